Background: an optimization exercise with open tools, aiming at small area, a short achievable clock period and few clock cycles. Do not read the settings as production practice. In this exercise RTL edits were held to simulation tests only and were not proved equivalent to the original. The runs stand in the order in which they began. Some may have run side by side, so a run need not build on the results above it, and the first need not be the original design. Some runs may be left out. An edit can pass the tests and still lose a function that they never use. Power and IR drop assume default switching activity.

`design/flow/run.sh`:
```
#!/bin/bash
# synth_recipe.tcl (not shown) runs the flow's synth.tcl, then flattens the netlist and writes it again
# the make line also repeats each setting of config.mk as NAME=value (left out here)
make -C /OpenROAD-flow-scripts/flow DESIGN_CONFIG=/design/flow/config.mk WORK_HOME=/design/flow/orfs CLKGATE_MAP_FILE= SYNTH_SCRIPT=/design/flow/synth_recipe.tcl finish
```
`design/flow/config.mk`:
```
export PLATFORM = sky130hd
export DESIGN_NAME = dbc3_blit
export DESIGN_NICKNAME = dbc3_blit
export VERILOG_FILES = /design/flow/design.v
export SDC_FILE = /design/flow/constraint.sdc
export NUM_CORES = 4
export LEC_CHECK = 0
export CAP_MARGIN = 20
export CORE_MARGIN = 2
export CORE_UTILIZATION = 40
export PLACE_DENSITY = 0.6
export SLEW_MARGIN = 20
```
`design/flow/constraint.sdc`:
```
create_clock -name core_clock -period 8.0 [get_ports {clk}]
set_input_delay 1.6000 -clock core_clock [delete_from_list [all_inputs] [get_ports {clk}]]
set_output_delay 1.6000 -clock core_clock [all_outputs]
set_load 0.01 [all_outputs]
```
`design/flow/design.v`:
```
module dbc3_blit (
    input  wire        clk,
    input  wire        rst,
    input  wire        start,
    output wire        ready,
    output reg         done,
    input  wire [23:0] src_addr,
    input  wire [8:0]  blit_x,
    input  wire [8:0]  blit_y,
    input  wire        flip_x,
    input  wire        flip_y,
    input  wire [7:0]  pen,
    input  wire        pen_mode,
    input  wire [9:0]  clip_x,
    input  wire [9:0]  clip_y,
    input  wire [9:0]  clip_width,
    input  wire [9:0]  clip_height,
    input  wire [3:0]  clip_ctrl,
    input  wire [23:0] rom_len,
    output reg  [23:0] end_src_addr,
    output reg  [8:0]  end_blit_y,
    output reg         anom_oor,
    output reg  [7:0]  anom_unk,
    output wire        rom_req,
    output wire [23:0] rom_addr,
    input  wire        rom_gnt,
    input  wire [7:0]  rom_rdata,
    output wire        pix_valid,
    input  wire        pix_ready,
    output wire [8:0]  pix_x,
    output wire [8:0]  pix_y,
    output wire [7:0]  pix_pen
);
    localparam [2:0] OP_NEXT = 3'd0, OP_LINE = 3'd1, OP_COPY = 3'd2,
                     OP_SKIP = 3'd3, OP_UNUSED = 3'd4, OP_CHGA = 3'd5,
                     OP_CHGP = 3'd6, OP_STOP = 3'd7;
    localparam [2:0] S_IDLE  = 3'd0,
                     S_FIELD = 3'd1,    
                     S_REQ   = 3'd2,    
                     S_WAIT  = 3'd3,    
                     S_PIX   = 3'd4,    
                     S_STOP  = 3'd5;
    localparam [3:0] F_HP     = 4'd0,
                     F_HA     = 4'd1,
                     F_OP     = 4'd2,
                     F_LINE_N = 4'd3,
                     F_LINE_P = 4'd4,
                     F_COPY_N = 4'd5,
                     F_COPY_P = 4'd6,
                     F_SKIP_N = 4'd7,
                     F_CHGA   = 4'd8,
                     F_CHGP   = 4'd9;
    reg [2:0]  state;
    reg [3:0]  fkind;
    reg [4:0]  fbits;        
    reg [15:0] facc;         
    reg [23:0] len_r;
    reg        flip_x_r;
    reg        flip_y_r;
    reg [7:0]  pen_r;
    reg        pen_mode_r;
    reg [9:0]  clip_x_r, clip_y_r, clip_w_r, clip_h_r;
    reg [3:0]  clip_ctrl_r;
    reg [26:0] cursor;       
    reg [8:0]  x_start;
    reg [8:0]  x_work;
    reg [8:0]  y_work;
    reg [3:0]  pen_size;     
    reg [4:0]  arg_size;     
    reg [16:0] pix_left;     
    reg        is_copy;
    reg [7:0]  color;
    reg        buf_valid;
    reg [23:0] buf_addr;
    reg [7:0]  buf_data;
    wire [23:0] byte_addr = cursor[26:3];
    wire        in_range  = (cursor[26:3] < len_r);
    wire        buf_hit   = buf_valid && (buf_addr == byte_addr);
    wire        bit_avail = !in_range || buf_hit;
    wire        bit_val   = in_range ? buf_data[3'd7 - cursor[2:0]] : 1'b1;
    wire [15:0] fval      = {facc[14:0], bit_val};
    wire        last_bit  = (fbits == 5'd1);
    assign rom_req  = (state == S_REQ);
    assign rom_addr = byte_addr;
    wire [10:0] clip_right  = {1'b0, clip_x_r} + {1'b0, clip_w_r};
    wire [10:0] clip_bottom = {1'b0, clip_y_r} + {1'b0, clip_h_r};
    wire xclip = ({1'b0, x_work} < clip_x_r) || ({2'b0, x_work} > clip_right);
    wire yclip = ({1'b0, y_work} < clip_y_r) || ({2'b0, y_work} > clip_bottom);
    wire ax = (clip_ctrl_r[0] && !xclip) || (clip_ctrl_r[1] && xclip);
    wire ay = (clip_ctrl_r[2] && !yclip) || (clip_ctrl_r[3] && yclip);
    wire accept = ax && ay;
    assign pix_valid = (state == S_PIX) && accept;
    assign pix_x     = x_work;
    assign pix_y     = y_work;
    assign pix_pen   = color;
    function [7:0] resolve;
        input [7:0] p;
        reg   [7:0] v;
        begin
            v = p;
            if (pen_mode_r)
                v = {v[7:4], pen_r[3:0]};
            resolve = v | {pen_r[7:4], 4'h0};
        end
    endfunction
    wire [7:0] pen_field = fval[7:0];
    wire [8:0] xstep = flip_x_r ? 9'h1FF : 9'h001;
    wire [8:0] ystep = flip_y_r ? 9'h1FF : 9'h001;
    assign ready = (state == S_IDLE);
    function [23:0] cursor_to_addr;
        input [26:0] c;
        reg   [27:0] s;
        begin
            s = {1'b0, c} + 28'd7;
            cursor_to_addr = s[26:3];
        end
    endfunction
    task begin_field;
        input [3:0] kind;
        input [4:0] w;
        begin
            fkind <= kind;
            fbits <= w;
            facc  <= 16'd0;
            state <= S_FIELD;
        end
    endtask
    always @(posedge clk) begin
        if (rst) begin
            state     <= S_IDLE;
            done      <= 1'b0;
            buf_valid <= 1'b0;
        end else begin
            done <= 1'b0;
            case (state)
                S_IDLE: begin
                    if (start) begin
                        len_r       <= rom_len;
                        flip_x_r    <= flip_x;
                        flip_y_r    <= flip_y;
                        pen_r       <= pen;
                        pen_mode_r  <= pen_mode;
                        clip_x_r    <= clip_x;
                        clip_y_r    <= clip_y;
                        clip_w_r    <= clip_width;
                        clip_h_r    <= clip_height;
                        clip_ctrl_r <= clip_ctrl;
                        cursor      <= {src_addr, 3'b000};
                        x_start     <= blit_x;
                        x_work      <= blit_x;
                        y_work      <= blit_y;
                        anom_oor    <= 1'b0;
                        anom_unk    <= 8'd0;
                        buf_valid   <= 1'b0;
                        begin_field(F_HP, 5'd4);
                    end
                end
                S_REQ: begin
                    if (rom_gnt) begin
                        buf_addr <= byte_addr;
                        state    <= S_WAIT;
                    end
                end
                S_WAIT: begin
                    buf_data  <= rom_rdata;
                    buf_valid <= 1'b1;
                    state     <= S_FIELD;
                end
                S_FIELD: begin
                    if (!bit_avail) begin
                        state <= S_REQ;
                    end else begin
                        if (in_range)
                            cursor <= cursor + 27'd1;
                        else
                            anom_oor <= 1'b1;
                        facc  <= fval;
                        fbits <= fbits - 5'd1;
                        if (last_bit) begin
                            case (fkind)
                                F_HP: begin
                                    pen_size <= {1'b0, fval[2:0]} + 4'd1;
                                    begin_field(F_HA, 5'd4);
                                end
                                F_HA: begin
                                    arg_size <= {1'b0, fval[3:0]} + 5'd1;
                                    begin_field(F_OP, 5'd3);
                                end
                                F_OP: begin
                                    case (fval[2:0])
                                        OP_NEXT: begin
                                            y_work <= y_work + ystep;
                                            x_work <= x_start;
                                            begin_field(F_OP, 5'd3);
                                        end
                                        OP_LINE: begin_field(F_LINE_N, arg_size);
                                        OP_COPY: begin_field(F_COPY_N, arg_size);
                                        OP_SKIP: begin_field(F_SKIP_N, arg_size);
                                        OP_CHGA: begin_field(F_CHGA, 5'd4);
                                        OP_CHGP: begin_field(F_CHGP, 5'd3);
                                        OP_STOP: state <= S_STOP;
                                        OP_UNUSED: begin
                                            if (anom_unk != 8'hFF)
                                                anom_unk <= anom_unk + 8'd1;
                                            begin_field(F_OP, 5'd3);
                                        end
                                    endcase
                                end
                                F_LINE_N: begin
                                    pix_left <= {1'b0, fval} + 17'd1;
                                    begin_field(F_LINE_P, {1'b0, pen_size});
                                end
                                F_LINE_P: begin
                                    color   <= resolve(pen_field);
                                    is_copy <= 1'b0;
                                    state   <= S_PIX;
                                end
                                F_COPY_N: begin
                                    pix_left <= {1'b0, fval} + 17'd1;
                                    begin_field(F_COPY_P, {1'b0, pen_size});
                                end
                                F_COPY_P: begin
                                    color   <= resolve(pen_field);
                                    is_copy <= 1'b1;
                                    state   <= S_PIX;
                                end
                                F_SKIP_N: begin
                                    if (flip_x_r)
                                        x_work <= x_work - fval[8:0];
                                    else
                                        x_work <= x_work + fval[8:0];
                                    begin_field(F_OP, 5'd3);
                                end
                                F_CHGA: begin
                                    arg_size <= {1'b0, fval[3:0]} + 5'd1;
                                    begin_field(F_OP, 5'd3);
                                end
                                F_CHGP: begin
                                    pen_size <= {1'b0, fval[2:0]} + 4'd1;
                                    begin_field(F_OP, 5'd3);
                                end
                                default: begin_field(F_OP, 5'd3);
                            endcase
                        end
                    end
                end
                S_PIX: begin
                    if (!accept || pix_ready) begin
                        x_work   <= x_work + xstep;
                        pix_left <= pix_left - 17'd1;
                        if (pix_left == 17'd1)
                            begin_field(F_OP, 5'd3);
                        else if (is_copy)
                            begin_field(F_COPY_P, {1'b0, pen_size});
                    end
                end
                S_STOP: begin
                    end_src_addr <= cursor_to_addr(cursor);
                    end_blit_y   <= y_work;
                    done         <= 1'b1;
                    state        <= S_IDLE;
                end
                default: state <= S_IDLE;
            endcase
        end
    end
endmodule
```
==> impl_metrics.prom, run 1 <==
# TYPE chip_impl_metric gauge
chip_impl_info{name="status",value="complete, no violations"} 1
chip_impl_metric{name="power.leakage",unit="nW"} 7.14
chip_impl_metric{name="grtUsageMet1",unit=""} 0.260
chip_impl_metric{name="yosys.cell_types.count",unit=""} 78
chip_impl_metric{name="finalWeightedCongestion",unit=""} 0.799
chip_impl_info{name="post-synth-top-count-cell",value="sky130_fd_sc_hd__edfxtp_1"} 1
chip_impl_metric{name="totalWireLength",unit="µm"} 39400
chip_impl_metric{name="cp.arrival",unit="ps"} 4870
chip_impl_metric{name="critPathRequiredTime",unit="ps"} 6400
chip_impl_metric{name="p_total",unit="W"} 0.00425
chip_impl_info{name="most_used_flip_flop_cell_after_synthesis",value="sky130_fd_sc_hd__edfxtp_1"} 1
chip_impl_metric{name="finalSetupTns",unit="ps"} 0
chip_impl_info{name="critPathLaunch",value="clip_y_r[0]"} 1
chip_impl_metric{name="first_global_vias",unit=""} 10900
chip_impl_metric{name="peakVddDrop",unit="mV"} 0.151
chip_impl_metric{name="multi_input_area",unit="µm²"} 6680
chip_impl_info{name="min-delay-path-class",value="flop to flop"} 1
chip_impl_metric{name="fp-row-count",unit=""} 71
chip_impl_metric{name="largest_net_degree_at_the_start_of_global_routing",unit=""} 88
chip_impl_metric{name="numCtsBuffers",unit=""} 34
chip_impl_metric{name="dieArea",unit="µm²"} 40100
chip_impl_metric{name="ff2ff_setup_slack",unit="ps"} 2740
chip_impl_metric{name="drc",unit=""} 0
chip_impl_metric{name="seqCellArea",unit="µm²"} 8090
chip_impl_metric{name="wire_per_inst",unit="µm"} 18.8
chip_impl_info{name="synth_area_leader_cell",value="sky130_fd_sc_hd__edfxtp_1"} 1
chip_impl_metric{name="synth_area_per_cell",unit="µm²"} 11.3
chip_impl_metric{name="via_per_inst",unit=""} 5.22
chip_impl_metric{name="netlist.area_leader.share",unit=""} 0.518
chip_impl_metric{name="synth.yosys.warnings",unit=""} 1
chip_impl_metric{name="ys_seq_area_frac",unit=""} 0.525
chip_impl_metric{name="ys_seq_elements",unit=""} 271
chip_impl_metric{name="tightestPinTransition",unit="ps"} 1050
chip_impl_metric{name="fin_crit",unit="ps"} 6470
chip_impl_metric{name="synthesis.nets",unit=""} 1615
chip_impl_info{name="critical_path.cell_chain",value="ha_1 > fa_1 > a211oi_1 > o21bai_1 > a21oi_1 > xor2_1 > ha_1 > a2111oi_0 > a211oi_1 > o21ai_0 > a21boi_2 > a221oi_2 > mux2i_1 > nor3_2 > clkdlybuf4s50_1"} 1
chip_impl_metric{name="final_layout_size_suffix_gt1_frac",unit=""} 0.0623
chip_impl_metric{name="groute.usage.overall",unit=""} 0.195
chip_impl_metric{name="drt_first_iter_violations",unit=""} 657
chip_impl_metric{name="antenna_cells_inserted",unit=""} 0
chip_impl_metric{name="ctsHoldBuffers",unit=""} 0
chip_impl_metric{name="antenna_found_initial",unit=""} 0
chip_impl_info{name="critPathCapture",value="pix_valid"} 1
chip_impl_metric{name="dieWidth",unit="µm"} 200
chip_impl_metric{name="max_stage_delay",unit="ps"} 600
chip_impl_info{name="timing_worst_setup_path_type",value="flop to output pin"} 1
chip_impl_metric{name="globalRouteOverflowTotal",unit=""} 0
chip_impl_info{name="clock_tree.root_cell",value="sky130_fd_sc_hd__clkbuf_16"} 1
chip_impl_metric{name="worst_clock_skew",unit="ps"} 19.0
chip_impl_info{name="hold_start",value="pen_r[5]"} 1
chip_impl_metric{name="final.period_utilization",unit=""} 0.809
chip_impl_metric{name="synth_edf_count",unit=""} 266
chip_impl_metric{name="setup_viol",unit=""} 0
chip_impl_info{name="commonest_cells_in_the_netlist",value="sky130_fd_sc_hd__edfxtp_1, sky130_fd_sc_hd__nand2_1, sky130_fd_sc_hd__ha_1"} 1
chip_impl_info{name="reg2reg_from",value="cursor[10]"} 1
chip_impl_metric{name="cts_num_sinks",unit=""} 271
chip_impl_metric{name="port_buffers",unit=""} 229
chip_impl_metric{name="clock_latency",unit="ps"} 540
chip_impl_info{name="gr-max-usage-layer",value="met2"} 1
chip_impl_metric{name="floorplan.die.height",unit="µm"} 200
chip_impl_metric{name="boundaryPins",unit=""} 230
chip_impl_metric{name="clock_tree.buffer_depth",unit=""} 3
chip_impl_metric{name="async_reset_ff_frac",unit=""} 0
chip_impl_metric{name="ant_nets",unit=""} 0
chip_impl_metric{name="relSlewSlack",unit=""} 0.299
chip_impl_metric{name="timing_hold_violations_final",unit=""} 0
chip_impl_metric{name="clk_pin_slew_worst_paths",unit="ps"} 60
chip_impl_info{name="critical_path.endpoint_type",value="output pin"} 1
chip_impl_metric{name="detailedPlacementHpwl",unit="µm"} 28200
chip_impl_metric{name="grt_pass1_wl",unit="µm"} 62000
chip_impl_info{name="critical_path.top_delay_family",value="compound AO/OA/AOI/OAI gates"} 1
chip_impl_metric{name="post-cts-setup-buffer-count",unit=""} 0
chip_impl_metric{name="cp.buffers_inverters",unit=""} 1
chip_impl_metric{name="fmax",unit="MHz"} 155
chip_impl_metric{name="design.core.area",unit="µm²"} 37800
chip_impl_info{name="unrepaired_setup_endpoints_after_global_routing",value="no"} 1
chip_impl_metric{name="grt.met2_usage",unit=""} 0.324
chip_impl_metric{name="ff2ff_path_depth",unit=""} 20
chip_impl_metric{name="syn-cell-area",unit="µm²"} 15400
chip_impl_metric{name="grt_util_met3",unit=""} 0.0379
chip_impl_metric{name="vias",unit=""} 11000
chip_impl_metric{name="postCtsResizedCells",unit=""} 0
chip_impl_metric{name="maxCapViolCount",unit=""} 0
chip_impl_metric{name="ctsHtreeMaxLevel",unit=""} 2
chip_impl_info{name="timing.rr.end",value="x_work[8]"} 1
chip_impl_info{name="yosys-top-cells-area",value="sky130_fd_sc_hd__edfxtp_1, sky130_fd_sc_hd__ha_1, sky130_fd_sc_hd__xor2_1"} 1
chip_impl_info{name="timing.critical_path.slowest_stage_cell",value="sky130_fd_sc_hd__clkdlybuf4s50_1"} 1
chip_impl_metric{name="final.fill_count",unit=""} 3470
chip_impl_metric{name="critical_path_depth",unit=""} 15
chip_impl_metric{name="detailedRoute.firstPassIterationCount",unit=""} 5
chip_impl_metric{name="number_of_instances_in_the_synthesized_netlist",unit=""} 1363
chip_impl_metric{name="timing_max_transition_violations_final",unit=""} 0
chip_impl_metric{name="critical_path.max_fanout",unit=""} 4
chip_impl_metric{name="finalNetCount",unit=""} 1817
chip_impl_info{name="cts_tree",value="done"} 1
chip_impl_metric{name="syn_to_final_growth",unit="%"} 24.5
chip_impl_metric{name="power_density",unit="nW/µm²"} 221
chip_impl_info{name="crit_start_category",value="flop"} 1
chip_impl_metric{name="initial_core_util",unit=""} 0.407
metrics by stage:
stage | setup slack [ps] | cells | area [µm²] | hold WS (ps) | util
floorplan | 1130 | 1363 | 15400 | 453 | -
global placement | 2110 | 2040 | 18100 | 483 | 0.478
detailed placement | 2020 | 2040 | 18100 | 490 | 0.478
CTS | 1440 | 2099 | 19200 | 496 | 0.507
global route | 1120 | 2099 | 19200 | 516 | 0.507
finish | 1530 | 2099 | 19200 | 496 | 0.507
area by class of cell:
type / count / area share
clock buffer: 46 / 0.0488
tap: 511 / 0.0333
clock inverter: 13 / 0.00854
timing repair buffer: 240 / 0.124
sequential: 271 / 0.422
multi-input combinational: 936 / 0.348
inverter: 82 / 0.0160
worst reg2reg max path, stage by stage, from the launching register on:
cell	delay, ps
sky130_fd_sc_hd__edfxtp_1	560
sky130_fd_sc_hd__ha_1	380
sky130_fd_sc_hd__a211oi_1	230
sky130_fd_sc_hd__o21ai_0	120
sky130_fd_sc_hd__a41oi_1	190
sky130_fd_sc_hd__o21ai_1	170
sky130_fd_sc_hd__a21oi_1	300
sky130_fd_sc_hd__nand2b_1	330
sky130_fd_sc_hd__inv_2	360
sky130_fd_sc_hd__ha_1	310
sky130_fd_sc_hd__ha_1	270
sky130_fd_sc_hd__mux2i_1	140
sky130_fd_sc_hd__ha_1	260
sky130_fd_sc_hd__nor2b_1	150
sky130_fd_sc_hd__o21ai_0	180
sky130_fd_sc_hd__a21boi_0	160
sky130_fd_sc_hd__o21a_1	220
sky130_fd_sc_hd__o211ai_1	220
sky130_fd_sc_hd__a21oi_1	100
sky130_fd_sc_hd__nor3b_1	220
sky130_fd_sc_hd__o31ai_1	100
registers in the layout, indices dropped and copies added, names as in the netlist, 9 cells and up:
register,count
clip_h_r,10
y_work,9
len_r,24
x_start,9
end_src_addr,24
clip_y_r,10
buf_addr,24
x_work,9
end_blit_y,9
facc,15
cursor,27
clip_w_r,10
clip_x_r,10
pix_left,17
placed cells by master, fill, tap and decap left out, types with 27 or more instances in the layout:
master / instances
sky130_fd_sc_hd__edfxtp_1: 266
sky130_fd_sc_hd__clkdlybuf4s50_1: 229
sky130_fd_sc_hd__nand2_1: 116
sky130_fd_sc_hd__ha_1: 113
sky130_fd_sc_hd__nor2_1: 90
sky130_fd_sc_hd__o21ai_0: 85
sky130_fd_sc_hd__inv_1: 81
sky130_fd_sc_hd__xor2_1: 75
sky130_fd_sc_hd__xnor2_1: 68
sky130_fd_sc_hd__a21oi_1: 60
sky130_fd_sc_hd__clkbuf_16: 35
sky130_fd_sc_hd__nand3_1: 31
sky130_fd_sc_hd__nor3_1: 27
kinds of logic after synthesis:
group,after synthesis,synth area share
simple gates,387,0.124
compound gates,275,0.116
flops,271,0.525
buf+inv,156,0.0455
xor+xnor,143,0.0812
fa+ha+maj,118,0.0982
mux,13,0.0105
layer usage:
| layer | part of all wire | routed length, µm |
|---|---|---|
| met5 | 0 | 0 |
| met4 | 0.018 | 698 |
| met3 | 0.058 | 2290 |
| met2 | 0.48 | 18800 |
| met1 | 0.45 | 17700 |
power breakdown:
group	switching (W)	total (W)	internal (W)	leakage, nW
clock	0.000601	0.00155	0.000948	0.539
sequential	0.000131	0.00183	0.00170	2.49
combinational	0.000470	0.000867	0.000397	4.11
how the worst min path moves through the flow:
stage                        to  slack (ps)  cells after the start
CTS                    color[5]         500                      1
global route           color[5]         520                      1
detailed placement     color[5]         490                      1
global placement       color[5]         480                      1
finish                 color[5]         500                      1
floorplan           buf_addr[0]         450                      0
Testbench counts, summed over its fixed seeds: cycles 228,191.
==> inputs of run 2 (changes only) <==
==> design/flow/design.v (replaced) <==
module dbc3_blit (
    input  wire        clk,
    input  wire        rst,
    input  wire        start,
    output wire        ready,
    output reg         done,
    input  wire [23:0] src_addr,
    input  wire [8:0]  blit_x,
    input  wire [8:0]  blit_y,
    input  wire        flip_x,
    input  wire        flip_y,
    input  wire [7:0]  pen,
    input  wire        pen_mode,
    input  wire [9:0]  clip_x,
    input  wire [9:0]  clip_y,
    input  wire [9:0]  clip_width,
    input  wire [9:0]  clip_height,
    input  wire [3:0]  clip_ctrl,
    input  wire [23:0] rom_len,
    output wire [23:0] end_src_addr,
    output wire [8:0]  end_blit_y,
    output reg         anom_oor,
    output reg  [7:0]  anom_unk,
    output wire        rom_req,
    output wire [23:0] rom_addr,
    input  wire        rom_gnt,
    input  wire [7:0]  rom_rdata,
    output wire        pix_valid,
    input  wire        pix_ready,
    output wire [8:0]  pix_x,
    output wire [8:0]  pix_y,
    output wire [7:0]  pix_pen
);
    localparam [2:0] OP_NEXT = 3'd0, OP_LINE = 3'd1, OP_COPY = 3'd2,
                     OP_SKIP = 3'd3, OP_UNUSED = 3'd4, OP_CHGA = 3'd5,
                     OP_CHGP = 3'd6, OP_STOP = 3'd7;
    localparam [2:0] S_IDLE = 3'd0,
                     S_HDR  = 3'd1,     
                     S_OP   = 3'd2,     
                     S_PIX  = 3'd3,     
                     S_FIN  = 3'd4;     
    reg [2:0]  state;
    reg        ready_r;
    reg [23:0] len_r;
    reg        flip_x_r, flip_y_r;
    reg [7:0]  pen_r;
    reg        pen_mode_r;
    reg [9:0]  cx_r, cy_r;        
    reg [8:0]  cr_r, cb_r;        
    reg [3:0]  ctrl_r;
    reg [8:0]  x_start, x_r, y_r;
    reg [2:0]  ps1;               
    reg [3:0]  as1;               
    reg [15:0] cnt;               
    reg        is_copy, first;
    reg [23:0] fa;                
    reg        req;               
    reg        dv;                
    reg        endf;              
    reg [31:0] sb;
    reg [4:0]  rd;                
    reg [5:0]  bc;                
    reg [1:0]  wslot;             
    reg        pv_r;
    reg [8:0]  px_r;
    reg [7:0]  pp_r;
    assign ready        = ready_r;
    assign rom_req      = req;
    assign rom_addr     = fa;
    assign pix_valid    = pv_r;
    assign pix_x        = px_r;
    assign pix_y        = y_r;
    assign pix_pen      = pp_r;
    assign end_src_addr = fa;
    assign end_blit_y   = y_r;
    wire        exh = endf & ~dv;         
    wire [63:0] sb2 = {sb, sb};
    wire [63:0] rot = sb2 >> rd;
    reg  [18:0] h;                        
    integer j;
    always @(*) begin
        for (j = 0; j < 19; j = j + 1)
            h[j] = rot[j] | (exh & (bc <= j));
    end
    wire [2:0]  op   = {h[0], h[1], h[2]};
    wire [15:0] tfld = {h[3], h[4], h[5], h[6], h[7], h[8], h[9], h[10],
                        h[11], h[12], h[13], h[14], h[15], h[16], h[17], h[18]};
    wire [15:0] nval = tfld >> (4'd15 - as1);
    wire [7:0]  qfld = {h[0], h[1], h[2], h[3], h[4], h[5], h[6], h[7]};
    wire [7:0]  pval = qfld >> (3'd7 - ps1);
    wire ge3 = bc >= 6'd3;
    wire ge6 = bc >= 6'd6;
    wire ge7 = bc >= 6'd7;
    wire ge8 = bc >= 6'd8;
    wire geA = bc >= ({2'b0, as1} + 6'd4);
    wire geP = bc >= ({3'b0, ps1} + 6'd1);
    wire xclip = ({1'b0, x_r} < cx_r) || (x_r > cr_r);
    wire yclip = ({1'b0, y_r} < cy_r) || (y_r > cb_r);
    wire ax = (ctrl_r[0] & ~xclip) | (ctrl_r[1] & xclip);
    wire ay = (ctrl_r[2] & ~yclip) | (ctrl_r[3] & yclip);
    wire [7:0] color = (pen_mode_r ? {pval[7:4], pen_r[3:0]} : pval)
                       | {pen_r[7:4], 4'h0};
    wire [8:0] xstep = flip_x_r ? 9'h1FF : 9'h001;
    wire [8:0] ystep = flip_y_r ? 9'h1FF : 9'h001;
    wire [8:0] xskip = x_r + (flip_x_r ? (~nval[8:0] + 9'd1) : nval[8:0]);
    wire pv_hold = pv_r & ~pix_ready;
    reg        go;                
    reg [4:0]  w;                 
    reg        bits_ok;
    always @(*) begin
        w = 5'd0;
        bits_ok = 1'b1;
        go = 1'b0;
        case (state)
            S_HDR: begin
                w = 5'd8;
                bits_ok = ge8;
                go = 1'b1;
            end
            S_OP: begin
                case (op)
                    OP_LINE, OP_COPY, OP_SKIP: begin
                        w = {1'b0, as1} + 5'd4;
                        bits_ok = geA;
                    end
                    OP_CHGA: begin w = 5'd7; bits_ok = ge7; end
                    OP_CHGP: begin w = 5'd6; bits_ok = ge6; end
                    default: begin w = 5'd3; bits_ok = ge3; end
                endcase
                go = !(op == OP_NEXT && pv_hold);
            end
            S_PIX: begin
                if (is_copy | first) begin
                    w = {2'b0, ps1} + 5'd1;
                    bits_ok = geP;
                end
                go = !pv_hold;
            end
            default: ;
        endcase
        if (!(bits_ok | exh)) go = 1'b0;
    end
    wire [5:0] cons = !go ? 6'd0 : (bits_ok ? {1'b0, w} : bc);
    wire       oor_now = go & ~bits_ok;
    wire        gnt_now = req & rom_gnt;
    wire [5:0]  bc_next = bc - cons + (dv ? 6'd8 : 6'd0);
    wire        fin_go  = (state == S_FIN) & ~req & ~dv & ~pv_hold;
    wire [23:0] fa_inc  = fa + 24'd1;
    always @(posedge clk) begin
        if (rst) begin
            state   <= S_IDLE;
            ready_r <= 1'b1;
            done    <= 1'b0;
            req     <= 1'b0;
            dv      <= 1'b0;
            pv_r    <= 1'b0;
        end else begin
            done <= 1'b0;
            dv <= gnt_now;
            if (dv) begin
                case (wslot)
                    2'd0: sb[7:0]   <= {rom_rdata[0], rom_rdata[1], rom_rdata[2], rom_rdata[3], rom_rdata[4], rom_rdata[5], rom_rdata[6], rom_rdata[7]};
                    2'd1: sb[15:8]  <= {rom_rdata[0], rom_rdata[1], rom_rdata[2], rom_rdata[3], rom_rdata[4], rom_rdata[5], rom_rdata[6], rom_rdata[7]};
                    2'd2: sb[23:16] <= {rom_rdata[0], rom_rdata[1], rom_rdata[2], rom_rdata[3], rom_rdata[4], rom_rdata[5], rom_rdata[6], rom_rdata[7]};
                    2'd3: sb[31:24] <= {rom_rdata[0], rom_rdata[1], rom_rdata[2], rom_rdata[3], rom_rdata[4], rom_rdata[5], rom_rdata[6], rom_rdata[7]};
                endcase
                wslot <= wslot + 2'd1;
            end
            bc <= bc_next;
            rd <= rd + cons[4:0];
            if (oor_now) anom_oor <= 1'b1;
            if (gnt_now) begin
                fa <= fa_inc;
                if (fa_inc == len_r) endf <= 1'b1;
            end
            req <= (state == S_HDR || state == S_OP || state == S_PIX)
                   && !(state == S_OP && go && op == OP_STOP)
                   && !endf && !(gnt_now && fa_inc == len_r)
                   && (bc_next + (gnt_now ? 6'd16 : 6'd8) <= 6'd32);
            if (pv_r && pix_ready) pv_r <= 1'b0;
            case (state)
                S_IDLE: begin
                    if (start) begin
                        ready_r    <= 1'b0;
                        len_r      <= rom_len;
                        flip_x_r   <= flip_x;
                        flip_y_r   <= flip_y;
                        pen_r      <= pen;
                        pen_mode_r <= pen_mode;
                        cx_r       <= clip_x;
                        cy_r       <= clip_y;
                        cr_r       <= (({1'b0, clip_x} + {1'b0, clip_width}) > 11'd511)
                                      ? 9'd511 : (clip_x[8:0] + clip_width[8:0]);
                        cb_r       <= (({1'b0, clip_y} + {1'b0, clip_height}) > 11'd511)
                                      ? 9'd511 : (clip_y[8:0] + clip_height[8:0]);
                        ctrl_r     <= clip_ctrl;
                        x_start    <= blit_x;
                        x_r        <= blit_x;
                        y_r        <= blit_y;
                        fa         <= src_addr;
                        endf       <= (src_addr >= rom_len);
                        req        <= (src_addr < rom_len);
                        bc         <= 6'd0;
                        rd         <= 5'd0;
                        wslot      <= 2'd0;
                        anom_oor   <= 1'b0;
                        anom_unk   <= 8'd0;
                        state      <= S_HDR;
                    end
                end
                S_HDR: if (go) begin
                    ps1   <= {h[1], h[2], h[3]};
                    as1   <= {h[4], h[5], h[6], h[7]};
                    state <= S_OP;
                end
                S_OP: if (go) begin
                    case (op)
                        OP_NEXT: begin
                            y_r <= y_r + ystep;
                            x_r <= x_start;
                        end
                        OP_LINE, OP_COPY: begin
                            is_copy <= (op == OP_COPY);
                            first   <= 1'b1;
                            state   <= S_PIX;
                            if (op == OP_LINE && !ay) begin
                                x_r <= xskip;
                                cnt <= 16'd0;
                            end else begin
                                cnt <= nval;
                            end
                        end
                        OP_SKIP: x_r <= xskip;
                        OP_UNUSED: if (anom_unk != 8'hFF) anom_unk <= anom_unk + 8'd1;
                        OP_CHGA: as1 <= {h[3], h[4], h[5], h[6]};
                        OP_CHGP: ps1 <= {h[3], h[4], h[5]};
                        OP_STOP: state <= S_FIN;
                    endcase
                end
                S_PIX: if (go) begin
                    pv_r  <= ax & ay;
                    px_r  <= x_r;
                    if (is_copy | first) pp_r <= color;
                    x_r   <= x_r + xstep;
                    cnt   <= cnt - 16'd1;
                    first <= 1'b0;
                    if (cnt == 16'd0) state <= S_OP;
                end
                S_FIN: if (fin_go) begin
                    fa      <= fa - {21'd0, bc[5:3]};
                    done    <= 1'b1;
                    ready_r <= 1'b1;
                    state   <= S_IDLE;
                end
                default: state <= S_IDLE;
            endcase
        end
    end
endmodule
==> impl_metrics.prom, run 2 <==
# TYPE chip_impl_metric gauge
chip_impl_metric{name="postPlaceCellArea",unit="µm²"} 21300
chip_impl_metric{name="via_per_inst",unit=""} 5.75
chip_impl_metric{name="ff2ff_setup_slack",unit="ps"} 870
chip_impl_metric{name="detailedRoute.firstPassIterationCount",unit=""} 5
chip_impl_info{name="commonest_cells_in_the_netlist",value="sky130_fd_sc_hd__edfxtp_1, sky130_fd_sc_hd__nand2_1, sky130_fd_sc_hd__ha_1"} 1
chip_impl_info{name="layout_commonest_cell",value="sky130_fd_sc_hd__clkdlybuf4s50_1"} 1
chip_impl_metric{name="finalNetCount",unit=""} 2300
chip_impl_info{name="post-synth-top-count-cell",value="sky130_fd_sc_hd__edfxtp_1"} 1
chip_impl_metric{name="fin_crit",unit="ps"} 7130
chip_impl_metric{name="finalWeightedCongestion",unit=""} 0.889
chip_impl_metric{name="ant_nets",unit=""} 0
chip_impl_metric{name="postCtsResizedCells",unit=""} 0
chip_impl_metric{name="cp.arrival",unit="ps"} 7620
chip_impl_metric{name="drc",unit=""} 0
chip_impl_info{name="timing.rr.end",value="req"} 1
chip_impl_metric{name="groute.usage.overall",unit=""} 0.217
chip_impl_metric{name="dieWidth",unit="µm"} 220
chip_impl_metric{name="seqCellArea",unit="µm²"} 6920
chip_impl_metric{name="number_of_instances_in_the_synthesized_netlist",unit=""} 1868
chip_impl_metric{name="clk_pin_slew_worst_paths",unit="ps"} 70
chip_impl_metric{name="power_density",unit="nW/µm²"} 377
chip_impl_metric{name="syn-cell-area",unit="µm²"} 18700
chip_impl_metric{name="setup_viol",unit=""} 0
chip_impl_metric{name="drt_first_iter_violations",unit=""} 1232
chip_impl_metric{name="detailedPlacementHpwl",unit="µm"} 40100
chip_impl_metric{name="netlist.area_leader.share",unit=""} 0.361
chip_impl_info{name="layout_top_registers",value="sb x32, fa x24, len_r x24"} 1
chip_impl_metric{name="cts_num_sinks",unit=""} 233
chip_impl_info{name="layout_common_cells",value="sky130_fd_sc_hd__clkdlybuf4s50_1, sky130_fd_sc_hd__edfxtp_1, sky130_fd_sc_hd__nand2_1"} 1
chip_impl_metric{name="initial_core_util",unit=""} 0.404
chip_impl_info{name="timing_worst_setup_path_type",value="flop to flop"} 1
chip_impl_metric{name="synth_edf_count",unit=""} 225
chip_impl_metric{name="clock_latency",unit="ps"} 570
chip_impl_metric{name="first_global_vias",unit=""} 15000
chip_impl_metric{name="async_reset_ff_frac",unit=""} 0
chip_impl_metric{name="vias",unit=""} 15200
chip_impl_metric{name="critPathRequiredTime",unit="ps"} 8500
chip_impl_info{name="cts_tree",value="done"} 1
chip_impl_metric{name="yosys.cell_types.count",unit=""} 91
chip_impl_metric{name="totalWireLength",unit="µm"} 53400
chip_impl_metric{name="power.leakage",unit="nW"} 8.44
chip_impl_metric{name="final.period_utilization",unit=""} 0.891
chip_impl_info{name="unrepaired_setup_endpoints_after_global_routing",value="no"} 1
chip_impl_metric{name="maxCapViolCount",unit=""} 0
chip_impl_info{name="crit_start_category",value="flop"} 1
chip_impl_metric{name="ctsHtreeMaxLevel",unit=""} 1
chip_impl_metric{name="floorplan.die.height",unit="µm"} 220
chip_impl_metric{name="wire_per_inst",unit="µm"} 20.2
chip_impl_info{name="yosys-top-cells-area",value="sky130_fd_sc_hd__edfxtp_1, sky130_fd_sc_hd__ha_1, sky130_fd_sc_hd__mux4_2"} 1
chip_impl_metric{name="critical_path.max_fanout",unit=""} 16
chip_impl_metric{name="grt_pass1_wl",unit="µm"} 83300
chip_impl_metric{name="ys_seq_area_frac",unit=""} 0.370
chip_impl_info{name="status",value="complete, no violations"} 1
chip_impl_metric{name="design.core.area",unit="µm²"} 46400
chip_impl_metric{name="clock_tree.buffer_depth",unit=""} 3
chip_impl_metric{name="ctsHoldBuffers",unit=""} 0
chip_impl_info{name="register_with_the_most_flip_flops",value="sb"} 1
chip_impl_metric{name="worst_clock_skew",unit="ps"} 14.6
chip_impl_info{name="reg2reg_from",value="rd[0]"} 1
chip_impl_metric{name="place.detailed.instances",unit=""} 2598
chip_impl_metric{name="port_buffers",unit=""} 229
chip_impl_metric{name="final.fill_count",unit=""} 4275
chip_impl_info{name="clock_tree.root_cell",value="sky130_fd_sc_hd__clkbuf_16"} 1
chip_impl_metric{name="tightestPinTransition",unit="ps"} 997
chip_impl_metric{name="final_layout_size_suffix_gt1_frac",unit=""} 0.0804
chip_impl_metric{name="timing_hold_violations_final",unit=""} 0
chip_impl_info{name="critPathLaunch",value="rd[0]"} 1
chip_impl_metric{name="boundaryPins",unit=""} 230
chip_impl_info{name="min-delay-path-class",value="flop to flop"} 1
chip_impl_metric{name="globalRouteOverflowTotal",unit=""} 0
chip_impl_metric{name="antenna_cells_inserted",unit=""} 0
chip_impl_metric{name="post-cts-setup-buffer-count",unit=""} 0
chip_impl_metric{name="fmax",unit="MHz"} 140
chip_impl_metric{name="numCtsBuffers",unit=""} 28
chip_impl_metric{name="stdcell_count",unit=""} 2646
chip_impl_metric{name="multi_input_area",unit="µm²"} 10600
chip_impl_metric{name="finalSetupTns",unit="ps"} 0
chip_impl_info{name="most_used_flip_flop_cell_after_synthesis",value="sky130_fd_sc_hd__edfxtp_1"} 1
chip_impl_metric{name="ff2ff_path_depth",unit=""} 23
chip_impl_metric{name="antenna_found_initial",unit=""} 0
chip_impl_metric{name="dieArea",unit="µm²"} 48500
chip_impl_metric{name="synthesis.nets",unit=""} 2147
chip_impl_metric{name="fp-row-count",unit=""} 79
chip_impl_metric{name="synth.yosys.warnings",unit=""} 1
chip_impl_metric{name="timing_max_transition_violations_final",unit=""} 0
chip_impl_metric{name="relSlewSlack",unit=""} 0.333
chip_impl_metric{name="max_reg_flops",unit=""} 32
chip_impl_info{name="synth_area_leader_cell",value="sky130_fd_sc_hd__edfxtp_1"} 1
chip_impl_metric{name="largest_net_degree_at_the_start_of_global_routing",unit=""} 50
chip_impl_info{name="critical_path.endpoint_type",value="flop"} 1
chip_impl_info{name="critPathCapture",value="req"} 1
chip_impl_metric{name="ys_seq_elements",unit=""} 233
chip_impl_metric{name="synth_area_per_cell",unit="µm²"} 10.0
chip_impl_metric{name="whs_path_depth",unit=""} 2
chip_impl_metric{name="peakVddDrop",unit="mV"} 0.192
chip_impl_metric{name="layout.cell_area.non_filler",unit="µm²"} 22100
chip_impl_metric{name="syn_to_final_growth",unit="%"} 18.1
[run 2: cell families (layout without fill, tap and decap cells)]
| logic type | Yosys count | count (layout) | synth area share |
|---|---|---|---|
| buf+inv | 253 | 424 | 0.0625 |
| compound gates | 454 | 454 | 0.163 |
| mux | 156 | 156 | 0.113 |
| simple gates | 514 | 514 | 0.138 |
| fa+ha+maj | 145 | 145 | 0.101 |
| xor+xnor | 113 | 113 | 0.0529 |
| flops | 233 | 233 | 0.370 |
[run 2: power breakdown]
part           switching (W)  internal, W
Combinational        0.00276      0.00227
Clock               0.000535     0.000676
Sequential          0.000398      0.00170
[run 2: final cells by class]
class,count,share of cell area
clock buffers,33,0.0326
clock inverters,15,0.00589
inverters,125,0.0212
multi-input cells,1382,0.481
flip-flops and latches,233,0.313
well taps,607,0.0344
repair buffers,251,0.112
[run 2: per-layer routing]
| layer | global-route usage | up-vias | part of all wire | routed length [µm] |
|---|---|---|---|---|
| met5 | 0 | - | 0 | 0 |
| met4 | 0.0749 | 0 | 0.034 | 1820 |
| met3 | 0.0291 | 113 | 0.062 | 3330 |
| met2 | 0.356 | 523 | 0.47 | 25400 |
| met1 | 0.296 | 7348 | 0.43 | 22900 |
| li1 | - | 7227 | - | - |
[run 2: critical path: stages, from the launching register on]
cell and delay, ps:
sky130_fd_sc_hd__edfxtp_1 860, sky130_fd_sc_hd__mux4_2 580, sky130_fd_sc_hd__mux4_2 500, sky130_fd_sc_hd__mux2_2 320
sky130_fd_sc_hd__a21o_1 210, sky130_fd_sc_hd__or2_4 290, sky130_fd_sc_hd__nand4_2 120, sky130_fd_sc_hd__nand4_2 150
sky130_fd_sc_hd__a31oi_4 370, sky130_fd_sc_hd__inv_2 70, sky130_fd_sc_hd__or3_1 450, sky130_fd_sc_hd__a211oi_1 380
sky130_fd_sc_hd__fa_1 480, sky130_fd_sc_hd__inv_1 70, sky130_fd_sc_hd__ha_1 250, sky130_fd_sc_hd__xnor2_1 220
sky130_fd_sc_hd__ha_1 180, sky130_fd_sc_hd__inv_1 50, sky130_fd_sc_hd__fa_1 480, sky130_fd_sc_hd__nor4bb_1 260
sky130_fd_sc_hd__a21oi_1 90, sky130_fd_sc_hd__or4_1 390, sky130_fd_sc_hd__a21oi_1 130, sky130_fd_sc_hd__o2bb2ai_1 130
[run 2: how the worst min path moves through the flow]
stage	from	end	slack, ps
2_1_floorplan	pen_r[4]	pp_r[4]	470
3_5_place_dp	ready_r	ready_r	460
5_1_grt	ready_r	ready_r	520
6_report	ready_r	ready_r	480
3_3_place_gp	ready_r	ready_r	470
4_1_cts	ready_r	ready_r	480
[run 2: metrics by stage]
stage / setup WS, ps / util / hold WS [ps] / power (W)
2_1_floorplan: 1630 / - / 474 / 0.00583
3_3_place_gp: 944 / 0.458 / 472 / 0.00705
3_5_place_dp: 864 / 0.458 / 457 / 0.00711
4_1_cts: 829 / 0.477 / 479 / 0.00836
5_1_grt: 451 / 0.477 / 523 / 0.00900
6_report: 873 / 0.477 / 479 / 0.00834
Testbench counts for the RTL of run 2, summed over its fixed seeds: cycles 37,183.
==> inputs of run 3 (changes only) <==
==> design/flow/design.v (replaced) <==
module dbc3_blit (
    input  wire        clk,
    input  wire        rst,
    input  wire        start,
    output wire        ready,
    output reg         done,
    input  wire [23:0] src_addr,
    input  wire [8:0]  blit_x,
    input  wire [8:0]  blit_y,
    input  wire        flip_x,
    input  wire        flip_y,
    input  wire [7:0]  pen,
    input  wire        pen_mode,
    input  wire [9:0]  clip_x,
    input  wire [9:0]  clip_y,
    input  wire [9:0]  clip_width,
    input  wire [9:0]  clip_height,
    input  wire [3:0]  clip_ctrl,
    input  wire [23:0] rom_len,
    output wire [23:0] end_src_addr,
    output wire [8:0]  end_blit_y,
    output reg         anom_oor,
    output reg  [7:0]  anom_unk,
    output wire        rom_req,
    output wire [23:0] rom_addr,
    input  wire        rom_gnt,
    input  wire [7:0]  rom_rdata,
    output wire        pix_valid,
    input  wire        pix_ready,
    output wire [8:0]  pix_x,
    output wire [8:0]  pix_y,
    output wire [7:0]  pix_pen
);
    localparam [2:0] OP_NEXT = 3'd0, OP_LINE = 3'd1, OP_COPY = 3'd2,
                     OP_SKIP = 3'd3, OP_UNUSED = 3'd4, OP_CHGA = 3'd5,
                     OP_CHGP = 3'd6, OP_STOP = 3'd7;
    reg        s_idle, s_hdr, s_op, s_pix, s_fin;
    reg [23:0] lenm1;             
    reg        flip_x_r, flip_y_r;
    reg [7:0]  pen_r;
    reg        pen_mode_r;
    reg [9:0]  cx_r, cy_r;        
    reg [8:0]  cr_r, cb_r;        
    reg [3:0]  ctrl_r;
    reg [8:0]  xsm_r;             
    reg [8:0]  x_r;               
    reg [8:0]  y_r;
    reg [2:0]  ps1;               
    reg [3:0]  as1;               
    reg [15:0] cnt;               
    reg        is_copy, first;
    reg        pskip;             
    reg [23:0] fa;                
    reg        req;               
    reg        dv;                
    reg        endf;              
    reg [31:0] sb;
    reg [5:0]  rd;                
    reg [5:0]  wpos;              
    reg [5:0]  lim;               
    reg        pv_r;
    reg [7:0]  pp_r;
    assign ready        = s_idle;
    assign rom_req      = req;
    assign rom_addr     = fa;
    assign pix_valid    = pv_r;
    assign pix_x        = x_r;
    assign pix_y        = y_r;
    assign pix_pen      = pp_r;
    assign end_src_addr = fa;
    assign end_blit_y   = y_r;
    wire [5:0] bc  = wpos - rd;           
    wire [5:0] rbc = lim - rd;            
    wire       exh = endf & ~dv;          
    wire [5:0] u   = bc + (dv ? 6'd8 : 6'd0) + (req ? 6'd8 : 6'd0);
    wire [5:0] cA = {2'b0, as1} + 6'd4;   
    wire [5:0] cP = {3'b0, ps1} + 6'd1;   
    wire [5:0] rd3 = rd + 6'd3;
    wire [5:0] rd6 = rd + 6'd6;
    wire [5:0] rd7 = rd + 6'd7;
    wire [5:0] rd8 = rd + 6'd8;
    wire [5:0] rdA = rd + cA;
    wire [5:0] rdP = rd + cP;
    wire ok3 = bc >= 6'd3;
    wire ok6 = bc >= 6'd6;
    wire ok7 = bc >= 6'd7;
    wire ok8 = bc >= 6'd8;
    wire okA = bc >= cA;
    wire okP = bc >= cP;
    wire rq0 = u <= 6'd24;
    wire rq3 = u <= 6'd27;
    wire rq6 = u <= 6'd30;
    wire rq7 = u <= 6'd31;
    wire rq8 = u <= 6'd32;
    wire rqA = {1'b0, u} <= {1'b0, cA} + 7'd24;
    wire rqP = {1'b0, u} <= {1'b0, cP} + 7'd24;
    wire ov3 = 6'd3 > rbc;
    wire ov6 = 6'd6 > rbc;
    wire ov7 = 6'd7 > rbc;
    wire ov8 = 6'd8 > rbc;
    wire ovA = cA > rbc;
    wire ovP = cP > rbc;
    wire [63:0] sb2 = {sb, sb};
    wire [31:0] rot = sb2 >> rd[4:0];
    wire [7:0]  h   = rot[7:0];           
    wire [2:0]  op   = {h[0], h[1], h[2]};
    wire [7:0]  qfld = {h[0], h[1], h[2], h[3], h[4], h[5], h[6], h[7]};
    wire [7:0]  pval = qfld >> (3'd7 - ps1);
    wire [4:0]  nsh  = rdA[4:0] ^ 5'd16;
    wire [31:0] rotn = sb2 >> nsh;
    reg  [15:0] nval;
    integer i;
    always @(*) begin
        for (i = 0; i < 16; i = i + 1)
            nval[i] = rotn[15 - i] & (i <= as1);
    end
    wire pv_hold = pv_r & ~pix_ready;
    wire       xs_cnt = pskip | (s_pix & ~is_copy);
    wire [8:0] xm     = xs_cnt ? cnt[8:0] : 9'd0;
    wire [8:0] xn     = x_r + (flip_x_r ? ~xm : xm) + {8'd0, flip_x_r ^ s_pix};
    wire yclip = ({1'b0, y_r} < cy_r) || (y_r > cb_r);
    wire ay = (ctrl_r[2] & ~yclip) | (ctrl_r[3] & yclip);
    wire lskip = ~is_copy & ~ay;
    wire [8:0] xp = x_r + (flip_x_r ? 9'h1FF : 9'h001);
    wire [8:0] x_pix = lskip ? xn : xp;
    wire xclip_p = ({1'b0, xp} < cx_r) || (xp > cr_r);
    wire ax_p = (ctrl_r[0] & ~xclip_p) | (ctrl_r[1] & xclip_p);
    wire [7:0] color = (pen_mode_r ? {pval[7:4], pen_r[3:0]} : pval)
                       | {pen_r[7:4], 4'h0};
    wire op_arg  = (op == OP_LINE) | (op == OP_COPY) | (op == OP_SKIP);
    wire op_xy   = (op == OP_NEXT) | (op == OP_SKIP);
    wire need_p  = is_copy | first;
    wire go_op   = s_op & ~(op_xy & pv_hold)
                   & (op_arg ? okA : (op == OP_CHGA) ? ok7 : (op == OP_CHGP) ? ok6 : ok3);
    wire go_hdr  = s_hdr & ok8;
    wire go_pix  = s_pix & ~pv_hold & (~need_p | okP);
    wire k3  = go_op & ((op == OP_NEXT) | (op == OP_UNUSED));
    wire kS  = go_op & (op == OP_STOP);
    wire kA  = go_op & op_arg;
    wire k7  = go_op & (op == OP_CHGA);
    wire k6  = go_op & (op == OP_CHGP);
    wire k8  = go_hdr;
    wire kP  = go_pix & need_p;
    wire k0  = ~(k3 | kS | kA | k7 | k6 | k8 | kP);
    wire [5:0] rd_next = ({6{k3 | kS}} & rd3) | ({6{kA}} & rdA) | ({6{k7}} & rd7)
                       | ({6{k6}} & rd6) | ({6{k8}} & rd8) | ({6{kP}} & rdP)
                       | ({6{k0}} & rd);
    wire room = (k3 & rq3) | (kA & rqA) | (k7 & rq7) | (k6 & rq6) | (k8 & rq8)
              | (kP & rqP) | (k0 & rq0);
    wire oor_now = exh & ((k3 & ov3) | (kS & ov3) | (kA & ovA) | (k7 & ov7)
                        | (k6 & ov6) | (k8 & ov8) | (kP & ovP));
    wire        last   = (fa == lenm1);
    wire        fake   = exh & (bc <= 6'd24);     
    wire        wr     = dv | fake;
    wire [7:0]  wbyte  = dv ? rom_rdata : 8'hFF;
    wire [7:0]  wbits  = {wbyte[0], wbyte[1], wbyte[2], wbyte[3],
                          wbyte[4], wbyte[5], wbyte[6], wbyte[7]};
    wire        fin_go = s_fin & ~req & ~dv & ~pv_hold;
    wire [2:0]  unread = anom_oor ? 3'd0 : rbc[5:3];    
    wire [23:0] fa_add = s_fin ? (24'd0 - {21'd0, unread}) : 24'd1;
    always @(posedge clk) begin
        if (rst) begin
            s_idle <= 1'b1;
            s_hdr  <= 1'b0;
            s_op   <= 1'b0;
            s_pix  <= 1'b0;
            s_fin  <= 1'b0;
            done   <= 1'b0;
            req    <= 1'b0;
            dv     <= 1'b0;
            pv_r   <= 1'b0;
        end else begin
            done <= 1'b0;
            dv <= req & rom_gnt;
            if (wr) begin
                case (wpos[4:3])
                    2'd0: sb[7:0]   <= wbits;
                    2'd1: sb[15:8]  <= wbits;
                    2'd2: sb[23:16] <= wbits;
                    2'd3: sb[31:24] <= wbits;
                endcase
                wpos <= wpos + 6'd8;
            end
            if (dv) lim <= wpos + 6'd8;
            rd <= rd_next;
            if (oor_now) anom_oor <= 1'b1;
            if ((req & rom_gnt) | fin_go) fa <= fa + fa_add;
            if (req & rom_gnt & last) endf <= 1'b1;
            req <= (s_hdr | s_op | s_pix) & ~kS & ~endf & ~(req & last) & room;
            if (pv_r & pix_ready) pv_r <= 1'b0;
            if (pskip) x_r <= xn;
            pskip <= 1'b0;
            if (s_idle & start) begin
                s_idle     <= 1'b0;
                s_hdr      <= 1'b1;
                lenm1      <= rom_len - 24'd1;
                flip_x_r   <= flip_x;
                flip_y_r   <= flip_y;
                pen_r      <= pen;
                pen_mode_r <= pen_mode;
                cx_r       <= clip_x;
                cy_r       <= clip_y;
                cr_r       <= (({1'b0, clip_x} + {1'b0, clip_width}) > 11'd511)
                              ? 9'd511 : (clip_x[8:0] + clip_width[8:0]);
                cb_r       <= (({1'b0, clip_y} + {1'b0, clip_height}) > 11'd511)
                              ? 9'd511 : (clip_y[8:0] + clip_height[8:0]);
                ctrl_r     <= clip_ctrl;
                xsm_r      <= flip_x ? blit_x + 9'd1 : blit_x - 9'd1;
                x_r        <= flip_x ? blit_x + 9'd1 : blit_x - 9'd1;
                y_r        <= blit_y;
                fa         <= src_addr;
                endf       <= (src_addr >= rom_len);
                req        <= (src_addr < rom_len);
                rd         <= 6'd0;
                wpos       <= 6'd0;
                lim        <= 6'd0;
                anom_oor   <= 1'b0;
                anom_unk   <= 8'd0;
                pskip      <= 1'b0;
            end
            if (go_hdr) begin
                ps1   <= {h[1], h[2], h[3]};
                as1   <= {h[4], h[5], h[6], h[7]};
                s_hdr <= 1'b0;
                s_op  <= 1'b1;
            end
            if (go_op) begin
                case (op)
                    OP_NEXT: begin
                        y_r <= y_r + (flip_y_r ? 9'h1FF : 9'h001);
                        x_r <= xsm_r;
                    end
                    OP_LINE, OP_COPY: begin
                        cnt     <= nval;
                        is_copy <= (op == OP_COPY);
                        first   <= 1'b1;
                        s_op    <= 1'b0;
                        s_pix   <= 1'b1;
                    end
                    OP_SKIP: begin
                        cnt   <= nval;
                        pskip <= 1'b1;
                    end
                    OP_UNUSED: if (anom_unk != 8'hFF) anom_unk <= anom_unk + 8'd1;
                    OP_CHGA: as1 <= {h[3], h[4], h[5], h[6]};
                    OP_CHGP: ps1 <= {h[3], h[4], h[5]};
                    OP_STOP: begin
                        s_op  <= 1'b0;
                        s_fin <= 1'b1;
                    end
                endcase
            end
            if (go_pix) begin
                pv_r  <= ax_p & ay;
                x_r   <= x_pix;
                if (need_p) pp_r <= color;
                cnt   <= cnt - 16'd1;
                first <= 1'b0;
                if (cnt == 16'd0 || lskip) begin
                    s_pix <= 1'b0;
                    s_op  <= 1'b1;
                end
            end
            if (fin_go) begin
                done   <= 1'b1;
                s_fin  <= 1'b0;
                s_idle <= 1'b1;
            end
        end
    end
endmodule
==> impl_metrics.prom, run 3 <==
# TYPE chip_impl_metric gauge
chip_impl_metric{name="dieWidth",unit="µm"} 225
chip_impl_metric{name="ys_seq_elements",unit=""} 225
chip_impl_info{name="layout_common_cells",value="sky130_fd_sc_hd__clkdlybuf4s50_1, sky130_fd_sc_hd__edfxtp_1, sky130_fd_sc_hd__ha_1"} 1
chip_impl_info{name="min-delay-path-class",value="flop to flop"} 1
chip_impl_info{name="post-synth-top-count-cell",value="sky130_fd_sc_hd__edfxtp_1"} 1
chip_impl_metric{name="ant_nets",unit=""} 0
chip_impl_info{name="clock_tree.root_cell",value="sky130_fd_sc_hd__clkbuf_16"} 1
chip_impl_metric{name="clock_latency",unit="ps"} 570
chip_impl_metric{name="drc",unit=""} 0
chip_impl_metric{name="timing_hold_violations_final",unit=""} 0
chip_impl_info{name="critPathCapture",value="fa[23]"} 1
chip_impl_metric{name="maxCapViolCount",unit=""} 0
chip_impl_metric{name="ctsHtreeMaxLevel",unit=""} 1
chip_impl_info{name="layout_top_registers",value="sb x32, fa x24, lenm1 x24"} 1
chip_impl_metric{name="antenna_found_initial",unit=""} 0
chip_impl_info{name="synth_area_leader_cell",value="sky130_fd_sc_hd__edfxtp_1"} 1
chip_impl_metric{name="wire_per_inst",unit="µm"} 20.7
chip_impl_metric{name="postLayoutCoreUtil",unit=""} 0.485
chip_impl_metric{name="cp.arrival",unit="ps"} 6180
chip_impl_metric{name="totalWireLength",unit="µm"} 58100
chip_impl_metric{name="finalWeightedCongestion",unit=""} 0.929
chip_impl_metric{name="async_reset_ff_frac",unit=""} 0
chip_impl_metric{name="peakVddDrop",unit="mV"} 0.329
chip_impl_metric{name="detailedPlacementHpwl",unit="µm"} 44200
chip_impl_metric{name="critPathRequiredTime",unit="ps"} 8370
chip_impl_metric{name="post-cts-setup-buffer-count",unit=""} 0
chip_impl_metric{name="initial_core_util",unit=""} 0.407
chip_impl_info{name="critPathLaunch",value="rd[3]"} 1
chip_impl_info{name="cts_tree",value="done"} 1
chip_impl_metric{name="yosys.cell_types.count",unit=""} 82
chip_impl_metric{name="largest_net_degree_at_the_start_of_global_routing",unit=""} 66
chip_impl_metric{name="numCtsBuffers",unit=""} 28
chip_impl_metric{name="detailedRoute.firstPassIterationCount",unit=""} 5
chip_impl_metric{name="finalNetCount",unit=""} 2509
chip_impl_metric{name="floorplan.die.height",unit="µm"} 225
chip_impl_info{name="register_with_the_most_flip_flops",value="sb"} 1
chip_impl_metric{name="port_buffers",unit=""} 229
chip_impl_metric{name="finalSetupTns",unit="ps"} 0
chip_impl_metric{name="power.leakage",unit="nW"} 9.19
chip_impl_metric{name="dieArea",unit="µm²"} 50600
chip_impl_metric{name="cts_num_sinks",unit=""} 225
chip_impl_metric{name="first_global_vias",unit=""} 16000
chip_impl_metric{name="synth_edf_count",unit=""} 216
chip_impl_metric{name="ctsHoldBuffers",unit=""} 0
chip_impl_metric{name="via_per_inst",unit=""} 5.72
chip_impl_info{name="most_used_flip_flop_cell_after_synthesis",value="sky130_fd_sc_hd__edfxtp_1"} 1
chip_impl_metric{name="synthesis.nets",unit=""} 2330
chip_impl_info{name="crit_start_category",value="flop"} 1
chip_impl_info{name="yosys-top-cells-area",value="sky130_fd_sc_hd__edfxtp_1, sky130_fd_sc_hd__ha_1, sky130_fd_sc_hd__mux4_2"} 1
chip_impl_metric{name="max_reg_flops",unit=""} 32
chip_impl_metric{name="design.core.area",unit="µm²"} 47900
chip_impl_metric{name="syn-cell-area",unit="µm²"} 19500
chip_impl_metric{name="synth.yosys.warnings",unit=""} 1
chip_impl_metric{name="number_of_instances_in_the_synthesized_netlist",unit=""} 1994
chip_impl_info{name="layout_commonest_cell",value="sky130_fd_sc_hd__clkdlybuf4s50_1"} 1
chip_impl_metric{name="clock_tree.buffer_depth",unit=""} 3
chip_impl_metric{name="power_density",unit="nW/µm²"} 380
chip_impl_metric{name="final.fill_count",unit=""} 4457
chip_impl_info{name="critical_path.endpoint_type",value="flop"} 1
chip_impl_metric{name="setup_viol",unit=""} 0
chip_impl_metric{name="groute.usage.overall",unit=""} 0.227
chip_impl_metric{name="tightestPinTransition",unit="ps"} 1000
chip_impl_metric{name="syn_to_final_growth",unit="%"} 19.0
chip_impl_info{name="commonest_cells_in_the_netlist",value="sky130_fd_sc_hd__edfxtp_1, sky130_fd_sc_hd__ha_1, sky130_fd_sc_hd__a21oi_1"} 1
chip_impl_metric{name="fp-row-count",unit=""} 80
chip_impl_metric{name="fin_crit",unit="ps"} 5810
chip_impl_info{name="timing.rr.end",value="fa[23]"} 1
chip_impl_metric{name="vias",unit=""} 16100
chip_impl_info{name="unrepaired_setup_endpoints_after_global_routing",value="no"} 1
chip_impl_metric{name="netlist.area_leader.share",unit=""} 0.332
chip_impl_info{name="timing_worst_setup_path_type",value="flop to flop"} 1
chip_impl_metric{name="timing_max_transition_violations_final",unit=""} 0
chip_impl_metric{name="worst_clock_skew",unit="ps"} 24.0
chip_impl_metric{name="final_layout_size_suffix_gt1_frac",unit=""} 0.0770
chip_impl_metric{name="final.period_utilization",unit=""} 0.726
chip_impl_metric{name="ff2ff_setup_slack",unit="ps"} 2190
chip_impl_metric{name="whs_path_depth",unit=""} 2
chip_impl_metric{name="postCtsResizedCells",unit=""} 0
chip_impl_info{name="status",value="complete, no violations"} 1
chip_impl_metric{name="boundaryPins",unit=""} 230
chip_impl_metric{name="grt_pass1_wl",unit="µm"} 90000
chip_impl_metric{name="globalRouteOverflowTotal",unit=""} 0
chip_impl_metric{name="synth_area_per_cell",unit="µm²"} 9.79
chip_impl_metric{name="critical_path.max_fanout",unit=""} 17
chip_impl_info{name="reg2reg_from",value="rd[3]"} 1
chip_impl_metric{name="ff2ff_path_depth",unit=""} 19
chip_impl_metric{name="antenna_cells_inserted",unit=""} 0
chip_impl_metric{name="relSlewSlack",unit=""} 0.332
chip_impl_metric{name="clk_pin_slew_worst_paths",unit="ps"} 60
chip_impl_metric{name="ys_seq_area_frac",unit=""} 0.341
chip_impl_metric{name="fmax",unit="MHz"} 172
chip_impl_metric{name="drt_first_iter_violations",unit=""} 1455
-- run 3: per-layer routing --
metal | up-vias | track usage | share of wire
met4 | 0 | 0.0654 | 0.027
met5 | - | 0 | 0
met1 | 7721 | 0.313 | 0.44
met3 | 92 | 0.0430 | 0.076
met2 | 562 | 0.363 | 0.45
li1 | 7696 | - | -
-- run 3: how the worst min path moves through the flow --
| stage | from | to | slack [ps] |
|---|---|---|---|
| after floorplan | pen_r[4] | pp_r[4] | 470 |
| after detailed placement | s_idle | s_idle | 480 |
| after global routing | pen_r[7] | pp_r[7] | 510 |
| after global placement | s_idle | s_idle | 470 |
| after CTS | s_idle | s_idle | 490 |
| final | s_idle | s_idle | 490 |
-- run 3: per-stage QoR --
step | cell area [µm²] | instances | total power, W | setup slack [ps] | hold slack, ps
after detailed placement | 22300 | 2758 | 0.00742 | 2280 | 475
final | 23200 | 2810 | 0.00882 | 2190 | 485
after global routing | 23200 | 2810 | 0.00952 | 1790 | 507
after CTS | 23200 | 2810 | 0.00881 | 2220 | 489
after floorplan | 19500 | 1994 | 0.00574 | 1690 | 474
after global placement | 22300 | 2758 | 0.00734 | 2440 | 466
-- run 3: where the power goes --
group / switching [W] / internal (W)
Sequential: 0.000279 / 0.00160
Combinational: 0.00331 / 0.00230
Clock: 0.000516 / 0.000824
-- run 3: cell type report --
class | count | area (µm²) | area share
Clock buffer | 38 | 800 | 0.0344
Clock inverter | 14 | 175 | 0.00753
Inverter | 150 | 563 | 0.0242
Multi-Input combinational cell | 1514 | 11800 | 0.507
Sequential cell | 225 | 6670 | 0.287
Tap cell | 615 | 769 | 0.0331
Timing Repair Buffer | 254 | 2480 | 0.107
-- run 3: worst max-delay path, stage by stage, from the launching register on --
cell,delay (ps)
sky130_fd_sc_hd__edfxtp_1,790
sky130_fd_sc_hd__clkinv_1,500
sky130_fd_sc_hd__ha_1,480
sky130_fd_sc_hd__a31oi_1,120
sky130_fd_sc_hd__xnor2_1,350
sky130_fd_sc_hd__nand2b_1,110
sky130_fd_sc_hd__ha_1,300
sky130_fd_sc_hd__nand2_1,120
sky130_fd_sc_hd__inv_1,60
sky130_fd_sc_hd__ha_1,270
sky130_fd_sc_hd__a21o_1,180
sky130_fd_sc_hd__a21oi_1,230
sky130_fd_sc_hd__o21ai_0,140
sky130_fd_sc_hd__a2111o_1,440
sky130_fd_sc_hd__a31o_2,270
sky130_fd_sc_hd__a221o_1,420
sky130_fd_sc_hd__a211oi_1,350
sky130_fd_sc_hd__nand2b_1,180
sky130_fd_sc_hd__nor4_1,50
sky130_fd_sc_hd__a221oi_1,240
-- run 3: logic make-up (layout without fill, tap and decap cells) --
logic type               after synthesis  in the layout  share of synthesized area
AND/OR/NAND/NOR                      517            517                      0.129
XOR/XNOR                             144            144                     0.0646
adder cells (fa/ha/maj)              203            203                      0.134
AO/OA/AOI/OAI                        508            508                      0.163
multiplexers                         142            142                      0.111
buffers and inverters                255            456                     0.0568
flip-flops                           225            225                      0.341
Testbench counts for the RTL of run 3, summed over its fixed seeds: cycles 37,183.
==> inputs of run 4 (changes only) <==
--- a/design/flow/design.v
+++ b/design/flow/design.v
@@ -34,13 +34,13 @@
     localparam [2:0] OP_NEXT = 3'd0, OP_LINE = 3'd1, OP_COPY = 3'd2,
                      OP_SKIP = 3'd3, OP_UNUSED = 3'd4, OP_CHGA = 3'd5,
                      OP_CHGP = 3'd6, OP_STOP = 3'd7;
-    reg        s_idle, s_hdr, s_op, s_pix, s_fin;
-    reg [23:0] lenm1;             
+    reg        s_idle, s_init, s_hdr, s_op, s_pix, s_fin, s_fin2;
+    reg [23:0] len_r;
     reg        flip_x_r, flip_y_r;
     reg [7:0]  pen_r;
     reg        pen_mode_r;
     reg [9:0]  cx_r, cy_r;        
-    reg [8:0]  cr_r, cb_r;        
+    reg [9:0]  cr_r, cb_r;        
     reg [3:0]  ctrl_r;
     reg [8:0]  xsm_r;             
     reg [8:0]  x_r;               
@@ -56,8 +56,10 @@
     reg        endf;              
     reg [31:0] sb;
     reg [5:0]  rd;                
-    reg [5:0]  wpos;              
+    reg [5:0]  bc;                
+    reg [1:0]  wslot;             
     reg [5:0]  lim;               
+    reg [2:0]  ub;                
     reg        pv_r;
     reg [7:0]  pp_r;
     assign ready        = s_idle;
@@ -69,10 +71,13 @@
     assign pix_pen      = pp_r;
     assign end_src_addr = fa;
     assign end_blit_y   = y_r;
-    wire [5:0] bc  = wpos - rd;           
     wire [5:0] rbc = lim - rd;            
+    wire       rneg = rbc[5] & (|rbc[4:0]);   
     wire       exh = endf & ~dv;          
-    wire [5:0] u   = bc + (dv ? 6'd8 : 6'd0) + (req ? 6'd8 : 6'd0);
+    wire       fake = exh & (bc <= 6'd24);    
+    wire       wr   = dv | fake;
+    wire [5:0] bcw = bc + (wr ? 6'd8 : 6'd0);
+    wire [5:0] u   = bcw + (req ? 6'd8 : 6'd0);
     wire [5:0] cA = {2'b0, as1} + 6'd4;   
     wire [5:0] cP = {3'b0, ps1} + 6'd1;   
     wire [5:0] rd3 = rd + 6'd3;
@@ -81,6 +86,12 @@
     wire [5:0] rd8 = rd + 6'd8;
     wire [5:0] rdA = rd + cA;
     wire [5:0] rdP = rd + cP;
+    wire [5:0] bc3 = bcw - 6'd3;
+    wire [5:0] bc6 = bcw - 6'd6;
+    wire [5:0] bc7 = bcw - 6'd7;
+    wire [5:0] bc8 = bcw - 6'd8;
+    wire [5:0] bcA = bcw - cA;
+    wire [5:0] bcP = bcw - cP;
     wire ok3 = bc >= 6'd3;
     wire ok6 = bc >= 6'd6;
     wire ok7 = bc >= 6'd7;
@@ -94,12 +105,6 @@
     wire rq8 = u <= 6'd32;
     wire rqA = {1'b0, u} <= {1'b0, cA} + 7'd24;
     wire rqP = {1'b0, u} <= {1'b0, cP} + 7'd24;
-    wire ov3 = 6'd3 > rbc;
-    wire ov6 = 6'd6 > rbc;
-    wire ov7 = 6'd7 > rbc;
-    wire ov8 = 6'd8 > rbc;
-    wire ovA = cA > rbc;
-    wire ovP = cP > rbc;
     wire [63:0] sb2 = {sb, sb};
     wire [31:0] rot = sb2 >> rd[4:0];
     wire [7:0]  h   = rot[7:0];           
@@ -147,24 +152,33 @@
                        | ({6{k0}} & rd);
     wire room = (k3 & rq3) | (kA & rqA) | (k7 & rq7) | (k6 & rq6) | (k8 & rq8)
               | (kP & rqP) | (k0 & rq0);
-    wire oor_now = exh & ((k3 & ov3) | (kS & ov3) | (kA & ovA) | (k7 & ov7)
-                        | (k6 & ov6) | (k8 & ov8) | (kP & ovP));
-    wire        last   = (fa == lenm1);
-    wire        fake   = exh & (bc <= 6'd24);     
-    wire        wr     = dv | fake;
+    wire [5:0] bc_next = ({6{k3 | kS}} & bc3) | ({6{kA}} & bcA) | ({6{k7}} & bc7)
+                       | ({6{k6}} & bc6) | ({6{k8}} & bc8) | ({6{kP}} & bcP)
+                       | ({6{k0}} & bcw);
+    wire        fdec   = s_fin2;
+    wire [23:0] fq     = fa ^ {24{fdec}};
+    reg  [23:0] ft;
+    integer b;
+    always @(*) begin
+        ft[0] = 1'b1;
+        for (b = 1; b < 24; b = b + 1)
+            ft[b] = ft[b - 1] & fq[b - 1];
+    end
+    wire [23:0] fa_n   = fa ^ ft;
+    wire        last   = (fa_n == len_r);
     wire [7:0]  wbyte  = dv ? rom_rdata : 8'hFF;
     wire [7:0]  wbits  = {wbyte[0], wbyte[1], wbyte[2], wbyte[3],
                           wbyte[4], wbyte[5], wbyte[6], wbyte[7]};
-    wire        fin_go = s_fin & ~req & ~dv & ~pv_hold;
-    wire [2:0]  unread = anom_oor ? 3'd0 : rbc[5:3];    
-    wire [23:0] fa_add = s_fin ? (24'd0 - {21'd0, unread}) : 24'd1;
+    wire        fin_go = s_fin2 & (ub == 3'd0) & ~pv_hold;
     always @(posedge clk) begin
         if (rst) begin
             s_idle <= 1'b1;
+            s_init <= 1'b0;
             s_hdr  <= 1'b0;
             s_op   <= 1'b0;
             s_pix  <= 1'b0;
             s_fin  <= 1'b0;
+            s_fin2 <= 1'b0;
             done   <= 1'b0;
             req    <= 1'b0;
             dv     <= 1'b0;
@@ -173,37 +187,36 @@
             done <= 1'b0;
             dv <= req & rom_gnt;
             if (wr) begin
-                case (wpos[4:3])
+                case (wslot)
                     2'd0: sb[7:0]   <= wbits;
                     2'd1: sb[15:8]  <= wbits;
                     2'd2: sb[23:16] <= wbits;
                     2'd3: sb[31:24] <= wbits;
                 endcase
-                wpos <= wpos + 6'd8;
-            end
-            if (dv) lim <= wpos + 6'd8;
+                wslot <= wslot + 2'd1;
+            end
+            if (dv) lim <= lim + 6'd8;
             rd <= rd_next;
-            if (oor_now) anom_oor <= 1'b1;
-            if ((req & rom_gnt) | fin_go) fa <= fa + fa_add;
+            bc <= bc_next;
+            if (rneg) anom_oor <= 1'b1;
+            if ((req & rom_gnt) | (s_fin2 & (ub != 3'd0))) fa <= fa_n;
             if (req & rom_gnt & last) endf <= 1'b1;
-            req <= (s_hdr | s_op | s_pix) & ~kS & ~endf & ~(req & last) & room;
+            req <= (s_init | s_hdr | s_op | s_pix) & ~kS & ~endf & ~(req & last) & room;
             if (pv_r & pix_ready) pv_r <= 1'b0;
             if (pskip) x_r <= xn;
             pskip <= 1'b0;
             if (s_idle & start) begin
                 s_idle     <= 1'b0;
-                s_hdr      <= 1'b1;
-                lenm1      <= rom_len - 24'd1;
+                s_init     <= 1'b1;
+                len_r      <= rom_len;
                 flip_x_r   <= flip_x;
                 flip_y_r   <= flip_y;
                 pen_r      <= pen;
                 pen_mode_r <= pen_mode;
                 cx_r       <= clip_x;
                 cy_r       <= clip_y;
-                cr_r       <= (({1'b0, clip_x} + {1'b0, clip_width}) > 11'd511)
-                              ? 9'd511 : (clip_x[8:0] + clip_width[8:0]);
-                cb_r       <= (({1'b0, clip_y} + {1'b0, clip_height}) > 11'd511)
-                              ? 9'd511 : (clip_y[8:0] + clip_height[8:0]);
+                cr_r       <= clip_width;
+                cb_r       <= clip_height;
                 ctrl_r     <= clip_ctrl;
                 xsm_r      <= flip_x ? blit_x + 9'd1 : blit_x - 9'd1;
                 x_r        <= flip_x ? blit_x + 9'd1 : blit_x - 9'd1;
@@ -212,11 +225,20 @@
                 endf       <= (src_addr >= rom_len);
                 req        <= (src_addr < rom_len);
                 rd         <= 6'd0;
-                wpos       <= 6'd0;
+                bc         <= 6'd0;
+                wslot      <= 2'd0;
                 lim        <= 6'd0;
                 anom_oor   <= 1'b0;
                 anom_unk   <= 8'd0;
                 pskip      <= 1'b0;
+            end
+            if (s_init) begin
+                cr_r   <= (({1'b0, cx_r} + {1'b0, cr_r}) > 11'd511)
+                          ? 10'd511 : {1'b0, cx_r[8:0] + cr_r[8:0]};
+                cb_r   <= (({1'b0, cy_r} + {1'b0, cb_r}) > 11'd511)
+                          ? 10'd511 : {1'b0, cy_r[8:0] + cb_r[8:0]};
+                s_init <= 1'b0;
+                s_hdr  <= 1'b1;
             end
             if (go_hdr) begin
                 ps1   <= {h[1], h[2], h[3]};
@@ -261,9 +283,15 @@
                     s_op  <= 1'b1;
                 end
             end
+            if (s_fin) begin
+                ub     <= (anom_oor | rneg) ? 3'd0 : (rbc[5:3] + {2'b0, dv});
+                s_fin  <= 1'b0;
+                s_fin2 <= 1'b1;
+            end
+            if (s_fin2 && ub != 3'd0) ub <= ub - 3'd1;
             if (fin_go) begin
                 done   <= 1'b1;
-                s_fin  <= 1'b0;
+                s_fin2 <= 1'b0;
                 s_idle <= 1'b1;
             end
         end
--- a/design/flow/config.mk
+++ b/design/flow/config.mk
@@ -9,4 +9,5 @@
 export CORE_MARGIN = 2
 export CORE_UTILIZATION = 40
 export PLACE_DENSITY = 0.6
+export SETUP_SLACK_MARGIN = 4
 export SLEW_MARGIN = 20
==> impl_metrics.prom, run 4 <==
# TYPE chip_impl_metric gauge
chip_impl_info{name="status",value="complete, no violations"} 1
chip_impl_metric{name="detailedPlacementHpwl",unit="µm"} 44600
chip_impl_info{name="cts_tree",value="done"} 1
chip_impl_metric{name="clock_latency",unit="ps"} 560
chip_impl_metric{name="stdcell_count",unit=""} 2958
chip_impl_metric{name="dieWidth",unit="µm"} 229
chip_impl_metric{name="cp.buffers_inverters",unit=""} 2
chip_impl_info{name="timing.critical_path.slowest_stage_cell",value="sky130_fd_sc_hd__clkdlybuf4s50_1"} 1
chip_impl_metric{name="wire_per_inst",unit="µm"} 20.8
chip_impl_metric{name="antenna_cells_inserted",unit=""} 0
chip_impl_metric{name="drc",unit=""} 0
chip_impl_info{name="synth_comb_area_leader",value="compound AO/OA/AOI/OAI gates"} 1
chip_impl_metric{name="cp.arrival",unit="ps"} 4230
chip_impl_metric{name="peakVddDrop",unit="mV"} 0.155
chip_impl_metric{name="worst_clock_skew",unit="ps"} 14.3
chip_impl_metric{name="synthAdderAreaFrac",unit=""} 0.117
chip_impl_metric{name="fp-row-count",unit=""} 82
chip_impl_metric{name="boundaryPins",unit=""} 230
chip_impl_metric{name="power.net_switching",unit="W"} 0.00184
chip_impl_metric{name="globalRouteOverflowTotal",unit=""} 0
chip_impl_metric{name="groute.usage.overall",unit=""} 0.228
chip_impl_metric{name="first_global_vias",unit=""} 16500
chip_impl_metric{name="p_sw_frac",unit=""} 0.364
chip_impl_metric{name="max_stage_delay",unit="ps"} 480
chip_impl_metric{name="clk_pin_slew_worst_paths",unit="ps"} 60
chip_impl_metric{name="share_comb_of_total_power",unit=""} 0.421
chip_impl_metric{name="via_per_inst",unit=""} 5.68
chip_impl_info{name="critical_path.cell_chain",value="clkdlybuf4s50_1 > inv_1 > ha_1 > nor2b_1 > o21a_1 > o21a_1 > o21a_1 > o21a_1 > o21a_1 > o21a_1 > o21ai_2 > nand4_1 > a21o_1"} 1
chip_impl_info{name="post-synth-top-count-cell",value="sky130_fd_sc_hd__edfxtp_1"} 1
chip_impl_metric{name="antenna_found_initial",unit=""} 0
chip_impl_metric{name="multi_input_area",unit="µm²"} 12200
chip_impl_info{name="most_used_flip_flop_cell_after_synthesis",value="sky130_fd_sc_hd__edfxtp_1"} 1
chip_impl_metric{name="numCtsBuffers",unit=""} 29
chip_impl_metric{name="finalWeightedCongestion",unit=""} 0.930
chip_impl_info{name="critical_path.top_delay_family",value="compound AO/OA/AOI/OAI gates"} 1
chip_impl_metric{name="initial_core_util",unit=""} 0.404
chip_impl_metric{name="syn-cell-area",unit="µm²"} 20200
chip_impl_metric{name="fraction_of_synthesized_cell_area_in_xor_and_xnor_cells",unit=""} 0.0653
chip_impl_metric{name="drt_first_iter_violations",unit=""} 1551
chip_impl_metric{name="final.fill_count",unit=""} 4666
chip_impl_metric{name="synth_area_per_cell",unit="µm²"} 9.85
chip_impl_info{name="synth_area_leader_cell",value="sky130_fd_sc_hd__edfxtp_1"} 1
chip_impl_metric{name="finalNetCount",unit=""} 2580
chip_impl_metric{name="power.leakage",unit="nW"} 9.57
chip_impl_info{name="timing_worst_setup_path_type",value="primary input to flop"} 1
chip_impl_metric{name="ant_nets",unit=""} 0
chip_impl_metric{name="final.period_utilization",unit=""} 0.490
chip_impl_info{name="layout_top_registers",value="sb x32, fa x24, len_r x24"} 1
chip_impl_info{name="unrepaired_setup_endpoints_after_global_routing",value="yes"} 1
chip_impl_info{name="layout_common_cells",value="sky130_fd_sc_hd__clkdlybuf4s50_1, sky130_fd_sc_hd__edfxtp_1, sky130_fd_sc_hd__ha_1"} 1
chip_impl_metric{name="async_reset_ff_frac",unit=""} 0
chip_impl_metric{name="ctsHtreeMaxLevel",unit=""} 1
chip_impl_metric{name="synth_compound_gate_area_share",unit=""} 0.169
chip_impl_metric{name="ys_seq_area_frac",unit=""} 0.347
chip_impl_metric{name="power_density",unit="nW/µm²"} 206
chip_impl_metric{name="design.core.area",unit="µm²"} 50100
chip_impl_metric{name="share_seq_of_total_power",unit=""} 0.312
chip_impl_metric{name="clock_tree.buffer_depth",unit=""} 3
chip_impl_info{name="crit_start_category",value="primary input"} 1
chip_impl_metric{name="number_of_instances_in_the_synthesized_netlist",unit=""} 2052
chip_impl_metric{name="netlist.area_leader.share",unit=""} 0.336
chip_impl_metric{name="final.setup.worst_slack",unit="ps"} 4080
chip_impl_info{name="layout_commonest_cell",value="sky130_fd_sc_hd__clkdlybuf4s50_1"} 1
chip_impl_metric{name="maxCapViolCount",unit=""} 0
chip_impl_metric{name="fin_crit",unit="ps"} 3920
chip_impl_metric{name="critical_path.max_fanout",unit=""} 2
chip_impl_metric{name="synth.yosys.warnings",unit=""} 1
chip_impl_metric{name="tightestPinTransition",unit="ps"} 1080
chip_impl_metric{name="critPathRequiredTime",unit="ps"} 8310
chip_impl_metric{name="dieArea",unit="µm²"} 52300
chip_impl_metric{name="syn_to_final_growth",unit="%"} 21.4
chip_impl_metric{name="setup_viol",unit=""} 0
chip_impl_metric{name="p_int",unit="W"} 0.00322
chip_impl_metric{name="yosys.cell_types.count",unit=""} 93
chip_impl_metric{name="floorplan.die.height",unit="µm"} 229
chip_impl_info{name="critical-path-top-cell-by-count",value="sky130_fd_sc_hd__o21a_1"} 1
chip_impl_info{name="min-delay-path-class",value="flop to flop"} 1
chip_impl_metric{name="cts_num_sinks",unit=""} 237
chip_impl_metric{name="place_ws",unit="ps"} 2520
chip_impl_metric{name="seqCellArea",unit="µm²"} 7010
chip_impl_metric{name="muxShareOfSynthArea",unit=""} 0.111
chip_impl_metric{name="grt_pass1_wl",unit="µm"} 95300
chip_impl_info{name="commonest_cells_in_the_netlist",value="sky130_fd_sc_hd__edfxtp_1, sky130_fd_sc_hd__ha_1, sky130_fd_sc_hd__nand2_1"} 1
chip_impl_metric{name="max_reg_flops",unit=""} 32
chip_impl_metric{name="relSlewSlack",unit=""} 0.276
chip_impl_metric{name="totalWireLength",unit="µm"} 61400
chip_impl_metric{name="ys_seq_elements",unit=""} 237
chip_impl_info{name="critical_path.endpoint_type",value="flop"} 1
chip_impl_metric{name="final_layout_size_suffix_gt1_frac",unit=""} 0.113
chip_impl_metric{name="port_buffers",unit=""} 229
chip_impl_metric{name="timing_hold_violations_final",unit=""} 0
chip_impl_metric{name="detailedRoute.firstPassIterationCount",unit=""} 5
chip_impl_info{name="register_with_the_most_flip_flops",value="sb"} 1
chip_impl_info{name="yosys-top-cells-area",value="sky130_fd_sc_hd__edfxtp_1, sky130_fd_sc_hd__ha_1, sky130_fd_sc_hd__mux4_2"} 1
chip_impl_metric{name="finalSetupTns",unit="ps"} 0
chip_impl_metric{name="largest_net_degree_at_the_start_of_global_routing",unit=""} 62
chip_impl_metric{name="fmax",unit="MHz"} 255
chip_impl_metric{name="place.detailed.instances",unit=""} 2857
chip_impl_metric{name="vias",unit=""} 16800
chip_impl_metric{name="clock_power_share",unit=""} 0.267
chip_impl_metric{name="timing_max_transition_violations_final",unit=""} 0
chip_impl_metric{name="synth-simple-area-share",unit=""} 0.130
chip_impl_metric{name="synthesis.nets",unit=""} 2368
chip_impl_info{name="clock_tree.root_cell",value="sky130_fd_sc_hd__clkbuf_16"} 1
chip_impl_metric{name="synth_edf_count",unit=""} 226
run 4: power groups by stage:
| stage | sequential (W) | clock (W) | combinational [W] |
|---|---|---|---|
| floorplan | 0.00157 | 0 | 0.00147 |
| global placement | 0.00162 | 0 | 0.00198 |
| detailed placement | 0.00162 | 0 | 0.00201 |
| CTS | 0.00159 | 0.00137 | 0.00205 |
| global route | 0.00159 | 0.00142 | 0.00235 |
| finish | 0.00158 | 0.00135 | 0.00213 |
run 4: per-stage QoR:
step,cell area (µm²),hold WS [ps],total power (W),utilization
2_1_floorplan,20200,400,0.00304,-
3_3_place_gp,22900,413,0.00360,0.458
3_5_place_dp,22900,420,0.00363,0.458
4_1_cts,24100,429,0.00501,0.482
5_1_grt,24500,449,0.00536,0.490
6_report,24500,431,0.00507,0.490
run 4: final timing paths:
check / from / to / slack, ps / cells after the start
max: rom_len[1] / endf / 4080 / 13
min: s_fin / s_fin / 430 / 1
max reg2reg: rd[1] / rd[3] / 4110 / 12
min reg2reg: s_fin / s_fin / 430 / 1
run 4: cells by family (layout without fill, tap and decap cells):
logic type | after synthesis | count (layout)
AO/OA/AOI/OAI | 525 | 525
AND/OR/NAND/NOR | 535 | 535
adder cells (fa/ha/maj) | 182 | 182
buffers and inverters | 276 | 510
XOR/XNOR | 146 | 146
multiplexers | 151 | 151
flip-flops | 237 | 237
run 4: layout make-up:
class                      instances  share of cell area
clock buffer                      39              0.0336
sequential                       237               0.286
multi-input combinational       1539               0.497
timing repair inverter             1            0.000204
timing repair buffer             303               0.120
clock inverter                    14             0.00597
inverter                         153              0.0240
tap                              672              0.0343
run 4: worst reg2reg max path, delay by kind of cell, from the launching register on:
| kind | cells | cell delay (ps) |
|---|---|---|
| AND/OR/NAND/NOR | 6 | 1310 |
| buffers and inverters | 2 | 430 |
| AO/OA/AOI/OAI | 2 | 620 |
| flip-flops | 1 | 470 |
| multiplexers | 2 | 830 |
run 4: layer usage:
metal	share of wire	track usage	vias to the layer above
met1	0.45	0.320	8063
met4	0.022	0.0515	0
met2	0.46	0.373	639
met5	0	0	-
met3	0.064	0.0323	94
li1	-	-	8003
run 4: what timing repair did:
| item | CTS | global route |
|---|---|---|
| hold buffers | 0 | 0 |
| cloned | 1 | 2 |
| pin swaps | 5 | 9 |
| resized for setup | 20 | 37 |
| endpoints found under the setup margin | 52 | 42 |
| setup buffers | 16 | 29 |
Testbench counts for the RTL of run 4, summed over its fixed seeds: cycles 37,656.
==> inputs of run 5 (changes only) <==
--- a/design/flow/config.mk
+++ b/design/flow/config.mk
@@ -9,5 +9,5 @@
 export CORE_MARGIN = 2
 export CORE_UTILIZATION = 40
 export PLACE_DENSITY = 0.6
-export SETUP_SLACK_MARGIN = 4
+export SETUP_SLACK_MARGIN = 5
 export SLEW_MARGIN = 20
==> impl_metrics.prom, run 5 <==
# TYPE chip_impl_metric gauge
chip_impl_info{name="status",value="complete, no violations"} 1
chip_impl_info{name="commonest_cells_in_the_netlist",value="sky130_fd_sc_hd__edfxtp_1, sky130_fd_sc_hd__ha_1, sky130_fd_sc_hd__nand2_1"} 1
chip_impl_metric{name="max_reg_flops",unit=""} 32
chip_impl_info{name="layout_top_registers",value="sb x32, fa x24, len_r x24"} 1
chip_impl_metric{name="syn-cell-area",unit="µm²"} 20200
chip_impl_metric{name="grt_pass1_wl",unit="µm"} 108000
chip_impl_metric{name="clock_latency",unit="ps"} 600
chip_impl_metric{name="wire_per_inst",unit="µm"} 22.8
chip_impl_metric{name="floorplan.die.height",unit="µm"} 229
chip_impl_metric{name="boundaryPins",unit=""} 230
chip_impl_metric{name="globalRouteOverflowTotal",unit=""} 0
chip_impl_metric{name="clock_tree.buffer_depth",unit=""} 3
chip_impl_metric{name="ctsHtreeMaxLevel",unit=""} 1
chip_impl_info{name="layout_commonest_cell",value="sky130_fd_sc_hd__buf_4"} 1
chip_impl_metric{name="number_of_instances_in_the_synthesized_netlist",unit=""} 2052
chip_impl_metric{name="hold-worst-slack",unit="ps"} 428
chip_impl_metric{name="synth.yosys.warnings",unit=""} 1
chip_impl_metric{name="ys_seq_elements",unit=""} 237
chip_impl_metric{name="totalWireLength",unit="µm"} 74500
chip_impl_metric{name="vias",unit=""} 19100
chip_impl_info{name="timing_worst_setup_path_type",value="flop to flop"} 1
chip_impl_metric{name="finalWeightedCongestion",unit=""} 0.902
chip_impl_metric{name="place.detailed.instances",unit=""} 2851
chip_impl_info{name="layout_common_cells",value="sky130_fd_sc_hd__buf_4, sky130_fd_sc_hd__edfxtp_1, sky130_fd_sc_hd__ha_1"} 1
chip_impl_info{name="register_with_the_most_flip_flops",value="sb"} 1
chip_impl_metric{name="ff2ff_path_depth",unit=""} 14
chip_impl_info{name="synth_area_leader_cell",value="sky130_fd_sc_hd__edfxtp_1"} 1
chip_impl_info{name="critical_path.top_delay_family",value="compound AO/OA/AOI/OAI gates"} 1
chip_impl_metric{name="ctsHoldBuffers",unit=""} 0
chip_impl_metric{name="numCtsBuffers",unit=""} 29
chip_impl_metric{name="setup_viol",unit=""} 0
chip_impl_metric{name="initial_core_util",unit=""} 0.404
chip_impl_metric{name="cp.buffers_inverters",unit=""} 5
chip_impl_info{name="hold_start",value="s_fin"} 1
chip_impl_metric{name="ys_seq_area_frac",unit=""} 0.347
chip_impl_metric{name="finalSetupTns",unit="ps"} 0
chip_impl_metric{name="final_layout_size_suffix_gt1_frac",unit=""} 0.334
chip_impl_metric{name="dieWidth",unit="µm"} 229
chip_impl_metric{name="critical_path.max_fanout",unit=""} 12
chip_impl_metric{name="fin_crit",unit="ps"} 3780
chip_impl_metric{name="dieArea",unit="µm²"} 52300
chip_impl_metric{name="syn_to_final_growth",unit="%"} 46.4
chip_impl_metric{name="synth_edf_count",unit=""} 226
chip_impl_metric{name="cts_num_sinks",unit=""} 237
chip_impl_info{name="crit_start_category",value="flop"} 1
chip_impl_metric{name="synth_area_per_cell",unit="µm²"} 9.85
chip_impl_metric{name="ant_nets",unit=""} 0
chip_impl_metric{name="maxCapViolCount",unit=""} 0
chip_impl_metric{name="largest_net_degree_at_the_start_of_global_routing",unit=""} 65
chip_impl_metric{name="groute.usage.overall",unit=""} 0.262
chip_impl_metric{name="detailedRoute.firstPassIterationCount",unit=""} 8
chip_impl_info{name="unrepaired_setup_endpoints_after_global_routing",value="yes"} 1
chip_impl_metric{name="stdcell_count",unit=""} 3272
chip_impl_info{name="hold_endpoint",value="s_fin"} 1
chip_impl_metric{name="max_stage_delay",unit="ps"} 420
chip_impl_info{name="critical_path.cell_chain",value="buf_6 > buf_6 > bufbuf_16 > mux4_2 > o22ai_1 > or4_4 > o41ai_4 > buf_4 > a311oi_4 > buf_4 > nand2_4 > a21o_4 > a221oi_2 > nor2_1"} 1
chip_impl_info{name="cts_tree",value="done"} 1
chip_impl_info{name="critical_path.endpoint_type",value="flop"} 1
chip_impl_info{name="most_used_flip_flop_cell_after_synthesis",value="sky130_fd_sc_hd__edfxtp_1"} 1
chip_impl_metric{name="via_per_inst",unit=""} 5.83
chip_impl_metric{name="power.leakage",unit="nW"} 11.9
chip_impl_metric{name="async_reset_ff_frac",unit=""} 0
chip_impl_metric{name="timing_hold_violations_final",unit=""} 0
chip_impl_metric{name="detailedPlacementHpwl",unit="µm"} 45900
chip_impl_metric{name="relSlewSlack",unit=""} 0.405
chip_impl_metric{name="critPathRequiredTime",unit="ps"} 8310
chip_impl_metric{name="final.period_utilization",unit=""} 0.472
chip_impl_metric{name="yosys.cell_types.count",unit=""} 93
chip_impl_metric{name="fmax",unit="MHz"} 265
chip_impl_metric{name="fp-row-count",unit=""} 82
chip_impl_metric{name="peakVddDrop",unit="mV"} 0.175
chip_impl_info{name="timing.critical_path.slowest_stage_cell",value="sky130_fd_sc_hd__edfxtp_1"} 1
chip_impl_metric{name="drc",unit=""} 0
chip_impl_metric{name="whs_path_depth",unit=""} 1
chip_impl_metric{name="finalNetCount",unit=""} 2892
chip_impl_info{name="yosys-top-cells-area",value="sky130_fd_sc_hd__edfxtp_1, sky130_fd_sc_hd__ha_1, sky130_fd_sc_hd__mux4_2"} 1
chip_impl_metric{name="tightestPinTransition",unit="ps"} 893
chip_impl_info{name="min-delay-path-class",value="flop to flop"} 1
chip_impl_metric{name="ff2ff_setup_slack",unit="ps"} 4220
chip_impl_metric{name="synthesis.nets",unit=""} 2368
chip_impl_metric{name="power_density",unit="nW/µm²"} 202
chip_impl_metric{name="drt_first_iter_violations",unit=""} 1672
chip_impl_metric{name="cp.arrival",unit="ps"} 4080
chip_impl_info{name="clock_tree.root_cell",value="sky130_fd_sc_hd__clkbuf_16"} 1
chip_impl_metric{name="port_buffers",unit=""} 229
chip_impl_metric{name="antenna_found_initial",unit=""} 4
chip_impl_metric{name="timing_max_transition_violations_final",unit=""} 0
chip_impl_metric{name="netlist.area_leader.share",unit=""} 0.336
chip_impl_metric{name="clk_pin_slew_worst_paths",unit="ps"} 60
chip_impl_metric{name="first_global_vias",unit=""} 18700
chip_impl_info{name="timing.rr.end",value="rd[2]"} 1
chip_impl_metric{name="worst_clock_skew",unit="ps"} 21.6
chip_impl_metric{name="design.core.area",unit="µm²"} 50100
chip_impl_info{name="reg2reg_from",value="rd[1]"} 1
chip_impl_info{name="post-synth-top-count-cell",value="sky130_fd_sc_hd__edfxtp_1"} 1
## run 5: cell type report
class | count | area [µm²]
Sequential cell | 237 | 7010
Fill cell | 4213 | 20500
Tap cell | 672 | 841
Multi-Input combinational cell | 1544 | 13900
Timing Repair Buffer | 609 | 6180
Inverter | 153 | 657
Antenna cell | 2 | 5.00
Timing Repair inverter | 2 | 18.8
Clock buffer | 33 | 741
Clock inverter | 20 | 198
## run 5: worst max path at each step
stage / depth (start not counted) / start / to / slack (ps)
4_1_cts: 16 / ps1[0] / rd[3] / 4450
3_5_place_dp: 5 / start / len_r[20] / 2920
6_report: 14 / rd[1] / rd[2] / 4220
2_1_floorplan: 6 / start / endf / 4380
5_1_grt: 14 / rd[1] / rd[1] / 4210
3_3_place_gp: 5 / start / len_r[21] / 2950
## run 5: through the flow
stage	area, µm²	utilization	setup WS, ps	power (W)
floorplan	20700	-	4380	0.00309
global placement	23200	0.464	2950	0.00368
detailed placement	23200	0.464	2920	0.00371
CTS	27800	0.555	4450	0.00562
global route	29600	0.591	4210	0.00624
finish	29600	0.591	4220	0.00597
## run 5: worst register-to-register path: cells and delay by family (launching register included)
kind	cells	cell delay [ps]
compound gates	5	1370
buf+inv	5	930
flops	1	420
mux	1	350
simple gates	3	410
## run 5: cells by family (layout without fill, tap and decap cells)
kind of cell,count (synthesis),in the layout,share of synthesized area
AO/OA/AOI/OAI,525,526,0.169
XOR/XNOR,146,146,0.0653
adder cells (fa/ha/maj),182,182,0.117
buffers and inverters,276,817,0.0612
flip-flops,237,237,0.347
multiplexers,151,151,0.111
other,0,2,0
AND/OR/NAND/NOR,535,539,0.130
## run 5: power by group
part / total (W) / internal [W] / switching (W)
registers: 0.00156 / 0.00148 / 0.0000847
clock network: 0.00133 / 0.000763 / 0.000569
logic: 0.00308 / 0.00144 / 0.00163
total: 0.00597 / 0.00368 / 0.00228
## run 5: metal layers
metal  global-route usage  up-vias  routed length (µm)
li1                     -     8665                   -
met1                0.339     9255               30100
met2                0.440      938               35900
met3               0.0457      215                5520
met4               0.0954        0                2950
met5                    0        -                   0
## run 5: repair_timing
action                                  4_1_cts  5_1_grt
setup buffers                               240       99
resized for setup                           610      244
pin swaps                                   105      110
gates cloned                                 22        5
endpoints found under the setup margin      382      241
==> inputs of run 6 (changes only) <==
--- a/design/flow/config.mk
+++ b/design/flow/config.mk
@@ -7,7 +7,7 @@
 export LEC_CHECK = 0
 export CAP_MARGIN = 20
 export CORE_MARGIN = 2
-export CORE_UTILIZATION = 40
-export PLACE_DENSITY = 0.6
-export SETUP_SLACK_MARGIN = 5
+export CORE_UTILIZATION = 65
+export PLACE_DENSITY = 0.8
+export SETUP_SLACK_MARGIN = 4
 export SLEW_MARGIN = 20
==> impl_metrics.prom, run 6 <==
# TYPE chip_impl_metric gauge
chip_impl_info{name="status",value="complete, no violations"} 1
chip_impl_metric{name="wire_per_inst",unit="µm"} 21.9
chip_impl_metric{name="number_of_instances_in_the_synthesized_netlist",unit=""} 2052
chip_impl_metric{name="globalRouteOverflowTotal",unit=""} 0
chip_impl_metric{name="fin_crit",unit="ps"} 3920
chip_impl_metric{name="floorplan.die.height",unit="µm"} 180
chip_impl_metric{name="final.period_utilization",unit=""} 0.490
chip_impl_metric{name="dieWidth",unit="µm"} 180
chip_impl_info{name="layout_commonest_cell",value="sky130_fd_sc_hd__clkdlybuf4s50_1"} 1
chip_impl_metric{name="worst_clock_skew",unit="ps"} 23.1
chip_impl_metric{name="timing_max_transition_violations_final",unit=""} 0
chip_impl_info{name="timing.critical_path.slowest_stage_cell",value="sky130_fd_sc_hd__edfxtp_1"} 1
chip_impl_info{name="commonest_cells_in_the_netlist",value="sky130_fd_sc_hd__edfxtp_1, sky130_fd_sc_hd__ha_1, sky130_fd_sc_hd__nand2_1"} 1
chip_impl_metric{name="synth.yosys.warnings",unit=""} 1
chip_impl_metric{name="ff2ff_setup_slack",unit="ps"} 4080
chip_impl_metric{name="clk_pin_slew_worst_paths",unit="ps"} 70
chip_impl_metric{name="seqCellArea",unit="µm²"} 7010
chip_impl_info{name="crit_start_category",value="flop"} 1
chip_impl_metric{name="relSlewSlack",unit=""} 0.305
chip_impl_metric{name="yosys.cell_types.count",unit=""} 93
chip_impl_metric{name="max_reg_flops",unit=""} 32
chip_impl_metric{name="ff2ff_path_depth",unit=""} 17
chip_impl_metric{name="largest_net_degree_at_the_start_of_global_routing",unit=""} 70
chip_impl_metric{name="ys_seq_elements",unit=""} 237
chip_impl_metric{name="power_density",unit="nW/µm²"} 210
chip_impl_metric{name="timing_hold_violations_final",unit=""} 0
chip_impl_metric{name="async_reset_ff_frac",unit=""} 0
chip_impl_info{name="critical_path.top_delay_family",value="adder cells"} 1
chip_impl_info{name="clock_tree.root_cell",value="sky130_fd_sc_hd__clkbuf_16"} 1
chip_impl_metric{name="fmax",unit="MHz"} 255
chip_impl_metric{name="antenna_found_initial",unit=""} 0
chip_impl_metric{name="groute.usage.overall",unit=""} 0.349
chip_impl_metric{name="grt_util_met3",unit=""} 0.0560
chip_impl_metric{name="drc",unit=""} 0
chip_impl_metric{name="clock_tree.buffer_depth",unit=""} 3
chip_impl_metric{name="detailedRoute.firstPassIterationCount",unit=""} 6
chip_impl_metric{name="numCtsBuffers",unit=""} 29
chip_impl_metric{name="detailedPlacementHpwl",unit="µm"} 41400
chip_impl_metric{name="critPathRequiredTime",unit="ps"} 8400
chip_impl_metric{name="final.fill_count",unit=""} 2023
chip_impl_metric{name="drt_first_iter_violations",unit=""} 1662
chip_impl_info{name="unrepaired_setup_endpoints_after_global_routing",value="yes"} 1
chip_impl_metric{name="final_layout_size_suffix_gt1_frac",unit=""} 0.114
chip_impl_metric{name="via_per_inst",unit=""} 6.52
chip_impl_metric{name="synthesis.nets",unit=""} 2368
chip_impl_metric{name="grt_pass1_wl",unit="µm"} 91800
chip_impl_metric{name="totalWireLength",unit="µm"} 58700
chip_impl_metric{name="first_global_vias",unit=""} 17000
chip_impl_info{name="critical-path-top-cell-by-count",value="sky130_fd_sc_hd__ha_1"} 1
chip_impl_metric{name="maxCapViolCount",unit=""} 0
chip_impl_metric{name="synth_edf_count",unit=""} 226
chip_impl_metric{name="multi_input_area",unit="µm²"} 12200
chip_impl_metric{name="dieArea",unit="µm²"} 32500
chip_impl_info{name="timing.rr.end",value="req"} 1
chip_impl_info{name="post-synth-top-count-cell",value="sky130_fd_sc_hd__edfxtp_1"} 1
chip_impl_info{name="cts_tree",value="done"} 1
chip_impl_metric{name="ctsHoldBuffers",unit=""} 0
chip_impl_metric{name="boundaryPins",unit=""} 230
chip_impl_metric{name="ant_nets",unit=""} 0
chip_impl_metric{name="finalNetCount",unit=""} 2580
chip_impl_metric{name="critical_path.max_fanout",unit=""} 7
chip_impl_metric{name="fp-row-count",unit=""} 64
chip_impl_info{name="gr-max-usage-layer",value="met2"} 1
chip_impl_metric{name="ctsHtreeMaxLevel",unit=""} 1
chip_impl_info{name="layout_common_cells",value="sky130_fd_sc_hd__clkdlybuf4s50_1, sky130_fd_sc_hd__edfxtp_1, sky130_fd_sc_hd__ha_1"} 1
chip_impl_metric{name="postPlaceCellArea",unit="µm²"} 22600
chip_impl_metric{name="finalSetupTns",unit="ps"} 0
chip_impl_metric{name="setup_viol",unit=""} 0
chip_impl_info{name="reg2reg_from",value="bc[0]"} 1
chip_impl_metric{name="synth_area_per_cell",unit="µm²"} 9.85
chip_impl_info{name="min-delay-path-class",value="flop to flop"} 1
chip_impl_info{name="register_with_the_most_flip_flops",value="sb"} 1
chip_impl_metric{name="ys_seq_area_frac",unit=""} 0.347
chip_impl_metric{name="cp.buffers_inverters",unit=""} 4
chip_impl_info{name="timing_worst_setup_path_type",value="flop to flop"} 1
chip_impl_metric{name="peakVddDrop",unit="mV"} 0.198
chip_impl_info{name="critical_path.endpoint_type",value="flop"} 1
chip_impl_metric{name="finalWeightedCongestion",unit=""} 0.973
chip_impl_info{name="yosys-top-cells-area",value="sky130_fd_sc_hd__edfxtp_1, sky130_fd_sc_hd__ha_1, sky130_fd_sc_hd__mux4_2"} 1
chip_impl_metric{name="syn-cell-area",unit="µm²"} 20200
chip_impl_metric{name="grtUsageMet1",unit=""} 0.477
chip_impl_info{name="critPathCapture",value="req"} 1
chip_impl_metric{name="tightestPinTransition",unit="ps"} 1030
chip_impl_metric{name="grt.met2_usage",unit=""} 0.570
chip_impl_metric{name="cts_num_sinks",unit=""} 237
chip_impl_metric{name="port_buffers",unit=""} 229
chip_impl_metric{name="netlist.area_leader.share",unit=""} 0.336
chip_impl_metric{name="syn_to_final_growth",unit="%"} 19.6
chip_impl_metric{name="design.core.area",unit="µm²"} 30600
chip_impl_info{name="synth_area_leader_cell",value="sky130_fd_sc_hd__edfxtp_1"} 1
chip_impl_metric{name="power.leakage",unit="nW"} 9.53
chip_impl_metric{name="vias",unit=""} 17500
chip_impl_metric{name="max_stage_delay",unit="ps"} 430
chip_impl_info{name="layout_top_registers",value="sb x32, fa x24, len_r x24"} 1
chip_impl_metric{name="layout.cell_area.non_filler",unit="µm²"} 24200
chip_impl_info{name="critical_path.cell_chain",value="inv_2 > ha_1 > inv_1 > o211ai_1 > a31oi_4 > inv_1 > ha_2 > ha_1 > ha_1 > xnor2_2 > inv_1 > ha_1 > and4_1 > a31oi_1 > o211ai_1 > nor4_1 > o32ai_1"} 1
chip_impl_info{name="critPathLaunch",value="bc[0]"} 1
chip_impl_metric{name="clock_latency",unit="ps"} 570
chip_impl_metric{name="critical_path_depth",unit=""} 17
chip_impl_metric{name="cp.arrival",unit="ps"} 4320
chip_impl_info{name="most_used_flip_flop_cell_after_synthesis",value="sky130_fd_sc_hd__edfxtp_1"} 1
chip_impl_metric{name="initial_core_util",unit=""} 0.661
[run 6: cell counts after synthesis]
No cell type changed its count.
[run 6: what timing repair did]
action | in CTS | in global routing
setup buffers | 14 | 35
endpoints found under the setup margin | 34 | 45
pin swaps | 4 | 9
resized for setup | 26 | 39
gates cloned | 1 | 1
[run 6: kinds of logic after synthesis]
group           share of synthesized area
compound gates                      0.169
xor+xnor                           0.0653
fa+ha+maj                           0.117
buf+inv                            0.0612
flops                               0.347
mux                                 0.111
simple gates                        0.130
[run 6: how the worst min path moves through the flow]
| stage | from | endpoint | cells after the start |
|---|---|---|---|
| floorplan | s_fin | s_fin | 1 |
| global placement | s_fin | s_fin | 1 |
| detailed placement | s_fin | s_fin | 1 |
| CTS | s_fin | s_fin | 1 |
| global route | s_fin | s_fin | 1 |
| finish | s_fin | s_fin | 1 |
[run 6: metrics by stage]
step | util | total power, W | hold WS, ps | worst slack [ps] | cells
2_1_floorplan | - | 0.00304 | 400 | 4050 | 2052
3_3_place_gp | 0.738 | 0.00355 | 412 | 2750 | 2578
3_5_place_dp | 0.738 | 0.00360 | 416 | 2650 | 2578
4_1_cts | 0.776 | 0.00499 | 422 | 3990 | 2645
5_1_grt | 0.790 | 0.00534 | 455 | 3920 | 2681
6_report | 0.790 | 0.00509 | 419 | 4080 | 2682
[run 6: layout make-up]
class	instances	area share
diodes	1	0.000104
clock buffers	37	0.0325
clock inverters	15	0.00797
inverters	153	0.0245
multi-input cells	1539	0.504
flip-flops and latches	237	0.290
well taps	396	0.0205
repair buffers	303	0.120
repair inverters	1	0.000207
[run 6: worst register-to-register path, delay by kind of cell (launching register included)]
family / cells / cell delay [ps]
AOI/OAI and AO/OA: 5 / 930
adders and majority gates: 5 / 1240
DFF: 1 / 430
buffers and inverters: 4 / 410
and+or+nand+nor: 2 / 550
xor gates and xnor gates: 1 / 210
[run 6: power by group]
group	leakage (nW)	internal, W	total, W	switching, W
clock	0.472	0.000822	0.00136	0.000540
sequential	2.22	0.00148	0.00158	0.000105
combinational	6.84	0.000936	0.00214	0.00121
[run 6: routing by layer]
layer / share of wire / vias to the layer above / wire length, µm
li1: - / 8002 / -
met1: 0.40 / 8364 / 23500
met2: 0.47 / 968 / 27700
met3: 0.092 / 163 / 5430
met4: 0.036 / 0 / 2110
met5: 0 / - / 0
==> inputs of run 7 (changes only) <==
--- a/design/flow/design.v
+++ b/design/flow/design.v
@@ -63,7 +63,7 @@
     reg        pv_r;
     reg [7:0]  pp_r;
     assign ready        = s_idle;
-    assign rom_req      = req;
+    assign rom_req      = req & ~atlen;
     assign rom_addr     = fa;
     assign pix_valid    = pv_r;
     assign pix_x        = x_r;
@@ -73,7 +73,8 @@
     assign end_blit_y   = y_r;
     wire [5:0] rbc = lim - rd;            
     wire       rneg = rbc[5] & (|rbc[4:0]);   
-    wire       exh = endf & ~dv;          
+    wire       atlen = (fa == len_r);     
+    wire       exh = (endf | atlen) & ~dv;    
     wire       fake = exh & (bc <= 6'd24);    
     wire       wr   = dv | fake;
     wire [5:0] bcw = bc + (wr ? 6'd8 : 6'd0);
@@ -107,27 +108,24 @@
     wire rqP = {1'b0, u} <= {1'b0, cP} + 7'd24;
     wire [63:0] sb2 = {sb, sb};
     wire [31:0] rot = sb2 >> rd[4:0];
-    wire [7:0]  h   = rot[7:0];           
+    wire [18:0] h   = rot[18:0];          
     wire [2:0]  op   = {h[0], h[1], h[2]};
     wire [7:0]  qfld = {h[0], h[1], h[2], h[3], h[4], h[5], h[6], h[7]};
     wire [7:0]  pval = qfld >> (3'd7 - ps1);
-    wire [4:0]  nsh  = rdA[4:0] ^ 5'd16;
-    wire [31:0] rotn = sb2 >> nsh;
-    reg  [15:0] nval;
-    integer i;
-    always @(*) begin
-        for (i = 0; i < 16; i = i + 1)
-            nval[i] = rotn[15 - i] & (i <= as1);
-    end
+    wire [15:0] tfld = {h[3], h[4], h[5], h[6], h[7], h[8], h[9], h[10],
+                        h[11], h[12], h[13], h[14], h[15], h[16], h[17], h[18]};
+    wire [15:0] nval = tfld >> (4'd15 - as1);
     wire pv_hold = pv_r & ~pix_ready;
+    wire yclip = ({1'b0, y_r} < cy_r) || (y_r > cb_r);
+    wire ay = (ctrl_r[2] & ~yclip) | (ctrl_r[3] & yclip);
+    reg  ay_r;
+    always @(posedge clk) ay_r <= ay;
+    wire lskip = ~is_copy & ~ay_r;
     wire       xs_cnt = pskip | (s_pix & ~is_copy);
     wire [8:0] xm     = xs_cnt ? cnt[8:0] : 9'd0;
     wire [8:0] xn     = x_r + (flip_x_r ? ~xm : xm) + {8'd0, flip_x_r ^ s_pix};
-    wire yclip = ({1'b0, y_r} < cy_r) || (y_r > cb_r);
-    wire ay = (ctrl_r[2] & ~yclip) | (ctrl_r[3] & yclip);
-    wire lskip = ~is_copy & ~ay;
-    wire [8:0] xp = x_r + (flip_x_r ? 9'h1FF : 9'h001);
-    wire [8:0] x_pix = lskip ? xn : xp;
+    wire [8:0] xp     = x_r + (flip_x_r ? 9'h1FF : 9'h001);
+    wire [8:0] x_pix  = lskip ? xn : xp;
     wire xclip_p = ({1'b0, xp} < cx_r) || (xp > cr_r);
     wire ax_p = (ctrl_r[0] & ~xclip_p) | (ctrl_r[1] & xclip_p);
     wire [7:0] color = (pen_mode_r ? {pval[7:4], pen_r[3:0]} : pval)
@@ -156,20 +154,21 @@
                        | ({6{k6}} & bc6) | ({6{k8}} & bc8) | ({6{kP}} & bcP)
                        | ({6{k0}} & bcw);
     wire        fdec   = s_fin2;
+    wire [3:0]  flo    = fdec ? ({1'b0, fa[2:0]} - {1'b0, ub}) : ({1'b0, fa[2:0]} + 4'd1);
     wire [23:0] fq     = fa ^ {24{fdec}};
     reg  [23:0] ft;
     integer b;
     always @(*) begin
-        ft[0] = 1'b1;
-        for (b = 1; b < 24; b = b + 1)
+        ft[2:0] = 3'd0;
+        ft[3] = flo[3];
+        for (b = 4; b < 24; b = b + 1)
             ft[b] = ft[b - 1] & fq[b - 1];
     end
-    wire [23:0] fa_n   = fa ^ ft;
-    wire        last   = (fa_n == len_r);
+    wire [23:0] fa_n   = {fa[23:3] ^ ft[23:3], flo[2:0]};
     wire [7:0]  wbyte  = dv ? rom_rdata : 8'hFF;
     wire [7:0]  wbits  = {wbyte[0], wbyte[1], wbyte[2], wbyte[3],
                           wbyte[4], wbyte[5], wbyte[6], wbyte[7]};
-    wire        fin_go = s_fin2 & (ub == 3'd0) & ~pv_hold;
+    wire        fin_go = s_fin2 & ~pv_hold;
     always @(posedge clk) begin
         if (rst) begin
             s_idle <= 1'b1;
@@ -185,7 +184,7 @@
             pv_r   <= 1'b0;
         end else begin
             done <= 1'b0;
-            dv <= req & rom_gnt;
+            dv <= rom_req & rom_gnt;
             if (wr) begin
                 case (wslot)
                     2'd0: sb[7:0]   <= wbits;
@@ -199,9 +198,8 @@
             rd <= rd_next;
             bc <= bc_next;
             if (rneg) anom_oor <= 1'b1;
-            if ((req & rom_gnt) | (s_fin2 & (ub != 3'd0))) fa <= fa_n;
-            if (req & rom_gnt & last) endf <= 1'b1;
-            req <= (s_init | s_hdr | s_op | s_pix) & ~kS & ~endf & ~(req & last) & room;
+            if ((rom_req & rom_gnt) | fin_go) fa <= fa_n;
+            req <= (s_init | s_hdr | s_op | s_pix) & ~kS & ~endf & room;
             if (pv_r & pix_ready) pv_r <= 1'b0;
             if (pskip) x_r <= xn;
             pskip <= 1'b0;
@@ -246,6 +244,11 @@
                 s_hdr <= 1'b0;
                 s_op  <= 1'b1;
             end
+            if (s_op) begin
+                cnt     <= nval;
+                is_copy <= (op == OP_COPY);
+                first   <= 1'b1;
+            end
             if (go_op) begin
                 case (op)
                     OP_NEXT: begin
@@ -253,16 +256,10 @@
                         x_r <= xsm_r;
                     end
                     OP_LINE, OP_COPY: begin
-                        cnt     <= nval;
-                        is_copy <= (op == OP_COPY);
-                        first   <= 1'b1;
                         s_op    <= 1'b0;
                         s_pix   <= 1'b1;
                     end
-                    OP_SKIP: begin
-                        cnt   <= nval;
-                        pskip <= 1'b1;
-                    end
+                    OP_SKIP: pskip <= 1'b1;
                     OP_UNUSED: if (anom_unk != 8'hFF) anom_unk <= anom_unk + 8'd1;
                     OP_CHGA: as1 <= {h[3], h[4], h[5], h[6]};
                     OP_CHGP: ps1 <= {h[3], h[4], h[5]};
@@ -272,10 +269,10 @@
                     end
                 endcase
             end
+            if (s_pix & need_p & ~pv_hold) pp_r <= color;
             if (go_pix) begin
-                pv_r  <= ax_p & ay;
+                pv_r  <= ax_p & ay_r;
                 x_r   <= x_pix;
-                if (need_p) pp_r <= color;
                 cnt   <= cnt - 16'd1;
                 first <= 1'b0;
                 if (cnt == 16'd0 || lskip) begin
@@ -288,7 +285,6 @@
                 s_fin  <= 1'b0;
                 s_fin2 <= 1'b1;
             end
-            if (s_fin2 && ub != 3'd0) ub <= ub - 3'd1;
             if (fin_go) begin
                 done   <= 1'b1;
                 s_fin2 <= 1'b0;
--- a/design/flow/config.mk
+++ b/design/flow/config.mk
@@ -7,7 +7,7 @@
 export LEC_CHECK = 0
 export CAP_MARGIN = 20
 export CORE_MARGIN = 2
-export CORE_UTILIZATION = 65
-export PLACE_DENSITY = 0.8
+export CORE_UTILIZATION = 40
+export PLACE_DENSITY = 0.6
 export SETUP_SLACK_MARGIN = 4
 export SLEW_MARGIN = 20
==> impl_metrics.prom, run 7 <==
# TYPE chip_impl_metric gauge
chip_impl_info{name="status",value="complete, no violations"} 1
chip_impl_metric{name="first_global_vias",unit=""} 15700
chip_impl_metric{name="initial_core_util",unit=""} 0.406
chip_impl_metric{name="dieWidth",unit="µm"} 224
chip_impl_metric{name="clock_power_share",unit=""} 0.293
chip_impl_metric{name="final.fill_count",unit=""} 4345
chip_impl_metric{name="synth.yosys.warnings",unit=""} 1
chip_impl_metric{name="design.core.area",unit="µm²"} 47800
chip_impl_info{name="yosys-top-cells-area",value="sky130_fd_sc_hd__edfxtp_1, sky130_fd_sc_hd__ha_1, sky130_fd_sc_hd__mux4_2"} 1
chip_impl_metric{name="largest_net_degree_at_the_start_of_global_routing",unit=""} 69
chip_impl_metric{name="max_reg_flops",unit=""} 32
chip_impl_metric{name="detailedPlacementHpwl",unit="µm"} 41300
chip_impl_metric{name="async_reset_ff_frac",unit=""} 0
chip_impl_info{name="layout_top_registers",value="sb x32, fa x24, len_r x24"} 1
chip_impl_metric{name="fin_crit",unit="ps"} 4010
chip_impl_metric{name="fmax",unit="MHz"} 250
chip_impl_metric{name="critical_path.max_fanout",unit=""} 7
chip_impl_metric{name="critPathRequiredTime",unit="ps"} 8310
chip_impl_metric{name="ant_nets",unit=""} 0
chip_impl_metric{name="place_ws",unit="ps"} 2570
chip_impl_metric{name="final_layout_size_suffix_gt1_frac",unit=""} 0.144
chip_impl_metric{name="synth_edf_count",unit=""} 226
chip_impl_metric{name="wire_per_inst",unit="µm"} 20.7
chip_impl_metric{name="grt_pass1_wl",unit="µm"} 89400
chip_impl_metric{name="share_comb_of_total_power",unit=""} 0.360
chip_impl_metric{name="vias",unit=""} 16100
chip_impl_metric{name="max_stage_delay",unit="ps"} 580
chip_impl_info{name="cts_tree",value="done"} 1
chip_impl_metric{name="ys_seq_area_frac",unit=""} 0.362
chip_impl_info{name="layout_commonest_cell",value="sky130_fd_sc_hd__clkdlybuf4s50_1"} 1
chip_impl_metric{name="p_int",unit="W"} 0.00295
chip_impl_metric{name="worst_clock_skew",unit="ps"} 18.4
chip_impl_metric{name="detailedRoute.firstPassIterationCount",unit=""} 6
chip_impl_metric{name="p_sw_frac",unit=""} 0.344
chip_impl_metric{name="antenna_found_initial",unit=""} 1
chip_impl_metric{name="boundaryPins",unit=""} 230
chip_impl_metric{name="syn_to_final_growth",unit="%"} 25.0
chip_impl_info{name="synth_area_leader_cell",value="sky130_fd_sc_hd__edfxtp_1"} 1
chip_impl_metric{name="final.period_utilization",unit=""} 0.501
chip_impl_metric{name="maxCapViolCount",unit=""} 0
chip_impl_metric{name="tightestPinTransition",unit="ps"} 976
chip_impl_metric{name="totalWireLength",unit="µm"} 58500
chip_impl_metric{name="power.net_switching",unit="W"} 0.00154
chip_impl_info{name="clock_tree.root_cell",value="sky130_fd_sc_hd__clkbuf_16"} 1
chip_impl_info{name="critical-path-top-cell-by-count",value="sky130_fd_sc_hd__buf_4"} 1
chip_impl_metric{name="power.leakage",unit="nW"} 9.57
chip_impl_metric{name="drc",unit=""} 0
chip_impl_metric{name="ys_seq_elements",unit=""} 238
chip_impl_metric{name="timing_max_transition_violations_final",unit=""} 0
chip_impl_info{name="crit_start_category",value="flop"} 1
chip_impl_metric{name="globalRouteOverflowTotal",unit=""} 0
chip_impl_info{name="timing_worst_setup_path_type",value="flop to flop"} 1
chip_impl_metric{name="yosys.cell_types.count",unit=""} 80
chip_impl_metric{name="clock_latency",unit="ps"} 600
chip_impl_metric{name="groute.usage.overall",unit=""} 0.225
chip_impl_info{name="critical_path.cell_chain",value="buf_12 > mux4_2 > mux4_2 > a211oi_4 > buf_6 > and2_4 > buf_4 > a22oi_2 > buf_4 > o211ai_1 > buf_4 > nand2b_1 > nand3_1 > a21oi_1 > o22ai_1"} 1
chip_impl_info{name="timing.critical_path.slowest_stage_cell",value="sky130_fd_sc_hd__mux4_2"} 1
chip_impl_metric{name="number_of_instances_in_the_synthesized_netlist",unit=""} 1922
chip_impl_metric{name="syn-cell-area",unit="µm²"} 19400
chip_impl_metric{name="synthesis.nets",unit=""} 2237
chip_impl_metric{name="netlist.area_leader.share",unit=""} 0.350
chip_impl_metric{name="timing_hold_violations_final",unit=""} 0
chip_impl_metric{name="clock_tree.buffer_depth",unit=""} 3
chip_impl_metric{name="synth_area_per_cell",unit="µm²"} 10.1
chip_impl_metric{name="cts_num_sinks",unit=""} 238
chip_impl_metric{name="share_seq_of_total_power",unit=""} 0.346
chip_impl_info{name="critical_path.endpoint_type",value="flop"} 1
chip_impl_metric{name="power_density",unit="nW/µm²"} 185
chip_impl_metric{name="antenna_cells_inserted",unit=""} 0
chip_impl_metric{name="floorplan.die.height",unit="µm"} 224
chip_impl_info{name="unrepaired_setup_endpoints_after_global_routing",value="yes"} 1
chip_impl_metric{name="cp.arrival",unit="ps"} 4310
chip_impl_metric{name="ctsHtreeMaxLevel",unit=""} 1
chip_impl_metric{name="final.setup.worst_slack",unit="ps"} 3990
chip_impl_metric{name="fp-row-count",unit=""} 80
chip_impl_metric{name="finalWeightedCongestion",unit=""} 0.927
chip_impl_info{name="critical_path.top_delay_family",value="multiplexers"} 1
chip_impl_info{name="post-synth-top-count-cell",value="sky130_fd_sc_hd__edfxtp_1"} 1
chip_impl_info{name="most_used_flip_flop_cell_after_synthesis",value="sky130_fd_sc_hd__edfxtp_1"} 1
chip_impl_metric{name="cp.buffers_inverters",unit=""} 5
chip_impl_info{name="register_with_the_most_flip_flops",value="sb"} 1
chip_impl_metric{name="peakVddDrop",unit="mV"} 0.173
chip_impl_info{name="min-delay-path-class",value="flop to flop"} 1
chip_impl_metric{name="finalSetupTns",unit="ps"} 0
chip_impl_metric{name="clk_pin_slew_worst_paths",unit="ps"} 70
chip_impl_metric{name="finalNetCount",unit=""} 2500
chip_impl_metric{name="numCtsBuffers",unit=""} 30
chip_impl_metric{name="relSlewSlack",unit=""} 0.349
chip_impl_metric{name="setup_viol",unit=""} 0
chip_impl_metric{name="drt_first_iter_violations",unit=""} 1312
chip_impl_metric{name="port_buffers",unit=""} 229
chip_impl_metric{name="via_per_inst",unit=""} 5.70
chip_impl_metric{name="dieArea",unit="µm²"} 50300
chip_impl_info{name="commonest_cells_in_the_netlist",value="sky130_fd_sc_hd__edfxtp_1, sky130_fd_sc_hd__ha_1, sky130_fd_sc_hd__nand2_1"} 1
chip_impl_info{name="layout_common_cells",value="sky130_fd_sc_hd__clkdlybuf4s50_1, sky130_fd_sc_hd__edfxtp_1, sky130_fd_sc_hd__ha_1"} 1
## run 7: changes by cell type in the layout (fill, tap and decap cells not counted), sizes merged, moves of 11 or more
cell / delta
buf: +40
a211oi: -25
nand2: -22
a21oi: -18
o21ai: -18
nor3: -13
nand2b: +11
## run 7: routing by layer
layer  share of wire  up-vias  global-route usage  routed length, µm
li1                -     7586                   -                  -
met3           0.058      124              0.0291               3380
met5         0.00022        -                   0                 13
met1            0.44     7765               0.304              25700
met4           0.031        2              0.0639               1810
met2            0.47      614               0.378              27500
## run 7: path summary, 6_finish.rpt
path | startpoint | slack, ps | endpoint | cells after the start
setup / recovery | rd[3] | 3990 | rd[5] | 15
hold / removal | ctrl_r[3] | 510 | ay_r | 1
setup reg to reg | rd[3] | 3990 | rd[5] | 15
hold reg to reg | ctrl_r[3] | 510 | ay_r | 1
## run 7: stage by stage
stage	cell area, µm²	std cells	total power, W	util	hold WS, ps
after global routing	24300	2823	0.00472	0.507	525
after CTS	23600	2767	0.00441	0.493	512
final	24300	2823	0.00449	0.507	513
after detailed placement	22100	2669	0.00302	0.461	495
after floorplan	19400	1922	0.00257	-	413
after global placement	22100	2669	0.00299	0.461	483
## run 7: repair_timing
action | 4_1_cts | 5_1_grt
pin swaps | 6 | 12
setup endpoints to repair | 60 | 38
resized for setup | 42 | 51
setup buffers | 42 | 52
hold buffers | 0 | 0
cloned | 1 | 4
## run 7: worst reg2reg max path, cell delays in order (launching register included)
cell and delay (ps):
sky130_fd_sc_hd__edfxtp_1 500, sky130_fd_sc_hd__buf_12 160, sky130_fd_sc_hd__mux4_2 480, sky130_fd_sc_hd__mux4_2 580
sky130_fd_sc_hd__a211oi_4 300, sky130_fd_sc_hd__buf_6 170, sky130_fd_sc_hd__and2_4 210, sky130_fd_sc_hd__buf_4 130
sky130_fd_sc_hd__a22oi_2 90, sky130_fd_sc_hd__buf_4 180, sky130_fd_sc_hd__o211ai_1 190, sky130_fd_sc_hd__buf_4 180
sky130_fd_sc_hd__nand2b_1 110, sky130_fd_sc_hd__nand3_1 100, sky130_fd_sc_hd__a21oi_1 220, sky130_fd_sc_hd__o22ai_1 110
## run 7: logic make-up after synthesis
group | count (synthesis) | synth area share
AOI/OAI and AO/OA | 465 | 0.155
xor gates and xnor gates | 145 | 0.0654
adders and majority gates | 181 | 0.121
buffers and inverters | 255 | 0.0575
DFF | 238 | 0.362
muxes | 153 | 0.117
and+or+nand+nor | 485 | 0.121
## run 7: area by class of cell
cell class / count / area, µm² / share of cell area
inverters: 138 / 526 / 0.0217
clock inverters: 18 / 154 / 0.00634
clock buffers: 37 / 777 / 0.0320
flip-flops and latches: 238 / 7030 / 0.290
multi-input cells: 1430 / 11700 / 0.482
repair buffers: 347 / 3310 / 0.136
well taps: 615 / 769 / 0.0317
## run 7: power groups by stage
stage	Sequential, W	Combinational [W]	Clock (W)
after global routing	0.00156	0.00177	0.00139
after global placement	0.00160	0.00139	0
after detailed placement	0.00160	0.00142	0
after floorplan	0.00156	0.00102	0
after CTS	0.00156	0.00151	0.00135
final	0.00156	0.00162	0.00132
Testbench counts for the RTL of run 7, summed over its fixed seeds: cycles 37,259.
==> inputs of run 8 (changes only) <==
--- a/design/flow/design.v
+++ b/design/flow/design.v
@@ -123,7 +123,8 @@
     wire lskip = ~is_copy & ~ay_r;
     wire       xs_cnt = pskip | (s_pix & ~is_copy);
     wire [8:0] xm     = xs_cnt ? cnt[8:0] : 9'd0;
-    wire [8:0] xn     = x_r + (flip_x_r ? ~xm : xm) + {8'd0, flip_x_r ^ s_pix};
+    wire [9:0] xn2    = {x_r, 1'b1} + {(flip_x_r ? ~xm : xm), flip_x_r ^ s_pix};
+    wire [8:0] xn     = xn2[9:1];         
     wire [8:0] xp     = x_r + (flip_x_r ? 9'h1FF : 9'h001);
     wire [8:0] x_pix  = lskip ? xn : xp;
     wire xclip_p = ({1'b0, xp} < cx_r) || (xp > cr_r);
==> impl_metrics.prom, run 8 <==
# TYPE chip_impl_metric gauge
chip_impl_info{name="min-delay-path-class",value="flop to flop"} 1
chip_impl_metric{name="globalRouteOverflowTotal",unit=""} 0
chip_impl_info{name="crit_start_category",value="flop"} 1
chip_impl_info{name="unrepaired_setup_endpoints_after_global_routing",value="yes"} 1
chip_impl_metric{name="peakVddDrop",unit="mV"} 0.167
chip_impl_metric{name="wire_per_inst",unit="µm"} 20.2
chip_impl_metric{name="final.setup.worst_slack",unit="ps"} 3980
chip_impl_metric{name="final_layout_size_suffix_gt1_frac",unit=""} 0.134
chip_impl_info{name="status",value="complete, no violations"} 1
chip_impl_info{name="clock_tree.root_cell",value="sky130_fd_sc_hd__clkbuf_16"} 1
chip_impl_metric{name="fraction_of_synthesized_cell_area_in_xor_and_xnor_cells",unit=""} 0.0697
chip_impl_metric{name="critical_path.max_fanout",unit=""} 11
chip_impl_metric{name="critPathRequiredTime",unit="ps"} 8470
chip_impl_metric{name="groute.usage.overall",unit=""} 0.213
chip_impl_metric{name="place_ws",unit="ps"} 3180
chip_impl_metric{name="finalSetupTns",unit="ps"} 0
chip_impl_metric{name="drc",unit=""} 0
chip_impl_info{name="critical_path.top_delay_family",value="simple AND/OR/NAND/NOR gates"} 1
chip_impl_info{name="cts_tree",value="done"} 1
chip_impl_metric{name="synth.yosys.warnings",unit=""} 1
chip_impl_metric{name="synthesis.nets",unit=""} 2166
chip_impl_metric{name="power_density",unit="nW/µm²"} 189
chip_impl_metric{name="totalWireLength",unit="µm"} 55000
chip_impl_info{name="timing_worst_setup_path_type",value="flop to flop"} 1
chip_impl_metric{name="detailedPlacementHpwl",unit="µm"} 38900
chip_impl_metric{name="floorplan.die.height",unit="µm"} 221
chip_impl_info{name="timing.critical_path.slowest_stage_cell",value="sky130_fd_sc_hd__edfxtp_1"} 1
chip_impl_metric{name="cp.arrival",unit="ps"} 4490
chip_impl_metric{name="clock_latency",unit="ps"} 600
chip_impl_info{name="commonest_cells_in_the_netlist",value="sky130_fd_sc_hd__edfxtp_1, sky130_fd_sc_hd__ha_1, sky130_fd_sc_hd__nand2_1"} 1
chip_impl_info{name="most_used_flip_flop_cell_after_synthesis",value="sky130_fd_sc_hd__edfxtp_1"} 1
chip_impl_metric{name="ff2ff_setup_slack",unit="ps"} 3980
chip_impl_metric{name="ctsHoldBuffers",unit=""} 0
chip_impl_metric{name="async_reset_ff_frac",unit=""} 0
chip_impl_metric{name="cp.buffers_inverters",unit=""} 2
chip_impl_metric{name="timing_max_transition_violations_final",unit=""} 0
chip_impl_metric{name="finalNetCount",unit=""} 2412
chip_impl_info{name="critical_path.cell_chain",value="xnor2_2 > nand4_1 > nor4_2 > nand3_1 > nand2b_1 > a21oi_2 > inv_2 > ha_4 > ha_2 > ha_4 > xor2_4 > buf_4 > ha_1 > nand4_1 > nor2_1 > o21ai_0 > o21ai_1 > a211oi_1 > o21ai_1 > a22o_1"} 1
chip_impl_metric{name="place.detailed.instances",unit=""} 2588
chip_impl_metric{name="numCtsBuffers",unit=""} 29
chip_impl_info{name="synth_area_leader_cell",value="sky130_fd_sc_hd__edfxtp_1"} 1
chip_impl_metric{name="first_global_vias",unit=""} 15000
chip_impl_metric{name="max_stage_delay",unit="ps"} 430
chip_impl_metric{name="synth_edf_count",unit=""} 226
chip_impl_metric{name="synthAdderAreaFrac",unit=""} 0.125
chip_impl_metric{name="ys_seq_elements",unit=""} 238
chip_impl_metric{name="drt_first_iter_violations",unit=""} 895
chip_impl_metric{name="detailedRoute.firstPassIterationCount",unit=""} 5
chip_impl_metric{name="synth_compound_gate_area_share",unit=""} 0.154
chip_impl_metric{name="max_reg_flops",unit=""} 32
chip_impl_info{name="register_with_the_most_flip_flops",value="sb"} 1
chip_impl_metric{name="syn-cell-area",unit="µm²"} 18800
chip_impl_metric{name="port_buffers",unit=""} 229
chip_impl_metric{name="dieArea",unit="µm²"} 48900
chip_impl_metric{name="worst_clock_skew",unit="ps"} 18.9
chip_impl_metric{name="largest_net_degree_at_the_start_of_global_routing",unit=""} 53
chip_impl_metric{name="boundaryPins",unit=""} 230
chip_impl_info{name="layout_commonest_cell",value="sky130_fd_sc_hd__clkdlybuf4s50_1"} 1
chip_impl_metric{name="fin_crit",unit="ps"} 4020
chip_impl_metric{name="relSlewSlack",unit=""} 0.335
chip_impl_metric{name="synth_area_per_cell",unit="µm²"} 10.2
chip_impl_metric{name="grt_pass1_wl",unit="µm"} 84100
chip_impl_metric{name="design.core.area",unit="µm²"} 46600
chip_impl_metric{name="dieWidth",unit="µm"} 221
chip_impl_metric{name="antenna_cells_inserted",unit=""} 0
chip_impl_info{name="layout_common_cells",value="sky130_fd_sc_hd__clkdlybuf4s50_1, sky130_fd_sc_hd__edfxtp_1, sky130_fd_sc_hd__ha_1"} 1
chip_impl_metric{name="ant_nets",unit=""} 0
chip_impl_metric{name="synth-simple-area-share",unit=""} 0.113
chip_impl_metric{name="power.leakage",unit="nW"} 9.10
chip_impl_metric{name="clock_tree.buffer_depth",unit=""} 3
chip_impl_metric{name="netlist.area_leader.share",unit=""} 0.360
chip_impl_metric{name="final.period_utilization",unit=""} 0.503
chip_impl_metric{name="muxShareOfSynthArea",unit=""} 0.109
chip_impl_metric{name="clk_pin_slew_worst_paths",unit="ps"} 80
chip_impl_info{name="yosys-top-cells-area",value="sky130_fd_sc_hd__edfxtp_1, sky130_fd_sc_hd__ha_1, sky130_fd_sc_hd__mux4_2"} 1
chip_impl_metric{name="maxCapViolCount",unit=""} 0
chip_impl_metric{name="timing_hold_violations_final",unit=""} 0
chip_impl_metric{name="fp-row-count",unit=""} 79
chip_impl_metric{name="syn_to_final_growth",unit="%"} 24.1
chip_impl_metric{name="yosys.cell_types.count",unit=""} 73
chip_impl_metric{name="tightestPinTransition",unit="ps"} 997
chip_impl_metric{name="stdcell_count",unit=""} 2726
chip_impl_info{name="critical_path.endpoint_type",value="flop"} 1
chip_impl_metric{name="ys_seq_area_frac",unit=""} 0.373
chip_impl_metric{name="finalWeightedCongestion",unit=""} 0.894
chip_impl_info{name="layout_top_registers",value="sb x32, fa x24, len_r x24"} 1
chip_impl_metric{name="fmax",unit="MHz"} 249
chip_impl_info{name="post-synth-top-count-cell",value="sky130_fd_sc_hd__edfxtp_1"} 1
chip_impl_metric{name="number_of_instances_in_the_synthesized_netlist",unit=""} 1851
chip_impl_metric{name="setup_viol",unit=""} 0
chip_impl_metric{name="cts_num_sinks",unit=""} 238
chip_impl_metric{name="initial_core_util",unit=""} 0.405
chip_impl_metric{name="vias",unit=""} 15300
chip_impl_metric{name="ctsHtreeMaxLevel",unit=""} 1
chip_impl_metric{name="via_per_inst",unit=""} 5.63
chip_impl_metric{name="antenna_found_initial",unit=""} 0
chip_impl_info{name="synth_comb_area_leader",value="compound AO/OA/AOI/OAI gates"} 1
run 8: routing by layer:
metal  up-vias  part of all wire  global-route usage  wire (µm)
li1       7308                 -                   -          -
met1      7438              0.44               0.287      24200
met2       486              0.47               0.354      26100
met3       106             0.052              0.0284       2860
met4         0             0.033              0.0680       1800
met5         -                 0                   0          0
run 8: what timing repair did:
action | in CTS | in global routing
gates resized for setup | 20 | 56
pin swaps | 6 | 14
endpoints found under the setup margin | 101 | 78
cloned | 4 | 4
setup buffers | 32 | 45
run 8: final cells by class:
class	instances	area (µm²)
fillers	4249	23200
repair inverters	3	17.5
clock buffers	33	741
well taps	607	759
clock inverters	20	161
flip-flops and latches	238	7030
inverters	130	507
repair buffers	328	3120
multi-input cells	1367	11100
run 8: power breakdown:
group          internal, W  switching (W)
combinational     0.000750       0.000833
clock             0.000704       0.000575
sequential         0.00147      0.0000909
run 8: logic make-up (layout without fill, tap and decap cells):
logic type,Yosys count,in the layout
compound gates,455,455
mux,134,135
fa+ha+maj,181,181
flops,238,238
simple gates,445,446
buf+inv,248,514
xor+xnor,150,150
run 8: metrics by stage:
step / area (µm²) / hold slack [ps] / util / power [W]
after floorplan: 18900 / 417 / - / 0.00258
after global placement: 21500 / 478 / 0.461 / 0.00298
after detailed placement: 21500 / 484 / 0.461 / 0.00301
after CTS: 22800 / 496 / 0.489 / 0.00434
after global routing: 23400 / 507 / 0.503 / 0.00465
final: 23400 / 481 / 0.503 / 0.00442
run 8: final timing paths:
check             depth (start not counted)     start  endpoint
setup / recovery                         20    fa[17]       req
setup reg to reg                         20    fa[17]       req
hold / removal                            1  pen_r[4]   pp_r[4]
hold reg to reg                           1  pen_r[4]   pp_r[4]
Testbench counts for the RTL of run 8, summed over its fixed seeds: cycles 37,259.
==> inputs of run 9 (changes only) <==
--- a/design/flow/design.v
+++ b/design/flow/design.v
@@ -78,7 +78,6 @@
     wire       fake = exh & (bc <= 6'd24);    
     wire       wr   = dv | fake;
     wire [5:0] bcw = bc + (wr ? 6'd8 : 6'd0);
-    wire [5:0] u   = bcw + (req ? 6'd8 : 6'd0);
     wire [5:0] cA = {2'b0, as1} + 6'd4;   
     wire [5:0] cP = {3'b0, ps1} + 6'd1;   
     wire [5:0] rd3 = rd + 6'd3;
@@ -99,13 +98,6 @@
     wire ok8 = bc >= 6'd8;
     wire okA = bc >= cA;
     wire okP = bc >= cP;
-    wire rq0 = u <= 6'd24;
-    wire rq3 = u <= 6'd27;
-    wire rq6 = u <= 6'd30;
-    wire rq7 = u <= 6'd31;
-    wire rq8 = u <= 6'd32;
-    wire rqA = {1'b0, u} <= {1'b0, cA} + 7'd24;
-    wire rqP = {1'b0, u} <= {1'b0, cP} + 7'd24;
     wire [63:0] sb2 = {sb, sb};
     wire [31:0] rot = sb2 >> rd[4:0];
     wire [18:0] h   = rot[18:0];          
@@ -149,11 +141,10 @@
     wire [5:0] rd_next = ({6{k3 | kS}} & rd3) | ({6{kA}} & rdA) | ({6{k7}} & rd7)
                        | ({6{k6}} & rd6) | ({6{k8}} & rd8) | ({6{kP}} & rdP)
                        | ({6{k0}} & rd);
-    wire room = (k3 & rq3) | (kA & rqA) | (k7 & rq7) | (k6 & rq6) | (k8 & rq8)
-              | (kP & rqP) | (k0 & rq0);
     wire [5:0] bc_next = ({6{k3 | kS}} & bc3) | ({6{kA}} & bcA) | ({6{k7}} & bc7)
                        | ({6{k6}} & bc6) | ({6{k8}} & bc8) | ({6{kP}} & bcP)
                        | ({6{k0}} & bcw);
+    wire room = req ? (bc_next <= 6'd16) : (bc_next <= 6'd24);
     wire        fdec   = s_fin2;
     wire [3:0]  flo    = fdec ? ({1'b0, fa[2:0]} - {1'b0, ub}) : ({1'b0, fa[2:0]} + 4'd1);
     wire [23:0] fq     = fa ^ {24{fdec}};
==> impl_metrics.prom, run 9 <==
# TYPE chip_impl_metric gauge
chip_impl_info{name="status",value="complete, no violations"} 1
chip_impl_info{name="register_with_the_most_flip_flops",value="sb"} 1
chip_impl_metric{name="power.net_switching",unit="W"} 0.00149
chip_impl_info{name="critical_path.cell_chain",value="buf_12 > buf_4 > mux4_2 > mux2i_1 > mux4_2 > nor2_1 > a221o_1 > or3_4 > a2bb2oi_1 > o221a_1 > maj3_2 > o211ai_2 > nand2_1"} 1
chip_impl_metric{name="fp-row-count",unit=""} 79
chip_impl_metric{name="boundaryPins",unit=""} 230
chip_impl_metric{name="final.period_utilization",unit=""} 0.501
chip_impl_metric{name="whs_path_depth",unit=""} 1
chip_impl_metric{name="dieArea",unit="µm²"} 49200
chip_impl_metric{name="maxCapViolCount",unit=""} 0
chip_impl_metric{name="groute.usage.overall",unit=""} 0.219
chip_impl_metric{name="synth_compound_gate_area_share",unit=""} 0.153
chip_impl_info{name="layout_top_registers",value="sb x32, fa x24, len_r x24"} 1
chip_impl_info{name="commonest_cells_in_the_netlist",value="sky130_fd_sc_hd__edfxtp_1, sky130_fd_sc_hd__ha_1, sky130_fd_sc_hd__nand2_1"} 1
chip_impl_metric{name="largest_net_degree_at_the_start_of_global_routing",unit=""} 62
chip_impl_metric{name="fmax",unit="MHz"} 250
chip_impl_metric{name="clock_latency",unit="ps"} 600
chip_impl_info{name="unrepaired_setup_endpoints_after_global_routing",value="yes"} 1
chip_impl_metric{name="finalSetupTns",unit="ps"} 0
chip_impl_metric{name="tightestPinTransition",unit="ps"} 842
chip_impl_metric{name="cp.arrival",unit="ps"} 4480
chip_impl_info{name="post-synth-top-count-cell",value="sky130_fd_sc_hd__edfxtp_1"} 1
chip_impl_metric{name="antenna_found_initial",unit=""} 0
chip_impl_metric{name="worst_clock_skew",unit="ps"} 22.4
chip_impl_info{name="critical_path.endpoint_type",value="flop"} 1
chip_impl_metric{name="ys_seq_elements",unit=""} 238
chip_impl_metric{name="hold-worst-slack",unit="ps"} 486
chip_impl_metric{name="power_density",unit="nW/µm²"} 192
chip_impl_metric{name="critPathRequiredTime",unit="ps"} 8470
chip_impl_info{name="layout_common_cells",value="sky130_fd_sc_hd__edfxtp_1, sky130_fd_sc_hd__clkdlybuf4s50_1, sky130_fd_sc_hd__ha_1"} 1
chip_impl_metric{name="place.detailed.instances",unit=""} 2615
chip_impl_metric{name="drc",unit=""} 0
chip_impl_info{name="crit_start_category",value="flop"} 1
chip_impl_info{name="critical-path-top-cell-by-count",value="sky130_fd_sc_hd__mux4_2"} 1
chip_impl_metric{name="numCtsBuffers",unit=""} 30
chip_impl_metric{name="dieWidth",unit="µm"} 222
chip_impl_metric{name="synth-simple-area-share",unit=""} 0.121
chip_impl_info{name="hold_endpoint",value="ay_r"} 1
chip_impl_metric{name="ctsHoldBuffers",unit=""} 0
chip_impl_metric{name="number_of_instances_in_the_synthesized_netlist",unit=""} 1880
chip_impl_info{name="hold_start",value="ctrl_r[2]"} 1
chip_impl_metric{name="initial_core_util",unit=""} 0.406
chip_impl_info{name="clock_tree.root_cell",value="sky130_fd_sc_hd__clkbuf_16"} 1
chip_impl_metric{name="via_per_inst",unit=""} 5.71
chip_impl_metric{name="finalWeightedCongestion",unit=""} 0.928
chip_impl_metric{name="syn-cell-area",unit="µm²"} 19000
chip_impl_metric{name="clock_tree.buffer_depth",unit=""} 3
chip_impl_info{name="critical_path.top_delay_family",value="multiplexers"} 1
chip_impl_metric{name="globalRouteOverflowTotal",unit=""} 0
chip_impl_metric{name="peakVddDrop",unit="mV"} 0.146
chip_impl_info{name="yosys-top-cells-area",value="sky130_fd_sc_hd__edfxtp_1, sky130_fd_sc_hd__ha_1, sky130_fd_sc_hd__mux4_2"} 1
chip_impl_metric{name="totalWireLength",unit="µm"} 55100
chip_impl_metric{name="max_stage_delay",unit="ps"} 490
chip_impl_info{name="min-delay-path-class",value="flop to flop"} 1
chip_impl_metric{name="clock_power_share",unit=""} 0.310
chip_impl_info{name="timing.critical_path.slowest_stage_cell",value="sky130_fd_sc_hd__mux4_2"} 1
chip_impl_metric{name="setup_viol",unit=""} 0
chip_impl_metric{name="netlist.area_leader.share",unit=""} 0.358
chip_impl_metric{name="finalNetCount",unit=""} 2422
chip_impl_metric{name="port_buffers",unit=""} 229
chip_impl_metric{name="detailedRoute.firstPassIterationCount",unit=""} 18
chip_impl_metric{name="timing_max_transition_violations_final",unit=""} 0
chip_impl_info{name="cts_tree",value="done"} 1
chip_impl_metric{name="design.core.area",unit="µm²"} 46700
chip_impl_metric{name="final_layout_size_suffix_gt1_frac",unit=""} 0.139
chip_impl_metric{name="grt_pass1_wl",unit="µm"} 86600
chip_impl_metric{name="power.leakage",unit="nW"} 9.20
chip_impl_metric{name="synth_area_per_cell",unit="µm²"} 10.1
chip_impl_info{name="synth_comb_area_leader",value="compound AO/OA/AOI/OAI gates"} 1
chip_impl_metric{name="postPlaceCellArea",unit="µm²"} 21600
chip_impl_metric{name="muxShareOfSynthArea",unit=""} 0.114
chip_impl_metric{name="layout.cell_area.non_filler",unit="µm²"} 23700
chip_impl_metric{name="synth_edf_count",unit=""} 226
chip_impl_metric{name="floorplan.die.height",unit="µm"} 222
chip_impl_metric{name="ctsHtreeMaxLevel",unit=""} 1
chip_impl_metric{name="fraction_of_synthesized_cell_area_in_xor_and_xnor_cells",unit=""} 0.0647
chip_impl_metric{name="drt_first_iter_violations",unit=""} 1345
chip_impl_metric{name="ff2ff_path_depth",unit=""} 13
chip_impl_metric{name="async_reset_ff_frac",unit=""} 0
chip_impl_metric{name="timing_hold_violations_final",unit=""} 0
chip_impl_metric{name="max_reg_flops",unit=""} 32
chip_impl_metric{name="vias",unit=""} 15700
chip_impl_metric{name="ff2ff_setup_slack",unit="ps"} 3990
chip_impl_metric{name="p_sw_frac",unit=""} 0.328
chip_impl_metric{name="wire_per_inst",unit="µm"} 20.0
chip_impl_metric{name="share_comb_of_total_power",unit=""} 0.346
chip_impl_metric{name="share_seq_of_total_power",unit=""} 0.344
chip_impl_metric{name="final.fill_count",unit=""} 4258
chip_impl_metric{name="critical_path.max_fanout",unit=""} 12
chip_impl_info{name="reg2reg_from",value="rd[1]"} 1
chip_impl_metric{name="detailedPlacementHpwl",unit="µm"} 39500
chip_impl_info{name="synth_area_leader_cell",value="sky130_fd_sc_hd__edfxtp_1"} 1
chip_impl_metric{name="syn_to_final_growth",unit="%"} 24.9
chip_impl_metric{name="first_global_vias",unit=""} 15500
chip_impl_metric{name="stdcell_count",unit=""} 2748
chip_impl_metric{name="synth.yosys.warnings",unit=""} 1
chip_impl_metric{name="relSlewSlack",unit=""} 0.439
chip_impl_metric{name="fin_crit",unit="ps"} 4010
chip_impl_info{name="timing.rr.end",value="req"} 1
chip_impl_metric{name="synthesis.nets",unit=""} 2185
chip_impl_metric{name="ys_seq_area_frac",unit=""} 0.371
chip_impl_info{name="timing_worst_setup_path_type",value="flop to flop"} 1
chip_impl_metric{name="ant_nets",unit=""} 0
chip_impl_metric{name="cp.buffers_inverters",unit=""} 2
chip_impl_metric{name="yosys.cell_types.count",unit=""} 78
chip_impl_metric{name="clk_pin_slew_worst_paths",unit="ps"} 60
chip_impl_metric{name="synthAdderAreaFrac",unit=""} 0.118
chip_impl_metric{name="cts_num_sinks",unit=""} 238
chip_impl_metric{name="p_int",unit="W"} 0.00306
chip_impl_info{name="most_used_flip_flop_cell_after_synthesis",value="sky130_fd_sc_hd__edfxtp_1"} 1
run 9: layer usage:
metal	GRT usage	up-vias	part of all wire
li1	-	7368	-
met1	0.294	7594	0.43
met2	0.372	643	0.48
met3	0.0257	97	0.067
met4	0.0612	0	0.024
met5	0	-	0
run 9: power by group through the flow:
stage | clock, W | combinational [W] | sequential [W]
after detailed placement | 0 | 0.00139 | 0.00161
after global routing | 0.00149 | 0.00172 | 0.00157
final | 0.00141 | 0.00157 | 0.00156
after floorplan | 0 | 0.00101 | 0.00156
after CTS | 0.00144 | 0.00150 | 0.00157
after global placement | 0 | 0.00137 | 0.00161
run 9: repair_timing:
item                                    in CTS  in global routing
gates resized for setup                     47                 42
endpoints found under the setup margin     108                 26
gates cloned                                 4                  1
pin swaps                                    5                  9
setup buffers                               43                 29
hold endpoints to repair                     0                  0
run 9: how the worst max path moves through the flow:
stage | start | to | slack (ps) | depth (start not counted)
3_3_place_gp | pix_ready | bc[4] | 2620 | 11
6_report | rd[1] | req | 3990 | 13
3_5_place_dp | pix_ready | bc[4] | 2480 | 11
2_1_floorplan | rd[2] | req | 3970 | 14
4_1_cts | fa[14] | bc[4] | 3880 | 14
5_1_grt | fa[20] | bc[4] | 3890 | 14
run 9: logic make-up after synthesis:
group | count (synthesis)
xor+xnor | 140
simple gates | 492
compound gates | 450
flops | 238
buf+inv | 255
fa+ha+maj | 172
mux | 133
run 9: layout make-up:
cell class	count	area [µm²]	share of cell area
clock buffers	41	832	0.0351
well taps	607	759	0.0321
clock inverters	14	185	0.00782
multi-input cells	1388	11200	0.473
inverters	134	504	0.0213
repair buffers	325	3170	0.134
diodes	1	2.50	0.000106
flip-flops and latches	238	7030	0.297
run 9: stage by stage:
stage / total power, W / util / setup WS (ps)
6_report: 0.00455 / 0.507 / 3990
4_1_cts: 0.00452 / 0.498 / 3880
3_3_place_gp: 0.00298 / 0.462 / 2620
2_1_floorplan: 0.00257 / - / 3970
5_1_grt: 0.00479 / 0.507 / 3890
3_5_place_dp: 0.00301 / 0.463 / 2480
Testbench counts for the RTL of run 9, summed over its fixed seeds: cycles 37,259.
==> inputs of run 10 (changes only) <==
--- a/design/flow/design.v
+++ b/design/flow/design.v
@@ -86,18 +86,21 @@
     wire [5:0] rd8 = rd + 6'd8;
     wire [5:0] rdA = rd + cA;
     wire [5:0] rdP = rd + cP;
+    wire [5:0] rd2 = rd + {cP[4:0], 1'b0};
     wire [5:0] bc3 = bcw - 6'd3;
     wire [5:0] bc6 = bcw - 6'd6;
     wire [5:0] bc7 = bcw - 6'd7;
     wire [5:0] bc8 = bcw - 6'd8;
     wire [5:0] bcA = bcw - cA;
     wire [5:0] bcP = bcw - cP;
+    wire [5:0] bc2 = bcw - {cP[4:0], 1'b0};
     wire ok3 = bc >= 6'd3;
     wire ok6 = bc >= 6'd6;
     wire ok7 = bc >= 6'd7;
     wire ok8 = bc >= 6'd8;
     wire okA = bc >= cA;
     wire okP = bc >= cP;
+    wire ok2 = bc >= {cP[4:0], 1'b0};
     wire [63:0] sb2 = {sb, sb};
     wire [31:0] rot = sb2 >> rd[4:0];
     wire [18:0] h   = rot[18:0];          
@@ -118,9 +121,14 @@
     wire [9:0] xn2    = {x_r, 1'b1} + {(flip_x_r ? ~xm : xm), flip_x_r ^ s_pix};
     wire [8:0] xn     = xn2[9:1];         
     wire [8:0] xp     = x_r + (flip_x_r ? 9'h1FF : 9'h001);
-    wire [8:0] x_pix  = lskip ? xn : xp;
+    wire [8:0] xp2    = {x_r[8:1] + (flip_x_r ? 8'hFF : 8'h01), x_r[0]};
     wire xclip_p = ({1'b0, xp} < cx_r) || (xp > cr_r);
     wire ax_p = (ctrl_r[0] & ~xclip_p) | (ctrl_r[1] & xclip_p);
+    wire [9:0] xent   = flip_x_r ? cr_r : cx_r;
+    wire rej2 = ~ay_r | (~ax_p & ((ctrl_r[1:0] == 2'b00)
+                                  | ((ctrl_r[1:0] == 2'b01) & ({1'b0, xp2} != xent))));
+    wire dbl  = rej2 & (cnt != 16'd0) & (is_copy ? ok2 : ~first);
+    wire [8:0] x_pix  = lskip ? xn : dbl ? xp2 : xp;
     wire [7:0] color = (pen_mode_r ? {pval[7:4], pen_r[3:0]} : pval)
                        | {pen_r[7:4], 4'h0};
     wire op_arg  = (op == OP_LINE) | (op == OP_COPY) | (op == OP_SKIP);
@@ -136,13 +144,16 @@
     wire k7  = go_op & (op == OP_CHGA);
     wire k6  = go_op & (op == OP_CHGP);
     wire k8  = go_hdr;
-    wire kP  = go_pix & need_p;
-    wire k0  = ~(k3 | kS | kA | k7 | k6 | k8 | kP);
+    wire k2  = go_pix & is_copy & dbl;
+    wire kP  = go_pix & need_p & ~k2;
+    wire k0  = ~(k3 | kS | kA | k7 | k6 | k8 | kP | k2);
     wire [5:0] rd_next = ({6{k3 | kS}} & rd3) | ({6{kA}} & rdA) | ({6{k7}} & rd7)
                        | ({6{k6}} & rd6) | ({6{k8}} & rd8) | ({6{kP}} & rdP)
+                       | ({6{k2}} & rd2)
                        | ({6{k0}} & rd);
     wire [5:0] bc_next = ({6{k3 | kS}} & bc3) | ({6{kA}} & bcA) | ({6{k7}} & bc7)
                        | ({6{k6}} & bc6) | ({6{k8}} & bc8) | ({6{kP}} & bcP)
+                       | ({6{k2}} & bc2)
                        | ({6{k0}} & bcw);
     wire room = req ? (bc_next <= 6'd16) : (bc_next <= 6'd24);
     wire        fdec   = s_fin2;
@@ -265,9 +276,9 @@
             if (go_pix) begin
                 pv_r  <= ax_p & ay_r;
                 x_r   <= x_pix;
-                cnt   <= cnt - 16'd1;
+                cnt   <= {cnt[15:1] - {14'd0, dbl | ~cnt[0]}, cnt[0] ^ ~dbl};
                 first <= 1'b0;
-                if (cnt == 16'd0 || lskip) begin
+                if (cnt == 16'd0 || (dbl && cnt == 16'd1) || lskip) begin
                     s_pix <= 1'b0;
                     s_op  <= 1'b1;
                 end
==> impl_metrics.prom, run 10 <==
# TYPE chip_impl_metric gauge
chip_impl_info{name="status",value="complete, no violations"} 1
chip_impl_metric{name="grt_pass1_wl",unit="µm"} 95600
chip_impl_metric{name="design.core.area",unit="µm²"} 49900
chip_impl_info{name="critPathLaunch",value="flip_x_r"} 1
chip_impl_metric{name="critPathRequiredTime",unit="ps"} 8310
chip_impl_metric{name="power_density",unit="nW/µm²"} 195
chip_impl_metric{name="dieArea",unit="µm²"} 52100
chip_impl_metric{name="worst_clock_skew",unit="ps"} 17.6
chip_impl_metric{name="peakVddDrop",unit="mV"} 0.158
chip_impl_metric{name="timing_hold_violations_final",unit=""} 0
chip_impl_metric{name="ys_seq_elements",unit=""} 238
chip_impl_info{name="yosys-top-cells-area",value="sky130_fd_sc_hd__edfxtp_1, sky130_fd_sc_hd__ha_1, sky130_fd_sc_hd__mux4_2"} 1
chip_impl_metric{name="synthesis.nets",unit=""} 2320
chip_impl_metric{name="power.leakage",unit="nW"} 9.92
chip_impl_metric{name="final_layout_size_suffix_gt1_frac",unit=""} 0.168
chip_impl_metric{name="initial_core_util",unit=""} 0.404
chip_impl_metric{name="ctsHoldBuffers",unit=""} 0
chip_impl_metric{name="ant_nets",unit=""} 0
chip_impl_metric{name="maxCapViolCount",unit=""} 0
chip_impl_metric{name="detailedPlacementHpwl",unit="µm"} 44100
chip_impl_info{name="most_used_flip_flop_cell_after_synthesis",value="sky130_fd_sc_hd__edfxtp_1"} 1
chip_impl_metric{name="largest_net_degree_at_the_start_of_global_routing",unit=""} 72
chip_impl_metric{name="cts_num_sinks",unit=""} 238
chip_impl_metric{name="ctsHtreeMaxLevel",unit=""} 1
chip_impl_metric{name="fmax",unit="MHz"} 204
chip_impl_metric{name="totalWireLength",unit="µm"} 62100
chip_impl_metric{name="fp-row-count",unit=""} 82
chip_impl_metric{name="yosys.cell_types.count",unit=""} 94
chip_impl_metric{name="ff2ff_setup_slack",unit="ps"} 3090
chip_impl_metric{name="postPlaceCellArea",unit="µm²"} 22900
chip_impl_info{name="commonest_cells_in_the_netlist",value="sky130_fd_sc_hd__edfxtp_1, sky130_fd_sc_hd__ha_1, sky130_fd_sc_hd__nand2_1"} 1
chip_impl_metric{name="globalRouteOverflowTotal",unit=""} 0
chip_impl_info{name="critPathCapture",value="cnt[11]"} 1
chip_impl_metric{name="vias",unit=""} 16700
chip_impl_metric{name="fin_crit",unit="ps"} 4910
chip_impl_info{name="synth_area_leader_cell",value="sky130_fd_sc_hd__edfxtp_1"} 1
chip_impl_info{name="timing.rr.end",value="cnt[11]"} 1
chip_impl_info{name="timing_worst_setup_path_type",value="flop to flop"} 1
chip_impl_metric{name="postLayoutCoreUtil",unit=""} 0.510
chip_impl_metric{name="finalWeightedCongestion",unit=""} 0.942
chip_impl_metric{name="clk_pin_slew_worst_paths",unit="ps"} 70
chip_impl_metric{name="port_buffers",unit=""} 229
chip_impl_metric{name="power.net_switching",unit="W"} 0.00171
chip_impl_metric{name="final.period_utilization",unit=""} 0.614
chip_impl_metric{name="setup_viol",unit=""} 0
chip_impl_metric{name="drc",unit=""} 0
chip_impl_metric{name="wire_per_inst",unit="µm"} 21.0
chip_impl_metric{name="clock_tree.buffer_depth",unit=""} 3
chip_impl_metric{name="final.fill_count",unit=""} 4520
chip_impl_metric{name="async_reset_ff_frac",unit=""} 0
chip_impl_metric{name="clock_latency",unit="ps"} 580
chip_impl_info{name="min-delay-path-class",value="flop to flop"} 1
chip_impl_metric{name="clock_power_share",unit=""} 0.292
chip_impl_metric{name="share_comb_of_total_power",unit=""} 0.389
chip_impl_metric{name="ys_seq_area_frac",unit=""} 0.349
chip_impl_metric{name="ff2ff_path_depth",unit=""} 22
chip_impl_info{name="unrepaired_setup_endpoints_after_global_routing",value="yes"} 1
chip_impl_metric{name="timing_max_transition_violations_final",unit=""} 0
chip_impl_info{name="crit_start_category",value="flop"} 1
chip_impl_info{name="reg2reg_from",value="flip_x_r"} 1
chip_impl_metric{name="share_seq_of_total_power",unit=""} 0.318
chip_impl_info{name="clock_tree.root_cell",value="sky130_fd_sc_hd__clkbuf_16"} 1
chip_impl_metric{name="drt_first_iter_violations",unit=""} 1140
chip_impl_metric{name="number_of_instances_in_the_synthesized_netlist",unit=""} 2000
chip_impl_metric{name="max_reg_flops",unit=""} 32
chip_impl_metric{name="finalNetCount",unit=""} 2573
chip_impl_metric{name="antenna_found_initial",unit=""} 1
chip_impl_metric{name="dieWidth",unit="µm"} 228
chip_impl_metric{name="p_sw_frac",unit=""} 0.345
chip_impl_metric{name="relSlewSlack",unit=""} 0.397
chip_impl_info{name="critical_path.endpoint_type",value="flop"} 1
chip_impl_metric{name="netlist.area_leader.share",unit=""} 0.337
chip_impl_metric{name="numCtsBuffers",unit=""} 30
chip_impl_metric{name="synth_edf_count",unit=""} 226
chip_impl_metric{name="syn_to_final_growth",unit="%"} 26.4
chip_impl_metric{name="via_per_inst",unit=""} 5.67
chip_impl_metric{name="p_int",unit="W"} 0.00324
chip_impl_metric{name="layout.cell_area.non_filler",unit="µm²"} 25400
chip_impl_info{name="register_with_the_most_flip_flops",value="sb"} 1
chip_impl_metric{name="critical_path.max_fanout",unit=""} 6
chip_impl_info{name="post-synth-top-count-cell",value="sky130_fd_sc_hd__edfxtp_1"} 1
chip_impl_metric{name="floorplan.die.height",unit="µm"} 228
chip_impl_metric{name="cp.arrival",unit="ps"} 5220
chip_impl_metric{name="finalSetupTns",unit="ps"} 0
chip_impl_metric{name="synth.yosys.warnings",unit=""} 1
chip_impl_info{name="cts_tree",value="done"} 1
chip_impl_metric{name="multi_input_area",unit="µm²"} 12600
chip_impl_metric{name="seqCellArea",unit="µm²"} 7030
chip_impl_metric{name="tightestPinTransition",unit="ps"} 904
chip_impl_info{name="layout_commonest_cell",value="sky130_fd_sc_hd__clkdlybuf4s50_1"} 1
chip_impl_info{name="layout_top_registers",value="sb x32, fa x24, len_r x24"} 1
chip_impl_metric{name="syn-cell-area",unit="µm²"} 20100
chip_impl_metric{name="groute.usage.overall",unit=""} 0.230
chip_impl_metric{name="synth_area_per_cell",unit="µm²"} 10.1
chip_impl_info{name="layout_common_cells",value="sky130_fd_sc_hd__clkdlybuf4s50_1, sky130_fd_sc_hd__edfxtp_1, sky130_fd_sc_hd__ha_1"} 1
chip_impl_metric{name="first_global_vias",unit=""} 16800
chip_impl_metric{name="boundaryPins",unit=""} 230
chip_impl_metric{name="detailedRoute.firstPassIterationCount",unit=""} 5
run 10: power groups by stage:
stage,Clock [W],Combinational [W],Sequential (W)
floorplan,0,0.00120,0.00156
finish,0.00145,0.00193,0.00158
global route,0.00152,0.00209,0.00158
CTS,0.00147,0.00183,0.00157
global placement,0,0.00161,0.00162
detailed placement,0,0.00163,0.00162
run 10: area by class of cell:
type	count	area share
sequential	238	0.276
clock buffer	37	0.0314
multi-input combinational	1499	0.495
inverter	136	0.0204
tap	672	0.0331
clock inverter	19	0.00994
antenna	1	0.0000984
timing repair buffer	348	0.134
run 10: worst min path at each step:
stage                       end   from  cells past startpoint  slack [ps]
after floorplan           s_fin  s_fin                      1         420
after global placement    s_fin  s_fin                      1         440
after detailed placement  s_fin  s_fin                      1         450
after CTS                 s_fin  s_fin                      1         470
after global routing      s_fin  s_fin                      1         490
final                     s_fin  s_fin                      1         470
run 10: layer usage:
metal | vias up | global-route usage | wire length, µm
li1 | 7904 | - | -
met2 | 583 | 0.394 | 30300
met5 | - | 0 | 0
met4 | 0 | 0.0799 | 2190
met3 | 132 | 0.0321 | 3270
met1 | 8105 | 0.298 | 26300
run 10: critical path: stages (launching register included):
cell                        delay [ps]
sky130_fd_sc_hd__edfxtp_1          480
sky130_fd_sc_hd__buf_12            190
sky130_fd_sc_hd__ha_2              380
sky130_fd_sc_hd__a21oi_2            80
sky130_fd_sc_hd__buf_4             130
sky130_fd_sc_hd__xnor2_1           430
sky130_fd_sc_hd__ha_1              360
sky130_fd_sc_hd__a41o_1            230
sky130_fd_sc_hd__o31a_1            100
sky130_fd_sc_hd__o2111ai_1         240
sky130_fd_sc_hd__a221oi_2          120
sky130_fd_sc_hd__a31oi_1           230
sky130_fd_sc_hd__o211ai_1          150
sky130_fd_sc_hd__buf_6             150
sky130_fd_sc_hd__ha_4              140
sky130_fd_sc_hd__inv_2              50
sky130_fd_sc_hd__ha_4              140
sky130_fd_sc_hd__ha_4              130
sky130_fd_sc_hd__nand2_2            40
sky130_fd_sc_hd__or2_4             240
sky130_fd_sc_hd__or4_4             420
sky130_fd_sc_hd__xor2_1            150
sky130_fd_sc_hd__o21ai_1            70
run 10: logic make-up (layout without fill, tap and decap cells):
| kind of cell | count (synthesis) | after routing | share of synthesized area |
|---|---|---|---|
| AOI/OAI and AO/OA | 507 | 508 | 0.168 |
| xor gates and xnor gates | 164 | 164 | 0.0724 |
| adders and majority gates | 186 | 186 | 0.121 |
| buffers and inverters | 264 | 540 | 0.0586 |
| DFF | 238 | 238 | 0.349 |
| muxes | 149 | 149 | 0.113 |
| other | 0 | 1 | 0 |
| and+or+nand+nor | 492 | 492 | 0.118 |
run 10: stage by stage:
stage               worst slack (ps)  std cells  hold slack (ps)  total power [W]
finish                          3090       2950              466          0.00495
floorplan                       3120       2000              416          0.00277
global route                    2920       2950              490          0.00520
detailed placement              2330       2792              453          0.00325
global placement                2430       2792              445          0.00323
CTS                             3130       2920              467          0.00487
run 10: timing repair:
action | 4_1_cts | 5_1_grt
setup endpoints to repair | 65 | 59
setup buffers | 68 | 28
pin swaps | 55 | 27
gates resized for setup | 106 | 52
gates cloned | 4 | 1
Testbench counts for the RTL of run 10, summed over its fixed seeds: cycles 34,838.
==> inputs of run 11 (changes only) <==
==> design/flow/design.v: back to that of run 8 <==
--- a/design/flow/config.mk
+++ b/design/flow/config.mk
@@ -11,3 +11,4 @@
 export PLACE_DENSITY = 0.6
 export SETUP_SLACK_MARGIN = 4
 export SLEW_MARGIN = 20
+export TNS_END_PERCENT = 30
==> impl_metrics.prom, run 11 <==
# TYPE chip_impl_metric gauge
chip_impl_info{name="register_with_the_most_flip_flops",value="sb"} 1
chip_impl_info{name="timing.critical_path.slowest_stage_cell",value="sky130_fd_sc_hd__edfxtp_1"} 1
chip_impl_metric{name="totalWireLength",unit="µm"} 53000
chip_impl_metric{name="vias",unit=""} 15100
chip_impl_info{name="layout_commonest_cell",value="sky130_fd_sc_hd__clkdlybuf4s50_1"} 1
chip_impl_metric{name="ys_seq_elements",unit=""} 238
chip_impl_metric{name="seqCellArea",unit="µm²"} 7030
chip_impl_metric{name="groute.usage.overall",unit=""} 0.210
chip_impl_metric{name="relSlewSlack",unit=""} 0.326
chip_impl_metric{name="layout.cell_area.non_filler",unit="µm²"} 23300
chip_impl_info{name="commonest_cells_in_the_netlist",value="sky130_fd_sc_hd__edfxtp_1, sky130_fd_sc_hd__ha_1, sky130_fd_sc_hd__nand2_1"} 1
chip_impl_metric{name="fin_crit",unit="ps"} 3950
chip_impl_metric{name="stdcell_count",unit=""} 2703
chip_impl_metric{name="tightestPinTransition",unit="ps"} 1010
chip_impl_info{name="post-synth-top-count-cell",value="sky130_fd_sc_hd__edfxtp_1"} 1
chip_impl_metric{name="dieArea",unit="µm²"} 48900
chip_impl_info{name="synth_area_leader_cell",value="sky130_fd_sc_hd__edfxtp_1"} 1
chip_impl_metric{name="design.core.area",unit="µm²"} 46600
chip_impl_metric{name="hold-worst-slack",unit="ps"} 475
chip_impl_metric{name="max_stage_delay",unit="ps"} 420
chip_impl_metric{name="drc",unit=""} 0
chip_impl_info{name="unrepaired_setup_endpoints_after_global_routing",value="yes"} 1
chip_impl_metric{name="grt_pass1_wl",unit="µm"} 82900
chip_impl_metric{name="syn-cell-area",unit="µm²"} 18800
chip_impl_metric{name="clk_pin_slew_worst_paths",unit="ps"} 60
chip_impl_info{name="synth_comb_area_leader",value="compound AO/OA/AOI/OAI gates"} 1
chip_impl_info{name="min-delay-path-class",value="flop to flop"} 1
chip_impl_metric{name="cts_num_sinks",unit=""} 238
chip_impl_metric{name="first_global_vias",unit=""} 14900
chip_impl_metric{name="synth_area_per_cell",unit="µm²"} 10.2
chip_impl_metric{name="fp-row-count",unit=""} 79
chip_impl_metric{name="wire_per_inst",unit="µm"} 19.6
chip_impl_metric{name="ctsHtreeMaxLevel",unit=""} 1
chip_impl_info{name="yosys-top-cells-area",value="sky130_fd_sc_hd__edfxtp_1, sky130_fd_sc_hd__ha_1, sky130_fd_sc_hd__mux4_2"} 1
chip_impl_metric{name="dieWidth",unit="µm"} 221
chip_impl_metric{name="numCtsBuffers",unit=""} 30
chip_impl_metric{name="syn_to_final_growth",unit="%"} 23.4
chip_impl_info{name="crit_start_category",value="flop"} 1
chip_impl_metric{name="peakVddDrop",unit="mV"} 0.195
chip_impl_metric{name="ctsHoldBuffers",unit=""} 0
chip_impl_metric{name="initial_core_util",unit=""} 0.405
chip_impl_metric{name="critPathRequiredTime",unit="ps"} 6400
chip_impl_metric{name="place.detailed.instances",unit=""} 2589
chip_impl_metric{name="fraction_of_synthesized_cell_area_in_xor_and_xnor_cells",unit=""} 0.0697
chip_impl_metric{name="muxShareOfSynthArea",unit=""} 0.109
chip_impl_metric{name="floorplan.die.height",unit="µm"} 221
chip_impl_metric{name="synth_edf_count",unit=""} 226
chip_impl_metric{name="yosys.cell_types.count",unit=""} 73
chip_impl_metric{name="synth-simple-area-share",unit=""} 0.113
chip_impl_metric{name="antenna_found_initial",unit=""} 0
chip_impl_metric{name="postPlaceCellArea",unit="µm²"} 21500
chip_impl_metric{name="finalSetupTns",unit="ps"} 0
chip_impl_metric{name="port_buffers",unit=""} 229
chip_impl_info{name="critical_path.cell_chain",value="xnor2_2 > nand4_1 > nor4_2 > nand3_1 > and2_1 > clkdlybuf4s15_1"} 1
chip_impl_info{name="most_used_flip_flop_cell_after_synthesis",value="sky130_fd_sc_hd__edfxtp_1"} 1
chip_impl_info{name="layout_top_registers",value="sb x32, fa x24, len_r x24"} 1
chip_impl_metric{name="maxCapViolCount",unit=""} 0
chip_impl_metric{name="ant_nets",unit=""} 0
chip_impl_metric{name="async_reset_ff_frac",unit=""} 0
chip_impl_metric{name="synthesis.nets",unit=""} 2166
chip_impl_metric{name="max_reg_flops",unit=""} 32
chip_impl_metric{name="boundaryPins",unit=""} 230
chip_impl_metric{name="power.leakage",unit="nW"} 9.05
chip_impl_metric{name="detailedRoute.firstPassIterationCount",unit=""} 5
chip_impl_metric{name="finalNetCount",unit=""} 2387
chip_impl_info{name="status",value="complete, no violations"} 1
chip_impl_metric{name="final.fill_count",unit=""} 4257
chip_impl_metric{name="globalRouteOverflowTotal",unit=""} 0
chip_impl_metric{name="finalWeightedCongestion",unit=""} 0.904
chip_impl_metric{name="cp.arrival",unit="ps"} 2350
chip_impl_info{name="critical_path.endpoint_type",value="output pin"} 1
chip_impl_metric{name="timing_max_transition_violations_final",unit=""} 0
chip_impl_metric{name="via_per_inst",unit=""} 5.58
chip_impl_metric{name="power_density",unit="nW/µm²"} 196
chip_impl_metric{name="netlist.area_leader.share",unit=""} 0.360
chip_impl_metric{name="final.period_utilization",unit=""} 0.493
chip_impl_metric{name="setup_viol",unit=""} 0
chip_impl_info{name="clock_tree.root_cell",value="sky130_fd_sc_hd__clkbuf_16"} 1
chip_impl_metric{name="largest_net_degree_at_the_start_of_global_routing",unit=""} 70
chip_impl_metric{name="number_of_instances_in_the_synthesized_netlist",unit=""} 1851
chip_impl_info{name="layout_common_cells",value="sky130_fd_sc_hd__clkdlybuf4s50_1, sky130_fd_sc_hd__edfxtp_1, sky130_fd_sc_hd__ha_1"} 1
chip_impl_metric{name="clock_latency",unit="ps"} 600
chip_impl_metric{name="timing_hold_violations_final",unit=""} 0
chip_impl_metric{name="postLayoutCoreUtil",unit=""} 0.500
chip_impl_metric{name="synth_compound_gate_area_share",unit=""} 0.154
chip_impl_metric{name="fmax",unit="MHz"} 253
chip_impl_metric{name="final_layout_size_suffix_gt1_frac",unit=""} 0.120
chip_impl_metric{name="multi_input_area",unit="µm²"} 11000
chip_impl_info{name="cts_tree",value="done"} 1
chip_impl_metric{name="detailedPlacementHpwl",unit="µm"} 38100
chip_impl_metric{name="synthAdderAreaFrac",unit=""} 0.125
chip_impl_metric{name="worst_clock_skew",unit="ps"} 28.3
chip_impl_info{name="timing_worst_setup_path_type",value="flop to output pin"} 1
chip_impl_metric{name="critical_path.max_fanout",unit=""} 2
chip_impl_metric{name="synth.yosys.warnings",unit=""} 1
chip_impl_metric{name="clock_tree.buffer_depth",unit=""} 3
chip_impl_metric{name="drt_first_iter_violations",unit=""} 986
chip_impl_metric{name="antenna_cells_inserted",unit=""} 0
chip_impl_metric{name="ys_seq_area_frac",unit=""} 0.373
## run 11: logic make-up after synthesis
logic type / Yosys count
multiplexers: 134
AND/OR/NAND/NOR: 445
adder cells (fa/ha/maj): 181
buffers and inverters: 248
XOR/XNOR: 150
flip-flops: 238
AO/OA/AOI/OAI: 455
## run 11: layer usage
layer  part of all wire  routed length, µm  track usage  vias up
li1                   -                  -            -     7248
met1               0.44              23600        0.278     7279
met2               0.48              25200        0.357      462
met5                  0                  0            0        -
met4              0.026               1380       0.0582        0
met3              0.054               2860       0.0300       84
## run 11: path summary, 6_finish.rpt
check,depth (start not counted),startpoint,slack [ps],end
min reg2reg,1,ctrl_r[2],480,ay_r
min,1,ctrl_r[2],480,ay_r
max,6,len_r[2],4050,rom_req
max reg2reg,18,len_r[2],4100,req
## run 11: critical path: cells and delay by family, from the launching register on
kind | cells | cell delay [ps]
and+or+nand+nor | 4 | 880
xor gates and xnor gates | 1 | 220
buffers and inverters | 1 | 260
DFF | 1 | 420
## run 11: metrics by stage
stage	total power, W	worst slack (ps)
floorplan	0.00258	3920
global placement	0.00297	3420
detailed placement	0.00301	3350
CTS	0.00453	3930
global route	0.00482	3880
finish	0.00456	4050
## run 11: final cells by class
cell class,count,area share
clock inverter,21,0.0116
clock buffer,35,0.0344
multi-input combinational,1366,0.472
inverter,130,0.0215
sequential,238,0.302
timing repair buffer,305,0.126
tap,607,0.0326
timing repair inverter,1,0.000215
## run 11: where the power goes
part / leakage [nW] / switching (W) / internal, W / total, W
Combinational: 6.29 / 0.000813 / 0.000728 / 0.00154
Clock: 0.513 / 0.000584 / 0.000881 / 0.00146
Sequential: 2.25 / 0.0000877 / 0.00147 / 0.00155
Total: 9.05 / 0.00148 / 0.00308 / 0.00456
## run 11: timing repair
action | in CTS | in global routing
gates resized for setup | 19 | 36
setup buffers | 28 | 26
setup endpoints to repair | 43 | 100
pin swaps | 6 | 3
gates cloned | 1 | 3
Testbench counts for the RTL of run 11, summed over its fixed seeds: cycles 37,259.
==> inputs of run 12 (changes only) <==
==> design/flow/flow/run.sh (new file) <==
#!/bin/bash
# Layout: the standard flow (standard.sh, which runs ORFS from synthesis
# to the final layout), unchanged except that the port buffers are
# sky130_fd_sc_hd__buf_1 cells instead of the larger delay buffer that
# buffer_ports picks by default. Every port still gets its buffer.
# ORFS writes each step's full output to its own log under orfs/logs/;
# make's own output goes to standard.log.
set -euo pipefail
export BUFFER_PORTS_ARGS="-buffer_cell sky130_fd_sc_hd__buf_1"
bash standard.sh > standard.log 2>&1
==> design/flow/standard.sh (new file) <==
#!/bin/bash
# synth_recipe.tcl (not shown) runs the flow's synth.tcl, then flattens the netlist and writes it again
# the make line also repeats each setting of config.mk as NAME=value (left out here)
make -C /OpenROAD-flow-scripts/flow DESIGN_CONFIG=/design/flow/config.mk WORK_HOME=/design/flow/orfs CLKGATE_MAP_FILE= SYNTH_SCRIPT=/design/flow/synth_recipe.tcl "${@:-finish}"
--- a/design/flow/config.mk
+++ b/design/flow/config.mk
@@ -11,4 +11,3 @@
 export PLACE_DENSITY = 0.6
 export SETUP_SLACK_MARGIN = 4
 export SLEW_MARGIN = 20
-export TNS_END_PERCENT = 30
removed: design/flow/run.sh
==> impl_metrics.prom, run 12 <==
# TYPE chip_impl_metric gauge
chip_impl_metric{name="antenna_found_initial",unit=""} 3
chip_impl_info{name="unrepaired_setup_endpoints_after_global_routing",value="yes"} 1
chip_impl_metric{name="postPlaceCellArea",unit="µm²"} 20100
chip_impl_metric{name="floorplan.die.height",unit="µm"} 221
chip_impl_metric{name="final_layout_size_suffix_gt1_frac",unit=""} 0.124
chip_impl_metric{name="layout.cell_area.non_filler",unit="µm²"} 22000
chip_impl_metric{name="critPathRequiredTime",unit="ps"} 8470
chip_impl_info{name="cts_tree",value="done"} 1
chip_impl_metric{name="syn_to_final_growth",unit="%"} 16.5
chip_impl_metric{name="power.leakage",unit="nW"} 8.50
chip_impl_metric{name="async_reset_ff_frac",unit=""} 0
chip_impl_metric{name="finalNetCount",unit=""} 2402
chip_impl_info{name="maxUsedRoutingLayer",value="met5"} 1
chip_impl_metric{name="design.core.area",unit="µm²"} 46600
chip_impl_metric{name="fraction_of_synthesized_cell_area_in_xor_and_xnor_cells",unit=""} 0.0697
chip_impl_metric{name="groute.usage.overall",unit=""} 0.208
chip_impl_metric{name="vias",unit=""} 15200
chip_impl_metric{name="max_reg_flops",unit=""} 32
chip_impl_metric{name="finalWeightedCongestion",unit=""} 0.912
chip_impl_metric{name="totalWireLength",unit="µm"} 52700
chip_impl_info{name="timing_worst_setup_path_type",value="flop to flop"} 1
chip_impl_metric{name="boundaryPins",unit=""} 230
chip_impl_metric{name="ff2ff_path_depth",unit=""} 18
chip_impl_metric{name="fp-row-count",unit=""} 79
chip_impl_metric{name="maxCapViolCount",unit=""} 0
chip_impl_metric{name="synth_area_per_cell",unit="µm²"} 10.2
chip_impl_metric{name="final.fill_count",unit=""} 4325
chip_impl_metric{name="netlist.area_leader.share",unit=""} 0.360
chip_impl_metric{name="critical_path.max_fanout",unit=""} 11
chip_impl_info{name="layout_top_registers",value="sb x32, fa x24, len_r x24"} 1
chip_impl_metric{name="p_sw_frac",unit=""} 0.331
chip_impl_metric{name="dieArea",unit="µm²"} 48900
chip_impl_info{name="clock_tree.root_cell",value="sky130_fd_sc_hd__clkbuf_16"} 1
chip_impl_metric{name="peakVddDrop",unit="mV"} 0.179
chip_impl_metric{name="ctsHoldBuffers",unit=""} 0
chip_impl_metric{name="power.net_switching",unit="W"} 0.00147
chip_impl_metric{name="initial_core_util",unit=""} 0.405
chip_impl_metric{name="share_seq_of_total_power",unit=""} 0.352
chip_impl_metric{name="numCtsBuffers",unit=""} 30
chip_impl_metric{name="met2_length",unit="µm"} 24700
chip_impl_metric{name="final.period_utilization",unit=""} 0.491
chip_impl_metric{name="route.met3.wl",unit="µm"} 2520
chip_impl_metric{name="cp.arrival",unit="ps"} 4400
chip_impl_info{name="synth_area_leader_cell",value="sky130_fd_sc_hd__edfxtp_1"} 1
chip_impl_metric{name="synthAdderAreaFrac",unit=""} 0.125
chip_impl_metric{name="ys_seq_elements",unit=""} 238
chip_impl_metric{name="fin_crit",unit="ps"} 3930
chip_impl_info{name="yosys-top-cells-area",value="sky130_fd_sc_hd__edfxtp_1, sky130_fd_sc_hd__ha_1, sky130_fd_sc_hd__mux4_2"} 1
chip_impl_metric{name="drc",unit=""} 0
chip_impl_metric{name="syn-cell-area",unit="µm²"} 18800
chip_impl_metric{name="power_density",unit="nW/µm²"} 202
chip_impl_info{name="critical_path.endpoint_type",value="flop"} 1
chip_impl_metric{name="grt_pass1_wl",unit="µm"} 82700
chip_impl_info{name="min-delay-path-class",value="flop to flop"} 1
chip_impl_metric{name="timing_hold_violations_final",unit=""} 0
chip_impl_metric{name="synth_compound_gate_area_share",unit=""} 0.154
chip_impl_metric{name="synthesis.nets",unit=""} 2166
chip_impl_metric{name="number_of_instances_in_the_synthesized_netlist",unit=""} 1851
chip_impl_metric{name="detailedRoute.firstPassIterationCount",unit=""} 5
chip_impl_metric{name="met1Wirelength",unit="µm"} 23800
chip_impl_metric{name="largest_net_degree_at_the_start_of_global_routing",unit=""} 68
chip_impl_metric{name="p_int",unit="W"} 0.00296
chip_impl_metric{name="fmax",unit="MHz"} 255
chip_impl_metric{name="ant_nets",unit=""} 0
chip_impl_info{name="most_used_flip_flop_cell_after_synthesis",value="sky130_fd_sc_hd__edfxtp_1"} 1
chip_impl_metric{name="synth.yosys.warnings",unit=""} 1
chip_impl_metric{name="share_comb_of_total_power",unit=""} 0.329
chip_impl_metric{name="dieWidth",unit="µm"} 221
chip_impl_metric{name="via_per_inst",unit=""} 5.57
chip_impl_metric{name="first_global_vias",unit=""} 15000
chip_impl_info{name="crit_start_category",value="flop"} 1
chip_impl_metric{name="drt_first_iter_violations",unit=""} 938
chip_impl_metric{name="setup_viol",unit=""} 0
chip_impl_metric{name="wire_per_inst",unit="µm"} 19.4
chip_impl_metric{name="clk_pin_slew_worst_paths",unit="ps"} 70
chip_impl_info{name="layout_commonest_cell",value="sky130_fd_sc_hd__buf_1"} 1
chip_impl_metric{name="tightestPinTransition",unit="ps"} 1030
chip_impl_metric{name="yosys.cell_types.count",unit=""} 73
chip_impl_metric{name="worst_clock_skew",unit="ps"} 21.7
chip_impl_metric{name="synth_edf_count",unit=""} 226
chip_impl_info{name="status",value="complete, no violations"} 1
chip_impl_metric{name="whs_path_depth",unit=""} 1
chip_impl_metric{name="ys_seq_area_frac",unit=""} 0.373
chip_impl_metric{name="clock_power_share",unit=""} 0.319
chip_impl_metric{name="finalSetupTns",unit="ps"} 0
chip_impl_metric{name="timing_max_transition_violations_final",unit=""} 0
chip_impl_info{name="commonest_cells_in_the_netlist",value="sky130_fd_sc_hd__edfxtp_1, sky130_fd_sc_hd__ha_1, sky130_fd_sc_hd__nand2_1"} 1
chip_impl_metric{name="clock_latency",unit="ps"} 580
chip_impl_metric{name="globalRouteOverflowTotal",unit=""} 0
chip_impl_metric{name="relSlewSlack",unit=""} 0.315
chip_impl_metric{name="port_buffers",unit=""} 229
chip_impl_metric{name="detailedPlacementHpwl",unit="µm"} 38500
chip_impl_metric{name="synth-simple-area-share",unit=""} 0.113
chip_impl_info{name="synth_comb_area_leader",value="compound AO/OA/AOI/OAI gates"} 1
chip_impl_metric{name="clock_tree.buffer_depth",unit=""} 3
chip_impl_info{name="register_with_the_most_flip_flops",value="sb"} 1
chip_impl_metric{name="ctsHtreeMaxLevel",unit=""} 1
chip_impl_metric{name="muxShareOfSynthArea",unit=""} 0.109
chip_impl_info{name="post-synth-top-count-cell",value="sky130_fd_sc_hd__edfxtp_1"} 1
chip_impl_metric{name="cts_num_sinks",unit=""} 238
chip_impl_info{name="layout_common_cells",value="sky130_fd_sc_hd__buf_1, sky130_fd_sc_hd__edfxtp_1, sky130_fd_sc_hd__ha_1"} 1
-- run 12: cell counts after synthesis --
Identical to the previous run, type by type.
-- run 12: metrics by stage --
step / util / power (W) / cells / setup slack (ps) / hold WS, ps
4_1_cts: 0.456 / 0.00439 / 2659 / 3810 / 477
5_1_grt: 0.471 / 0.00469 / 2719 / 3800 / 493
6_report: 0.472 / 0.00443 / 2720 / 4070 / 476
3_5_place_dp: 0.431 / 0.00293 / 2590 / 3490 / 459
2_1_floorplan: - / 0.00258 / 1851 / 4050 / 417
3_3_place_gp: 0.431 / 0.00290 / 2589 / 3610 / 466
-- run 12: final timing paths --
path	to	startpoint	slack (ps)
max reg2reg	req	len_r[0]	4070
min	ay_r	ctrl_r[3]	480
min reg2reg	ay_r	ctrl_r[3]	480
max	req	len_r[0]	4070
-- run 12: what timing repair did --
action,CTS,global route
setup buffers,12,56
resized for setup,10,39
cloned,1,3
pin swaps,0,7
setup endpoints to repair,41,53
-- run 12: power by group through the flow --
stage	registers [W]	logic (W)	clock network (W)
2_1_floorplan	0.00156	0.00103	0
3_3_place_gp	0.00160	0.00130	0
3_5_place_dp	0.00160	0.00132	0
4_1_cts	0.00157	0.00137	0.00146
5_1_grt	0.00157	0.00162	0.00150
6_report	0.00156	0.00146	0.00142
-- run 12: cell families after synthesis --
kind of cell	count (synthesis)
XOR/XNOR	150
multiplexers	134
buffers and inverters	248
adder cells (fa/ha/maj)	181
AND/OR/NAND/NOR	445
AO/OA/AOI/OAI	455
flip-flops	238
-- run 12: final cells by class --
cell class	instances	area [µm²]	area share
Multi-Input combinational cell	1365	11000	0.500
Sequential cell	238	7030	0.320
Timing Repair Buffer	321	1650	0.0753
Clock buffer	35	769	0.0351
Tap cell	607	759	0.0346
Inverter	130	507	0.0231
Clock inverter	21	251	0.0115
Timing Repair inverter	1	5.00	0.000228
Antenna cell	2	5.00	0.000228
-- run 12: critical path, cell delays in order, from the launching register on --
cell and delay [ps]:
sky130_fd_sc_hd__edfxtp_1 410, sky130_fd_sc_hd__xnor2_2 250, sky130_fd_sc_hd__nand4_1 130, sky130_fd_sc_hd__nor4_1 290, sky130_fd_sc_hd__nand3_1 190, sky130_fd_sc_hd__nand2b_1 130
sky130_fd_sc_hd__a21oi_1 100, sky130_fd_sc_hd__inv_1 120, sky130_fd_sc_hd__ha_4 250, sky130_fd_sc_hd__ha_1 230, sky130_fd_sc_hd__ha_4 190, sky130_fd_sc_hd__xor2_4 190
sky130_fd_sc_hd__ha_1 330, sky130_fd_sc_hd__and4_1 190, sky130_fd_sc_hd__a31oi_1 180, sky130_fd_sc_hd__o21ai_0 140, sky130_fd_sc_hd__a211oi_1 190, sky130_fd_sc_hd__o21ai_0 110
sky130_fd_sc_hd__a22o_1 190
-- run 12: routing by layer --
metal  GRT usage  vias up
li1            -     7264
met1       0.283     7336
met2       0.343      456
met3      0.0296       95
met4      0.0652        4
met5           0        -
==> inputs of run 13 (changes only) <==
--- a/design/flow/config.mk
+++ b/design/flow/config.mk
@@ -8,6 +8,8 @@
 export CAP_MARGIN = 20
 export CORE_MARGIN = 2
 export CORE_UTILIZATION = 40
+export CTS_BUF_LIST = sky130_fd_sc_hd__clkbuf_4 sky130_fd_sc_hd__clkbuf_8
 export PLACE_DENSITY = 0.6
 export SETUP_SLACK_MARGIN = 4
 export SLEW_MARGIN = 20
+export TNS_END_PERCENT = 30
==> impl_metrics.prom, run 13 <==
# TYPE chip_impl_metric gauge
chip_impl_metric{name="synthAdderAreaFrac",unit=""} 0.125
chip_impl_metric{name="cp.arrival",unit="ps"} 4380
chip_impl_metric{name="largest_net_degree_at_the_start_of_global_routing",unit=""} 69
chip_impl_metric{name="relSlewSlack",unit=""} 0.407
chip_impl_metric{name="drt_first_iter_violations",unit=""} 932
chip_impl_metric{name="share_seq_of_total_power",unit=""} 0.373
chip_impl_info{name="critical_path.cell_chain",value="buf_12 > mux4_2 > mux4_2 > mux2i_4 > buf_12 > nand2_1 > a2111oi_4 > nand2_2 > a31o_1 > nand2_1 > o21ai_0 > a21o_1"} 1
chip_impl_info{name="timing.critical_path.slowest_stage_cell",value="sky130_fd_sc_hd__mux4_2"} 1
chip_impl_info{name="synth_comb_area_leader",value="compound AO/OA/AOI/OAI gates"} 1
chip_impl_metric{name="groute.usage.overall",unit=""} 0.207
chip_impl_metric{name="clock_power_share",unit=""} 0.284
chip_impl_metric{name="ctsHtreeMaxLevel",unit=""} 2
chip_impl_metric{name="hold-worst-slack",unit="ps"} 474
chip_impl_info{name="register_with_the_most_flip_flops",value="sb"} 1
chip_impl_info{name="yosys-top-cells-area",value="sky130_fd_sc_hd__edfxtp_1, sky130_fd_sc_hd__ha_1, sky130_fd_sc_hd__mux4_2"} 1
chip_impl_metric{name="numCtsBuffers",unit=""} 48
chip_impl_metric{name="ys_seq_area_frac",unit=""} 0.373
chip_impl_metric{name="fmax",unit="MHz"} 250
chip_impl_metric{name="boundaryPins",unit=""} 230
chip_impl_info{name="cts_tree",value="done"} 1
chip_impl_metric{name="cts_num_sinks",unit=""} 238
chip_impl_metric{name="tightestPinTransition",unit="ps"} 885
chip_impl_metric{name="final.period_utilization",unit=""} 0.499
chip_impl_metric{name="critical_path.max_fanout",unit=""} 21
chip_impl_metric{name="setup_viol",unit=""} 0
chip_impl_metric{name="p_int",unit="W"} 0.00272
chip_impl_metric{name="max_stage_delay",unit="ps"} 550
chip_impl_metric{name="maxCapViolCount",unit=""} 0
chip_impl_info{name="synth_area_leader_cell",value="sky130_fd_sc_hd__edfxtp_1"} 1
chip_impl_metric{name="floorplan.die.height",unit="µm"} 221
chip_impl_metric{name="final.fill_count",unit=""} 4393
chip_impl_metric{name="detailedPlacementHpwl",unit="µm"} 37600
chip_impl_metric{name="design.core.area",unit="µm²"} 46600
chip_impl_metric{name="initial_core_util",unit=""} 0.405
chip_impl_metric{name="ys_seq_elements",unit=""} 238
chip_impl_metric{name="max_reg_flops",unit=""} 32
chip_impl_info{name="unrepaired_setup_endpoints_after_global_routing",value="yes"} 1
chip_impl_metric{name="place_ws",unit="ps"} 3120
chip_impl_metric{name="dieArea",unit="µm²"} 48900
chip_impl_metric{name="worst_clock_skew",unit="ps"} 27.3
chip_impl_metric{name="power.leakage",unit="nW"} 8.31
chip_impl_metric{name="peakVddDrop",unit="mV"} 0.127
chip_impl_metric{name="p_sw_frac",unit=""} 0.350
chip_impl_info{name="critical_path.endpoint_type",value="flop"} 1
chip_impl_metric{name="finalNetCount",unit=""} 2399
chip_impl_metric{name="timing_max_transition_violations_final",unit=""} 0
chip_impl_metric{name="syn_to_final_growth",unit="%"} 14.2
chip_impl_metric{name="clock_tree.buffer_depth",unit=""} 3
chip_impl_metric{name="yosys.cell_types.count",unit=""} 73
chip_impl_metric{name="grt_pass1_wl",unit="µm"} 81500
chip_impl_metric{name="postPlaceCellArea",unit="µm²"} 20100
chip_impl_info{name="most_used_flip_flop_cell_after_synthesis",value="sky130_fd_sc_hd__edfxtp_1"} 1
chip_impl_metric{name="power.net_switching",unit="W"} 0.00146
chip_impl_info{name="critical_path.top_delay_family",value="multiplexers"} 1
chip_impl_metric{name="final_layout_size_suffix_gt1_frac",unit=""} 0.121
chip_impl_metric{name="antenna_found_initial",unit=""} 1
chip_impl_metric{name="cp.buffers_inverters",unit=""} 2
chip_impl_metric{name="netlist.area_leader.share",unit=""} 0.360
chip_impl_metric{name="power_density",unit="nW/µm²"} 194
chip_impl_metric{name="synthesis.nets",unit=""} 2166
chip_impl_metric{name="synth_edf_count",unit=""} 226
chip_impl_metric{name="vias",unit=""} 15100
chip_impl_metric{name="fp-row-count",unit=""} 79
chip_impl_metric{name="ant_nets",unit=""} 0
chip_impl_info{name="layout_commonest_cell",value="sky130_fd_sc_hd__buf_1"} 1
chip_impl_metric{name="globalRouteOverflowTotal",unit=""} 0
chip_impl_metric{name="via_per_inst",unit=""} 5.52
chip_impl_metric{name="share_comb_of_total_power",unit=""} 0.343
chip_impl_metric{name="syn-cell-area",unit="µm²"} 18800
chip_impl_metric{name="finalWeightedCongestion",unit=""} 0.886
chip_impl_info{name="clock_tree.root_cell",value="sky130_fd_sc_hd__clkbuf_8"} 1
chip_impl_metric{name="synth-simple-area-share",unit=""} 0.113
chip_impl_metric{name="detailedRoute.firstPassIterationCount",unit=""} 7
chip_impl_metric{name="drc",unit=""} 0
chip_impl_info{name="layout_top_registers",value="sb x32, fa x24, len_r x24"} 1
chip_impl_metric{name="critPathRequiredTime",unit="ps"} 8390
chip_impl_metric{name="clock_latency",unit="ps"} 640
chip_impl_metric{name="number_of_instances_in_the_synthesized_netlist",unit=""} 1851
chip_impl_metric{name="muxShareOfSynthArea",unit=""} 0.109
chip_impl_metric{name="timing_hold_violations_final",unit=""} 0
chip_impl_metric{name="layout.cell_area.non_filler",unit="µm²"} 21500
chip_impl_metric{name="wire_per_inst",unit="µm"} 18.9
chip_impl_metric{name="dieWidth",unit="µm"} 221
chip_impl_info{name="status",value="complete, no violations"} 1
chip_impl_metric{name="final.setup.worst_slack",unit="ps"} 4010
chip_impl_metric{name="postLayoutCoreUtil",unit=""} 0.462
chip_impl_info{name="timing_worst_setup_path_type",value="flop to flop"} 1
chip_impl_metric{name="port_buffers",unit=""} 229
chip_impl_info{name="post-synth-top-count-cell",value="sky130_fd_sc_hd__edfxtp_1"} 1
chip_impl_info{name="crit_start_category",value="flop"} 1
chip_impl_metric{name="fraction_of_synthesized_cell_area_in_xor_and_xnor_cells",unit=""} 0.0697
chip_impl_metric{name="synth_area_per_cell",unit="µm²"} 10.2
chip_impl_metric{name="first_global_vias",unit=""} 14800
chip_impl_metric{name="finalSetupTns",unit="ps"} 0
chip_impl_info{name="layout_common_cells",value="sky130_fd_sc_hd__buf_1, sky130_fd_sc_hd__edfxtp_1, sky130_fd_sc_hd__ha_1"} 1
chip_impl_metric{name="synth.yosys.warnings",unit=""} 1
chip_impl_metric{name="synth_compound_gate_area_share",unit=""} 0.154
chip_impl_metric{name="fin_crit",unit="ps"} 3990
chip_impl_metric{name="async_reset_ff_frac",unit=""} 0
chip_impl_info{name="min-delay-path-class",value="flop to flop"} 1
chip_impl_metric{name="clk_pin_slew_worst_paths",unit="ps"} 60
chip_impl_metric{name="totalWireLength",unit="µm"} 51500
chip_impl_info{name="commonest_cells_in_the_netlist",value="sky130_fd_sc_hd__edfxtp_1, sky130_fd_sc_hd__ha_1, sky130_fd_sc_hd__nand2_1"} 1
-- run 13: area by class of cell --
class / count / area, µm² / share of cell area
repair inverters: 1 / 5.00 / 0.000232
clock inverters: 28 / 135 / 0.00628
clock buffers: 59 / 743 / 0.0345
multi-input cells: 1366 / 10900 / 0.507
well taps: 607 / 759 / 0.0353
diodes: 1 / 2.50 / 0.000116
flip-flops and latches: 238 / 7030 / 0.327
inverters: 130 / 499 / 0.0232
repair buffers: 299 / 1440 / 0.0668
-- run 13: power by group through the flow --
stage / clock, W / combinational (W) / sequential [W]
floorplan: 0 / 0.00103 / 0.00156
global placement: 0 / 0.00130 / 0.00160
detailed placement: 0 / 0.00133 / 0.00160
CTS: 0.00123 / 0.00138 / 0.00156
global route: 0.00128 / 0.00159 / 0.00157
finish: 0.00119 / 0.00143 / 0.00156
-- run 13: path summary, 6_finish.rpt --
kind / slack [ps] / cells after the start / endpoint / startpoint
worst max-delay path: 4010 / 12 / anom_unk[3] / rd[0]
worst min-delay path: 470 / 1 / ay_r / ctrl_r[2]
worst max register to register: 4010 / 12 / anom_unk[3] / rd[0]
worst min register to register: 470 / 1 / ay_r / ctrl_r[2]
-- run 13: cell families (layout without fill, tap and decap cells) --
logic type	count (synthesis)	in the layout
fa+ha+maj	181	181
flops	238	238
compound gates	455	455
other cells	0	1
buf+inv	248	517
xor+xnor	150	150
mux	134	134
simple gates	445	446
-- run 13: stage by stage --
stage	power, W	instances
final	0.00418	2729
after detailed placement	0.00292	2592
after floorplan	0.00258	1851
after CTS	0.00417	2699
after global placement	0.00289	2592
after global routing	0.00444	2729
-- run 13: repair_timing --
action,in CTS,in global routing
resized for setup,17,24
hold buffers,0,0
pin swaps,4,9
endpoints found under the setup margin,88,79
cloned,1,2
setup buffers,19,27
-- run 13: per-layer routing --
metal,global-route usage,share of wire,routed length [µm]
met5,0,0,0
met2,0.338,0.47,24300
met3,0.0374,0.053,2710
met4,0.0587,0.022,1110
met1,0.282,0.45,23300
==> inputs of run 14 (changes only) <==
--- a/design/flow/config.mk
+++ b/design/flow/config.mk
@@ -8,7 +8,6 @@
 export CAP_MARGIN = 20
 export CORE_MARGIN = 2
 export CORE_UTILIZATION = 40
-export CTS_BUF_LIST = sky130_fd_sc_hd__clkbuf_4 sky130_fd_sc_hd__clkbuf_8
 export PLACE_DENSITY = 0.6
 export SETUP_SLACK_MARGIN = 4
 export SLEW_MARGIN = 20
==> impl_metrics.prom, run 14 <==
# TYPE chip_impl_metric gauge
chip_impl_info{name="status",value="complete, no violations"} 1
chip_impl_metric{name="timing_max_transition_violations_final",unit=""} 0
chip_impl_metric{name="drt_first_iter_violations",unit=""} 917
chip_impl_metric{name="globalRouteOverflowTotal",unit=""} 0
chip_impl_metric{name="p_int",unit="W"} 0.00294
chip_impl_metric{name="clk_pin_slew_worst_paths",unit="ps"} 60
chip_impl_info{name="timing.critical_path.slowest_stage_cell",value="sky130_fd_sc_hd__edfxtp_1"} 1
chip_impl_metric{name="fp-row-count",unit=""} 79
chip_impl_metric{name="vias",unit=""} 15100
chip_impl_info{name="clock_tree.root_cell",value="sky130_fd_sc_hd__clkbuf_16"} 1
chip_impl_info{name="most_used_flip_flop_cell_after_synthesis",value="sky130_fd_sc_hd__edfxtp_1"} 1
chip_impl_metric{name="dieArea",unit="µm²"} 48900
chip_impl_metric{name="cp.arrival",unit="ps"} 4440
chip_impl_metric{name="synth.yosys.warnings",unit=""} 1
chip_impl_info{name="critical_path.cell_chain",value="xnor2_2 > nand4_1 > nor4_2 > nand3_1 > nand2b_1 > a21oi_4 > inv_2 > ha_4 > ha_2 > ha_4 > xor2_4 > ha_4 > and4_1 > a31oi_1 > o21ai_1 > a211oi_1 > o21ai_1 > a22o_1"} 1
chip_impl_metric{name="share_seq_of_total_power",unit=""} 0.353
chip_impl_metric{name="ctsHtreeMaxLevel",unit=""} 1
chip_impl_info{name="critical_path.endpoint_type",value="flop"} 1
chip_impl_metric{name="timing_hold_violations_final",unit=""} 0
chip_impl_metric{name="synth_area_per_cell",unit="µm²"} 10.2
chip_impl_metric{name="cts_num_sinks",unit=""} 238
chip_impl_info{name="critPathLaunch",value="fa[0]"} 1
chip_impl_metric{name="ff2ff_setup_slack",unit="ps"} 4040
chip_impl_metric{name="synthesis.nets",unit=""} 2166
chip_impl_metric{name="final_layout_size_suffix_gt1_frac",unit=""} 0.121
chip_impl_metric{name="detailedRoute.firstPassIterationCount",unit=""} 7
chip_impl_info{name="layout_top_registers",value="sb x32, fa x24, len_r x24"} 1
chip_impl_metric{name="ctsHoldBuffers",unit=""} 0
chip_impl_info{name="layout_commonest_cell",value="sky130_fd_sc_hd__buf_1"} 1
chip_impl_info{name="critical_path.top_delay_family",value="compound AO/OA/AOI/OAI gates"} 1
chip_impl_metric{name="max_stage_delay",unit="ps"} 430
chip_impl_metric{name="cp.buffers_inverters",unit=""} 1
chip_impl_info{name="commonest_cells_in_the_netlist",value="sky130_fd_sc_hd__edfxtp_1, sky130_fd_sc_hd__ha_1, sky130_fd_sc_hd__nand2_1"} 1
chip_impl_metric{name="p_sw_frac",unit=""} 0.333
chip_impl_metric{name="synth_edf_count",unit=""} 226
chip_impl_metric{name="ff2ff_path_depth",unit=""} 18
chip_impl_metric{name="wire_per_inst",unit="µm"} 19.1
chip_impl_metric{name="clock_power_share",unit=""} 0.314
chip_impl_metric{name="grt_pass1_wl",unit="µm"} 81100
chip_impl_metric{name="ys_seq_elements",unit=""} 238
chip_impl_metric{name="finalSetupTns",unit="ps"} 0
chip_impl_metric{name="critical_path_depth",unit=""} 18
chip_impl_info{name="critical-path-top-cell-by-count",value="sky130_fd_sc_hd__ha_4"} 1
chip_impl_metric{name="finalWeightedCongestion",unit=""} 0.886
chip_impl_metric{name="peakVddDrop",unit="mV"} 0.167
chip_impl_metric{name="floorplan.die.height",unit="µm"} 221
chip_impl_info{name="crit_start_category",value="flop"} 1
chip_impl_info{name="post-synth-top-count-cell",value="sky130_fd_sc_hd__edfxtp_1"} 1
chip_impl_info{name="synth_area_leader_cell",value="sky130_fd_sc_hd__edfxtp_1"} 1
chip_impl_metric{name="antenna_cells_inserted",unit=""} 0
chip_impl_metric{name="via_per_inst",unit=""} 5.57
chip_impl_info{name="cts_tree",value="done"} 1
chip_impl_metric{name="antenna_found_initial",unit=""} 0
chip_impl_metric{name="worst_clock_skew",unit="ps"} 9.94
chip_impl_info{name="timing_worst_setup_path_type",value="flop to flop"} 1
chip_impl_metric{name="ys_seq_area_frac",unit=""} 0.373
chip_impl_metric{name="numCtsBuffers",unit=""} 29
chip_impl_info{name="yosys-top-cells-area",value="sky130_fd_sc_hd__edfxtp_1, sky130_fd_sc_hd__ha_1, sky130_fd_sc_hd__mux4_2"} 1
chip_impl_metric{name="clock_latency",unit="ps"} 590
chip_impl_metric{name="boundaryPins",unit=""} 230
chip_impl_metric{name="syn-cell-area",unit="µm²"} 18800
chip_impl_metric{name="critPathRequiredTime",unit="ps"} 8480
chip_impl_metric{name="critical_path.max_fanout",unit=""} 7
chip_impl_metric{name="power_density",unit="nW/µm²"} 202
chip_impl_info{name="register_with_the_most_flip_flops",value="sb"} 1
chip_impl_metric{name="ant_nets",unit=""} 0
chip_impl_metric{name="drc",unit=""} 0
chip_impl_metric{name="final.period_utilization",unit=""} 0.495
chip_impl_metric{name="power.leakage",unit="nW"} 8.39
chip_impl_metric{name="tightestPinTransition",unit="ps"} 888
chip_impl_metric{name="initial_core_util",unit=""} 0.405
chip_impl_info{name="layout_common_cells",value="sky130_fd_sc_hd__buf_1, sky130_fd_sc_hd__edfxtp_1, sky130_fd_sc_hd__ha_1"} 1
chip_impl_metric{name="postPlaceCellArea",unit="µm²"} 20100
chip_impl_metric{name="max_reg_flops",unit=""} 32
chip_impl_metric{name="fmax",unit="MHz"} 252
chip_impl_metric{name="power.net_switching",unit="W"} 0.00147
chip_impl_metric{name="maxCapViolCount",unit=""} 0
chip_impl_info{name="reg2reg_from",value="fa[0]"} 1
chip_impl_metric{name="port_buffers",unit=""} 229
chip_impl_metric{name="largest_net_degree_at_the_start_of_global_routing",unit=""} 69
chip_impl_metric{name="first_global_vias",unit=""} 14600
chip_impl_metric{name="yosys.cell_types.count",unit=""} 73
chip_impl_info{name="min-delay-path-class",value="flop to flop"} 1
chip_impl_metric{name="layout.cell_area.non_filler",unit="µm²"} 21800
chip_impl_metric{name="design.core.area",unit="µm²"} 46600
chip_impl_metric{name="syn_to_final_growth",unit="%"} 15.8
chip_impl_metric{name="totalWireLength",unit="µm"} 51800
chip_impl_metric{name="finalNetCount",unit=""} 2391
chip_impl_metric{name="number_of_instances_in_the_synthesized_netlist",unit=""} 1851
chip_impl_metric{name="relSlewSlack",unit=""} 0.405
chip_impl_metric{name="detailedPlacementHpwl",unit="µm"} 37600
chip_impl_metric{name="clock_tree.buffer_depth",unit=""} 3
chip_impl_metric{name="setup_viol",unit=""} 0
chip_impl_metric{name="async_reset_ff_frac",unit=""} 0
chip_impl_info{name="critPathCapture",value="req"} 1
chip_impl_metric{name="dieWidth",unit="µm"} 221
chip_impl_info{name="unrepaired_setup_endpoints_after_global_routing",value="yes"} 1
chip_impl_metric{name="share_comb_of_total_power",unit=""} 0.333
chip_impl_info{name="timing.rr.end",value="req"} 1
chip_impl_metric{name="netlist.area_leader.share",unit=""} 0.360
chip_impl_metric{name="fin_crit",unit="ps"} 3960
chip_impl_metric{name="groute.usage.overall",unit=""} 0.204
run 14: logic make-up after synthesis:
| family | after synthesis | synth area share |
|---|---|---|
| AO/OA/AOI/OAI | 455 | 0.154 |
| AND/OR/NAND/NOR | 445 | 0.113 |
| multiplexers | 134 | 0.109 |
| flip-flops | 238 | 0.373 |
| buffers and inverters | 248 | 0.0575 |
| adder cells (fa/ha/maj) | 181 | 0.125 |
| XOR/XNOR | 150 | 0.0697 |
run 14: through the flow:
step | power, W | util | setup slack (ps) | hold WS (ps) | cells
global placement | 0.00289 | 0.431 | 3150 | 467 | 2592
CTS | 0.00436 | 0.457 | 3760 | 495 | 2666
finish | 0.00441 | 0.469 | 4040 | 488 | 2706
global route | 0.00466 | 0.469 | 3820 | 498 | 2706
detailed placement | 0.00292 | 0.431 | 3120 | 482 | 2592
floorplan | 0.00258 | - | 3920 | 417 | 1851
run 14: layout make-up:
type                    count  area, µm²
inverters                 130        499
well taps                 607        759
clock buffers              35        768
multi-input cells        1367      11000
clock inverters            19        229
fillers                  4348      24700
repair inverters            1       5.00
flip-flops and latches    238       7030
repair buffers            309       1540
run 14: how the worst min path moves through the flow:
| stage | startpoint | to | slack, ps | cells past startpoint |
|---|---|---|---|---|
| 5_1_grt | ctrl_r[2] | ay_r | 500 | 1 |
| 3_3_place_gp | ctrl_r[2] | ay_r | 470 | 1 |
| 3_5_place_dp | ctrl_r[3] | ay_r | 480 | 1 |
| 6_report | ctrl_r[3] | ay_r | 490 | 1 |
| 4_1_cts | s_fin | s_fin | 500 | 1 |
| 2_1_floorplan | s_fin | s_fin | 420 | 1 |
run 14: repair_timing:
action / in CTS / in global routing
gates cloned: 2 / 3
resized for setup: 13 / 39
setup endpoints to repair: 89 / 79
setup buffers: 18 / 37
pin swaps: 1 / 12
run 14: power groups by stage:
stage / logic [W] / registers, W / clock network [W]
5_1_grt: 0.00163 / 0.00157 / 0.00147
3_5_place_dp: 0.00133 / 0.00160 / 0
4_1_cts: 0.00138 / 0.00156 / 0.00142
2_1_floorplan: 0.00103 / 0.00156 / 0
6_report: 0.00147 / 0.00156 / 0.00138
3_3_place_gp: 0.00130 / 0.00160 / 0
run 14: per-layer routing:
layer	GRT usage	share of wire	wire length (µm)	vias to the layer above
li1	-	-	-	7259
met2	0.337	0.47	24500	407
met3	0.0276	0.048	2490	69
met4	0.0507	0.024	1220	0
met5	0	0	0	-
met1	0.283	0.46	23600	7326
==> inputs of run 15 (changes only) <==
--- a/design/flow/config.mk
+++ b/design/flow/config.mk
@@ -8,7 +8,8 @@
 export CAP_MARGIN = 20
 export CORE_MARGIN = 2
 export CORE_UTILIZATION = 40
+export CTS_BUF_LIST = sky130_fd_sc_hd__clkbuf_4 sky130_fd_sc_hd__clkbuf_8
 export PLACE_DENSITY = 0.6
 export SETUP_SLACK_MARGIN = 4
 export SLEW_MARGIN = 20
-export TNS_END_PERCENT = 30
+export TNS_END_PERCENT = 10
==> impl_metrics.prom, run 15 <==
# TYPE chip_impl_metric gauge
chip_impl_metric{name="synthesis.nets",unit=""} 2166
chip_impl_metric{name="port_buffers",unit=""} 229
chip_impl_info{name="yosys-top-cells-area",value="sky130_fd_sc_hd__edfxtp_1, sky130_fd_sc_hd__ha_1, sky130_fd_sc_hd__mux4_2"} 1
chip_impl_info{name="critical_path.cell_chain",value="xnor2_2 > nand4_1 > nor4_2 > nand3_1 > nand2b_1 > a21oi_2 > inv_2 > ha_4 > ha_1 > ha_4 > xor2_4 > ha_1 > and4_1 > a31oi_1 > o21ai_1 > a211oi_1 > o21ai_1 > a22o_1"} 1
chip_impl_info{name="crit_start_category",value="flop"} 1
chip_impl_metric{name="yosys.cell_types.count",unit=""} 73
chip_impl_metric{name="totalWireLength",unit="µm"} 51500
chip_impl_info{name="timing.rr.end",value="req"} 1
chip_impl_metric{name="syn_to_final_growth",unit="%"} 14.2
chip_impl_metric{name="globalRouteOverflowTotal",unit=""} 0
chip_impl_metric{name="max_reg_flops",unit=""} 32
chip_impl_metric{name="tightestPinTransition",unit="ps"} 886
chip_impl_metric{name="dieWidth",unit="µm"} 221
chip_impl_metric{name="critPathRequiredTime",unit="ps"} 8520
chip_impl_metric{name="power_density",unit="nW/µm²"} 194
chip_impl_metric{name="timing_max_transition_violations_final",unit=""} 0
chip_impl_metric{name="boundaryPins",unit=""} 230
chip_impl_metric{name="hold-worst-slack",unit="ps"} 474
chip_impl_metric{name="fmax",unit="MHz"} 249
chip_impl_metric{name="place_ws",unit="ps"} 3120
chip_impl_metric{name="via_per_inst",unit=""} 5.51
chip_impl_info{name="commonest_cells_in_the_netlist",value="sky130_fd_sc_hd__edfxtp_1, sky130_fd_sc_hd__ha_1, sky130_fd_sc_hd__nand2_1"} 1
chip_impl_metric{name="grt_pass1_wl",unit="µm"} 81500
chip_impl_metric{name="timing_hold_violations_final",unit=""} 0
chip_impl_info{name="post-synth-top-count-cell",value="sky130_fd_sc_hd__edfxtp_1"} 1
chip_impl_metric{name="finalNetCount",unit=""} 2399
chip_impl_metric{name="ctsHtreeMaxLevel",unit=""} 2
chip_impl_metric{name="final.setup.worst_slack",unit="ps"} 3990
chip_impl_info{name="status",value="complete, no violations"} 1
chip_impl_metric{name="number_of_instances_in_the_synthesized_netlist",unit=""} 1851
chip_impl_metric{name="wire_per_inst",unit="µm"} 18.9
chip_impl_info{name="layout_top_registers",value="sb x32, fa x24, len_r x24"} 1
chip_impl_info{name="critical_path.endpoint_type",value="flop"} 1
chip_impl_metric{name="ff2ff_setup_slack",unit="ps"} 3990
chip_impl_metric{name="drc",unit=""} 0
chip_impl_metric{name="fp-row-count",unit=""} 79
chip_impl_metric{name="first_global_vias",unit=""} 14800
chip_impl_info{name="critPathCapture",value="req"} 1
chip_impl_metric{name="vias",unit=""} 15000
chip_impl_metric{name="numCtsBuffers",unit=""} 48
chip_impl_info{name="timing_worst_setup_path_type",value="flop to flop"} 1
chip_impl_metric{name="floorplan.die.height",unit="µm"} 221
chip_impl_info{name="min-delay-path-class",value="flop to flop"} 1
chip_impl_info{name="layout_commonest_cell",value="sky130_fd_sc_hd__buf_1"} 1
chip_impl_metric{name="detailedPlacementHpwl",unit="µm"} 37600
chip_impl_metric{name="ys_seq_elements",unit=""} 238
chip_impl_metric{name="setup_viol",unit=""} 0
chip_impl_info{name="synth_area_leader_cell",value="sky130_fd_sc_hd__edfxtp_1"} 1
chip_impl_metric{name="ff2ff_path_depth",unit=""} 18
chip_impl_metric{name="ctsHoldBuffers",unit=""} 0
chip_impl_metric{name="ant_nets",unit=""} 0
chip_impl_metric{name="peakVddDrop",unit="mV"} 0.129
chip_impl_metric{name="finalWeightedCongestion",unit=""} 0.886
chip_impl_metric{name="final_layout_size_suffix_gt1_frac",unit=""} 0.121
chip_impl_metric{name="clock_latency",unit="ps"} 640
chip_impl_metric{name="power.leakage",unit="nW"} 8.31
chip_impl_metric{name="largest_net_degree_at_the_start_of_global_routing",unit=""} 69
chip_impl_metric{name="design.core.area",unit="µm²"} 46600
chip_impl_metric{name="clk_pin_slew_worst_paths",unit="ps"} 60
chip_impl_info{name="most_used_flip_flop_cell_after_synthesis",value="sky130_fd_sc_hd__edfxtp_1"} 1
chip_impl_metric{name="finalSetupTns",unit="ps"} 0
chip_impl_metric{name="synth.yosys.warnings",unit=""} 1
chip_impl_metric{name="clock_tree.buffer_depth",unit=""} 3
chip_impl_info{name="cts_tree",value="done"} 1
chip_impl_info{name="layout_common_cells",value="sky130_fd_sc_hd__buf_1, sky130_fd_sc_hd__edfxtp_1, sky130_fd_sc_hd__ha_1"} 1
chip_impl_info{name="timing.critical_path.slowest_stage_cell",value="sky130_fd_sc_hd__edfxtp_1"} 1
chip_impl_metric{name="detailedRoute.firstPassIterationCount",unit=""} 6
chip_impl_metric{name="grt.met2_usage",unit=""} 0.338
chip_impl_metric{name="async_reset_ff_frac",unit=""} 0
chip_impl_info{name="critPathLaunch",value="len_r[0]"} 1
chip_impl_info{name="hold_start",value="ctrl_r[2]"} 1
chip_impl_info{name="register_with_the_most_flip_flops",value="sb"} 1
chip_impl_info{name="gr-max-usage-layer",value="met2"} 1
chip_impl_metric{name="critical_path.max_fanout",unit=""} 11
chip_impl_metric{name="grtUsageMet1",unit=""} 0.282
chip_impl_metric{name="cts_num_sinks",unit=""} 238
chip_impl_metric{name="syn-cell-area",unit="µm²"} 18800
chip_impl_metric{name="synth_edf_count",unit=""} 226
chip_impl_metric{name="grt_util_met3",unit=""} 0.0374
chip_impl_metric{name="netlist.area_leader.share",unit=""} 0.360
chip_impl_info{name="reg2reg_from",value="len_r[0]"} 1
chip_impl_metric{name="max_stage_delay",unit="ps"} 410
chip_impl_metric{name="drt_first_iter_violations",unit=""} 1049
chip_impl_metric{name="relSlewSlack",unit=""} 0.406
chip_impl_metric{name="groute.usage.overall",unit=""} 0.207
chip_impl_metric{name="final.period_utilization",unit=""} 0.501
chip_impl_metric{name="initial_core_util",unit=""} 0.405
chip_impl_info{name="unrepaired_setup_endpoints_after_global_routing",value="yes"} 1
chip_impl_metric{name="antenna_found_initial",unit=""} 1
chip_impl_metric{name="fin_crit",unit="ps"} 4010
chip_impl_info{name="clock_tree.root_cell",value="sky130_fd_sc_hd__clkbuf_8"} 1
chip_impl_metric{name="maxCapViolCount",unit=""} 0
chip_impl_metric{name="cp.arrival",unit="ps"} 4530
chip_impl_metric{name="synth_area_per_cell",unit="µm²"} 10.2
chip_impl_metric{name="ys_seq_area_frac",unit=""} 0.373
chip_impl_metric{name="dieArea",unit="µm²"} 48900
chip_impl_metric{name="worst_clock_skew",unit="ps"} 28.5
==> run 15: cell counts after synthesis <==
No cell type changed its count.
==> run 15: kinds of logic (layout without fill, tap and decap cells) <==
kind of cell / count (synthesis) / in the layout / synth area share
DFF: 238 / 238 / 0.373
xor gates and xnor gates: 150 / 150 / 0.0697
other: 0 / 1 / 0
muxes: 134 / 134 / 0.109
buffers and inverters: 248 / 517 / 0.0575
and+or+nand+nor: 445 / 446 / 0.113
adders and majority gates: 181 / 181 / 0.125
AOI/OAI and AO/OA: 455 / 455 / 0.154
==> run 15: worst min-delay path by stage <==
stage | end | slack (ps) | cells past startpoint
detailed placement | ay_r | 480 | 1
CTS | ay_r | 490 | 1
finish | ay_r | 470 | 1
floorplan | s_fin | 420 | 1
global placement | ay_r | 470 | 1
global route | ay_r | 490 | 1
==> run 15: critical path, delay by kind of cell, from the launching register on <==
kind                     cells  cell delay, ps
AO/OA/AOI/OAI                6             950
flip-flops                   1             410
buffers and inverters        1             100
adder cells (fa/ha/maj)      4             970
XOR/XNOR                     2             470
AND/OR/NAND/NOR              5            1010
==> run 15: final cells by class <==
class | instances | area (µm²)
fill | 4394 | 25000
antenna | 1 | 2.50
timing repair buffer | 299 | 1440
clock inverter | 28 | 135
timing repair inverter | 1 | 5.00
multi-input combinational | 1366 | 10900
inverter | 130 | 499
clock buffer | 59 | 743
sequential | 238 | 7030
tap | 607 | 759
==> run 15: per-layer routing <==
metal	wire [µm]	vias up
met1	23300	7263
met4	1080	0
li1	-	7274
met5	0	-
met2	24300	429
met3	2740	76
==> run 15: per-stage QoR <==
step                 util  cell area (µm²)  total power (W)  cells
detailed placement  0.431            20100          0.00292   2592
CTS                 0.455            21200          0.00417   2699
finish              0.462            21500          0.00418   2729
floorplan               -            18900          0.00258   1851
global placement    0.431            20100          0.00289   2592
global route        0.462            21500          0.00444   2729
==> run 15: timing repair <==
| action | CTS | global route |
|---|---|---|
| pin swaps | 4 | 9 |
| gates resized for setup | 16 | 23 |
| cloned | 1 | 2 |
| setup buffers | 19 | 27 |
| endpoints found under the setup margin | 88 | 79 |
==> run 15: where the power goes <==
group,total [W],internal [W],switching [W]
logic,0.00143,0.000635,0.000798
clock network,0.00119,0.000613,0.000572
registers,0.00156,0.00147,0.0000912
total,0.00418,0.00271,0.00146
==> inputs of run 16 (changes only) <==
--- a/design/flow/config.mk
+++ b/design/flow/config.mk
@@ -9,7 +9,7 @@
 export CORE_MARGIN = 2
 export CORE_UTILIZATION = 40
 export CTS_BUF_LIST = sky130_fd_sc_hd__clkbuf_4 sky130_fd_sc_hd__clkbuf_8
-export PLACE_DENSITY = 0.6
+export PLACE_DENSITY = 0.75
 export SETUP_SLACK_MARGIN = 4
 export SLEW_MARGIN = 20
-export TNS_END_PERCENT = 10
+export TNS_END_PERCENT = 30
==> impl_metrics.prom, run 16 <==
# TYPE chip_impl_metric gauge
chip_impl_info{name="status",value="complete, no violations"} 1
chip_impl_info{name="critical_path.top_delay_family",value="simple AND/OR/NAND/NOR gates"} 1
chip_impl_info{name="synth_area_leader_cell",value="sky130_fd_sc_hd__edfxtp_1"} 1
chip_impl_metric{name="finalWeightedCongestion",unit=""} 0.943
chip_impl_metric{name="power_density",unit="nW/µm²"} 199
chip_impl_metric{name="antenna_cells_inserted",unit=""} 0
chip_impl_metric{name="first_global_vias",unit=""} 15300
chip_impl_info{name="post-synth-top-count-cell",value="sky130_fd_sc_hd__edfxtp_1"} 1
chip_impl_info{name="most_used_flip_flop_cell_after_synthesis",value="sky130_fd_sc_hd__edfxtp_1"} 1
chip_impl_metric{name="syn_to_final_growth",unit="%"} 15.6
chip_impl_metric{name="clock_latency",unit="ps"} 640
chip_impl_metric{name="netlist.area_leader.share",unit=""} 0.360
chip_impl_metric{name="detailedRoute.firstPassIterationCount",unit=""} 5
chip_impl_metric{name="critPathRequiredTime",unit="ps"} 6400
chip_impl_metric{name="yosys.cell_types.count",unit=""} 73
chip_impl_metric{name="detailedPlacementHpwl",unit="µm"} 38500
chip_impl_metric{name="relSlewSlack",unit=""} 0.286
chip_impl_metric{name="design.core.area",unit="µm²"} 46600
chip_impl_metric{name="drc",unit=""} 0
chip_impl_metric{name="tightestPinTransition",unit="ps"} 1070
chip_impl_metric{name="boundaryPins",unit=""} 230
chip_impl_metric{name="power.leakage",unit="nW"} 8.44
chip_impl_metric{name="via_per_inst",unit=""} 5.76
chip_impl_info{name="min-delay-path-class",value="flop to flop"} 1
chip_impl_metric{name="max_stage_delay",unit="ps"} 410
chip_impl_metric{name="vias",unit=""} 15800
chip_impl_info{name="clock_tree.root_cell",value="sky130_fd_sc_hd__clkbuf_8"} 1
chip_impl_metric{name="groute.usage.overall",unit=""} 0.210
chip_impl_metric{name="worst_clock_skew",unit="ps"} 46.2
chip_impl_info{name="layout_common_cells",value="sky130_fd_sc_hd__buf_1, sky130_fd_sc_hd__edfxtp_1, sky130_fd_sc_hd__ha_1"} 1
chip_impl_metric{name="cts_num_sinks",unit=""} 238
chip_impl_info{name="layout_top_registers",value="sb x32, fa x24, len_r x24"} 1
chip_impl_metric{name="cp.buffers_inverters",unit=""} 1
chip_impl_metric{name="place_ws",unit="ps"} 3390
chip_impl_metric{name="final.period_utilization",unit=""} 0.496
chip_impl_metric{name="finalNetCount",unit=""} 2408
chip_impl_metric{name="synth.yosys.warnings",unit=""} 1
chip_impl_metric{name="ys_seq_area_frac",unit=""} 0.373
chip_impl_metric{name="dieWidth",unit="µm"} 221
chip_impl_metric{name="ys_seq_elements",unit=""} 238
chip_impl_metric{name="ctsHoldBuffers",unit=""} 0
chip_impl_info{name="yosys-top-cells-area",value="sky130_fd_sc_hd__edfxtp_1, sky130_fd_sc_hd__ha_1, sky130_fd_sc_hd__mux4_2"} 1
chip_impl_metric{name="setup_viol",unit=""} 0
chip_impl_metric{name="number_of_instances_in_the_synthesized_netlist",unit=""} 1851
chip_impl_metric{name="finalSetupTns",unit="ps"} 0
chip_impl_metric{name="synth_edf_count",unit=""} 226
chip_impl_metric{name="antenna_found_initial",unit=""} 0
chip_impl_metric{name="floorplan.die.height",unit="µm"} 221
chip_impl_info{name="critical_path.cell_chain",value="xnor2_2 > nand4_1 > nor4_2 > nand3_1 > and2_1 > buf_1"} 1
chip_impl_metric{name="synth_area_per_cell",unit="µm²"} 10.2
chip_impl_metric{name="dieArea",unit="µm²"} 48900
chip_impl_metric{name="initial_core_util",unit=""} 0.405
chip_impl_info{name="critical_path.endpoint_type",value="output pin"} 1
chip_impl_metric{name="fin_crit",unit="ps"} 3970
chip_impl_metric{name="timing_hold_violations_final",unit=""} 0
chip_impl_info{name="timing_worst_setup_path_type",value="flop to output pin"} 1
chip_impl_info{name="cts_tree",value="done"} 1
chip_impl_metric{name="port_buffers",unit=""} 229
chip_impl_metric{name="async_reset_ff_frac",unit=""} 0
chip_impl_metric{name="cp.arrival",unit="ps"} 2370
chip_impl_metric{name="syn-cell-area",unit="µm²"} 18800
chip_impl_metric{name="globalRouteOverflowTotal",unit=""} 0
chip_impl_metric{name="final_layout_size_suffix_gt1_frac",unit=""} 0.132
chip_impl_metric{name="clk_pin_slew_worst_paths",unit="ps"} 60
chip_impl_metric{name="ant_nets",unit=""} 0
chip_impl_metric{name="timing_max_transition_violations_final",unit=""} 0
chip_impl_metric{name="clock_tree.buffer_depth",unit=""} 3
chip_impl_info{name="crit_start_category",value="flop"} 1
chip_impl_metric{name="peakVddDrop",unit="mV"} 0.132
chip_impl_metric{name="largest_net_degree_at_the_start_of_global_routing",unit=""} 68
chip_impl_info{name="commonest_cells_in_the_netlist",value="sky130_fd_sc_hd__edfxtp_1, sky130_fd_sc_hd__ha_1, sky130_fd_sc_hd__nand2_1"} 1
chip_impl_metric{name="critical_path.max_fanout",unit=""} 2
chip_impl_metric{name="maxCapViolCount",unit=""} 0
chip_impl_metric{name="synthesis.nets",unit=""} 2166
chip_impl_info{name="unrepaired_setup_endpoints_after_global_routing",value="yes"} 1
chip_impl_metric{name="totalWireLength",unit="µm"} 53900
chip_impl_metric{name="final.setup.worst_slack",unit="ps"} 4030
chip_impl_metric{name="wire_per_inst",unit="µm"} 19.7
chip_impl_metric{name="fp-row-count",unit=""} 79
chip_impl_metric{name="max_reg_flops",unit=""} 32
chip_impl_metric{name="ctsHtreeMaxLevel",unit=""} 2
chip_impl_info{name="layout_commonest_cell",value="sky130_fd_sc_hd__buf_1"} 1
chip_impl_metric{name="numCtsBuffers",unit=""} 45
chip_impl_metric{name="grt_pass1_wl",unit="µm"} 83300
chip_impl_metric{name="fmax",unit="MHz"} 252
chip_impl_metric{name="drt_first_iter_violations",unit=""} 1489
chip_impl_info{name="register_with_the_most_flip_flops",value="sb"} 1
chip_impl_info{name="timing.critical_path.slowest_stage_cell",value="sky130_fd_sc_hd__edfxtp_1"} 1
run 16: changes by cell type in the layout (fill, tap and decap cells not counted), moves of 3 or more:
cell / change
sky130_fd_sc_hd__clkinv_1: -12
sky130_fd_sc_hd__clkbuf_8: +4
sky130_fd_sc_hd__mux2i_1: -4
sky130_fd_sc_hd__xnor2_2: +5
sky130_fd_sc_hd__mux2i_4: +3
sky130_fd_sc_hd__buf_4: +10
sky130_fd_sc_hd__xnor2_1: -5
run 16: cell families after synthesis:
logic type,count (synthesis),synth area share
compound gates,455,0.154
simple gates,445,0.113
buf+inv,248,0.0575
flops,238,0.373
fa+ha+maj,181,0.125
xor+xnor,150,0.0697
mux,134,0.109
run 16: final timing paths:
path	startpoint	to	slack (ps)	depth (start not counted)
max	len_r[0]	rom_req	4030	6
min	ctrl_r[3]	ay_r	490	1
max reg2reg	len_r[0]	req	4100	18
min reg2reg	ctrl_r[3]	ay_r	490	1
run 16: repair_timing:
action	4_1_cts	5_1_grt
setup buffers	20	40
cloned	2	3
hold endpoints to repair	0	0
resized for setup	18	31
setup endpoints to repair	45	32
pin swaps	4	15
run 16: cell type report:
| class | count | area, µm² |
|---|---|---|
| tap | 607 | 759 |
| sequential | 238 | 7030 |
| multi-input combinational | 1367 | 11000 |
| timing repair inverter | 1 | 5.00 |
| fill | 4300 | 24800 |
| inverter | 130 | 505 |
| clock inverter | 18 | 141 |
| clock buffer | 64 | 800 |
| timing repair buffer | 310 | 1550 |
run 16: per-stage QoR:
stage / util / area, µm² / cells / total power, W / hold slack (ps)
2_1_floorplan: - / 18900 / 1851 / 0.00258 / 417
3_3_place_gp: 0.430 / 20000 / 2587 / 0.00288 / 470
3_5_place_dp: 0.430 / 20000 / 2587 / 0.00293 / 475
4_1_cts: 0.456 / 21200 / 2691 / 0.00427 / 497
5_1_grt: 0.468 / 21800 / 2735 / 0.00458 / 506
6_report: 0.468 / 21800 / 2735 / 0.00433 / 491
run 16: layer usage:
layer | global-route usage | vias up | wire [µm]
met5 | 0 | - | 0
li1 | - | 7308 | -
met2 | 0.346 | 722 | 25500
met4 | 0.0699 | 0 | 1670
met1 | 0.277 | 7600 | 22800
met3 | 0.0384 | 125 | 3870
run 16: where the power goes:
group          switching (W)  internal, W
clock               0.000579     0.000711
sequential         0.0000891      0.00147
combinational       0.000839     0.000649
total                0.00151      0.00283
==> inputs of run 17 (changes only) <==
--- a/design/flow/design.v
+++ b/design/flow/design.v
@@ -116,7 +116,11 @@
                         h[11], h[12], h[13], h[14], h[15], h[16], h[17], h[18]};
     wire [15:0] nval = tfld >> (4'd15 - as1);
     wire pv_hold = pv_r & ~pix_ready;
-    wire yclip = ({1'b0, y_r} < cy_r) || (y_r > cb_r);
+    reg        pnext, unk_p;
+    wire       pn_go = pnext & ~pv_hold;
+    wire [8:0] y_inc = y_r + (flip_y_r ? 9'h1FF : 9'h001);
+    wire [8:0] y_a   = pn_go ? y_inc : y_r;
+    wire yclip = ({1'b0, y_a} < cy_r) || (y_a > cb_r);
     wire ay = (ctrl_r[2] & ~yclip) | (ctrl_r[3] & yclip);
     reg  ay_r;
     always @(posedge clk) ay_r <= ay;
@@ -137,7 +141,7 @@
     wire go_op   = s_op & ~(op_xy & pv_hold)
                    & (op_arg ? okA : (op == OP_CHGA) ? ok7 : (op == OP_CHGP) ? ok6 : ok3);
     wire go_hdr  = s_hdr & ok8;
-    wire go_pix  = s_pix & ~pv_hold & (~need_p | okP);
+    wire go_pix  = s_pix & ~pv_hold & ~pnext & (~need_p | okP);
     wire k3  = go_op & ((op == OP_NEXT) | (op == OP_UNUSED));
     wire kS  = go_op & (op == OP_STOP);
     wire kA  = go_op & op_arg;
@@ -183,6 +187,8 @@
             req    <= 1'b0;
             dv     <= 1'b0;
             pv_r   <= 1'b0;
+            pnext  <= 1'b0;
+            unk_p  <= 1'b0;
         end else begin
             done <= 1'b0;
             dv <= rom_req & rom_gnt;
@@ -204,6 +210,13 @@
             if (pv_r & pix_ready) pv_r <= 1'b0;
             if (pskip) x_r <= xn;
             pskip <= 1'b0;
+            if (pn_go) begin
+                y_r <= y_inc;
+                x_r <= xsm_r;
+            end
+            pnext <= (go_op & (op == OP_NEXT)) | (pnext & pv_hold);
+            if (unk_p && anom_unk != 8'hFF) anom_unk <= anom_unk + 8'd1;
+            unk_p <= go_op & (op == OP_UNUSED);
             if (s_idle & start) begin
                 s_idle     <= 1'b0;
                 s_init     <= 1'b1;
@@ -230,6 +243,8 @@
                 anom_oor   <= 1'b0;
                 anom_unk   <= 8'd0;
                 pskip      <= 1'b0;
+                pnext      <= 1'b0;
+                unk_p      <= 1'b0;
             end
             if (s_init) begin
                 cr_r   <= (({1'b0, cx_r} + {1'b0, cr_r}) > 11'd511)
@@ -252,16 +267,11 @@
             end
             if (go_op) begin
                 case (op)
-                    OP_NEXT: begin
-                        y_r <= y_r + (flip_y_r ? 9'h1FF : 9'h001);
-                        x_r <= xsm_r;
-                    end
                     OP_LINE, OP_COPY: begin
                         s_op    <= 1'b0;
                         s_pix   <= 1'b1;
                     end
                     OP_SKIP: pskip <= 1'b1;
-                    OP_UNUSED: if (anom_unk != 8'hFF) anom_unk <= anom_unk + 8'd1;
                     OP_CHGA: as1 <= {h[3], h[4], h[5], h[6]};
                     OP_CHGP: ps1 <= {h[3], h[4], h[5]};
                     OP_STOP: begin
--- a/design/flow/config.mk
+++ b/design/flow/config.mk
@@ -9,7 +9,7 @@
 export CORE_MARGIN = 2
 export CORE_UTILIZATION = 40
 export CTS_BUF_LIST = sky130_fd_sc_hd__clkbuf_4 sky130_fd_sc_hd__clkbuf_8
-export PLACE_DENSITY = 0.75
+export PLACE_DENSITY = 0.6
 export SETUP_SLACK_MARGIN = 4
 export SLEW_MARGIN = 20
 export TNS_END_PERCENT = 30
==> impl_metrics.prom, run 17 <==
# TYPE chip_impl_metric gauge
chip_impl_metric{name="finalSetupTns",unit="ps"} 0
chip_impl_metric{name="tightestPinTransition",unit="ps"} 888
chip_impl_metric{name="yosys.cell_types.count",unit=""} 80
chip_impl_metric{name="synth_area_per_cell",unit="µm²"} 10.1
chip_impl_metric{name="power_density",unit="nW/µm²"} 189
chip_impl_metric{name="first_global_vias",unit=""} 15300
chip_impl_metric{name="final_layout_size_suffix_gt1_frac",unit=""} 0.156
chip_impl_info{name="min-delay-path-class",value="flop to flop"} 1
chip_impl_metric{name="ant_nets",unit=""} 0
chip_impl_metric{name="grt_pass1_wl",unit="µm"} 85200
chip_impl_metric{name="boundaryPins",unit=""} 230
chip_impl_metric{name="syn-cell-area",unit="µm²"} 18900
chip_impl_metric{name="final.period_utilization",unit=""} 0.496
chip_impl_metric{name="ctsHtreeMaxLevel",unit=""} 2
chip_impl_metric{name="design.core.area",unit="µm²"} 46600
chip_impl_metric{name="hold-worst-slack",unit="ps"} 454
chip_impl_metric{name="vias",unit=""} 15500
chip_impl_metric{name="fp-row-count",unit=""} 79
chip_impl_metric{name="maxCapViolCount",unit=""} 0
chip_impl_metric{name="largest_net_degree_at_the_start_of_global_routing",unit=""} 76
chip_impl_info{name="crit_start_category",value="flop"} 1
chip_impl_metric{name="groute.usage.overall",unit=""} 0.219
chip_impl_metric{name="setup_viol",unit=""} 0
chip_impl_metric{name="multi_input_area",unit="µm²"} 11000
chip_impl_metric{name="via_per_inst",unit=""} 5.56
chip_impl_metric{name="p_total",unit="W"} 0.00417
chip_impl_metric{name="detailedPlacementHpwl",unit="µm"} 40300
chip_impl_metric{name="timing_hold_violations_final",unit=""} 0
chip_impl_metric{name="finalWeightedCongestion",unit=""} 0.936
chip_impl_metric{name="detailedRoute.firstPassIterationCount",unit=""} 5
chip_impl_info{name="layout_common_cells",value="sky130_fd_sc_hd__buf_1, sky130_fd_sc_hd__edfxtp_1, sky130_fd_sc_hd__ha_1"} 1
chip_impl_info{name="layout_commonest_cell",value="sky130_fd_sc_hd__buf_1"} 1
chip_impl_metric{name="stdcell_count",unit=""} 2790
chip_impl_metric{name="synth.yosys.warnings",unit=""} 1
chip_impl_metric{name="critPathRequiredTime",unit="ps"} 8440
chip_impl_metric{name="worst_clock_skew",unit="ps"} 47.1
chip_impl_metric{name="ys_seq_area_frac",unit=""} 0.375
chip_impl_metric{name="number_of_instances_in_the_synthesized_netlist",unit=""} 1867
chip_impl_info{name="cts_tree",value="done"} 1
chip_impl_metric{name="globalRouteOverflowTotal",unit=""} 0
chip_impl_metric{name="ctsHoldBuffers",unit=""} 0
chip_impl_info{name="unrepaired_setup_endpoints_after_global_routing",value="yes"} 1
chip_impl_metric{name="synthesis.nets",unit=""} 2182
chip_impl_info{name="clock_tree.root_cell",value="sky130_fd_sc_hd__clkbuf_8"} 1
chip_impl_metric{name="antenna_cells_inserted",unit=""} 0
chip_impl_metric{name="antenna_found_initial",unit=""} 0
chip_impl_metric{name="timing_max_transition_violations_final",unit=""} 0
chip_impl_metric{name="critical_path.max_fanout",unit=""} 24
chip_impl_info{name="post-synth-top-count-cell",value="sky130_fd_sc_hd__edfxtp_1"} 1
chip_impl_metric{name="totalWireLength",unit="µm"} 55200
chip_impl_metric{name="fmax",unit="MHz"} 252
chip_impl_metric{name="ys_seq_elements",unit=""} 240
chip_impl_metric{name="finalNetCount",unit=""} 2466
chip_impl_metric{name="clk_pin_slew_worst_paths",unit="ps"} 70
chip_impl_metric{name="cp.arrival",unit="ps"} 4410
chip_impl_metric{name="numCtsBuffers",unit=""} 46
chip_impl_metric{name="postLayoutCoreUtil",unit=""} 0.473
chip_impl_metric{name="place.detailed.instances",unit=""} 2607
chip_impl_metric{name="clock_tree.buffer_depth",unit=""} 3
chip_impl_metric{name="clock_latency",unit="ps"} 640
chip_impl_info{name="most_used_flip_flop_cell_after_synthesis",value="sky130_fd_sc_hd__edfxtp_1"} 1
chip_impl_metric{name="dieWidth",unit="µm"} 221
chip_impl_metric{name="relSlewSlack",unit=""} 0.408
chip_impl_info{name="critical_path.endpoint_type",value="flop"} 1
chip_impl_metric{name="initial_core_util",unit=""} 0.405
chip_impl_metric{name="syn_to_final_growth",unit="%"} 16.9
chip_impl_metric{name="seqCellArea",unit="µm²"} 7070
chip_impl_info{name="timing_worst_setup_path_type",value="flop to flop"} 1
chip_impl_metric{name="power.leakage",unit="nW"} 8.73
chip_impl_metric{name="max_reg_flops",unit=""} 32
chip_impl_info{name="status",value="complete, no violations"} 1
chip_impl_metric{name="async_reset_ff_frac",unit=""} 0
chip_impl_metric{name="drt_first_iter_violations",unit=""} 920
chip_impl_metric{name="dieArea",unit="µm²"} 48900
chip_impl_info{name="layout_top_registers",value="sb x32, fa x24, len_r x24"} 1
chip_impl_metric{name="port_buffers",unit=""} 229
chip_impl_info{name="register_with_the_most_flip_flops",value="sb"} 1
chip_impl_metric{name="cts_num_sinks",unit=""} 240
chip_impl_metric{name="final.fill_count",unit=""} 4398
chip_impl_metric{name="fin_crit",unit="ps"} 3970
chip_impl_metric{name="drc",unit=""} 0
chip_impl_metric{name="peakVddDrop",unit="mV"} 0.0937
chip_impl_info{name="yosys-top-cells-area",value="sky130_fd_sc_hd__edfxtp_1, sky130_fd_sc_hd__ha_1, sky130_fd_sc_hd__mux4_2"} 1
chip_impl_metric{name="synth_edf_count",unit=""} 226
chip_impl_metric{name="floorplan.die.height",unit="µm"} 221
chip_impl_metric{name="wire_per_inst",unit="µm"} 19.8
chip_impl_metric{name="netlist.area_leader.share",unit=""} 0.360
chip_impl_info{name="commonest_cells_in_the_netlist",value="sky130_fd_sc_hd__edfxtp_1, sky130_fd_sc_hd__ha_1, sky130_fd_sc_hd__nand2_1"} 1
chip_impl_info{name="synth_area_leader_cell",value="sky130_fd_sc_hd__edfxtp_1"} 1
[run 17: changes by cell type after synthesis, sizes merged, moves of 9 or more]
cell,before,now
a31oi,21,8
mux4,53,40
mux2,23,44
a21oi,106,123
buf,65,56
[run 17: worst max-delay path: stages (launching register included)]
cell and delay, ps:
sky130_fd_sc_hd__edfxtp_1 520, sky130_fd_sc_hd__ha_1 260, sky130_fd_sc_hd__xor2_1 300, sky130_fd_sc_hd__inv_1 90
sky130_fd_sc_hd__ha_1 370, sky130_fd_sc_hd__a21boi_0 200, sky130_fd_sc_hd__o21ai_0 90, sky130_fd_sc_hd__nand2_1 70
sky130_fd_sc_hd__and4b_4 490, sky130_fd_sc_hd__clkinvlp_4 170, sky130_fd_sc_hd__nor2_1 100, sky130_fd_sc_hd__buf_4 210
sky130_fd_sc_hd__a21oi_1 120, sky130_fd_sc_hd__o21ai_1 110, sky130_fd_sc_hd__a2111oi_0 90, sky130_fd_sc_hd__or4b_1 510
sky130_fd_sc_hd__o311ai_1 100
[run 17: cell families (layout without fill, tap and decap cells)]
kind of cell | after synthesis | count (layout) | share of synthesized area
AOI/OAI and AO/OA | 456 | 456 | 0.154
xor gates and xnor gates | 147 | 147 | 0.0683
adders and majority gates | 181 | 181 | 0.124
buffers and inverters | 242 | 558 | 0.0563
DFF | 240 | 240 | 0.375
muxes | 144 | 144 | 0.106
and+or+nand+nor | 457 | 457 | 0.116
[run 17: what timing repair did]
item                                    4_1_cts  5_1_grt
gates cloned                                  3        0
setup buffers                                16       83
pin swaps                                     1       12
endpoints found under the setup margin       71       52
resized for setup                            28       42
[run 17: report_power, final]
| group | internal (W) | switching [W] |
|---|---|---|
| logic | 0.000620 | 0.000804 |
| clock network | 0.000623 | 0.000571 |
| registers | 0.00147 | 0.0000812 |
| total | 0.00271 | 0.00146 |
[run 17: per-layer routing]
| layer | track usage | up-vias | share of wire |
|---|---|---|---|
| met4 | 0.0842 | 0 | 0.035 |
| met3 | 0.0345 | 123 | 0.061 |
| met2 | 0.364 | 554 | 0.47 |
| met1 | 0.286 | 7459 | 0.43 |
| met5 | 0 | - | 0 |
| li1 | - | 7381 | - |
[run 17: path summary, 6_finish.rpt]
| kind | from | endpoint | slack (ps) | cells past startpoint |
|---|---|---|---|---|
| max | ps1[0] | rd[5] | 4030 | 16 |
| min reg2reg | s_fin | s_fin | 450 | 1 |
| max reg2reg | ps1[0] | rd[5] | 4030 | 16 |
| min | s_fin | s_fin | 450 | 1 |
[run 17: layout make-up]
| cell class | instances | share of cell area |
|---|---|---|
| Clock inverter | 23 | 0.00636 |
| Sequential cell | 240 | 0.321 |
| Tap cell | 607 | 0.0345 |
| Inverter | 129 | 0.0227 |
| Clock buffer | 57 | 0.0325 |
| Multi-Input combinational cell | 1385 | 0.500 |
| Timing Repair Buffer | 348 | 0.0835 |
| Timing Repair inverter | 1 | 0.000227 |
[run 17: per-stage QoR]
| step | cell area [µm²] | setup WS [ps] |
|---|---|---|
| after global routing | 22000 | 3820 |
| after global placement | 20100 | 3120 |
| after detailed placement | 20100 | 3010 |
| final | 22000 | 4030 |
| after CTS | 21200 | 3750 |
| after floorplan | 18900 | 3600 |
Testbench counts for the RTL of run 17, summed over its fixed seeds: cycles 37,259.
==> inputs of run 18 (changes only) <==
--- a/design/flow/config.mk
+++ b/design/flow/config.mk
@@ -9,7 +9,7 @@
 export CORE_MARGIN = 2
 export CORE_UTILIZATION = 40
 export CTS_BUF_LIST = sky130_fd_sc_hd__clkbuf_4 sky130_fd_sc_hd__clkbuf_8
-export PLACE_DENSITY = 0.6
+export PLACE_DENSITY = 0.75
 export SETUP_SLACK_MARGIN = 4
 export SLEW_MARGIN = 20
 export TNS_END_PERCENT = 30
==> impl_metrics.prom, run 18 <==
# TYPE chip_impl_metric gauge
chip_impl_info{name="status",value="complete, no violations"} 1
chip_impl_metric{name="clk_pin_slew_worst_paths",unit="ps"} 80
chip_impl_metric{name="final.setup.worst_slack",unit="ps"} 3850
chip_impl_metric{name="power_density",unit="nW/µm²"} 191
chip_impl_metric{name="power.net_switching",unit="W"} 0.00147
chip_impl_info{name="critical_path.cell_chain",value="clkbuf_16 > mux4_2 > mux4_2 > mux2_4 > buf_4 > or2_4 > a21oi_1 > and2_4 > nor2_1 > o2111a_1 > o311ai_1"} 1
chip_impl_metric{name="max_reg_flops",unit=""} 32
chip_impl_metric{name="layout.cell_area.non_filler",unit="µm²"} 22100
chip_impl_metric{name="synth-simple-area-share",unit=""} 0.116
chip_impl_metric{name="synthesis.nets",unit=""} 2182
chip_impl_metric{name="finalNetCount",unit=""} 2455
chip_impl_metric{name="syn_to_final_growth",unit="%"} 17.4
chip_impl_metric{name="grt_pass1_wl",unit="µm"} 85200
chip_impl_metric{name="dieArea",unit="µm²"} 48900
chip_impl_metric{name="ys_seq_area_frac",unit=""} 0.375
chip_impl_metric{name="whs_path_depth",unit=""} 1
chip_impl_info{name="most_used_flip_flop_cell_after_synthesis",value="sky130_fd_sc_hd__edfxtp_1"} 1
chip_impl_metric{name="finalWeightedCongestion",unit=""} 1.00
chip_impl_metric{name="groute.usage.overall",unit=""} 0.216
chip_impl_metric{name="detailedRoute.firstPassIterationCount",unit=""} 6
chip_impl_metric{name="ctsHoldBuffers",unit=""} 0
chip_impl_metric{name="ys_seq_elements",unit=""} 240
chip_impl_metric{name="p_int",unit="W"} 0.00275
chip_impl_info{name="synth_comb_area_leader",value="compound AO/OA/AOI/OAI gates"} 1
chip_impl_metric{name="port_buffers",unit=""} 229
chip_impl_metric{name="finalSetupTns",unit="ps"} 0
chip_impl_metric{name="peakVddDrop",unit="mV"} 0.0987
chip_impl_info{name="layout_commonest_cell",value="sky130_fd_sc_hd__buf_1"} 1
chip_impl_metric{name="number_of_instances_in_the_synthesized_netlist",unit=""} 1867
chip_impl_info{name="critical-path-top-cell-by-count",value="sky130_fd_sc_hd__mux4_2"} 1
chip_impl_info{name="timing.critical_path.slowest_stage_cell",value="sky130_fd_sc_hd__edfxtp_1"} 1
chip_impl_metric{name="fraction_of_synthesized_cell_area_in_xor_and_xnor_cells",unit=""} 0.0683
chip_impl_metric{name="share_comb_of_total_power",unit=""} 0.347
chip_impl_metric{name="setup_viol",unit=""} 0
chip_impl_metric{name="synthAdderAreaFrac",unit=""} 0.124
chip_impl_info{name="crit_start_category",value="flop"} 1
chip_impl_info{name="commonest_cells_in_the_netlist",value="sky130_fd_sc_hd__edfxtp_1, sky130_fd_sc_hd__ha_1, sky130_fd_sc_hd__nand2_1"} 1
chip_impl_metric{name="cp.arrival",unit="ps"} 4550
chip_impl_metric{name="vias",unit=""} 15900
chip_impl_metric{name="via_per_inst",unit=""} 5.71
chip_impl_info{name="synth_area_leader_cell",value="sky130_fd_sc_hd__edfxtp_1"} 1
chip_impl_metric{name="ctsHtreeMaxLevel",unit=""} 2
chip_impl_metric{name="p_sw_frac",unit=""} 0.349
chip_impl_metric{name="critPathRequiredTime",unit="ps"} 8400
chip_impl_metric{name="maxCapViolCount",unit=""} 0
chip_impl_info{name="critical_path.endpoint_type",value="flop"} 1
chip_impl_info{name="hold_start",value="s_fin"} 1
chip_impl_metric{name="fin_crit",unit="ps"} 4150
chip_impl_info{name="yosys-top-cells-area",value="sky130_fd_sc_hd__edfxtp_1, sky130_fd_sc_hd__ha_1, sky130_fd_sc_hd__mux4_2"} 1
chip_impl_metric{name="drt_first_iter_violations",unit=""} 1227
chip_impl_metric{name="design.core.area",unit="µm²"} 46600
chip_impl_metric{name="initial_core_util",unit=""} 0.405
chip_impl_info{name="register_with_the_most_flip_flops",value="sb"} 1
chip_impl_metric{name="power.leakage",unit="nW"} 8.74
chip_impl_info{name="unrepaired_setup_endpoints_after_global_routing",value="yes"} 1
chip_impl_metric{name="largest_net_degree_at_the_start_of_global_routing",unit=""} 45
chip_impl_metric{name="worst_clock_skew",unit="ps"} 40.4
chip_impl_metric{name="clock_tree.buffer_depth",unit=""} 3
chip_impl_metric{name="drc",unit=""} 0
chip_impl_metric{name="synth_compound_gate_area_share",unit=""} 0.154
chip_impl_metric{name="antenna_cells_inserted",unit=""} 0
chip_impl_metric{name="numCtsBuffers",unit=""} 42
chip_impl_metric{name="async_reset_ff_frac",unit=""} 0
chip_impl_metric{name="floorplan.die.height",unit="µm"} 221
chip_impl_metric{name="postLayoutCoreUtil",unit=""} 0.476
chip_impl_metric{name="antenna_found_initial",unit=""} 0
chip_impl_info{name="timing.rr.end",value="rd[5]"} 1
chip_impl_metric{name="synth.yosys.warnings",unit=""} 1
chip_impl_metric{name="tightestPinTransition",unit="ps"} 778
chip_impl_metric{name="synth_area_per_cell",unit="µm²"} 10.1
chip_impl_metric{name="postPlaceCellArea",unit="µm²"} 20100
chip_impl_metric{name="ff2ff_setup_slack",unit="ps"} 3850
chip_impl_metric{name="ant_nets",unit=""} 0
chip_impl_metric{name="dieWidth",unit="µm"} 221
chip_impl_info{name="hold_endpoint",value="s_fin"} 1
chip_impl_metric{name="netlist.area_leader.share",unit=""} 0.360
chip_impl_metric{name="critical_path.max_fanout",unit=""} 8
chip_impl_info{name="cts_tree",value="done"} 1
chip_impl_metric{name="stdcell_count",unit=""} 2781
chip_impl_metric{name="share_seq_of_total_power",unit=""} 0.367
chip_impl_metric{name="muxShareOfSynthArea",unit=""} 0.106
chip_impl_metric{name="place_ws",unit="ps"} 3030
chip_impl_metric{name="cts_num_sinks",unit=""} 240
chip_impl_metric{name="totalWireLength",unit="µm"} 55700
chip_impl_metric{name="boundaryPins",unit=""} 230
chip_impl_metric{name="wire_per_inst",unit="µm"} 20.0
chip_impl_metric{name="yosys.cell_types.count",unit=""} 80
chip_impl_metric{name="clock_latency",unit="ps"} 610
chip_impl_metric{name="final_layout_size_suffix_gt1_frac",unit=""} 0.157
chip_impl_metric{name="globalRouteOverflowTotal",unit=""} 0
chip_impl_metric{name="clock_power_share",unit=""} 0.286
chip_impl_metric{name="place.detailed.instances",unit=""} 2609
chip_impl_metric{name="final.period_utilization",unit=""} 0.519
chip_impl_info{name="timing_worst_setup_path_type",value="flop to flop"} 1
chip_impl_info{name="layout_common_cells",value="sky130_fd_sc_hd__buf_1, sky130_fd_sc_hd__edfxtp_1, sky130_fd_sc_hd__ha_1"} 1
chip_impl_metric{name="relSlewSlack",unit=""} 0.481
chip_impl_info{name="clock_tree.root_cell",value="sky130_fd_sc_hd__clkbuf_8"} 1
chip_impl_metric{name="first_global_vias",unit=""} 15700
chip_impl_metric{name="timing_max_transition_violations_final",unit=""} 0
chip_impl_info{name="min-delay-path-class",value="flop to flop"} 1
chip_impl_info{name="layout_top_registers",value="sb x32, fa x24, len_r x24"} 1
chip_impl_metric{name="fp-row-count",unit=""} 79
chip_impl_info{name="reg2reg_from",value="rd[0]"} 1
chip_impl_metric{name="timing_hold_violations_final",unit=""} 0
chip_impl_metric{name="synth_edf_count",unit=""} 226
chip_impl_info{name="post-synth-top-count-cell",value="sky130_fd_sc_hd__edfxtp_1"} 1
chip_impl_metric{name="fmax",unit="MHz"} 241
chip_impl_metric{name="max_stage_delay",unit="ps"} 610
chip_impl_metric{name="ff2ff_path_depth",unit=""} 11
chip_impl_metric{name="detailedPlacementHpwl",unit="µm"} 40300
chip_impl_metric{name="syn-cell-area",unit="µm²"} 18900
## run 18: cell count changes in the layout (fill, tap and decap cells not counted), sizes merged
cell      previous run  this run
clkbuf              58        65
inv                126       125
clkinv              21        15
clkinvlp             5         4
buf                347       339
## run 18: cell type report
| class | count | area (µm²) |
|---|---|---|
| inverter | 129 | 495 |
| tap | 607 | 759 |
| timing repair buffer | 342 | 1820 |
| multi-input combinational | 1385 | 11100 |
| sequential | 240 | 7070 |
| fill | 4198 | 24400 |
| clock inverter | 16 | 125 |
| clock buffer | 62 | 759 |
## run 18: worst max path at each step
stage / from / to / slack, ps / depth (start not counted)
floorplan: pix_ready / ay_r / 3600 / 18
global placement: pix_ready / ay_r / 3060 / 17
detailed placement: pix_ready / ay_r / 3030 / 17
CTS: x_r[0] / pv_r / 3930 / 18
global route: rd[0] / rd[5] / 3830 / 11
finish: rd[0] / rd[5] / 3850 / 11
## run 18: routing by layer
layer  part of all wire  up-vias  GRT usage
met5                  0        -          0
met4              0.048        0      0.106
met3              0.075      171     0.0370
met2               0.48      786      0.362
met1               0.40     7553      0.270
li1                   -     7358          -
## run 18: power groups by stage
stage / Combinational (W) / Clock [W] / Sequential, W
after floorplan: 0.000969 / 0 / 0.00155
after global placement: 0.00124 / 0 / 0.00159
after detailed placement: 0.00128 / 0 / 0.00160
after CTS: 0.00134 / 0.00123 / 0.00156
after global routing: 0.00161 / 0.00128 / 0.00156
final: 0.00147 / 0.00121 / 0.00155
## run 18: critical path: cells and delay by family, from the launching register on
kind	cells	cell delay, ps
flip-flops	1	610
AO/OA/AOI/OAI	3	850
multiplexers	3	1420
AND/OR/NAND/NOR	3	630
buffers and inverters	2	430
## run 18: through the flow
stage	power, W	hold WS [ps]
2_1_floorplan	0.00252	413
3_3_place_gp	0.00284	442
3_5_place_dp	0.00288	442
4_1_cts	0.00413	454
5_1_grt	0.00444	466
6_report	0.00423	449
## run 18: cells by family after synthesis
family | count (synthesis)
adders and majority gates | 181
muxes | 144
xor gates and xnor gates | 147
AOI/OAI and AO/OA | 456
and+or+nand+nor | 457
buffers and inverters | 242
DFF | 240
## run 18: repair_timing
action / in CTS / in global routing
pin swaps: 2 / 19
gates resized for setup: 31 / 58
endpoints found under the setup margin: 50 / 30
setup buffers: 17 / 74
hold endpoints to repair: 0 / 0
cloned: 1 / 2
==> inputs of run 19 (changes only) <==
==> design/flow/design.v: back to that of run 8 <==
--- a/design/flow/config.mk
+++ b/design/flow/config.mk
@@ -10,6 +10,6 @@
 export CORE_UTILIZATION = 40
 export CTS_BUF_LIST = sky130_fd_sc_hd__clkbuf_4 sky130_fd_sc_hd__clkbuf_8
 export PLACE_DENSITY = 0.75
-export SETUP_SLACK_MARGIN = 4
+export SETUP_SLACK_MARGIN = 4.5
 export SLEW_MARGIN = 20
 export TNS_END_PERCENT = 30
==> impl_metrics.prom, run 19 <==
# TYPE chip_impl_metric gauge
chip_impl_metric{name="maxCapViolCount",unit=""} 0
chip_impl_metric{name="synth_area_per_cell",unit="µm²"} 10.2
chip_impl_metric{name="max_reg_flops",unit=""} 32
chip_impl_metric{name="fraction_of_synthesized_cell_area_in_xor_and_xnor_cells",unit=""} 0.0697
chip_impl_metric{name="groute.usage.overall",unit=""} 0.220
chip_impl_metric{name="detailedRoute.firstPassIterationCount",unit=""} 5
chip_impl_metric{name="final_layout_size_suffix_gt1_frac",unit=""} 0.191
chip_impl_metric{name="boundaryPins",unit=""} 230
chip_impl_metric{name="number_of_instances_in_the_synthesized_netlist",unit=""} 1851
chip_impl_metric{name="ys_seq_elements",unit=""} 238
chip_impl_metric{name="synth.yosys.warnings",unit=""} 1
chip_impl_info{name="synth_area_leader_cell",value="sky130_fd_sc_hd__edfxtp_1"} 1
chip_impl_info{name="unrepaired_setup_endpoints_after_global_routing",value="yes"} 1
chip_impl_metric{name="cp.arrival",unit="ps"} 2250
chip_impl_metric{name="grtUsageMet1",unit=""} 0.286
chip_impl_metric{name="critical_path.max_fanout",unit=""} 2
chip_impl_metric{name="timing_max_transition_violations_final",unit=""} 0
chip_impl_info{name="status",value="complete, no violations"} 1
chip_impl_metric{name="finalWeightedCongestion",unit=""} 0.933
chip_impl_metric{name="fp-row-count",unit=""} 79
chip_impl_metric{name="synthAdderAreaFrac",unit=""} 0.125
chip_impl_metric{name="critPathRequiredTime",unit="ps"} 6400
chip_impl_metric{name="power_density",unit="nW/µm²"} 200
chip_impl_metric{name="initial_core_util",unit=""} 0.405
chip_impl_metric{name="tightestPinTransition",unit="ps"} 1070
chip_impl_metric{name="grt_pass1_wl",unit="µm"} 87300
chip_impl_metric{name="antenna_found_initial",unit=""} 0
chip_impl_info{name="min-delay-path-class",value="flop to flop"} 1
chip_impl_info{name="clock_tree.root_cell",value="sky130_fd_sc_hd__clkbuf_8"} 1
chip_impl_info{name="timing_worst_setup_path_type",value="flop to output pin"} 1
chip_impl_info{name="most_used_flip_flop_cell_after_synthesis",value="sky130_fd_sc_hd__edfxtp_1"} 1
chip_impl_info{name="gr-max-usage-layer",value="met2"} 1
chip_impl_metric{name="synth_compound_gate_area_share",unit=""} 0.154
chip_impl_metric{name="ys_seq_area_frac",unit=""} 0.373
chip_impl_metric{name="globalRouteOverflowTotal",unit=""} 0
chip_impl_metric{name="clk_pin_slew_worst_paths",unit="ps"} 60
chip_impl_metric{name="peakVddDrop",unit="mV"} 0.181
chip_impl_metric{name="port_buffers",unit=""} 229
chip_impl_metric{name="async_reset_ff_frac",unit=""} 0
chip_impl_metric{name="clock_tree.buffer_depth",unit=""} 3
chip_impl_metric{name="p_total",unit="W"} 0.00462
chip_impl_metric{name="floorplan.die.height",unit="µm"} 221
chip_impl_metric{name="timing_hold_violations_final",unit=""} 0
chip_impl_info{name="layout_common_cells",value="sky130_fd_sc_hd__buf_1, sky130_fd_sc_hd__edfxtp_1, sky130_fd_sc_hd__ha_1"} 1
chip_impl_metric{name="stdcell_count",unit=""} 2801
chip_impl_metric{name="ctsHtreeMaxLevel",unit=""} 2
chip_impl_metric{name="syn_to_final_growth",unit="%"} 22.6
chip_impl_metric{name="fmax",unit="MHz"} 260
chip_impl_metric{name="relSlewSlack",unit=""} 0.285
chip_impl_metric{name="grt.met2_usage",unit=""} 0.362
chip_impl_metric{name="power.leakage",unit="nW"} 8.99
chip_impl_metric{name="finalNetCount",unit=""} 2474
chip_impl_info{name="yosys-top-cells-area",value="sky130_fd_sc_hd__edfxtp_1, sky130_fd_sc_hd__ha_1, sky130_fd_sc_hd__mux4_2"} 1
chip_impl_info{name="layout_commonest_cell",value="sky130_fd_sc_hd__buf_1"} 1
chip_impl_metric{name="yosys.cell_types.count",unit=""} 73
chip_impl_metric{name="synth-simple-area-share",unit=""} 0.113
chip_impl_metric{name="totalWireLength",unit="µm"} 56500
chip_impl_metric{name="vias",unit=""} 16300
chip_impl_metric{name="ctsHoldBuffers",unit=""} 0
chip_impl_info{name="crit_start_category",value="flop"} 1
chip_impl_info{name="critical_path.endpoint_type",value="output pin"} 1
chip_impl_metric{name="drt_first_iter_violations",unit=""} 1481
chip_impl_metric{name="cts_num_sinks",unit=""} 238
chip_impl_metric{name="synth_edf_count",unit=""} 226
chip_impl_metric{name="via_per_inst",unit=""} 5.81
chip_impl_metric{name="drc",unit=""} 0
chip_impl_metric{name="clock_latency",unit="ps"} 650
chip_impl_metric{name="dieArea",unit="µm²"} 48900
chip_impl_metric{name="finalSetupTns",unit="ps"} 0
chip_impl_metric{name="first_global_vias",unit=""} 16000
chip_impl_metric{name="muxShareOfSynthArea",unit=""} 0.109
chip_impl_metric{name="antenna_cells_inserted",unit=""} 0
chip_impl_metric{name="numCtsBuffers",unit=""} 45
chip_impl_metric{name="grt_util_met3",unit=""} 0.0479
chip_impl_metric{name="largest_net_degree_at_the_start_of_global_routing",unit=""} 50
chip_impl_info{name="commonest_cells_in_the_netlist",value="sky130_fd_sc_hd__edfxtp_1, sky130_fd_sc_hd__ha_1, sky130_fd_sc_hd__nand2_1"} 1
chip_impl_metric{name="hold-worst-slack",unit="ps"} 499
chip_impl_metric{name="final.period_utilization",unit=""} 0.481
chip_impl_metric{name="design.core.area",unit="µm²"} 46600
chip_impl_metric{name="netlist.area_leader.share",unit=""} 0.360
chip_impl_info{name="post-synth-top-count-cell",value="sky130_fd_sc_hd__edfxtp_1"} 1
chip_impl_metric{name="detailedPlacementHpwl",unit="µm"} 38500
chip_impl_metric{name="wire_per_inst",unit="µm"} 20.2
chip_impl_info{name="synth_comb_area_leader",value="compound AO/OA/AOI/OAI gates"} 1
chip_impl_metric{name="ant_nets",unit=""} 0
chip_impl_metric{name="worst_clock_skew",unit="ps"} 40.6
chip_impl_metric{name="fin_crit",unit="ps"} 3850
chip_impl_metric{name="place.detailed.instances",unit=""} 2586
chip_impl_metric{name="setup_viol",unit=""} 0
chip_impl_metric{name="dieWidth",unit="µm"} 221
chip_impl_metric{name="synthesis.nets",unit=""} 2166
chip_impl_info{name="register_with_the_most_flip_flops",value="sb"} 1
chip_impl_info{name="layout_top_registers",value="sb x32, fa x24, len_r x24"} 1
chip_impl_metric{name="syn-cell-area",unit="µm²"} 18800
chip_impl_info{name="cts_tree",value="done"} 1
[run 19: final timing paths]
check	cells after the start	start	slack, ps	to
max	6	fa[12]	4150	rom_req
min	1	ctrl_r[2]	500	ay_r
max reg2reg	12	rd[0]	4200	bc[2]
min reg2reg	1	ctrl_r[2]	500	ay_r
[run 19: repair_timing]
| item | in CTS | in global routing |
|---|---|---|
| cloned | 7 | 4 |
| setup buffers | 70 | 52 |
| resized for setup | 77 | 89 |
| pin swaps | 29 | 44 |
| setup endpoints to repair | 95 | 130 |
[run 19: final cells by class]
type	instances	area [µm²]
clock buffers	63	823
clock inverters	19	206
fillers	4090	23500
inverters	130	513
multi-input cells	1365	11500
flip-flops and latches	238	7030
well taps	607	759
repair buffers	378	2300
repair inverters	1	5.00
[run 19: logic make-up after synthesis]
logic type / after synthesis
flops: 238
buf+inv: 248
simple gates: 445
xor+xnor: 150
fa+ha+maj: 181
compound gates: 455
mux: 134
[run 19: routing by layer]
layer  wire (µm)  share of wire
met3        4790          0.085
met4        1880          0.033
met2       26900           0.48
met1       22900           0.41
met5           0              0
[run 19: where the power goes]
group	internal, W	leakage (nW)	switching, W
sequential	0.00147	2.25	0.0000897
combinational	0.000766	6.20	0.000925
clock	0.000799	0.540	0.000578
total	0.00303	8.99	0.00159
[run 19: worst max-delay path, stage by stage, from the launching register on]
cell and delay, ps:
sky130_fd_sc_hd__edfxtp_1 460, sky130_fd_sc_hd__xnor2_2 220, sky130_fd_sc_hd__nand4_1 140, sky130_fd_sc_hd__nor4_2 300, sky130_fd_sc_hd__nand3_1 170, sky130_fd_sc_hd__and2_4 190, sky130_fd_sc_hd__buf_6 120
[run 19: stage by stage]
| stage | worst slack [ps] | instance area (µm²) | utilization |
|---|---|---|---|
| global route | 4050 | 23100 | 0.496 |
| floorplan | 4470 | 19000 | - |
| CTS | 4150 | 22200 | 0.477 |
| detailed placement | 3490 | 20100 | 0.432 |
| finish | 4150 | 23100 | 0.496 |
| global placement | 3640 | 20100 | 0.431 |
Testbench counts for the RTL of run 19, summed over its fixed seeds: cycles 37,259.

## static timing again, ports no longer ideal
How much do the figures lean on ideal ports? The routed layouts below were timed once more, with nothing changed but the port constraints. Step 1, drivers: a clkbuf_16 drives clk and a buf_2 each remaining input, both assumed. Step 2 adds t to the input delays and takes it off the output delays; t is the mean of the earliest and latest rising clock arrival at the registers after step 1. Input paths then give back, and output paths get back, about the clock's delay inside the block. a / b / c = ideal ports / drivers / drivers and shift; a / b = the first two.
| run | t, ns | setup WS [ns] | clock arrival spread, ns |
|---|---|---|---|
| run 1 | 0.585 | 1.529 / 1.474 / 2.060 | 0.021 / 0.021 |
| run 2 | 0.625 | 0.873 / 0.873 / 0.873 | 0.015 / 0.015 |
| run 3 | 0.619 | 2.190 / 2.190 / 2.190 | 0.026 / 0.025 |
| run 4 | 0.610 | 4.083 / 4.108 / 3.499 | 0.014 / 0.014 |
| run 5 | 0.642 | 4.224 / 4.224 / 3.935 | 0.022 / 0.022 |
| run 6 | 0.605 | 4.083 / 4.083 / 3.515 | 0.025 / 0.025 |
| run 7 | 0.651 | 3.994 / 3.994 / 3.517 | 0.018 / 0.019 |
| run 8 | 0.641 | 3.977 / 3.977 / 3.609 | 0.018 / 0.019 |
| run 9 | 0.645 | 3.993 / 3.993 / 3.428 | 0.023 / 0.023 |
| run 10 | 0.629 | 3.087 / 3.087 / 3.087 | 0.018 / 0.017 |
| run 11 | 0.637 | 4.053 / 4.000 / 3.547 | 0.029 / 0.029 |
| run 12 | 0.631 | 4.071 / 4.071 / 3.823 | 0.022 / 0.022 |
| run 13 | 0.677 | 4.006 / 4.003 / 3.584 | 0.027 / 0.027 |
| run 14 | 0.644 | 4.039 / 4.039 / 3.463 | 0.010 / 0.010 |
| run 15 | 0.676 | 3.990 / 3.974 / 3.587 | 0.028 / 0.028 |
| run 16 | 0.664 | 4.029 / 3.981 / 3.941 | 0.047 / 0.046 |
| run 17 | 0.661 | 4.030 / 4.027 / 3.366 | 0.048 / 0.048 |
| run 18 | 0.639 | 3.847 / 3.847 / 3.489 | 0.050 / 0.051 |
| run 19 | 0.680 | 4.153 / 4.100 / 3.903 | 0.041 / 0.040 |
After both steps setup and hold are still met in every run listed. The setup slack of run 17, which loses most, moves by -0.003 ns with the drivers and by -0.664 ns with both steps.
